Source: an optimization exercise on an open RTL-to-GDS flow (aim: small area, a short achievable clock period and few clock cycles). Production flows keep margins and buffers that such runs may drop. The RTL was checked by simulation tests, not by an equivalence proof against the original design. The runs stand in the order in which they began. Some may have run side by side, so a run need not build on the results above it, and the first need not be the original design. Not every run is shown, and edits may drop behaviour that the tests do not exercise. Power and IR drop assume default switching activity.

### design/flow/design.v
module wordstuf_core (
    input  wire        clk,
    input  wire        rst,          
    input  wire        cmd_valid,
    output wire        cmd_ready,
    input  wire [39:0] cmd,
    output reg         rsp_valid,
    output reg         rsp_err,
    output reg         rsp_flag,
    output reg  [31:0] rsp_value
);
    localparam integer DST_SIZE = 64;
    localparam integer ENC_SIZE = 64;
    localparam [31:0] MARKER_WORD = 32'hCAFEB8DA;
    localparam [7:0] OP_ENC_OFFSET = 8'h01;
    localparam [7:0] OP_DEC_OFFSET = 8'h02;
    localparam [7:0] OP_SCAN_SETW  = 8'h10;
    localparam [7:0] OP_SCAN_GETW  = 8'h11;
    localparam [7:0] OP_SCAN_START = 8'h12;
    localparam [7:0] OP_SCAN_BYTE  = 8'h13;
    localparam [7:0] OP_DEC_INIT   = 8'h20;
    localparam [7:0] OP_DEC_INGEST = 8'h21;
    localparam [7:0] OP_DEC_STATUS = 8'h22;
    localparam [7:0] OP_DEC_LAST   = 8'h23;
    localparam [7:0] OP_ENC_FRAME  = 8'h30;
    localparam [7:0] OP_DST_WRITE  = 8'h40;
    localparam [7:0] OP_DST_READ   = 8'h41;
    localparam [7:0] OP_ENC_WRITE  = 8'h50;
    localparam [7:0] OP_ENC_READ   = 8'h51;
    localparam [2:0] ST_PARSING       = 3'd0;
    localparam [2:0] ST_DST_OVERRUN   = 3'd1;
    localparam [2:0] ST_OFFSET_TOO_BIG = 3'd2;
    localparam [2:0] ST_OFFSET_OOB    = 3'd3;
    localparam [2:0] ST_OFFSET_ODD    = 3'd4;
    localparam [1:0] S_IDLE    = 2'd0;
    localparam [1:0] S_WALK    = 2'd1;    
    localparam [1:0] S_ENC     = 2'd2;    
    localparam [1:0] S_ENC_WR  = 2'd3;    
    function [31:0] encode_offset(input [31:0] off);
        encode_offset = {off[30:7], 1'b0, off[6:0]};
    endfunction
    function [31:0] decode_offset(input [31:0] f);
        decode_offset = {1'b0, f[31:8], f[6:0]};
    endfunction
    function [31:0] shift_win(input [31:0] w, input [7:0] b);
        shift_win = {b, w[31:8]};
    endfunction
    reg [7:0]  dst [0:DST_SIZE-1];
    reg [7:0]  enc [0:ENC_SIZE-1];
    reg [1:0]  state;
    reg [31:0] scn_w;
    reg [31:0] scn_p;
    reg [2:0]  dec_status;
    reg [2:0]  dec_last;
    reg [31:0] dec_cur;
    reg [31:0] dec_w;
    reg [31:0] dec_cap;
    reg [31:0] walk_n;           
    reg [1:0]  walk_k;           
    reg [31:0] walk_field;       
    reg [31:0] enc_len;          
    reg [31:0] enc_i;            
    reg [31:0] enc_w;            
    reg [31:0] enc_slot;         
    reg [31:0] enc_cc;           
    reg [31:0] wr_addr;          
    reg [31:0] wr_word;          
    reg [1:0]  wr_k;             
    reg [1:0]  wr_what;          
    assign cmd_ready = (state == S_IDLE) && !rst;
    wire [7:0]  opcode = cmd[39:32];
    wire [31:0] arg    = cmd[31:0];
    wire        accept = cmd_valid && cmd_ready;
    reg legal;
    always @(*) begin
        case (opcode)
            OP_ENC_OFFSET, OP_DEC_OFFSET, OP_SCAN_SETW:
                legal = 1'b1;
            OP_SCAN_GETW, OP_SCAN_START, OP_DEC_STATUS, OP_DEC_LAST:
                legal = (arg == 32'd0);
            OP_SCAN_BYTE, OP_DEC_INGEST:
                legal = (arg[31:8] == 24'd0);
            OP_DEC_INIT:
                legal = (arg >= 32'd8) && (arg <= DST_SIZE);
            OP_ENC_FRAME:
                legal = ({1'b0, arg} + 33'd8 <= 33'(ENC_SIZE));
            OP_DST_WRITE:
                legal = (arg[31:16] == 16'd0) && ({24'd0, arg[15:8]} < DST_SIZE);
            OP_ENC_WRITE:
                legal = (arg[31:16] == 16'd0) && ({24'd0, arg[15:8]} < ENC_SIZE);
            OP_DST_READ:
                legal = (arg[31:16] == 16'd0) && ({24'd0, arg[15:8]} < DST_SIZE) && (arg[7:0] == 8'd0);
            OP_ENC_READ:
                legal = (arg[31:16] == 16'd0) && ({24'd0, arg[15:8]} < ENC_SIZE) && (arg[7:0] == 8'd0);
            default:
                legal = 1'b0;
        endcase
    end
    wire [31:0] dec_w_next   = shift_win(dec_w, arg[7:0]);
    wire        dec_complete = (dec_w_next == MARKER_WORD);
    wire        dec_append   = !dec_complete && (dec_status == ST_PARSING) && (dec_cur < dec_cap);
    wire        walk_end   = (walk_n == dec_cur);
    wire        walk_odd   = (walk_n + 32'd4 > dec_cur);
    wire        walk_head  = (walk_n == 32'd0);
    wire [31:0] enc_pos    = 32'd4 + enc_i;
    wire        enc_done   = (enc_i == enc_len);
    wire [31:0] enc_p      = enc_i - 32'd3;
    reg  [5:0] dst_raddr;
    reg        dst_we;
    reg  [5:0] dst_waddr;
    reg  [7:0] dst_wdata;
    wire [7:0] dst_rdata = dst[dst_raddr];
    always @(*) begin
        dst_raddr = arg[13:8];
        dst_we    = 1'b0;
        dst_waddr = arg[13:8];
        dst_wdata = arg[7:0];
        if (state == S_WALK) begin
            case (walk_k)
                2'd0: dst_raddr = walk_n[5:0] + 6'd3;
                2'd1: dst_raddr = walk_n[5:0];
                2'd2: dst_raddr = walk_n[5:0] + 6'd1;
                default: dst_raddr = walk_n[5:0] + 6'd2;
            endcase
            dst_waddr = dst_raddr;
            case (walk_k)
                2'd0: dst_wdata = MARKER_WORD[31:24];
                2'd1: dst_wdata = MARKER_WORD[7:0];
                2'd2: dst_wdata = MARKER_WORD[15:8];
                default: dst_wdata = MARKER_WORD[23:16];
            endcase
            if (walk_k == 2'd0)
                dst_we = !walk_end && !walk_odd && !dst_rdata[7] && !walk_head;
            else
                dst_we = !walk_head;
        end else if (accept && legal && opcode == OP_DST_WRITE) begin
            dst_we = 1'b1;
        end else if (accept && legal && opcode == OP_DEC_INGEST && dec_append) begin
            dst_we    = 1'b1;
            dst_waddr = dec_cur[5:0];
        end
        if (rst) dst_we = 1'b0;
    end
    always @(posedge clk) begin
        if (dst_we) dst[dst_waddr] <= dst_wdata;
    end
    reg  [5:0] enc_raddr;
    reg        enc_we;
    reg  [5:0] enc_waddr;
    reg  [7:0] enc_wdata;
    wire [7:0] enc_rdata = enc[enc_raddr];
    always @(*) begin
        enc_raddr = (state == S_ENC) ? enc_pos[5:0] : arg[13:8];
        enc_we    = 1'b0;
        enc_waddr = arg[13:8];
        enc_wdata = arg[7:0];
        if (state == S_ENC_WR) begin
            enc_we    = 1'b1;
            enc_waddr = wr_addr[5:0] + {4'd0, wr_k};
            case (wr_k)
                2'd0: enc_wdata = wr_word[7:0];
                2'd1: enc_wdata = wr_word[15:8];
                2'd2: enc_wdata = wr_word[23:16];
                default: enc_wdata = wr_word[31:24];
            endcase
        end else if (accept && legal && opcode == OP_ENC_WRITE) begin
            enc_we = 1'b1;
        end
        if (rst) enc_we = 1'b0;
    end
    always @(posedge clk) begin
        if (enc_we) enc[enc_waddr] <= enc_wdata;
    end
    wire [31:0] field_full = {walk_field[31:24], dst_rdata, walk_field[15:0]};
    wire [31:0] walk_next  = walk_n + decode_offset(field_full) + 32'd4;
    wire [31:0] enc_w_next = shift_win(enc_w, enc_rdata);
    always @(posedge clk) begin
        if (rst) begin
            state      <= S_IDLE;
            scn_w      <= 32'd0;
            scn_p      <= 32'd0;
            dec_status <= ST_PARSING;
            dec_last   <= ST_PARSING;
            dec_cur    <= 32'd0;
            dec_w      <= 32'd0;
            dec_cap    <= DST_SIZE;
            walk_n     <= 32'd0;
            walk_k     <= 2'd0;
            walk_field <= 32'd0;
            enc_len    <= 32'd0;
            enc_i      <= 32'd0;
            enc_w      <= 32'd0;
            enc_slot   <= 32'd0;
            enc_cc     <= 32'd0;
            wr_addr    <= 32'd0;
            wr_word    <= 32'd0;
            wr_k       <= 2'd0;
            wr_what    <= 2'd0;
            rsp_valid  <= 1'b0;
            rsp_err    <= 1'b0;
            rsp_flag   <= 1'b0;
            rsp_value  <= 32'd0;
        end else begin
            rsp_valid <= 1'b0;
            rsp_err   <= 1'b0;
            rsp_flag  <= 1'b0;
            rsp_value <= 32'd0;
            case (state)
                S_IDLE: begin
                    if (accept && !legal) begin
                        rsp_valid <= 1'b1;
                        rsp_err   <= 1'b1;
                    end else if (accept) begin
                        case (opcode)
                            OP_ENC_OFFSET: begin
                                rsp_valid <= 1'b1;
                                rsp_value <= encode_offset(arg);
                            end
                            OP_DEC_OFFSET: begin
                                rsp_valid <= 1'b1;
                                rsp_flag  <= (decode_offset(arg) > 32'h3FFFFFFF);
                                rsp_value <= decode_offset(arg);
                            end
                            OP_SCAN_SETW: begin
                                scn_w     <= arg;
                                rsp_valid <= 1'b1;
                            end
                            OP_SCAN_GETW: begin
                                rsp_valid <= 1'b1;
                                rsp_value <= scn_w;
                            end
                            OP_SCAN_START: begin
                                scn_p     <= 32'd0;
                                rsp_valid <= 1'b1;
                            end
                            OP_SCAN_BYTE: begin
                                scn_w     <= shift_win(scn_w, arg[7:0]);
                                scn_p     <= scn_p + 32'd1;
                                rsp_valid <= 1'b1;
                                rsp_flag  <= (shift_win(scn_w, arg[7:0]) == MARKER_WORD);
                                rsp_value <= scn_p + 32'd1;
                            end
                            OP_DEC_INIT: begin
                                dec_cap    <= arg;
                                dec_status <= ST_PARSING;
                                dec_cur    <= 32'd0;
                                dec_w      <= 32'd0;
                                dec_last   <= ST_PARSING;
                                rsp_valid  <= 1'b1;
                            end
                            OP_DEC_INGEST: begin
                                if (!dec_complete) begin
                                    dec_w <= dec_w_next;
                                    if (dec_status == ST_PARSING) begin
                                        if (dec_cur < dec_cap)
                                            dec_cur <= dec_cur + 32'd1;
                                        else
                                            dec_status <= ST_DST_OVERRUN;
                                    end
                                    rsp_valid <= 1'b1;
                                end else if (dec_status != ST_PARSING) begin
                                    dec_last   <= dec_status;
                                    dec_status <= ST_PARSING;
                                    dec_cur    <= 32'd0;
                                    dec_w      <= 32'd0;
                                    rsp_valid  <= 1'b1;
                                end else if (dec_cur == 32'd3) begin
                                    dec_cur   <= 32'd0;
                                    dec_w     <= 32'd0;
                                    rsp_valid <= 1'b1;
                                end else begin
                                    dec_cur <= dec_cur - 32'd3;
                                    dec_w   <= 32'd0;
                                    walk_n  <= 32'd0;
                                    walk_k  <= 2'd0;
                                    state   <= S_WALK;
                                end
                            end
                            OP_DEC_STATUS: begin
                                rsp_valid <= 1'b1;
                                rsp_value <= {29'd0, dec_status};
                            end
                            OP_DEC_LAST: begin
                                rsp_valid <= 1'b1;
                                rsp_value <= {29'd0, dec_last};
                            end
                            OP_ENC_FRAME: begin
                                enc_len  <= arg;
                                enc_i    <= 32'd0;
                                enc_w    <= 32'd0;
                                enc_slot <= 32'd0;
                                enc_cc   <= 32'd0;
                                state    <= S_ENC;
                            end
                            OP_DST_WRITE, OP_ENC_WRITE: begin
                                rsp_valid <= 1'b1;
                            end
                            OP_DST_READ: begin
                                rsp_valid <= 1'b1;
                                rsp_value <= {24'd0, dst_rdata};
                            end
                            OP_ENC_READ: begin
                                rsp_valid <= 1'b1;
                                rsp_value <= {24'd0, enc_rdata};
                            end
                            default: begin
                                rsp_valid <= 1'b1;
                                rsp_err   <= 1'b1;
                            end
                        endcase
                    end
                end
                S_WALK: begin
                    case (walk_k)
                        2'd0: begin
                            if (walk_end || walk_odd || dst_rdata[7]) begin
                                state      <= S_IDLE;
                                dec_status <= ST_PARSING;
                                dec_cur    <= 32'd0;
                                rsp_valid  <= 1'b1;
                                if (walk_end) begin
                                    dec_last  <= ST_PARSING;
                                    rsp_flag  <= 1'b1;
                                    rsp_value <= dec_cur - 32'd4;
                                end else if (walk_odd) begin
                                    dec_last <= ST_OFFSET_ODD;
                                end else begin
                                    dec_last <= ST_OFFSET_TOO_BIG;
                                end
                            end else begin
                                walk_field[31:24] <= dst_rdata;
                                walk_k <= 2'd1;
                            end
                        end
                        2'd1: begin
                            walk_field[7:0] <= dst_rdata;
                            walk_k <= 2'd2;
                        end
                        2'd2: begin
                            walk_field[15:8] <= dst_rdata;
                            walk_k <= 2'd3;
                        end
                        default: begin
                            walk_k <= 2'd0;
                            if (walk_next <= walk_n) begin
                                state      <= S_IDLE;
                                dec_status <= ST_PARSING;
                                dec_cur    <= 32'd0;
                                dec_last   <= ST_OFFSET_OOB;
                                rsp_valid  <= 1'b1;
                            end else begin
                                walk_n <= walk_next;
                            end
                        end
                    endcase
                end
                S_ENC: begin
                    if (enc_done) begin
                        wr_addr <= enc_slot;
                        wr_word <= encode_offset(enc_len - enc_cc);
                        wr_k    <= 2'd0;
                        wr_what <= 2'd1;
                        state   <= S_ENC_WR;
                    end else begin
                        enc_i <= enc_i + 32'd1;
                        if (enc_w_next == MARKER_WORD) begin
                            wr_addr  <= enc_slot;
                            wr_word  <= encode_offset(enc_p - enc_cc);
                            wr_k     <= 2'd0;
                            wr_what  <= 2'd0;
                            state    <= S_ENC_WR;
                            enc_slot <= 32'd4 + enc_p;
                            enc_cc   <= enc_p + 32'd4;
                            enc_w    <= 32'd0;
                        end else begin
                            enc_w <= enc_w_next;
                        end
                    end
                end
                S_ENC_WR: begin
                    wr_k <= wr_k + 2'd1;
                    if (wr_k == 2'd3) begin
                        case (wr_what)
                            2'd0: state <= S_ENC;
                            2'd1: begin
                                wr_addr <= 32'd4 + enc_len;
                                wr_word <= MARKER_WORD;
                                wr_what <= 2'd2;
                            end
                            default: begin
                                state     <= S_IDLE;
                                rsp_valid <= 1'b1;
                                rsp_value <= enc_len + 32'd8;
                            end
                        endcase
                    end
                end
            endcase
        end
    end
endmodule
### design/flow/run.sh
#!/bin/bash
# synth_recipe.tcl (not shown) runs the flow's synth.tcl, then flattens the netlist and writes it again
# the make line also repeats each setting of config.mk as NAME=value (left out here)
make -C /OpenROAD-flow-scripts/flow DESIGN_CONFIG=/design/flow/config.mk WORK_HOME=/design/flow/orfs CLKGATE_MAP_FILE= SYNTH_SCRIPT=/design/flow/synth_recipe.tcl finish
### design/flow/config.mk
export PLATFORM = sky130hd
export DESIGN_NAME = wordstuf_core
export DESIGN_NICKNAME = wordstuf_core
export VERILOG_FILES = /design/flow/design.v
export SDC_FILE = /design/flow/constraint.sdc
export NUM_CORES = 4
export LEC_CHECK = 0
export CAP_MARGIN = 20
export CORE_MARGIN = 2
export CORE_UTILIZATION = 40
export SLEW_MARGIN = 20
### design/flow/constraint.sdc
create_clock -name core_clock -period 12.0 [get_ports {clk}]
set_input_delay 2.4000 -clock core_clock [delete_from_list [all_inputs] [get_ports {clk}]]
set_output_delay 2.4000 -clock core_clock [all_outputs]
set_load 0.01 [all_outputs]
==> impl_metrics.toml, run 1 <==
[route]
routed_wl_um = 232500
drtIter0Drc = 6594
via_count = 55415
first_pass_iters = 9
viasPerCell = 5.999
drcViolationCount = 0
ant_nets = 0
drt-wirelength-per-cell_um = 25.17

[grt]
met2_usage_pct = 38.85
antenna_found_initial = 19
use_met3_pct = 3.600
grt_usage_pct = 24.62
gr-total-overflow = 0
busiest_layer = "met2"
grt_max_degree = 107
grtUsageMet1_pct = 33.07
grt_pass1_wl_um = 345100
grt_pass1_vias = 52772

[layout]
layout-drive-gt1-share_pct = 7.858
instances_no_fill = 9238
fin_util_pct = 45.00
nets = 7006
syn_to_final_growth_pct = 11.72
final_area_mm2 = 0.08038
final_common_cell = "edfxtp_1"
final_cell_mix = "edfxtp_1, nand2_1, nor2_1"

[critical_path]
cp-end-kind = "flop"
crit_fanout = 38
cp_data_arrival_time_ns = 11.69
critPathLaunch = "cmd[10]"
r2r_start = "walk_k[0]"
max_stage_delay_ns = 0.77
required_ns = 12.69
critPathMostFrequentCell = "a21oi_1"
timing_worst_setup_path_type = "input pin to flop"
cp_slowest_cell = "a2111oi_0"
cp-start-kind = "input pin"

[placed_design]
placed_area_mm2 = 0.07525
io_buffers = 78
gp_congestion = 0.9570
hpwl_um = 156000
dp_cells = 8943

[floorplan]
start_util_pct = 40.28
die-area_mm2 = 0.1833
core_area_mm2 = 0.1786
io_pins = 79
rows = 155
die_w_um = 428.1
die_h_um = 428.1

[min_path]
hp-class = "flop to flop"
worstHoldStart = "dec_cap[20]"

[clocking]
cts_hold_buf = 0
cts_resized = 0
clkSinkCount = 1434
h-tree-depth = 4
clk_latency_ns = 0.84
cts_max_path_buffers = 3
post-cts-setup-buffers = 0
cts_buffers = 155
cts_tree = "done"
cts-root-buf = "clkbuf_16"
clkTransAtPathRegs_ns = 0.05

[synth]
synth-edff-count = 1024
synthTopCellsByArea = "edfxtp_1, dfxtp_1, nand2_1"
synthCells = 6847
syn-num-nets = 7107
ys_warn_count = 1
netlist_area_mm2 = 0.07194
ys_types = 108
ys.flop_type = "edfxtp_1"
synth_top_area_share_pct = 42.74
yosysSeqAreaShare_pct = 54.15
async_reset_ff_share_pct = 0
yosys.area.top_type = "edfxtp_1"
synth_seq_cells = 1434
postSynthAreaPerCell_um2 = 10.51

[timing]
rsz0062_at_grt = "no"
finalSetupViolCount = 0
maxSlewHeadroom_pct = 22.05
period_needed_ns = 11.00
worst_pin_slew_ns = 1.168
max_freq_ghz = 0.09094
fin_hold_ws_ns = 0.4496
min_period_over_period_pct = 91.64
finalHoldViolations = 0
finalSetupTns_ns = 0
fin_skew_ns = 0.06964
slew_viol_final = 0

[power]
pwr_density_cell_mw_per_mm2 = 132.9
vdd_drop_max_mv = 0.1720
leakage_nw = 27.97

[flow_run]
drv_cap = 0

[outcome]
status = "finished clean"
## state kept, by name (all words and copies together) (netlist names), 31 cells and up
name	flops
scn_w	32
walk_n	32
enc_i	32
enc_len	32
rsp_value	32
dec_cap	32
dec_cur	32
wr_word	32
enc_cc	31
dst	512
scn_p	32
enc	512
## path summary, 6_finish.rpt
kind / to / slack, ns / cells past startpoint
worst max-delay path: dec_cur[29] / 1.00 / 32
worst min register to register: dec_cap[20] / 0.45 / 2
worst max register to register: dec_cur[29] / 1.18 / 36
worst min-delay path: dec_cap[20] / 0.45 / 2
## logic make-up (layout without fill, tap and decap cells)
family / after synthesis / count (layout) / share of synthesized area [%]
muxes: 275 / 275 / 4.440
AOI/OAI and AO/OA: 1456 / 1456 / 13.67
xor gates and xnor gates: 323 / 323 / 3.943
adders and majority gates: 217 / 217 / 3.816
buffers and inverters: 680 / 705 / 3.814
DFF: 1434 / 1434 / 54.15
and+or+nand+nor: 2462 / 2462 / 16.17
other: 0 / 11 / 0
## per-layer routing
layer	up-vias	routed length, um
li1	25181	-
met1	27244	97270
met3	484	17210
met5	-	0
met2	2506	106500
met4	0	11530
## Yosys cell counts (all sizes together), types with 20 or more instances
cell	number
a21oi	422
a22oi	27
edfxtp	1024
a222oi	37
a22o	56
a311oi	105
or3	62
xnor2	212
o211ai	32
mux2	40
o21ai	219
nor2b	30
nor2	543
buf	135
ha	213
nand2	903
nand3	221
xor2	111
dfxtp	410
a221oi	32
nor4	109
nor3	130
a211oi	102
mux2i	204
mux4	31
clkbuf	348
a31oi	77
o22ai	41
nand4	104
a21o	63
and2	85
and3	73
nand2b	89
or4	26
o31ai	43
inv	196
a31o	20
## where the power goes
| group | switching [mW] | total, mW | internal [mW] |
|---|---|---|---|
| sequential | 0.000655 | 5.30 | 5.30 |
| clock | 2.10 | 4.81 | 2.70 |
| combinational | 0.416 | 0.578 | 0.161 |
## area by class of cell
| cell class | count | area, um^2 |
|---|---|---|
| inverters | 197 | 739.5 |
| flip-flops and latches | 1434 | 38960 |
| repair buffers | 225 | 1984 |
| clock inverters | 88 | 962.2 |
| diodes | 11 | 27.53 |
| fillers | 16409 | 98240 |
| multi-input cells | 4733 | 30630 |
| clock buffers | 195 | 4120 |
| well taps | 2355 | 2947 |
## critical path: cells and delay by family
| kind | cells | cell delay (ns) |
|---|---|---|
| XOR/XNOR | 1 | 0.13 |
| adder cells (fa/ha/maj) | 3 | 0.97 |
| AND/OR/NAND/NOR | 3 | 1.15 |
| AO/OA/AOI/OAI | 21 | 5.10 |
| multiplexers | 1 | 0.43 |
| buffers and inverters | 3 | 1.44 |
## through the flow
stage,setup WS [ns],power [mW]
global placement,0.6279,5.964
finish,1.004,10.68
global route,0.6263,10.97
detailed placement,0.5268,5.969
CTS,1.325,10.74
floorplan,2.302,5.730
Testbench counts, summed over its fixed seeds: cycles 57,928.
==> run 2, diff against run 1 <==
==> design/flow/design.v (replaced) <==
module wordstuf_core (
    input  wire        clk,
    input  wire        rst,
    input  wire        cmd_valid,
    output wire        cmd_ready,
    input  wire [39:0] cmd,
    output reg         rsp_valid,
    output reg         rsp_err,
    output reg         rsp_flag,
    output reg  [31:0] rsp_value
);
    localparam [31:0] MARKER_WORD = 32'hCAFEB8DA;
    localparam [7:0]  MK0 = 8'hDA, MK1 = 8'hB8, MK2 = 8'hFE, MK3 = 8'hCA;
    localparam [7:0] OP_ENC_OFFSET = 8'h01;
    localparam [7:0] OP_DEC_OFFSET = 8'h02;
    localparam [7:0] OP_SCAN_SETW  = 8'h10;
    localparam [7:0] OP_SCAN_GETW  = 8'h11;
    localparam [7:0] OP_SCAN_START = 8'h12;
    localparam [7:0] OP_SCAN_BYTE  = 8'h13;
    localparam [7:0] OP_DEC_INIT   = 8'h20;
    localparam [7:0] OP_DEC_INGEST = 8'h21;
    localparam [7:0] OP_DEC_STATUS = 8'h22;
    localparam [7:0] OP_DEC_LAST   = 8'h23;
    localparam [7:0] OP_ENC_FRAME  = 8'h30;
    localparam [7:0] OP_DST_WRITE  = 8'h40;
    localparam [7:0] OP_DST_READ   = 8'h41;
    localparam [7:0] OP_ENC_WRITE  = 8'h50;
    localparam [7:0] OP_ENC_READ   = 8'h51;
    localparam [2:0] ST_PARSING        = 3'd0;
    localparam [2:0] ST_DST_OVERRUN    = 3'd1;
    localparam [2:0] ST_OFFSET_TOO_BIG = 3'd2;
    localparam [2:0] ST_OFFSET_ODD     = 3'd4;
    function [7:0] mk_lane(input [1:0] k, input [1:0] a);
        case (k - a)
            2'd0: mk_lane = MK0;
            2'd1: mk_lane = MK1;
            2'd2: mk_lane = MK2;
            default: mk_lane = MK3;
        endcase
    endfunction
    function [15:0] quad_rows(input [5:0] a);
        integer q;
        begin
            for (q = 0; q < 4; q = q + 1)
                quad_rows[q*4 +: 4] = a[5:2] + ((q < a[1:0]) ? 4'd1 : 4'd0);
        end
    endfunction
    reg        v_q;
    reg [39:0] cmd_q;
    reg [1:0]  fsm;
    localparam [1:0] F_IDLE = 2'd0, F_SCAN = 2'd1, F_LAST = 2'd2, F_WALK = 2'd3;
    wire busy = (fsm != F_IDLE);
    wire hold = v_q & busy;
    assign cmd_ready = !rst & !hold;
    always @(posedge clk) begin
        if (!hold) cmd_q <= cmd;
    end
    always @(posedge clk) begin
        if (rst) v_q <= 1'b0;
        else if (!hold) v_q <= cmd_valid;
    end
    wire [7:0]  opcode = cmd_q[39:32];
    wire [31:0] arg    = cmd_q[31:0];
    wire [7:0]  in_b   = arg[7:0];
    wire [5:0]  idx    = arg[13:8];
    wire        exec   = v_q & !busy;
    reg legal;
    always @(*) begin
        case (opcode)
            OP_ENC_OFFSET, OP_DEC_OFFSET, OP_SCAN_SETW:
                legal = 1'b1;
            OP_SCAN_GETW, OP_SCAN_START, OP_DEC_STATUS, OP_DEC_LAST:
                legal = (arg == 32'd0);
            OP_SCAN_BYTE, OP_DEC_INGEST:
                legal = (arg[31:8] == 24'd0);
            OP_DEC_INIT:
                legal = (arg[31:7] == 25'd0) && (arg[6:0] >= 7'd8) && (arg[6:0] <= 7'd64);
            OP_ENC_FRAME:
                legal = (arg[31:6] == 26'd0) && (arg[5:0] <= 6'd56);
            OP_DST_WRITE, OP_ENC_WRITE:
                legal = (arg[31:14] == 18'd0);
            OP_DST_READ, OP_ENC_READ:
                legal = (arg[31:14] == 18'd0) && (arg[7:0] == 8'd0);
            default:
                legal = 1'b0;
        endcase
    end
    wire ok = exec & legal;
    wire is_ingest    = (opcode == OP_DEC_INGEST);
    wire is_dst_write = (opcode == OP_DST_WRITE);
    wire is_enc_write = (opcode == OP_ENC_WRITE);
    wire is_enc_frame = (opcode == OP_ENC_FRAME);
    reg [7:0]  dst [0:63];
    reg [7:0]  enc [0:63];
    reg [31:0] scn_w;
    reg [31:0] scn_p;
    reg        dec_ovr;           
    reg [2:0]  dec_last;
    reg [6:0]  dec_cur;
    reg [1:0]  dec_k;             
    reg [6:0]  dec_cap;
    reg [5:0]  walk_n;            
    reg [15:0] walk_rows;         
    reg [6:0]  walk_t;            
    reg [5:0]  enc_len;
    reg [3:0]  enc_row;           
    reg [6:0]  enc_rem;           
    reg [5:0]  enc_dist;          
    reg [5:0]  enc_slot;          
    reg [23:0] enc_carry;         
    wire [15:0] dst_rrows = (fsm == F_WALK) ? walk_rows : {4{idx[5:2]}};
    wire [3:0]  enc_rrow  = (fsm == F_SCAN) ? enc_row : idx[5:2];
    wire [7:0]  dst_lane [0:3];
    wire [7:0]  enc_lane [0:3];
    genvar gk, gm;
    generate
        for (gk = 0; gk < 4; gk = gk + 1) begin : g_rd
            wire [3:0] dr = dst_rrows[gk*4 +: 4];
            assign dst_lane[gk] = dst[{dr, gk[1:0]}];
            assign enc_lane[gk] = enc[{enc_rrow, gk[1:0]}];
        end
    endgenerate
    wire dec_complete = (dec_k == 2'd3) && (in_b == MK3);
    wire [1:0] dec_k_next = (in_b == MK0) ? 2'd1 :
                            (in_b == MK1 && dec_k == 2'd1) ? 2'd2 :
                            (in_b == MK2 && dec_k == 2'd2) ? 2'd3 : 2'd0;
    wire dec_room = (dec_cur < dec_cap);
    wire [7:0] h0 = dst[0], h1 = dst[1], h2 = dst[2], h3 = dst[3];
    wire       h_big  = (h1 != 8'd0) || (h2 != 8'd0) || (h3[6:0] != 7'd0);
    wire [6:0] h_t    = dec_cur - 7'd7;              
    wire       h_c0   = (dec_cur == 7'd3);
    wire       h_odd0 = (dec_cur < 7'd7);            
    wire       h_end  = !h_big && (h0[6:0] == h_t);
    wire       h_odd  = h_big || ({1'b0, h0[6:0]} + 8'd4 > {1'b0, h_t});
    wire [5:0] h_n    = h0[5:0] + 6'd4;
    wire [1:0] wa = walk_n[1:0];
    reg  [7:0] f0;
    reg        f_big, f_huge;
    integer k;
    always @(*) begin
        f0 = 8'd0; f_big = 1'b0; f_huge = 1'b0;
        for (k = 0; k < 4; k = k + 1) begin
            if (k[1:0] == wa)        f0 = dst_lane[k];
            if (k[1:0] == wa + 2'd1) f_big = f_big | (dst_lane[k] != 8'd0);
            if (k[1:0] == wa + 2'd2) f_big = f_big | (dst_lane[k] != 8'd0);
            if (k[1:0] == wa + 2'd3) begin
                f_big  = f_big | (dst_lane[k][6:0] != 7'd0);
                f_huge = dst_lane[k][7];
            end
        end
    end
    wire       f_end = !f_big && (f0[6:0] == walk_t);
    wire       f_odd = f_big || ({1'b0, f0[6:0]} + 8'd4 > {1'b0, walk_t});
    wire [5:0] f_n   = walk_n + f0[5:0] + 6'd4;
    wire [6:0] f_t   = walk_t - {1'b0, f0[6:0]} - 7'd4;
    wire [55:0] ewin = {enc_lane[3], enc_lane[2], enc_lane[1], enc_lane[0], enc_carry};
    reg  [3:0]  e_hitv;
    integer j;
    always @(*) begin
        for (j = 0; j < 4; j = j + 1)
            e_hitv[j] = (ewin[j*8 +: 32] == MARKER_WORD) && !enc_rem[6] && (enc_rem[5:0] >= j[5:0]);
    end
    wire       e_hit  = |e_hitv;
    wire       e_last = enc_rem[6] || (enc_rem[5:0] <= 6'd3);
    wire [1:0] e_j    = e_hitv[1] ? 2'd1 : e_hitv[2] ? 2'd2 : e_hitv[3] ? 2'd3 : 2'd0;
    wire [5:0] e_link = enc_dist + {4'd0, e_j};
    wire [5:0] e_end  = enc_len - enc_slot;
    wire       enc_link_now = (fsm == F_LAST) || (fsm == F_SCAN && (e_hit || e_last));
    wire [5:0] link_d = (fsm == F_SCAN && e_hit) ? e_link : e_end;
    reg  [15:0] dst_wrows, enc_wrows;
    reg  [3:0]  dst_wlanes, enc_wlanes;
    reg         dst_we, enc_we;
    reg  [7:0]  dst_wd [0:3];
    reg  [7:0]  enc_wd [0:3];
    always @(*) begin
        for (k = 0; k < 4; k = k + 1) dst_wd[k] = in_b;
        if (fsm == F_WALK) begin
            dst_wrows  = walk_rows;
            dst_wlanes = 4'b1111;
            for (k = 0; k < 4; k = k + 1) dst_wd[k] = mk_lane(k[1:0], walk_n[1:0]);
            dst_we     = !f_huge;
        end else if (is_dst_write) begin
            dst_wrows  = {4{idx[5:2]}};
            dst_wlanes = 4'b0001 << idx[1:0];
            dst_we     = ok;
        end else begin
            dst_wrows  = {4{dec_cur[5:2]}};
            dst_wlanes = 4'b0001 << dec_cur[1:0];
            dst_we     = ok && is_ingest && !dec_complete && !dec_ovr && dec_room;
        end
        for (k = 0; k < 4; k = k + 1) enc_wd[k] = in_b;
        if (busy) begin
            enc_wrows  = quad_rows(enc_slot);
            enc_wlanes = 4'b1111;
            for (k = 0; k < 4; k = k + 1)
                enc_wd[k] = (k[1:0] == enc_slot[1:0]) ? {2'b0, link_d} : 8'd0;
            enc_we     = enc_link_now;
        end else if (is_enc_frame) begin
            enc_wrows  = quad_rows(arg[5:0] + 6'd4);
            enc_wlanes = 4'b1111;
            for (k = 0; k < 4; k = k + 1) enc_wd[k] = mk_lane(k[1:0], arg[1:0]);
            enc_we     = ok;
        end else begin
            enc_wrows  = {4{idx[5:2]}};
            enc_wlanes = 4'b0001 << idx[1:0];
            enc_we     = ok && is_enc_write;
        end
    end
    generate
        for (gk = 0; gk < 4; gk = gk + 1) begin : g_wr
            for (gm = 0; gm < 16; gm = gm + 1) begin : g_row
                wire d_sel = dst_wlanes[gk] && (dst_wrows[gk*4 +: 4] == gm);
                wire e_sel = enc_wlanes[gk] && (enc_wrows[gk*4 +: 4] == gm);
                always @(posedge clk) begin
                    if (d_sel && dst_we) dst[gm*4+gk] <= dst_wd[gk];
                    if (e_sel && enc_we) enc[gm*4+gk] <= enc_wd[gk];
                end
            end
        end
    endgenerate
    wire [31:0] scn_w_next = {in_b, scn_w[31:8]};
    wire [31:0] scn_p_next = scn_p + 32'd1;
    reg        r_valid, r_err, r_flag;
    reg [31:0] r_value;
    always @(*) begin
        r_valid = 1'b0; r_err = 1'b0; r_flag = 1'b0; r_value = 32'd0;
        if (exec) begin
            r_valid = 1'b1;
            if (!legal) r_err = 1'b1;
            else case (opcode)
                OP_ENC_OFFSET: r_value = {arg[30:7], 1'b0, arg[6:0]};
                OP_DEC_OFFSET: begin
                    r_flag  = arg[31];
                    r_value = {1'b0, arg[31:8], arg[6:0]};
                end
                OP_SCAN_GETW: r_value = scn_w;
                OP_SCAN_BYTE: begin
                    r_flag  = (scn_w_next == MARKER_WORD);
                    r_value = scn_p_next;
                end
                OP_DEC_INGEST: begin
                    if (dec_complete && !dec_ovr && !h_c0 && !h_odd0 && !h3[7] && !h_end && !h_odd)
                        r_valid = 1'b0;              
                    else if (dec_complete && !dec_ovr && !h_c0 && !h_odd0 && !h3[7] && h_end) begin
                        r_flag  = 1'b1;
                        r_value = {25'd0, h_t};
                    end
                end
                OP_DEC_STATUS: r_value = {31'd0, dec_ovr};
                OP_DEC_LAST:   r_value = {29'd0, dec_last};
                OP_ENC_FRAME:  r_valid = 1'b0;       
                OP_DST_READ:   r_value = {24'd0, dst_lane[idx[1:0]]};
                OP_ENC_READ:   r_value = {24'd0, enc_lane[idx[1:0]]};
                default: ;
            endcase
        end
        case (fsm)
            F_WALK: begin
                if (f_huge || f_end || f_odd) r_valid = 1'b1;
                if (!f_huge && f_end) begin
                    r_flag  = 1'b1;
                    r_value = {25'd0, dec_cur - 7'd7};
                end
            end
            F_SCAN, F_LAST: begin
                if (fsm == F_LAST || (e_last && !e_hit)) begin
                    r_valid = 1'b1;
                    r_value = {26'd0, enc_len} + 32'd8;
                end
            end
            default: ;
        endcase
    end
    always @(posedge clk) begin
        rsp_err   <= r_err;
        rsp_flag  <= r_flag;
        rsp_value <= r_value;
        if (rst) rsp_valid <= 1'b0;
        else     rsp_valid <= r_valid;
    end
    always @(posedge clk) begin
        if (rst) begin
            fsm      <= F_IDLE;
            scn_w    <= 32'd0;
            scn_p    <= 32'd0;
            dec_ovr  <= 1'b0;
            dec_last <= ST_PARSING;
            dec_cur  <= 7'd0;
            dec_k    <= 2'd0;
            dec_cap  <= 7'd64;
        end else begin
            if (ok) begin
                case (opcode)
                    OP_SCAN_SETW:  scn_w <= arg;
                    OP_SCAN_START: scn_p <= 32'd0;
                    OP_SCAN_BYTE: begin
                        scn_w <= scn_w_next;
                        scn_p <= scn_p_next;
                    end
                    OP_DEC_INIT: begin
                        dec_cap  <= arg[6:0];
                        dec_ovr  <= 1'b0;
                        dec_cur  <= 7'd0;
                        dec_k    <= 2'd0;
                        dec_last <= ST_PARSING;
                    end
                    OP_DEC_INGEST: begin
                        if (!dec_complete) begin
                            dec_k <= dec_k_next;
                            if (!dec_ovr) begin
                                if (dec_room) dec_cur <= dec_cur + 7'd1;
                                else          dec_ovr <= 1'b1;
                            end
                        end else begin
                            dec_k   <= 2'd0;
                            dec_ovr <= 1'b0;
                            dec_cur <= 7'd0;
                            if (dec_ovr)
                                dec_last <= ST_DST_OVERRUN;
                            else if (h_c0)
                                ;                            
                            else if (h_odd0)
                                dec_last <= ST_OFFSET_ODD;
                            else if (h3[7])
                                dec_last <= ST_OFFSET_TOO_BIG;
                            else if (h_end)
                                dec_last <= ST_PARSING;
                            else if (h_odd)
                                dec_last <= ST_OFFSET_ODD;
                            else begin
                                dec_cur   <= dec_cur;
                                walk_n    <= h_n;
                                walk_rows <= quad_rows(h_n);
                                walk_t    <= h_t - {1'b0, h0[6:0]} - 7'd4;
                                fsm       <= F_WALK;
                            end
                        end
                    end
                    OP_ENC_FRAME: begin
                        enc_len   <= arg[5:0];
                        enc_row   <= 4'd1;
                        enc_rem   <= {1'b0, arg[5:0]} - 7'd1;
                        enc_dist  <= 6'd61;                  
                        enc_slot  <= 6'd0;
                        enc_carry <= 24'd0;
                        fsm       <= (arg[5:0] == 6'd0) ? F_LAST : F_SCAN;
                    end
                    default: ;
                endcase
            end
            case (fsm)
                F_WALK: begin
                    if (f_huge || f_end || f_odd) begin
                        fsm     <= F_IDLE;
                        dec_cur <= 7'd0;
                        dec_last <= f_huge ? ST_OFFSET_TOO_BIG : f_end ? ST_PARSING : ST_OFFSET_ODD;
                    end else begin
                        walk_n    <= f_n;
                        walk_rows <= quad_rows(f_n);
                        walk_t    <= f_t;
                    end
                end
                F_SCAN: begin
                    enc_row   <= enc_row + 4'd1;
                    enc_rem   <= enc_rem - 7'd4;
                    enc_carry <= ewin[55:32];
                    if (e_hit) begin
                        enc_slot <= {enc_row, 2'b00} - 6'd3 + {4'd0, e_j};
                        enc_dist <= 6'd0 - {4'd0, e_j};
                    end else begin
                        enc_dist <= enc_dist + 6'd4;
                    end
                    if (e_last) fsm <= e_hit ? F_LAST : F_IDLE;
                end
                F_LAST: fsm <= F_IDLE;
                default: ;
            endcase
        end
    end
endmodule
==> run 2 against run 1 <==
Compared with the run above: cell area is 16% lower; setup slack improved by 3.3 ns; largest power group unchanged; sequential share of layout area up 6.4 points; via count fell by 19%; critical path depth down 17; utilization is 0.43 points higher; first-iteration DRC count is 13% higher; critical endpoint is now enc[5][5].
==> impl_metrics.toml, run 2 <==
[critical_path]
crit_fanout = 64
cp_data_arrival_time_ns = 8.06
cp-start-kind = "flop"
cp-end-kind = "flop"
timing_worst_setup_path_type = "flop to flop"
required_ns = 12.41

[layout]
final_cell_mix = "edfxtp_1, nor2_1, nand2_1"
final_common_cell = "edfxtp_1"
top_regs = "dst (512), enc (512), cmd_q (40)"
nets = 5084
fin_util_pct = 45.43
syn_to_final_growth_pct = 12.58
layout-drive-gt1-share_pct = 11.20

[timing]
min_period_over_period_pct = 63.74
finalSetupTns_ns = 0
fin_skew_ns = 0.03459
slew_viol_final = 0
worst_pin_slew_ns = 1.256
rsz0062_at_grt = "no"
maxSlewHeadroom_pct = 16.28
finalHoldViolations = 0
max_freq_ghz = 0.1307
period_needed_ns = 7.649
finalSetupViolCount = 0
setup_ws_ns = 4.351

[floorplan]
die_h_um = 390.2
die_w_um = 390.2
rows = 141
die-area_mm2 = 0.1522
core_area_mm2 = 0.1478
io_pins = 79
start_util_pct = 40.35

[route]
drt-wirelength-per-cell_um = 30.74
first_pass_iters = 10
drtIter0Drc = 7469
drcViolationCount = 0
routed_wl_um = 213800
via_count = 45113
ant_nets = 0
viasPerCell = 6.486

[clocking]
h-tree-depth = 4
cts_hold_buf = 0
cts_tree = "done"
post-cts-setup-buffers = 0
clkSinkCount = 1268
clkTransAtPathRegs_ns = 0.06
clk_latency_ns = 0.80
cts_buffers = 138
cts-root-buf = "clkbuf_16"
cts_resized = 0
cts_max_path_buffers = 3

[synth]
postSynthAreaPerCell_um2 = 12.25
ys_warn_count = 5
synth_top_area_share_pct = 57.69
yosys.area_share.simple_pct = 12.70
synth-xor-area-share_pct = 1.571
ys.flop_type = "edfxtp_1"
synth-edff-count = 1146
synth_compound_area_share_pct = 15.84
yosysMostFrequentCell = "edfxtp_1"
yosys.area.top_type = "edfxtp_1"
netlist_area_mm2 = 0.05966
ys_types = 120
async_reset_ff_share_pct = 0
yosysSeqAreaShare_pct = 61.78
synthCells = 4871
synthAdderAreaFrac_pct = 2.685
synth_mux_area_share_pct = 2.154
synth_comb_area_leader = "compound AO/OA/AOI/OAI gates"
synthTopCellsByArea = "edfxtp_1, dfxtp_1, nor2_1"
synthTopCellsByCount = "edfxtp_1, nor2_1, nand2_1"
syn-num-nets = 5039
synth_seq_cells = 1268

[power]
leakage_nw = 21.86
pwr_density_cell_mw_per_mm2 = 145.5
switching_share_pct = 24.43
power_frac_comb_pct = 7.9
clkPwrFrac_pct = 42.4
p_total_mw = 9.769
power.switching_mw = 2.387
vdd_drop_max_mv = 0.1534
p_int_mw = 7.382
pwr-share-seq_pct = 49.7

[grt]
grt_pass1_vias = 42354
grt_pass1_wl_um = 304900
antenna_found_initial = 11
gr-total-overflow = 0
grt_usage_pct = 27.40
grt_max_degree = 68

[flow_run]
drv_cap = 0

[outcome]
status = "finished clean"

[min_path]
hp-class = "flop to flop"

[placed_design]
pre_cts_ws_ns = 4.454
hpwl_um = 146500
io_buffers = 78
gp_congestion = 0.9711
-- run 2: changes by cell type after synthesis, sizes merged, moves of 93 or more --
cell    delta
edfxtp   +122
dfxtp    -288
clkbuf   -135
nor2      -93
mux2i    -141
xnor2    -143
ha        -93
a22oi    +154
nand2    -537
a21oi    -208
nand3     -94
-- run 2: logic make-up (layout without fill, tap and decap cells) --
group           Yosys count  in the layout
compound gates         1317           1317
other cells               0              5
xor+xnor                107            107
flops                  1268           1268
simple gates           1497           1497
buf+inv                 444            593
fa+ha+maj               125            125
mux                     113            113
-- run 2: final cells by class --
cell class	instances	area [um^2]
fillers	13359	80680
flip-flops and latches	1268	36860
multi-input cells	3159	21220
clock buffers	181	3749
well taps	1930	2415
repair buffers	221	1852
clock inverters	63	581.8
inverters	128	480.5
diodes	5	12.51
-- run 2: power by group through the flow --
stage / clock, mW / sequential [mW] / combinational [mW]
final: 4.14 / 4.85 / 0.772
after CTS: 4.18 / 4.85 / 0.747
after global routing: 4.34 / 4.85 / 0.805
after detailed placement: 0 / 4.95 / 0.743
after global placement: 0 / 4.95 / 0.743
after floorplan: 0 / 4.93 / 0.434
-- run 2: path summary, 6_finish.rpt --
kind,startpoint,to,slack [ns],cells after the start
setup / recovery,fsm[0],enc[5][5],4.35,15
hold / removal,scn_p[18],scn_p[18],0.49,2
setup reg to reg,fsm[0],enc[5][5],4.35,15
hold reg to reg,scn_p[18],scn_p[18],0.49,2
-- run 2: critical path, stage by stage (launching register included) --
cell and delay (ns):
dfxtp_1 0.46, ha_4 0.61, inv_2 0.49, o21ai_4 0.51
buf_4 0.57, a222oi_1 0.19, o211a_1 0.29, a31oi_1 0.58
or4bb_1 0.60, or2_1 0.29, o41ai_4 0.66, a21o_1 0.14
buf_4 0.33, o41ai_4 0.12, buf_4 0.43, nor2_1 0.86
-- run 2: routing by layer --
metal	global-route usage (%)	vias to the layer above	part of all wire, %
met1	38.32	22470	40
met2	41.07	3021	44
met3	6.613	515	11
li1	-	19099	-
met4	10.74	8	4.3
met5	0	-	0.022
-- run 2: through the flow --
stage          std cells  area (um^2)  hold WS, ns
2_1_floorplan       4871        59660       0.4244
3_3_place_gp        6706        62780       0.4577
3_5_place_dp        6706        62800       0.4764
4_1_cts             6950        67130       0.4856
5_1_grt             6950        67150       0.5198
6_report            6955        67160       0.4858
Testbench counts for the RTL of run 2, summed over its fixed seeds: cycles 47,447.
==> run 3, diff against run 2 <==
--- a/design/flow/design.v
+++ b/design/flow/design.v
@@ -42,5 +42,7 @@
         integer q;
+        reg [3:0] r1;
         begin
+            r1 = a[5:2] + 4'd1;
             for (q = 0; q < 4; q = q + 1)
-                quad_rows[q*4 +: 4] = a[5:2] + ((q < a[1:0]) ? 4'd1 : 4'd0);
+                quad_rows[q*4 +: 4] = (q < a[1:0]) ? r1 : a[5:2];
         end
@@ -49,5 +51,8 @@
     reg [39:0] cmd_q;
-    reg [1:0]  fsm;
-    localparam [1:0] F_IDLE = 2'd0, F_SCAN = 2'd1, F_LAST = 2'd2, F_WALK = 2'd3;
-    wire busy = (fsm != F_IDLE);
+    reg        f_scan;            
+    reg        p_v;               
+    reg        f_last;            
+    reg        f_wr;              
+    reg        f_wd;              
+    wire busy = f_scan | p_v | f_last | f_wr | f_wd;
     wire hold = v_q & busy;
@@ -104,2 +109,5 @@
     reg [6:0]  walk_t;            
+    reg [6:0]  wf_b0;             
+    reg        wf_big;            
+    reg        wf_huge;           
     reg [5:0]  enc_len;
@@ -107,7 +115,9 @@
     reg [6:0]  enc_rem;           
+    reg [23:0] enc_carry;         
+    reg [3:0]  p_hitv;            
+    reg        p_last;            
     reg [5:0]  enc_dist;          
     reg [5:0]  enc_slot;          
-    reg [23:0] enc_carry;         
-    wire [15:0] dst_rrows = (fsm == F_WALK) ? walk_rows : {4{idx[5:2]}};
-    wire [3:0]  enc_rrow  = (fsm == F_SCAN) ? enc_row : idx[5:2];
+    wire [15:0] dst_rrows = f_wr ? walk_rows : {4{idx[5:2]}};
+    wire [3:0]  enc_rrow  = f_scan ? enc_row : idx[5:2];
     wire [7:0]  dst_lane [0:3];
@@ -135,2 +145,3 @@
     wire [5:0] h_n    = h0[5:0] + 6'd4;
+    wire       h_walk = dec_complete && !dec_ovr && !h_c0 && !h_odd0 && !h3[7] && !h_end && !h_odd;
     wire [1:0] wa = walk_n[1:0];
@@ -151,6 +162,7 @@
     end
-    wire       f_end = !f_big && (f0[6:0] == walk_t);
-    wire       f_odd = f_big || ({1'b0, f0[6:0]} + 8'd4 > {1'b0, walk_t});
-    wire [5:0] f_n   = walk_n + f0[5:0] + 6'd4;
-    wire [6:0] f_t   = walk_t - {1'b0, f0[6:0]} - 7'd4;
+    wire       w_end  = !wf_big && (wf_b0 == walk_t);
+    wire       w_odd  = wf_big || ({1'b0, wf_b0} + 8'd4 > {1'b0, walk_t});
+    wire       w_stop = wf_huge || w_end || w_odd;
+    wire [5:0] w_n    = walk_n + wf_b0[5:0] + 6'd4;
+    wire [6:0] w_t    = walk_t - wf_b0 - 7'd4;
     wire [55:0] ewin = {enc_lane[3], enc_lane[2], enc_lane[1], enc_lane[0], enc_carry};
@@ -162,9 +174,8 @@
     end
-    wire       e_hit  = |e_hitv;
     wire       e_last = enc_rem[6] || (enc_rem[5:0] <= 6'd3);
-    wire [1:0] e_j    = e_hitv[1] ? 2'd1 : e_hitv[2] ? 2'd2 : e_hitv[3] ? 2'd3 : 2'd0;
-    wire [5:0] e_link = enc_dist + {4'd0, e_j};
-    wire [5:0] e_end  = enc_len - enc_slot;
-    wire       enc_link_now = (fsm == F_LAST) || (fsm == F_SCAN && (e_hit || e_last));
-    wire [5:0] link_d = (fsm == F_SCAN && e_hit) ? e_link : e_end;
+    wire       p_hit  = |p_hitv;
+    wire [1:0] p_j    = p_hitv[1] ? 2'd1 : p_hitv[2] ? 2'd2 : p_hitv[3] ? 2'd3 : 2'd0;
+    wire       p_done = p_v && p_last && !p_hit;      
+    wire       enc_link_now = f_last || (p_v && (p_hit || p_last));
+    wire [5:0] link_d = (p_v && p_hit) ? (enc_dist + {4'd0, p_j}) : (enc_len - enc_slot);
     reg  [15:0] dst_wrows, enc_wrows;
@@ -176,3 +187,3 @@
         for (k = 0; k < 4; k = k + 1) dst_wd[k] = in_b;
-        if (fsm == F_WALK) begin
+        if (f_wd) begin
             dst_wrows  = walk_rows;
@@ -180,3 +191,3 @@
             for (k = 0; k < 4; k = k + 1) dst_wd[k] = mk_lane(k[1:0], walk_n[1:0]);
-            dst_we     = !f_huge;
+            dst_we     = !wf_huge;
         end else if (is_dst_write) begin
@@ -241,3 +252,3 @@
                 OP_DEC_INGEST: begin
-                    if (dec_complete && !dec_ovr && !h_c0 && !h_odd0 && !h3[7] && !h_end && !h_odd)
+                    if (h_walk)
                         r_valid = 1'b0;              
@@ -256,18 +267,13 @@
         end
-        case (fsm)
-            F_WALK: begin
-                if (f_huge || f_end || f_odd) r_valid = 1'b1;
-                if (!f_huge && f_end) begin
-                    r_flag  = 1'b1;
-                    r_value = {25'd0, dec_cur - 7'd7};
-                end
-            end
-            F_SCAN, F_LAST: begin
-                if (fsm == F_LAST || (e_last && !e_hit)) begin
-                    r_valid = 1'b1;
-                    r_value = {26'd0, enc_len} + 32'd8;
-                end
+        if (f_wd && w_stop) begin
+            r_valid = 1'b1;
+            if (!wf_huge && w_end) begin
+                r_flag  = 1'b1;
+                r_value = {25'd0, dec_cur - 7'd7};
             end
-            default: ;
-        endcase
+        end
+        if (f_last || p_done) begin
+            r_valid = 1'b1;
+            r_value = {26'd0, enc_len} + 32'd8;
+        end
     end
@@ -282,3 +288,7 @@
         if (rst) begin
-            fsm      <= F_IDLE;
+            f_scan   <= 1'b0;
+            p_v      <= 1'b0;
+            f_last   <= 1'b0;
+            f_wr     <= 1'b0;
+            f_wd     <= 1'b0;
             scn_w    <= 32'd0;
@@ -330,7 +340,4 @@
                             else begin
-                                dec_cur   <= dec_cur;
-                                walk_n    <= h_n;
-                                walk_rows <= quad_rows(h_n);
-                                walk_t    <= h_t - {1'b0, h0[6:0]} - 7'd4;
-                                fsm       <= F_WALK;
+                                dec_cur <= dec_cur;
+                                f_wr    <= 1'b1;
                             end
@@ -339,9 +346,4 @@
                     OP_ENC_FRAME: begin
-                        enc_len   <= arg[5:0];
-                        enc_row   <= 4'd1;
-                        enc_rem   <= {1'b0, arg[5:0]} - 7'd1;
-                        enc_dist  <= 6'd61;                  
-                        enc_slot  <= 6'd0;
-                        enc_carry <= 24'd0;
-                        fsm       <= (arg[5:0] == 6'd0) ? F_LAST : F_SCAN;
+                        if (arg[5:0] == 6'd0) f_last <= 1'b1;
+                        else                  f_scan <= 1'b1;
                     end
@@ -350,29 +352,56 @@
             end
-            case (fsm)
-                F_WALK: begin
-                    if (f_huge || f_end || f_odd) begin
-                        fsm     <= F_IDLE;
-                        dec_cur <= 7'd0;
-                        dec_last <= f_huge ? ST_OFFSET_TOO_BIG : f_end ? ST_PARSING : ST_OFFSET_ODD;
-                    end else begin
-                        walk_n    <= f_n;
-                        walk_rows <= quad_rows(f_n);
-                        walk_t    <= f_t;
-                    end
+            if (f_wr) begin
+                f_wr <= 1'b0;
+                f_wd <= 1'b1;
+            end
+            if (f_wd) begin
+                f_wd <= 1'b0;
+                if (w_stop) begin
+                    dec_cur  <= 7'd0;
+                    dec_last <= wf_huge ? ST_OFFSET_TOO_BIG : w_end ? ST_PARSING : ST_OFFSET_ODD;
+                end else begin
+                    f_wr <= 1'b1;
                 end
-                F_SCAN: begin
-                    enc_row   <= enc_row + 4'd1;
-                    enc_rem   <= enc_rem - 7'd4;
-                    enc_carry <= ewin[55:32];
-                    if (e_hit) begin
-                        enc_slot <= {enc_row, 2'b00} - 6'd3 + {4'd0, e_j};
-                        enc_dist <= 6'd0 - {4'd0, e_j};
-                    end else begin
-                        enc_dist <= enc_dist + 6'd4;
-                    end
-                    if (e_last) fsm <= e_hit ? F_LAST : F_IDLE;
+            end
+            p_v <= f_scan;
+            if (f_scan && e_last) f_scan <= 1'b0;
+            if (p_v && p_last && p_hit) f_last <= 1'b1;
+            if (f_last) f_last <= 1'b0;
+        end
+    end
+    always @(posedge clk) begin
+        wf_b0   <= f0[6:0];
+        wf_big  <= f_big;
+        wf_huge <= f_huge;
+        p_hitv  <= e_hitv;
+        p_last  <= e_last;
+        if (!busy) begin
+            walk_n    <= h_n;
+            walk_rows <= quad_rows(h_n);
+            walk_t    <= h_t - {1'b0, h0[6:0]} - 7'd4;
+            enc_len   <= arg[5:0];
+            enc_row   <= 4'd1;
+            enc_rem   <= {1'b0, arg[5:0]} - 7'd1;
+            enc_carry <= 24'd0;
+            enc_dist  <= 6'd61;                  
+            enc_slot  <= 6'd0;
+        end else begin
+            if (f_wd) begin
+                walk_n    <= w_n;
+                walk_rows <= quad_rows(w_n);
+                walk_t    <= w_t;
+            end
+            if (f_scan) begin
+                enc_row   <= enc_row + 4'd1;
+                enc_rem   <= enc_rem - 7'd4;
+                enc_carry <= ewin[55:32];
+            end
+            if (p_v) begin
+                if (p_hit) begin
+                    enc_slot <= {enc_row, 2'b00} - 6'd7 + {4'd0, p_j};
+                    enc_dist <= 6'd0 - {4'd0, p_j};
+                end else begin
+                    enc_dist <= enc_dist + 6'd4;
                 end
-                F_LAST: fsm <= F_IDLE;
-                default: ;
-            endcase
+            end
         end
==> run 3 against run 2 <==
Compared with the run above: routed wire length fell by 10%; utilization hardly changed; critical path type unchanged; cell area fell by 4.6%; flip-flop and latch count grew 13; critical endpoint is now enc[26][3]; clock skew grew 0.021 ns; synthesized area fell by 5.1%; power fell by 1.7%; first-iteration DRC count shrank 11%; cell count decreased by 5.8%.
==> impl_metrics.toml, run 3 <==
[grt]
grt_usage_pct = 25.81
grt_pass1_wl_um = 276300
met2_usage_pct = 39.98
gr-total-overflow = 0
grt_pass1_vias = 38998
grtUsageMet1_pct = 35.66
grt_max_degree = 80
use_met3_pct = 5.147
antenna_found_initial = 5
busiest_layer = "met2"

[power]
leakage_nw = 20.75
vdd_drop_max_mv = 0.1255
p_total_mw = 9.602
pwr_density_cell_mw_per_mm2 = 149.9

[floorplan]
start_util_pct = 40.13
die_w_um = 380.2
die-area_mm2 = 0.1445
die_h_um = 380.2
core_area_mm2 = 0.1411
io_pins = 79
rows = 138

[synth]
synthTopCellsByCount = "edfxtp_1, nor2_1, nand2_1"
yosysMostFrequentCell = "edfxtp_1"
synthTopCellsByArea = "edfxtp_1, dfxtp_1, a22oi_1"
synthCells = 4518
ys_warn_count = 5
async_reset_ff_share_pct = 0
ys_types = 98
synth_top_area_share_pct = 58.46
synth-edff-count = 1102
netlist_area_mm2 = 0.05660
yosysSeqAreaShare_pct = 64.79
syn-num-nets = 4664
postSynthAreaPerCell_um2 = 12.53
yosys.area.top_type = "edfxtp_1"
synth_seq_cells = 1281
ys.flop_type = "edfxtp_1"

[critical_path]
rrSetupSlack_ns = 5.90
cp_data_arrival_time_ns = 6.51
worstPathCellList = "inv_1, ha_1, nor4bb_2, a21oi_1, o32ai_1, nor3_1, o21ai_1, nor2b_1, a211oi_2, buf_4, a21oi_2, or3b_1, nor3_1"
max_stage_delay_ns = 0.84
reg2reg_depth = 13
r2r_start = "cmd_q[1]"
critPathLaunch = "cmd_q[1]"
cp_slowest_cell = "nor3_1"
critPathMostFrequentCell = "nor3_1"
crit_fanout = 17
cp-end-kind = "flop"
required_ns = 12.40
cp-start-kind = "flop"
timing_worst_setup_path_type = "flop to flop"
r2r-end = "enc[26][3]"

[route]
routed_wl_um = 192200
viasPerCell = 6.306
drtIter0Drc = 6631
first_pass_iters = 9
drcViolationCount = 0
via_count = 41314
drt-wirelength-per-cell_um = 29.33
ant_nets = 0

[timing]
finalSetupTns_ns = 0
finalHoldViolations = 0
max_freq_ghz = 0.1638
maxSlewHeadroom_pct = 21.66
finalSetupViolCount = 0
worst_pin_slew_ns = 1.175
slew_viol_final = 0
rsz0062_at_grt = "no"
min_period_over_period_pct = 50.87
period_needed_ns = 6.105
fin_skew_ns = 0.05567
fin_hold_ws_ns = 0.4632

[min_path]
hp-class = "flop to flop"
worstHoldStart = "enc_carry[4]"
min_to = "enc_carry[4]"
hold_depth = 2

[layout]
instances_no_fill = 6552
layout-drive-gt1-share_pct = 9.805
final_cell_mix = "edfxtp_1, nor2_1, nand2_1"
final_common_cell = "edfxtp_1"
top_regs = "dst (512), enc (512), cmd_q (40)"
final_area_mm2 = 0.06405
syn_to_final_growth_pct = 13.15
nets = 4697

[clocking]
clk_latency_ns = 0.79
cts_tree = "done"
h-tree-depth = 4
cts-root-buf = "clkbuf_16"
cts_resized = 0
cts_max_path_buffers = 3
cts_buffers = 136
cts_hold_buf = 0
clkSinkCount = 1281
clkTransAtPathRegs_ns = 0.07
post-cts-setup-buffers = 0

[outcome]
status = "finished clean"

[placed_design]
hpwl_um = 130900
gp_congestion = 0.9571
dp_cells = 6302
io_buffers = 78
placed_area_mm2 = 0.05959

[flow_run]
drv_cap = 0
[run 3: cells by family (layout without fill, tap and decap cells)]
group | Yosys count | after routing | synth area share [%]
mux | 82 | 82 | 1.521
flops | 1281 | 1281 | 64.79
other cells | 0 | 1 | 0
buf+inv | 376 | 519 | 2.750
compound gates | 1248 | 1248 | 15.58
xor+xnor | 118 | 118 | 1.826
simple gates | 1310 | 1310 | 11.19
fa+ha+maj | 103 | 103 | 2.343
[run 3: report_power, final]
part	switching, mW	internal (mW)	total, mW
Clock	1.80	2.34	4.14
Sequential	0.0229	4.84	4.86
Combinational	0.434	0.165	0.599
Total	2.26	7.35	9.60
[run 3: how the worst max path moves through the flow]
| stage | slack (ns) | end |
|---|---|---|
| after CTS | 5.72 | enc[30][6] |
| after global placement | 5.99 | enc[30][0] |
| final | 5.90 | enc[26][3] |
| after global routing | 5.57 | enc[26][6] |
| after detailed placement | 5.74 | enc[30][6] |
| after floorplan | 6.56 | cmd_ready |
[run 3: final cells by class]
type	instances	area (um^2)
multi-input cells	2861	18790
inverters	95	356.6
repair buffers	176	1511
flip-flops and latches	1281	36680
clock inverters	75	670.6
clock buffers	173	3676
diodes	1	2.502
fillers	12633	77020
well taps	1890	2365
[run 3: stage by stage]
stage               util, %  setup slack, ns
finish                45.40            5.895
global route          45.40            5.573
CTS                   45.33            5.717
detailed placement    42.24            5.739
global placement      42.21            5.987
floorplan                 -            6.562
[run 3: worst max-delay path: cells and delay by family (launching register included)]
kind	cells	cell delay, ns
and+or+nand+nor	5	2.89
adders and majority gates	1	0.46
buffers and inverters	2	0.59
DFF	1	0.67
AOI/OAI and AO/OA	5	1.11
[run 3: layer usage]
metal,share of wire [%],wire length [um]
met1,40,76150
met5,0,0
met4,4.1,7969
met2,45,87160
met3,11,20890
Testbench counts for the RTL of run 3, summed over its fixed seeds: cycles 47,848.
==> run 4, diff against run 3 <==
--- a/design/flow/design.v
+++ b/design/flow/design.v
@@ -50,3 +50,2 @@
     reg        v_q;
-    reg [39:0] cmd_q;
     reg        f_scan;            
@@ -59,40 +58,59 @@
     assign cmd_ready = !rst & !hold;
-    always @(posedge clk) begin
-        if (!hold) cmd_q <= cmd;
-    end
-    always @(posedge clk) begin
-        if (rst) v_q <= 1'b0;
-        else if (!hold) v_q <= cmd_valid;
-    end
-    wire [7:0]  opcode = cmd_q[39:32];
-    wire [31:0] arg    = cmd_q[31:0];
-    wire [7:0]  in_b   = arg[7:0];
-    wire [5:0]  idx    = arg[13:8];
-    wire        exec   = v_q & !busy;
-    reg legal;
+    wire [7:0]  in_op  = cmd[39:32];
+    wire [31:0] in_arg = cmd[31:0];
+    reg in_legal;
     always @(*) begin
-        case (opcode)
+        case (in_op)
             OP_ENC_OFFSET, OP_DEC_OFFSET, OP_SCAN_SETW:
-                legal = 1'b1;
+                in_legal = 1'b1;
             OP_SCAN_GETW, OP_SCAN_START, OP_DEC_STATUS, OP_DEC_LAST:
-                legal = (arg == 32'd0);
+                in_legal = (in_arg == 32'd0);
             OP_SCAN_BYTE, OP_DEC_INGEST:
-                legal = (arg[31:8] == 24'd0);
+                in_legal = (in_arg[31:8] == 24'd0);
             OP_DEC_INIT:
-                legal = (arg[31:7] == 25'd0) && (arg[6:0] >= 7'd8) && (arg[6:0] <= 7'd64);
+                in_legal = (in_arg[31:7] == 25'd0) && (in_arg[6:0] >= 7'd8) && (in_arg[6:0] <= 7'd64);
             OP_ENC_FRAME:
-                legal = (arg[31:6] == 26'd0) && (arg[5:0] <= 6'd56);
+                in_legal = (in_arg[31:6] == 26'd0) && (in_arg[5:0] <= 6'd56);
             OP_DST_WRITE, OP_ENC_WRITE:
-                legal = (arg[31:14] == 18'd0);
+                in_legal = (in_arg[31:14] == 18'd0);
             OP_DST_READ, OP_ENC_READ:
-                legal = (arg[31:14] == 18'd0) && (arg[7:0] == 8'd0);
+                in_legal = (in_arg[31:14] == 18'd0) && (in_arg[7:0] == 8'd0);
             default:
-                legal = 1'b0;
+                in_legal = 1'b0;
         endcase
     end
-    wire ok = exec & legal;
-    wire is_ingest    = (opcode == OP_DEC_INGEST);
-    wire is_dst_write = (opcode == OP_DST_WRITE);
-    wire is_enc_write = (opcode == OP_ENC_WRITE);
-    wire is_enc_frame = (opcode == OP_ENC_FRAME);
+    reg [31:0] arg;
+    reg        legal;
+    reg        is_enc_offset, is_dec_offset, is_scan_setw, is_scan_getw, is_scan_start,
+               is_scan_byte, is_dec_init, is_ingest, is_dec_status, is_dec_last,
+               is_enc_frame, is_dst_write, is_dst_read, is_enc_write, is_enc_read;
+    always @(posedge clk) begin
+        if (!hold) begin
+            arg           <= in_arg;
+            legal         <= in_legal;
+            is_enc_offset <= (in_op == OP_ENC_OFFSET);
+            is_dec_offset <= (in_op == OP_DEC_OFFSET);
+            is_scan_setw  <= (in_op == OP_SCAN_SETW);
+            is_scan_getw  <= (in_op == OP_SCAN_GETW);
+            is_scan_start <= (in_op == OP_SCAN_START);
+            is_scan_byte  <= (in_op == OP_SCAN_BYTE);
+            is_dec_init   <= (in_op == OP_DEC_INIT);
+            is_ingest     <= (in_op == OP_DEC_INGEST);
+            is_dec_status <= (in_op == OP_DEC_STATUS);
+            is_dec_last   <= (in_op == OP_DEC_LAST);
+            is_enc_frame  <= (in_op == OP_ENC_FRAME);
+            is_dst_write  <= (in_op == OP_DST_WRITE);
+            is_dst_read   <= (in_op == OP_DST_READ);
+            is_enc_write  <= (in_op == OP_ENC_WRITE);
+            is_enc_read   <= (in_op == OP_ENC_READ);
+        end
+    end
+    always @(posedge clk) begin
+        if (rst) v_q <= 1'b0;
+        else if (!hold) v_q <= cmd_valid;
+    end
+    wire [7:0]  in_b   = arg[7:0];
+    wire [5:0]  idx    = arg[13:8];
+    wire        exec   = v_q & !busy;
+    wire        ok     = exec & legal;
     reg [7:0]  dst [0:63];
@@ -240,5 +258,5 @@
             if (!legal) r_err = 1'b1;
-            else case (opcode)
-                OP_ENC_OFFSET: r_value = {arg[30:7], 1'b0, arg[6:0]};
-                OP_DEC_OFFSET: begin
+            else begin
+                if (is_enc_offset) r_value = {arg[30:7], 1'b0, arg[6:0]};
+                if (is_dec_offset) begin
                     r_flag  = arg[31];
@@ -246,4 +264,4 @@
                 end
-                OP_SCAN_GETW: r_value = scn_w;
-                OP_SCAN_BYTE: begin
+                if (is_scan_getw) r_value = scn_w;
+                if (is_scan_byte) begin
                     r_flag  = (scn_w_next == MARKER_WORD);
@@ -251,3 +269,3 @@
                 end
-                OP_DEC_INGEST: begin
+                if (is_ingest) begin
                     if (h_walk)
@@ -259,9 +277,8 @@
                 end
-                OP_DEC_STATUS: r_value = {31'd0, dec_ovr};
-                OP_DEC_LAST:   r_value = {29'd0, dec_last};
-                OP_ENC_FRAME:  r_valid = 1'b0;       
-                OP_DST_READ:   r_value = {24'd0, dst_lane[idx[1:0]]};
-                OP_ENC_READ:   r_value = {24'd0, enc_lane[idx[1:0]]};
-                default: ;
-            endcase
+                if (is_dec_status) r_value = {31'd0, dec_ovr};
+                if (is_dec_last)   r_value = {29'd0, dec_last};
+                if (is_enc_frame)  r_valid = 1'b0;   
+                if (is_dst_read)   r_value = {24'd0, dst_lane[idx[1:0]]};
+                if (is_enc_read)   r_value = {24'd0, enc_lane[idx[1:0]]};
+            end
         end
@@ -302,10 +319,10 @@
             if (ok) begin
-                case (opcode)
-                    OP_SCAN_SETW:  scn_w <= arg;
-                    OP_SCAN_START: scn_p <= 32'd0;
-                    OP_SCAN_BYTE: begin
-                        scn_w <= scn_w_next;
-                        scn_p <= scn_p_next;
-                    end
-                    OP_DEC_INIT: begin
+                if (is_scan_setw)  scn_w <= arg;
+                if (is_scan_start) scn_p <= 32'd0;
+                if (is_scan_byte) begin
+                    scn_w <= scn_w_next;
+                    scn_p <= scn_p_next;
+                end
+                case (1'b1)
+                    is_dec_init: begin
                         dec_cap  <= arg[6:0];
@@ -316,3 +333,3 @@
                     end
-                    OP_DEC_INGEST: begin
+                    is_ingest: begin
                         if (!dec_complete) begin
@@ -345,3 +362,3 @@
                     end
-                    OP_ENC_FRAME: begin
+                    is_enc_frame: begin
                         if (arg[5:0] == 6'd0) f_last <= 1'b1;
==> run 4 against run 3 <==
Compared with the run above: first-iteration DRC count is 16% lower; clock power barely moved; sequential share of layout area decreased by 0.59 points; maximum frequency about the same; synthesized area up 0.76%; global-route usage decreased by 0.71 points; worst hold slack lost 0.0055 ns.
==> impl_metrics.toml, run 4 <==
[placed_design]
gp_congestion = 0.9403
pre_cts_ws_ns = 5.934
hpwl_um = 125800
io_buffers = 78

[route]
via_count = 40964
drtIter0Drc = 5549
routed_wl_um = 187600
first_pass_iters = 6
drt-wirelength-per-cell_um = 28.61
wl_met2_um = 85170
drcViolationCount = 0
route.met3.wl_um = 17210
ant_nets = 0
wl_met1_um = 77430
dr.max_layer_used = "met5"
viasPerCell = 6.245

[clocking]
cts_buffers = 140
cts_hold_buf = 0
cts-root-buf = "clkbuf_16"
cts_resized = 0
cts_tree = "done"
h-tree-depth = 4
clk_latency_ns = 0.79
clkTransAtPathRegs_ns = 0.06
cts_max_path_buffers = 3
post-cts-setup-buffers = 0
clkSinkCount = 1289

[timing]
maxSlewHeadroom_pct = 24.57
finalSetupViolCount = 0
finalSetupTns_ns = 0
worst_pin_slew_ns = 1.123
max_freq_ghz = 0.1638
rsz0062_at_grt = "no"
min_period_over_period_pct = 50.87
slew_viol_final = 0
fin_skew_ns = 0.03356
finalHoldViolations = 0
setup_ws_ns = 5.896
period_needed_ns = 6.104

[synth]
netlist_area_mm2 = 0.05704
ys.flop_type = "edfxtp_1"
synthTopCellsByCount = "edfxtp_1, nor2_1, nand2_1"
synthCells = 4499
ys_warn_count = 5
synthTopCellsByArea = "edfxtp_1, dfxtp_1, a22oi_1"
ys_types = 94
synth-edff-count = 1110
synth_top_area_share_pct = 58.44
synth_seq_cells = 1289
postSynthAreaPerCell_um2 = 12.68
syn-num-nets = 4644
async_reset_ff_share_pct = 0
yosys.area.top_type = "edfxtp_1"
yosysMostFrequentCell = "edfxtp_1"
yosysSeqAreaShare_pct = 64.72

[critical_path]
cp-start-kind = "input pin"
timing_worst_setup_path_type = "input pin to output pin"
required_ns = 9.60
cp-end-kind = "output pin"
cp_data_arrival_time_ns = 3.70
crit_fanout = 41

[layout]
num_antenna_cells = 0
top_regs = "dst (512), enc (512)"
final_common_cell = "edfxtp_1"
final_cell_mix = "edfxtp_1, nor2_1, nand2_1"
syn_to_final_growth_pct = 14.21
nets = 4703
layout-drive-gt1-share_pct = 10.79
fin_util_pct = 46.01

[power]
leakage_nw = 21.07
pwr_density_cell_mw_per_mm2 = 148.0
p_total_mw = 9.640
vdd_drop_max_mv = 0.1176

[min_path]
hp-class = "flop to flop"

[flow_run]
drv_cap = 0

[floorplan]
die_h_um = 381.6
io_pins = 79
die_w_um = 381.6
start_util_pct = 40.28
rows = 138
core_area_mm2 = 0.1416
die-area_mm2 = 0.1456

[grt]
grt_pass1_vias = 38537
grt_usage_pct = 25.10
grt_pass1_wl_um = 270300
grt_max_degree = 70
gr-total-overflow = 0
antenna_found_initial = 7

[outcome]
status = "finished clean"
[run 4: final cells by class]
class	count	area, um^2
tap	1890	2365
clock inverter	70	599.3
clock buffer	183	3757
inverter	110	412.9
sequential	1289	36920
fill	12661	76450
timing repair buffer	205	1724
multi-input combinational	2812	19360
[run 4: final timing paths]
check              from         end  slack, ns  cells after the start
max reg2reg      f_scan  enc[36][6]       6.96                     11
max                 rst   cmd_ready       5.90                      3
min          dec_cap[4]  dec_cap[4]       0.46                      2
min reg2reg  dec_cap[4]  dec_cap[4]       0.46                      2
[run 4: where the power goes]
group	switching (mW)	internal, mW	leakage (nW)	total (mW)
registers	0.0142	4.87	11.6	4.89
logic	0.430	0.176	7.39	0.605
clock network	1.80	2.35	2.10	4.15
total	2.25	7.39	21.1	9.64
[run 4: critical path, cell delays in order]
cell and delay (ns):
buf_4 0.28, a21oi_1 0.39, clkdlybuf4s50_1 0.62
[run 4: logic make-up (layout without fill, tap and decap cells)]
kind of cell             after synthesis  count (layout)  synth area share (%)
AO/OA/AOI/OAI                       1288            1288                 15.99
XOR/XNOR                             122             122                 1.898
multiplexers                          89              89                 1.904
adder cells (fa/ha/maj)              102             102                 2.303
buffers and inverters                398             568                 2.852
flip-flops                          1289            1289                 64.72
AND/OR/NAND/NOR                     1211            1211                 10.33
[run 4: routing by layer]
| metal | vias to the layer above | GRT usage [%] |
|---|---|---|
| met5 | - | 0 |
| met4 | 2 | 9.821 |
| met3 | 421 | 4.407 |
| met2 | 2368 | 39.03 |
| met1 | 20398 | 34.98 |
| li1 | 17775 | - |
[run 4: per-stage QoR]
| step | instance area [um^2] | hold slack (ns) | std cells |
|---|---|---|---|
| detailed placement | 60620 | 0.4531 | 6302 |
| floorplan | 57040 | 0.4244 | 4499 |
| global placement | 60430 | 0.4459 | 6300 |
| CTS | 64980 | 0.4642 | 6555 |
| global route | 65140 | 0.4900 | 6559 |
| finish | 65140 | 0.4577 | 6559 |
Testbench counts for the RTL of run 4, summed over its fixed seeds: cycles 47,848.
==> run 5, diff against run 4 <==
==> design/flow/flow/run.sh (new file) <==
#!/bin/bash
# The standard layout (standard.sh, all steps), with one change: the buffers
# that ORFS puts on every input and output port are sky130_fd_sc_hd__buf_2
# instead of the platform's default delay buffer. The whole flow's output is
# kept in flow_standard.log in the work folder; ORFS's per-step logs are under
# orfs/logs.
set -euo pipefail
export BUFFER_PORTS_ARGS="-buffer_cell sky130_fd_sc_hd__buf_2"
bash standard.sh > flow_standard.log 2>&1
==> design/flow/standard.sh (new file) <==
#!/bin/bash
# synth_recipe.tcl (not shown) runs the flow's synth.tcl, then flattens the netlist and writes it again
# the make line also repeats each setting of config.mk as NAME=value (left out here)
make -C /OpenROAD-flow-scripts/flow DESIGN_CONFIG=/design/flow/config.mk WORK_HOME=/design/flow/orfs CLKGATE_MAP_FILE= SYNTH_SCRIPT=/design/flow/synth_recipe.tcl "${@:-finish}"
removed: design/flow/run.sh
==> run 5 against run 4 <==
Compared with the run above: non-clock buffer count is 13 lower; clock skew down 0.011 ns; power rose by 0.14%; critical path type is now flop to output pin; largest cell class unchanged.
==> impl_metrics.toml, run 5 <==
[layout]
syn_to_final_growth_pct = 13.33
nets = 4684
num_antenna_cells = 0
final_cell_mix = "edfxtp_1, nor2_1, nand2_1"
final_area_mm2 = 0.06464
top_regs = "dst (512), enc (512)"
fillers = 12779
layout-drive-gt1-share_pct = 12.69
final_common_cell = "edfxtp_1"

[clocking]
h-tree-depth = 4
cts_tree = "done"
post-cts-setup-buffers = 0
clkSinkCount = 1289
cts_resized = 0
cts_hold_buf = 0
clk_latency_ns = 0.78
cts_buffers = 134
cts-root-buf = "clkbuf_16"
clkTransAtPathRegs_ns = 0.07
cts_max_path_buffers = 3

[route]
routed_wl_um = 189600
first_pass_iters = 9
drt-wirelength-per-cell_um = 28.99
drtIter0Drc = 5886
ant_nets = 0
viasPerCell = 6.291
via_count = 41144
drcViolationCount = 0

[placed_design]
hpwl_um = 126700
pre_cts_ws_ns = 6.384
io_buffers = 78
placed_area_mm2 = 0.06009
gp_congestion = 0.9673

[synth]
syn-num-nets = 4644
synthTopCellsByCount = "edfxtp_1, nor2_1, nand2_1"
synth_seq_cells = 1289
yosysSeqAreaShare_pct = 64.72
ys_warn_count = 5
synthCells = 4499
ys.flop_type = "edfxtp_1"
yosys.area.top_type = "edfxtp_1"
yosysMostFrequentCell = "edfxtp_1"
ys_types = 94
netlist_area_mm2 = 0.05704
synth_top_area_share_pct = 58.44
async_reset_ff_share_pct = 0
synthTopCellsByArea = "edfxtp_1, dfxtp_1, a22oi_1"
synth-edff-count = 1110
postSynthAreaPerCell_um2 = 12.68

[critical_path]
required_ns = 9.60
timing_worst_setup_path_type = "flop to output pin"
reg2reg_depth = 12
crit_fanout = 60
cp-end-kind = "output pin"
cp-start-kind = "flop"
cp_data_arrival_time_ns = 3.27

[grt]
grt_pass1_wl_um = 274400
antenna_found_initial = 7
grt_max_degree = 80
gr-total-overflow = 0
grt_pass1_vias = 39385
grt_usage_pct = 25.44

[timing]
worst_pin_slew_ns = 1.147
finalSetupTns_ns = 0
slew_viol_final = 0
finalHoldViolations = 0
rsz0062_at_grt = "no"
maxSlewHeadroom_pct = 22.91
max_freq_ghz = 0.1765
period_needed_ns = 5.667
fin_skew_ns = 0.02304
finalSetupViolCount = 0
min_period_over_period_pct = 47.23
setup_ws_ns = 6.333

[min_path]
hp-class = "flop to flop"
hold_depth = 2

[floorplan]
start_util_pct = 40.28
rows = 138
die_h_um = 381.6
die_w_um = 381.6
core_area_mm2 = 0.1416
die-area_mm2 = 0.1456
io_pins = 79

[power]
power_frac_comb_pct = 6.1
vdd_drop_max_mv = 0.1286
switching_share_pct = 23.17
p_int_mw = 7.417
clkPwrFrac_pct = 43.3
pwr_density_cell_mw_per_mm2 = 149.4
leakage_nw = 21.02
power.switching_mw = 2.237
pwr-share-seq_pct = 50.6

[flow_run]
drv_cap = 0

[outcome]
status = "finished clean"
-- run 5: cell count changes in the layout (fill, tap and decap cells not counted), sizes merged --
cell,before,now
bufinv,6,9
clkbuf,184,166
clkinv,48,55
inv,118,117
clkdlybuf4s50,77,0
buf,127,192
clkinvlp,8,10
-- run 5: worst paths after layout --
check,to,slack [ns],start
max,cmd_ready,6.33,f_scan
min,dec_cap[4],0.46,dec_cap[4]
max reg2reg,enc[60][1],6.88,f_scan
min reg2reg,dec_cap[4],0.46,dec_cap[4]
-- run 5: kinds of logic (layout without fill, tap and decap cells) --
family                     Yosys count  after routing  share of synthesized area, %
DFF                               1289           1289                         64.72
AOI/OAI and AO/OA                 1288           1288                         15.99
and+or+nand+nor                   1211           1211                         10.33
buffers and inverters              398            549                         2.852
xor gates and xnor gates           122            122                         1.898
adders and majority gates          102            102                         2.303
muxes                               89             89                         1.904
-- run 5: area by class of cell --
type | instances | area [um^2] | share of cell area (%)
clock buffer | 166 | 3671 | 5.679
multi-input combinational | 2812 | 19320 | 29.89
sequential | 1289 | 36920 | 57.11
tap | 1890 | 2365 | 3.658
timing repair buffer | 192 | 1249 | 1.932
clock inverter | 81 | 701.9 | 1.086
inverter | 110 | 412.9 | 0.6388
-- run 5: power groups by stage --
stage / clock (mW) / sequential (mW) / combinational, mW
floorplan: 0 / 4.97 / 0.319
CTS: 4.21 / 4.89 / 0.575
detailed placement: 0 / 4.98 / 0.573
global route: 4.38 / 4.89 / 0.615
finish: 4.18 / 4.89 / 0.592
global placement: 0 / 4.98 / 0.570
-- run 5: per-layer routing --
layer	global-route usage, %	vias up	part of all wire (%)
li1	-	17738	-
met1	35.08	20520	40
met2	39.62	2437	46
met3	5.173	441	9.9
met4	9.631	8	4.0
met5	0	-	0.030
-- run 5: per-stage QoR --
stage / cells / hold slack [ns] / total power, mW / utilization, %
after floorplan: 4499 / 0.4244 / 5.294 / -
after global placement: 6292 / 0.4471 / 5.552 / 42.40
after detailed placement: 6292 / 0.4508 / 5.555 / 42.44
after CTS: 6539 / 0.4596 / 9.674 / 45.53
after global routing: 6540 / 0.4830 / 9.880 / 45.65
final: 6540 / 0.4592 / 9.654 / 45.65
-- run 5: worst max-delay path, cell delays in order, from the launching register on --
cell and delay [ns]:
dfxtp_2 0.31, buf_4 0.29, nor4_1 0.81, nand2_4 0.31
a21oi_1 0.55, buf_2 0.24
==> run 6, diff against run 5 <==
--- a/design/flow/design.v
+++ b/design/flow/design.v
@@ -55,3 +55,3 @@
     reg        f_wd;              
-    wire busy = f_scan | p_v | f_last | f_wr | f_wd;
+    reg        busy;              
     wire hold = v_q & busy;
@@ -125,3 +125,2 @@
     reg [5:0]  walk_n;            
-    reg [15:0] walk_rows;         
     reg [6:0]  walk_t;            
@@ -138,2 +137,3 @@
     reg [5:0]  enc_slot;          
+    wire [15:0] walk_rows = quad_rows(walk_n);
     wire [15:0] dst_rrows = f_wr ? walk_rows : {4{idx[5:2]}};
@@ -304,2 +304,9 @@
     always @(posedge clk) begin
+        if (rst)
+            busy <= 1'b0;
+        else
+            busy <= f_scan || f_wr || (f_wd && !w_stop) || (p_v && p_last && p_hit) ||
+                    (ok && is_enc_frame) || (ok && is_ingest && h_walk);
+    end
+    always @(posedge clk) begin
         if (rst) begin
@@ -396,3 +403,2 @@
             walk_n    <= h_n;
-            walk_rows <= quad_rows(h_n);
             walk_t    <= h_t - {1'b0, h0[6:0]} - 7'd4;
@@ -407,3 +413,2 @@
                 walk_n    <= w_n;
-                walk_rows <= quad_rows(w_n);
                 walk_t    <= w_t;
--- a/design/flow/config.mk
+++ b/design/flow/config.mk
@@ -9,3 +9,6 @@
 export CORE_MARGIN = 2
-export CORE_UTILIZATION = 40
+export CORE_UTILIZATION = 60
+export CTS_BUF_LIST = sky130_fd_sc_hd__clkbuf_8
+export CTS_CLUSTER_DIAMETER = 35
+export CTS_CLUSTER_SIZE = 10
 export SLEW_MARGIN = 20
==> run 6 against run 5 <==
Compared with the run above: still clean; synthesized area grew 0.17%; critical path depth shrank 2; non-clock buffer count shrank 3; power down 4.9%; die area decreased by 33%; clock skew rose by 0.022 ns; first-iteration DRC count decreased by 8.0%; register-to-register slack worse by 0.13 ns.
==> impl_metrics.toml, run 6 <==
[clocking]
cts_hold_buf = 0
cts_max_path_buffers = 3
cts_resized = 0
clkTransAtPathRegs_ns = 0.06
cts-root-buf = "clkbuf_8"
h-tree-depth = 4
clkSinkCount = 1278
cts_buffers = 190
cts_tree = "done"
post-cts-setup-buffers = 0
clk_latency_ns = 0.90

[timing]
rsz0062_at_grt = "no"
min_period_over_period_pct = 44.22
worst_pin_slew_ns = 1.202
finalSetupTns_ns = 0
finalHoldViolations = 0
fin_hold_ws_ns = 0.4569
fin_skew_ns = 0.04521
slew_viol_final = 0
finalSetupViolCount = 0
maxSlewHeadroom_pct = 19.55
max_freq_ghz = 0.1885
period_needed_ns = 5.306

[route]
drtIter0Drc = 5413
viasPerCell = 6.709
first_pass_iters = 7
ant_nets = 0
drt-wirelength-per-cell_um = 29.39
routed_wl_um = 179100
drcViolationCount = 0
via_count = 40885

[critical_path]
cp-start-kind = "input pin"
max_stage_delay_ns = 0.29
rrSetupSlack_ns = 6.75
r2r_start = "f_wr"
cp_slowest_cell = "buf_4"
required_ns = 9.60
worstPathCellList = "buf_4, a21oi_1, buf_2"
cp-end-kind = "output pin"
crit_fanout = 28
cp_data_arrival_time_ns = 2.91
timing_worst_setup_path_type = "input pin to output pin"
path_delay_family = "buffers and inverters"
r2r-end = "wf_big"
crit_buf_inv = 2
reg2reg_depth = 12

[grt]
grt_pass1_vias = 38936
grt_usage_pct = 36.36
grt_max_degree = 91
gr-total-overflow = 0
antenna_found_initial = 6
grt_pass1_wl_um = 260900

[synth]
synth-edff-count = 1098
yosys.area.top_type = "edfxtp_1"
postSynthAreaPerCell_um2 = 12.51
ys_warn_count = 5
yosysMostFrequentCell = "edfxtp_1"
ys_types = 100
async_reset_ff_share_pct = 0
synth_top_area_share_pct = 57.71
synthCells = 4567
yosysSeqAreaShare_pct = 64.02
syn-num-nets = 4711
synthTopCellsByArea = "edfxtp_1, dfxtp_1, nor2_1"
ys.flop_type = "edfxtp_1"
synthTopCellsByCount = "edfxtp_1, nor2_1, nand2_1"
netlist_area_mm2 = 0.05713
synth_seq_cells = 1278

[outcome]
status = "finished clean"

[power]
vdd_drop_max_mv = 0.1248
pwr_density_cell_mw_per_mm2 = 145.5
leakage_nw = 21.17

[layout]
final_common_cell = "edfxtp_1"
layout-drive-gt1-share_pct = 12.91
top_regs = "dst (512), enc (512)"
syn_to_final_growth_pct = 10.48
final_cell_mix = "edfxtp_1, nor2_1, nand2_1"
nets = 4825

[min_path]
hp-class = "flop to flop"
worstHoldStart = "dec_cap[2]"
min_to = "dec_cap[2]"
hold_depth = 2

[floorplan]
core_area_mm2 = 0.09473
rows = 113
die_h_um = 312.6
io_pins = 79
die-area_mm2 = 0.09771
die_w_um = 312.6
start_util_pct = 60.31

[flow_run]
drv_cap = 0

[placed_design]
io_buffers = 78
hpwl_um = 119800
gp_congestion = 0.9702
-- run 6: cell types whose count changed after synthesis, moves of 53 or more --
cell     delta
o21ai_0    -80
mux2i_1    +66
nor2_1    +107
nor4_1     -59
nand3_1    +53
nand2_1    +56
-- run 6: area by class of cell --
| class | instances | area, um^2 |
|---|---|---|
| Clock buffer | 203 | 2794 |
| Antenna cell | 4 | 10.01 |
| Multi-Input combinational cell | 2927 | 19330 |
| Timing Repair Buffer | 189 | 1227 |
| Fill cell | 7106 | 31610 |
| Sequential cell | 1278 | 36580 |
| Inverter | 95 | 356.6 |
| Clock inverter | 133 | 1241 |
| Tap cell | 1265 | 1583 |
-- run 6: worst max path at each step --
stage               startpoint   endpoint  slack [ns]  depth (start not counted)
floorplan                  rst  cmd_ready        6.32                          4
global placement           rst  cmd_ready        6.70                          3
detailed placement         rst  cmd_ready        6.69                          3
CTS                        rst  cmd_ready        6.69                          3
global route              f_wr     wf_big        6.40                         12
finish                     rst  cmd_ready        6.69                          3
-- run 6: per-stage QoR --
stage          worst slack (ns)  utilization, %  cell area [um^2]  instances  power [mW]
2_1_floorplan             6.319               -             57130       4567       5.238
3_3_place_gp              6.697           62.27             58990       5752       5.477
3_5_place_dp              6.689           62.30             59020       5752       5.481
4_1_cts                   6.688           66.56             63050       6088       9.189
5_1_grt                   6.395           66.63             63110       6091       9.421
6_report                  6.694           66.63             63120       6094       9.184
-- run 6: tightest hold or removal path, delay by kind of cell (launching register included) --
kind	cells	cell delay, ns
flip-flops	1	0.31
AO/OA/AOI/OAI	1	0.05
AND/OR/NAND/NOR	1	0.05
-- run 6: layer usage --
| layer | global-route usage, % | vias up | wire length, um |
|---|---|---|---|
| met4 | 18.50 | 4 | 9910 |
| met1 | 47.21 | 19965 | 67020 |
| met5 | 0 | - | 27 |
| met3 | 6.981 | 521 | 17070 |
| met2 | 58.80 | 2445 | 85090 |
| li1 | - | 17950 | - |
-- run 6: cells by family (layout without fill, tap and decap cells) --
group / Yosys count / count (layout) / share of synthesized area, %
other: 0 / 4 / 0
buffers and inverters: 362 / 620 / 2.532
AOI/OAI and AO/OA: 1137 / 1137 / 14.24
xor gates and xnor gates: 113 / 113 / 1.783
adders and majority gates: 101 / 101 / 2.278
muxes: 186 / 186 / 3.767
DFF: 1278 / 1278 / 64.02
and+or+nand+nor: 1390 / 1390 / 11.39
-- run 6: power breakdown --
part           internal [mW]  switching [mW]
Combinational          0.161           0.402
Sequential              4.83          0.0157
Clock                   2.01            1.77
Total                   6.99            2.19
Testbench counts for the RTL of run 6, summed over its fixed seeds: cycles 47,848.
==> run 7, diff against run 6 <==
==> design/flow/flow/run.sh (replaced) <==
#!/bin/bash
# The standard layout (standard.sh, all steps), with these changes to how the
# layout is made:
#  - the buffers that ORFS puts on every input and output port are
#    sky130_fd_sc_hd__buf_2 instead of the platform's default delay buffer;
#  - the pin placer keeps rst, cmd_valid and cmd_ready together, since
#    cmd_ready is a short function of rst;
#  - clock tree synthesis uses clkbuf_8 buffers on small sink clusters and
#    inserts no dummy loads.
# The whole flow's output is kept in flow_standard.log in the work folder;
# ORFS's per-step logs are under orfs/logs.
set -euo pipefail
export BUFFER_PORTS_ARGS="-buffer_cell sky130_fd_sc_hd__buf_2"
export PLACE_PINS_ARGS="-group_pins {rst cmd_ready cmd_valid}"
export CTS_ARGS="-sink_clustering_enable -repair_clock_nets -dont_use_dummy_load -buf_list sky130_fd_sc_hd__clkbuf_8 -sink_clustering_size 10 -sink_clustering_max_diameter 35"
bash standard.sh > flow_standard.log 2>&1
--- a/design/flow/config.mk
+++ b/design/flow/config.mk
@@ -10,5 +10,2 @@
 export CORE_UTILIZATION = 60
-export CTS_BUF_LIST = sky130_fd_sc_hd__clkbuf_8
-export CTS_CLUSTER_DIAMETER = 35
-export CTS_CLUSTER_SIZE = 10
 export SLEW_MARGIN = 20
==> run 7 against run 6 <==
Compared with the run above: worst hold slack improved by 0.0035 ns; sequential power is essentially flat; synthesized area unchanged; register-to-register slack worse by 0.04 ns; power down 9.6%; largest cell class unchanged; largest power group unchanged.
==> impl_metrics.toml, run 7 <==
[grt]
antenna_found_initial = 4
grt_usage_pct = 35.94
use_met3_pct = 6.085
grtUsageMet1_pct = 47.43
met2_usage_pct = 58.43
busiest_layer = "met2"
gr-total-overflow = 0
grt_max_degree = 90
grt_pass1_vias = 38043
grt_pass1_wl_um = 256700

[layout]
syn_to_final_growth_pct = 7.996
nets = 4821
instances_no_fill = 5944
top_regs = "dst (512), enc (512)"
final_cell_mix = "edfxtp_1, nor2_1, nand2_1"
fin_util_pct = 65.13
final_common_cell = "edfxtp_1"
layout-drive-gt1-share_pct = 11.10
final_area_mm2 = 0.06170

[critical_path]
rrSetupSlack_ns = 6.71
cp-start-kind = "input pin"
timing_worst_setup_path_type = "input pin to output pin"
r2r_start = "walk_n[1]"
cp-end-kind = "output pin"
cp_data_arrival_time_ns = 3.40
reg2reg_depth = 12
r2r-end = "rsp_value[7]"
required_ns = 9.60
crit_fanout = 89

[route]
first_pass_iters = 6
ant_nets = 0
routed_wl_um = 177700
drcViolationCount = 0
drt-wirelength-per-cell_um = 29.89
drtIter0Drc = 5387
via_count = 40508
viasPerCell = 6.815

[synth]
syn-num-nets = 4711
netlist_area_mm2 = 0.05713
yosys.area.top_type = "edfxtp_1"
synth_seq_cells = 1278
synthTopCellsByCount = "edfxtp_1, nor2_1, nand2_1"
synth_top_area_share_pct = 57.71
ys.flop_type = "edfxtp_1"
async_reset_ff_share_pct = 0
yosysMostFrequentCell = "edfxtp_1"
synthCells = 4567
yosysSeqAreaShare_pct = 64.02
synthTopCellsByArea = "edfxtp_1, dfxtp_1, nor2_1"
ys_warn_count = 5
synth-edff-count = 1098
ys_types = 100
postSynthAreaPerCell_um2 = 12.51

[timing]
slew_viol_final = 0
finalSetupTns_ns = 0
setup_ws_ns = 6.200
max_freq_ghz = 0.1724
fin_skew_ns = 0.08855
finalSetupViolCount = 0
worst_pin_slew_ns = 1.311
period_needed_ns = 5.800
rsz0062_at_grt = "no"
min_period_over_period_pct = 48.33
fin_hold_ws_ns = 0.4603
finalHoldViolations = 0
maxSlewHeadroom_pct = 12.60

[placed_design]
gp_congestion = 0.9264
hpwl_um = 119800
pre_cts_ws_ns = 6.177
placed_area_mm2 = 0.05898
dp_cells = 5747
io_buffers = 78

[clocking]
clkSinkCount = 1278
post-cts-setup-buffers = 0
cts_hold_buf = 0
h-tree-depth = 4
cts_max_path_buffers = 3
cts_buffers = 192
cts_tree = "done"
cts-root-buf = "clkbuf_8"
clkTransAtPathRegs_ns = 0.07
clk_latency_ns = 0.90
cts_resized = 0

[min_path]
hold_depth = 2
min_to = "dec_cap[1]"
hp-class = "flop to flop"
worstHoldStart = "dec_cap[1]"

[power]
vdd_drop_max_mv = 0.1251
leakage_nw = 20.39
pwr_density_cell_mw_per_mm2 = 134.5
p_total_mw = 8.300

[floorplan]
die_h_um = 312.6
core_area_mm2 = 0.09473
rows = 113
die_w_um = 312.6
start_util_pct = 60.31
io_pins = 79
die-area_mm2 = 0.09771

[outcome]
status = "finished clean"

[flow_run]
drv_cap = 0
==> run 7: changes by cell type in the layout (fill, tap and decap cells not counted), sizes merged <==
cell,previous run,this run
bufinv,19,0
clkbuf,204,192
clkinv,51,2
inv,141,93
buf,188,183
clkinvlp,17,0
==> run 7: routing by layer <==
layer | vias up | share of wire [%] | routed length [um]
li1 | 17769 | - | -
met5 | - | 0 | 0
met2 | 2286 | 48 | 84840
met4 | 0 | 5.1 | 8984
met3 | 473 | 8.8 | 15660
met1 | 19980 | 38 | 68200
==> run 7: logic make-up after synthesis <==
logic type	synth area share (%)
compound gates	14.24
fa+ha+maj	2.278
buf+inv	2.532
flops	64.02
xor+xnor	1.783
mux	3.767
simple gates	11.39
==> run 7: layout make-up <==
cell class | instances | area [um^2]
timing repair buffer | 183 | 1192
antenna | 4 | 10.01
clock buffer | 192 | 2643
tap | 1265 | 1583
fill | 7199 | 33030
multi-input combinational | 2927 | 19330
inverter | 95 | 356.6
sequential | 1278 | 36580
==> run 7: critical path, stage by stage <==
cell     delay [ns]
buf_4          0.73
a21oi_1        0.07
buf_2          0.19
==> run 7: worst max-delay path by stage <==
stage / slack [ns] / start / cells past startpoint / to
finish: 6.20 / rst / 3 / cmd_ready
global placement: 6.17 / rst / 3 / cmd_ready
detailed placement: 6.18 / rst / 3 / cmd_ready
global route: 6.13 / rst / 3 / cmd_ready
floorplan: 6.32 / rst / 4 / cmd_ready
CTS: 6.17 / rst / 3 / cmd_ready
==> run 7: report_power, final <==
part	switching [mW]	internal, mW	total [mW]
combinational	0.401	0.160	0.561
clock	1.49	1.40	2.89
sequential	0.0159	4.83	4.85
total	1.91	6.39	8.30
==> run 8, diff against run 7 <==
--- a/design/flow/config.mk
+++ b/design/flow/config.mk
@@ -9,3 +9,3 @@
 export CORE_MARGIN = 2
-export CORE_UTILIZATION = 60
+export CORE_UTILIZATION = 70
 export SLEW_MARGIN = 20
==> run 8 against run 7 <==
Compared with the run above: critical path type unchanged; still clean on timing, DRC and antenna; cell area fell by 0.63%; die area fell by 14%; maximum frequency is 0.14% lower; largest power group unchanged; clock power fell by 4%; cell count fell by 3.4%; critical path depth stayed put; count of clock-buffer cells in the layout decreased by 15; register-to-register slack about the same; sequential share of layout area grew 0.38 points; routed wire length down 0.64%; via count up 3.2%.
==> impl_metrics.toml, run 8 <==
[outcome]
status = "finished clean"

[layout]
final_common_cell = "edfxtp_1"
instances_no_fill = 5740
top_regs = "dst (512), enc (512)"
layout-drive-gt1-share_pct = 10.95
final_area_mm2 = 0.06131
syn_to_final_growth_pct = 7.315
final_cell_mix = "edfxtp_1, nor2_1, nand2_1"
nets = 4823

[critical_path]
rrSetupSlack_ns = 6.72
r2r_start = "walk_n[1]"
critPathLaunch = "rst"
timing_worst_setup_path_type = "input pin to output pin"
required_ns = 9.60
cp-start-kind = "input pin"
endpoint = "cmd_ready"
reg2reg_depth = 11
max_stage_delay_ns = 0.74
crit_fanout = 89
cp_data_arrival_time_ns = 3.41
cp-end-kind = "output pin"
worstPathCellList = "buf_4, a21oi_1, buf_2"
cp_slowest_cell = "buf_4"
r2r-end = "rsp_value[5]"

[timing]
finalSetupViolCount = 0
min_period_over_period_pct = 48.40
worst_pin_slew_ns = 1.223
max_freq_ghz = 0.1722
finalSetupTns_ns = 0
finalHoldViolations = 0
rsz0062_at_grt = "no"
period_needed_ns = 5.808
maxSlewHeadroom_pct = 18.17
slew_viol_final = 0
fin_skew_ns = 0.1000

[clocking]
cts-root-buf = "clkbuf_8"
post-cts-setup-buffers = 0
h-tree-depth = 4
clkTransAtPathRegs_ns = 0.05
cts_tree = "done"
cts_buffers = 177
cts_hold_buf = 0
cts_resized = 0
clk_latency_ns = 0.88
clkSinkCount = 1278
cts_max_path_buffers = 3

[synth]
synth_top_area_share_pct = 57.71
yosys.area.top_type = "edfxtp_1"
synthCells = 4567
syn-num-nets = 4711
postSynthAreaPerCell_um2 = 12.51
synth_seq_cells = 1278
ys_warn_count = 5
ys.flop_type = "edfxtp_1"
synthTopCellsByCount = "edfxtp_1, nor2_1, nand2_1"
netlist_area_mm2 = 0.05713
async_reset_ff_share_pct = 0
synth-edff-count = 1098
yosysMostFrequentCell = "edfxtp_1"
ys_types = 100
synthTopCellsByArea = "edfxtp_1, dfxtp_1, nor2_1"
yosysSeqAreaShare_pct = 64.02

[placed_design]
placed_area_mm2 = 0.05878
dp_cells = 5556
io_buffers = 78
hpwl_um = 118500
gp_congestion = 1.006

[flow_run]
drv_cap = 0

[floorplan]
io_pins = 79
die_h_um = 289.7
die_w_um = 289.7
rows = 104
core_area_mm2 = 0.08068
die-area_mm2 = 0.08392
start_util_pct = 70.82

[min_path]
hp-class = "flop to flop"

[grt]
gr-total-overflow = 0
grt_max_degree = 93
grt_usage_pct = 41.88
grt_pass1_wl_um = 255100
grt_pass1_vias = 39724
antenna_found_initial = 6

[route]
routed_wl_um = 176600
via_count = 41816
drcViolationCount = 0
drtIter0Drc = 6888
drt-wirelength-per-cell_um = 30.76
ant_nets = 0
viasPerCell = 7.285
first_pass_iters = 7

[power]
vdd_drop_max_mv = 0.1438
leakage_nw = 20.37
pwr_density_cell_mw_per_mm2 = 133.5
-- run 8: worst min path at each step --
| stage | to | cells past startpoint | slack, ns | startpoint |
|---|---|---|---|---|
| floorplan | dec_cap[1] | 2 | 0.44 | dec_cap[1] |
| global placement | dec_cap[4] | 2 | 0.44 | dec_cap[4] |
| detailed placement | dec_cap[5] | 2 | 0.45 | dec_cap[5] |
| CTS | dec_cap[5] | 2 | 0.46 | dec_cap[5] |
| global route | dec_cap[0] | 2 | 0.48 | dec_cap[0] |
| finish | dec_cap[5] | 2 | 0.46 | dec_cap[5] |
-- run 8: kinds of logic after synthesis --
family,count (synthesis),synth area share (%)
compound gates,1137,14.24
fa+ha+maj,101,2.278
flops,1278,64.02
buf+inv,362,2.532
simple gates,1390,11.39
mux,186,3.767
xor+xnor,113,1.783
-- run 8: through the flow --
step	hold WS, ns	setup slack [ns]	total power, mW	utilization [%]
2_1_floorplan	0.4363	6.319	5.238	-
3_3_place_gp	0.4439	6.209	5.469	72.86
3_5_place_dp	0.4494	6.181	5.478	72.86
4_1_cts	0.4562	6.172	8.143	75.88
5_1_grt	0.4842	6.100	8.345	75.99
6_report	0.4558	6.192	8.185	76.00
-- run 8: final cells by class --
class | count | area [um^2]
multi-input cells | 2927 | 19290
well taps | 1060 | 1326
repair buffers | 200 | 1313
fillers | 5130 | 19370
diodes | 3 | 7.507
inverters | 95 | 356.6
clock buffers | 177 | 2436
flip-flops and latches | 1278 | 36580
-- run 8: worst max-delay path: cells and delay by family --
kind,cells,cell delay [ns]
buffers and inverters,2,0.93
AO/OA/AOI/OAI,1,0.07
-- run 8: layer usage --
metal | part of all wire, % | global-route usage (%) | vias to the layer above
met4 | 4.8 | 18.53 | 8
li1 | - | - | 17775
met2 | 45 | 62.92 | 3387
met3 | 15 | 11.19 | 612
met1 | 36 | 57.93 | 20034
met5 | 0.11 | 1.364 | -
-- run 8: report_power, final --
group	switching [mW]	internal, mW	total [mW]
clock network	1.48	1.29	2.77
logic	0.406	0.162	0.568
registers	0.0162	4.83	4.85
total	1.90	6.29	8.18
==> run 9, diff against run 8 <==
--- a/design/flow/design.v
+++ b/design/flow/design.v
@@ -137,5 +137,5 @@
     reg [5:0]  enc_slot;          
+    reg  [15:0] dst_rrows;
+    reg  [3:0]  enc_rrow;
     wire [15:0] walk_rows = quad_rows(walk_n);
-    wire [15:0] dst_rrows = f_wr ? walk_rows : {4{idx[5:2]}};
-    wire [3:0]  enc_rrow  = f_scan ? enc_row : idx[5:2];
     wire [7:0]  dst_lane [0:3];
@@ -303,16 +303,38 @@
     end
+    wire start_walk = ok && is_ingest && h_walk;
+    wire start_scan = ok && is_enc_frame && (arg[5:0] != 6'd0);
+    wire start_last = ok && is_enc_frame && (arg[5:0] == 6'd0);
+    wire f_scan_n   = (f_scan && !e_last) || start_scan;
+    wire p_v_n      = f_scan;
+    wire f_last_n   = start_last || (p_v && p_last && p_hit);
+    wire f_wr_n     = start_walk || (f_wd && !w_stop);
+    wire f_wd_n     = f_wr;
     always @(posedge clk) begin
-        if (rst)
-            busy <= 1'b0;
-        else
-            busy <= f_scan || f_wr || (f_wd && !w_stop) || (p_v && p_last && p_hit) ||
-                    (ok && is_enc_frame) || (ok && is_ingest && h_walk);
+        if (rst) begin
+            f_scan <= 1'b0;
+            p_v    <= 1'b0;
+            f_last <= 1'b0;
+            f_wr   <= 1'b0;
+            f_wd   <= 1'b0;
+            busy   <= 1'b0;
+        end else begin
+            f_scan <= f_scan_n;
+            p_v    <= p_v_n;
+            f_last <= f_last_n;
+            f_wr   <= f_wr_n;
+            f_wd   <= f_wd_n;
+            busy   <= f_scan_n || p_v_n || f_last_n || f_wr_n || f_wd_n;
+        end
     end
+    wire [31:0] arg_n     = (v_q && busy) ? arg : in_arg;
+    wire [5:0]  walk_n_n  = !busy ? h_n : f_wd ? w_n : walk_n;
+    wire [3:0]  enc_row_n = !busy ? 4'd1 : f_scan ? enc_row + 4'd1 : enc_row;
     always @(posedge clk) begin
-        if (rst) begin
-            f_scan   <= 1'b0;
-            p_v      <= 1'b0;
-            f_last   <= 1'b0;
-            f_wr     <= 1'b0;
-            f_wd     <= 1'b0;
+        dst_rrows <= f_wr_n ? quad_rows(walk_n_n) : {4{arg_n[13:10]}};
+        enc_rrow  <= f_scan_n ? enc_row_n : arg_n[13:10];
+    end
+    reg rst_q;
+    always @(posedge clk) rst_q <= rst;
+    always @(posedge clk) begin
+        if (rst_q) begin
             scn_w    <= 32'd0;
@@ -332,63 +354,39 @@
                 end
-                case (1'b1)
-                    is_dec_init: begin
-                        dec_cap  <= arg[6:0];
-                        dec_ovr  <= 1'b0;
-                        dec_cur  <= 7'd0;
-                        dec_k    <= 2'd0;
-                        dec_last <= ST_PARSING;
-                    end
-                    is_ingest: begin
-                        if (!dec_complete) begin
-                            dec_k <= dec_k_next;
-                            if (!dec_ovr) begin
-                                if (dec_room) dec_cur <= dec_cur + 7'd1;
-                                else          dec_ovr <= 1'b1;
-                            end
-                        end else begin
-                            dec_k   <= 2'd0;
-                            dec_ovr <= 1'b0;
-                            dec_cur <= 7'd0;
-                            if (dec_ovr)
-                                dec_last <= ST_DST_OVERRUN;
-                            else if (h_c0)
-                                ;                            
-                            else if (h_odd0)
-                                dec_last <= ST_OFFSET_ODD;
-                            else if (h3[7])
-                                dec_last <= ST_OFFSET_TOO_BIG;
-                            else if (h_end)
-                                dec_last <= ST_PARSING;
-                            else if (h_odd)
-                                dec_last <= ST_OFFSET_ODD;
-                            else begin
-                                dec_cur <= dec_cur;
-                                f_wr    <= 1'b1;
-                            end
+                if (is_dec_init) begin
+                    dec_cap  <= arg[6:0];
+                    dec_ovr  <= 1'b0;
+                    dec_cur  <= 7'd0;
+                    dec_k    <= 2'd0;
+                    dec_last <= ST_PARSING;
+                end
+                if (is_ingest) begin
+                    if (!dec_complete) begin
+                        dec_k <= dec_k_next;
+                        if (!dec_ovr) begin
+                            if (dec_room) dec_cur <= dec_cur + 7'd1;
+                            else          dec_ovr <= 1'b1;
                         end
+                    end else begin
+                        dec_k   <= 2'd0;
+                        dec_ovr <= 1'b0;
+                        if (!h_walk) dec_cur <= 7'd0;
+                        if (dec_ovr)
+                            dec_last <= ST_DST_OVERRUN;
+                        else if (h_c0)
+                            ;                            
+                        else if (h_odd0)
+                            dec_last <= ST_OFFSET_ODD;
+                        else if (h3[7])
+                            dec_last <= ST_OFFSET_TOO_BIG;
+                        else if (h_end)
+                            dec_last <= ST_PARSING;
+                        else if (h_odd)
+                            dec_last <= ST_OFFSET_ODD;
                     end
-                    is_enc_frame: begin
-                        if (arg[5:0] == 6'd0) f_last <= 1'b1;
-                        else                  f_scan <= 1'b1;
-                    end
-                    default: ;
-                endcase
-            end
-            if (f_wr) begin
-                f_wr <= 1'b0;
-                f_wd <= 1'b1;
-            end
-            if (f_wd) begin
-                f_wd <= 1'b0;
-                if (w_stop) begin
-                    dec_cur  <= 7'd0;
-                    dec_last <= wf_huge ? ST_OFFSET_TOO_BIG : w_end ? ST_PARSING : ST_OFFSET_ODD;
-                end else begin
-                    f_wr <= 1'b1;
                 end
             end
-            p_v <= f_scan;
-            if (f_scan && e_last) f_scan <= 1'b0;
-            if (p_v && p_last && p_hit) f_last <= 1'b1;
-            if (f_last) f_last <= 1'b0;
+            if (f_wd && w_stop) begin
+                dec_cur  <= 7'd0;
+                dec_last <= wf_huge ? ST_OFFSET_TOO_BIG : w_end ? ST_PARSING : ST_OFFSET_ODD;
+            end
         end
--- a/design/flow/config.mk
+++ b/design/flow/config.mk
@@ -9,3 +9,3 @@
 export CORE_MARGIN = 2
-export CORE_UTILIZATION = 70
+export CORE_UTILIZATION = 60
 export SLEW_MARGIN = 20
==> run 9 against run 8 <==
Compared with the run above: still clean; flip-flop and latch count is 21 higher; via count is 1.0% lower; sequential share of layout area is 1.1 points lower; critical path type unchanged; largest power group unchanged; highest routed layer is now met4.
==> impl_metrics.toml, run 9 <==
[layout]
final_common_cell = "edfxtp_1"
fillers = 7417
top_regs = "dst (512), enc (512)"
fin_util_pct = 65.35
nets = 4941
seqCellArea_mm2 = 0.03696
layout-drive-gt1-share_pct = 11.91
syn_to_final_growth_pct = 7.995
final_cell_mix = "edfxtp_1, nor2_1, nand2_1"
multi_input_area_mm2 = 0.02006

[clocking]
h-tree-depth = 4
clkTransAtPathRegs_ns = 0.06
cts_buffers = 197
post-cts-setup-buffers = 0
cts-root-buf = "clkbuf_8"
cts_hold_buf = 0
cts_max_path_buffers = 3
clkSinkCount = 1299
cts_resized = 0
cts_tree = "done"
clk_latency_ns = 0.89

[synth]
synthCells = 4689
async_reset_ff_share_pct = 0
synthTopCellsByArea = "edfxtp_1, dfxtp_1, nor2_1"
yosysSeqAreaShare_pct = 63.21
yosys.area.top_type = "edfxtp_1"
netlist_area_mm2 = 0.05844
synth_top_area_share_pct = 56.12
ys_warn_count = 5
syn-num-nets = 4834
ys_types = 94
ys.flop_type = "edfxtp_1"
postSynthAreaPerCell_um2 = 12.46
synth_seq_cells = 1299
synth-edff-count = 1092
yosysMostFrequentCell = "edfxtp_1"
synthTopCellsByCount = "edfxtp_1, nor2_1, nand2_1"

[grt]
grt_pass1_wl_um = 261800
grt_pass1_vias = 38540
grt_max_degree = 85
antenna_found_initial = 2
gr-total-overflow = 0
grt_usage_pct = 36.02

[floorplan]
die-area_mm2 = 0.09991
rows = 114
die_h_um = 316.1
start_util_pct = 60.51
io_pins = 79
core_area_mm2 = 0.09657
die_w_um = 316.1

[min_path]
hp-class = "flop to flop"

[placed_design]
io_buffers = 78
hpwl_um = 122700
gp_congestion = 0.9468

[critical_path]
timing_worst_setup_path_type = "input pin to output pin"
cp_data_arrival_time_ns = 2.95
required_ns = 9.60
crit_fanout = 10
cp-start-kind = "input pin"
cp-end-kind = "output pin"

[timing]
finalHoldViolations = 0
fin_skew_ns = 0.08460
worst_pin_slew_ns = 1.252
finalSetupViolCount = 0
rsz0062_at_grt = "no"
max_freq_ghz = 0.1868
finalSetupTns_ns = 0
period_needed_ns = 5.354
slew_viol_final = 0
min_period_over_period_pct = 44.61
maxSlewHeadroom_pct = 15.78

[power]
vdd_drop_max_mv = 0.1099
pwr_density_cell_mw_per_mm2 = 134.6
leakage_nw = 21.08

[route]
via_count = 41397
drcViolationCount = 0
routed_wl_um = 181500
ant_nets = 0
drtIter0Drc = 5851
viasPerCell = 6.817
drt-wirelength-per-cell_um = 29.89
first_pass_iters = 8

[flow_run]
drv_cap = 0

[outcome]
status = "finished clean"
-- run 9: cell count changes after synthesis, moves of 24 or more --
| cell | previous run | this run |
|---|---|---|
| nand2_1 | 324 | 271 |
| nor2_1 | 522 | 477 |
| a22oi_1 | 181 | 157 |
| o21ai_0 | 133 | 164 |
| nor2b_1 | 27 | 86 |
| dfxtp_1 | 180 | 207 |
| a222oi_1 | 59 | 20 |
| mux2_2 | 32 | 74 |
| clkbuf_1 | 195 | 220 |
-- run 9: worst max-delay path: stages --
cell	delay, ns
buf_2	0.18
a21oi_1	0.20
buf_2	0.17
-- run 9: cells by family after synthesis --
kind of cell,share of synthesized area (%)
buffers and inverters,2.852
multiplexers,4.700
XOR/XNOR,1.764
adder cells (fa/ha/maj),2.248
flip-flops,63.21
AO/OA/AOI/OAI,13.40
AND/OR/NAND/NOR,11.83
-- run 9: layout make-up --
type	count	share of cell area, %
tap	1276	2.530
multi-input combinational	2976	31.78
clock buffer	197	4.296
inverter	119	0.7078
sequential	1299	58.56
timing repair buffer	203	2.112
antenna	3	0.01190
-- run 9: worst paths after layout --
kind	start	endpoint	slack (ns)	cells after the start
worst max-delay path	rst	cmd_ready	6.65	3
worst max register to register	dec_cur[0]	rsp_value[9]	7.28	10
worst min-delay path	dec_cap[5]	dec_cap[5]	0.46	2
worst min register to register	dec_cap[5]	dec_cap[5]	0.46	2
-- run 9: metrics by stage --
stage | setup slack, ns | cells | power (mW) | cell area (um^2) | hold slack [ns]
floorplan | 6.817 | 4689 | 5.339 | 58440 | 0.4244
global placement | 6.713 | 5871 | 5.582 | 60330 | 0.4442
detailed placement | 6.675 | 5872 | 5.587 | 60350 | 0.4498
CTS | 6.670 | 6069 | 8.498 | 63060 | 0.4568
global route | 6.654 | 6071 | 8.704 | 63100 | 0.4709
finish | 6.646 | 6073 | 8.496 | 63110 | 0.4598
-- run 9: layer usage --
metal  global-route usage [%]  vias to the layer above  share of wire (%)
li1                         -                    18068                  -
met1                    52.68                    20502                 41
met3                    7.116                      334                 11
met2                    54.78                     2493                 45
met5                        0                        -                  0
met4                    11.33                        0                3.1
-- run 9: power breakdown --
group          internal, mW  leakage (nW)  total (mW)  switching (mW)
sequential             4.90          11.6        4.93          0.0247
combinational         0.174          8.03       0.587           0.412
clock                  1.43          1.42        2.98            1.55
total                  6.51          21.1        8.50            1.98
Testbench counts for the RTL of run 9, summed over its fixed seeds: cycles 47,848.
==> run 10, diff against run 9 <==
--- a/design/flow/flow/run.sh
+++ b/design/flow/flow/run.sh
@@ -14,3 +14,3 @@
 export PLACE_PINS_ARGS="-group_pins {rst cmd_ready cmd_valid}"
-export CTS_ARGS="-sink_clustering_enable -repair_clock_nets -dont_use_dummy_load -buf_list sky130_fd_sc_hd__clkbuf_8 -sink_clustering_size 10 -sink_clustering_max_diameter 35"
+export CTS_ARGS="-sink_clustering_enable -repair_clock_nets -dont_use_dummy_load -buf_list sky130_fd_sc_hd__clkbuf_8 -sink_clustering_size 16 -sink_clustering_max_diameter 45"
 bash standard.sh > flow_standard.log 2>&1
--- a/design/flow/config.mk
+++ b/design/flow/config.mk
@@ -9,3 +9,3 @@
 export CORE_MARGIN = 2
-export CORE_UTILIZATION = 60
+export CORE_UTILIZATION = 70
 export SLEW_MARGIN = 20
==> run 10 against run 9 <==
Compared with the run above: still clean on timing, DRC and antenna; maximum frequency grew 1.7%; global-route usage grew 3.2 points; sequential power is essentially flat; critical path depth is the same; synthesized area is the same; synthesized cell count is the same; clock skew grew 0.038 ns; cell area shrank 1.8%; power shrank 6.6%; clock power shrank 18%; utilization grew 9.9 points; combinational power shrank 1%; critical path type unchanged; largest cell class unchanged.
==> impl_metrics.toml, run 10 <==
[timing]
maxSlewHeadroom_pct = 22.11
finalHoldViolations = 0
finalSetupViolCount = 0
finalSetupTns_ns = 0
min_period_over_period_pct = 43.85
slew_viol_final = 0
period_needed_ns = 5.262
fin_hold_ws_ns = 0.4588
rsz0062_at_grt = "no"
setup_ws_ns = 6.738
worst_pin_slew_ns = 1.164
fin_skew_ns = 0.1222
max_freq_ghz = 0.1900

[clocking]
cts_hold_buf = 0
cts_max_path_buffers = 3
clk_latency_ns = 0.85
cts_tree = "done"
post-cts-setup-buffers = 0
cts_buffers = 138
h-tree-depth = 4
cts_resized = 0
clkTransAtPathRegs_ns = 0.06
cts-root-buf = "clkbuf_8"
clkSinkCount = 1299

[layout]
layout-drive-gt1-share_pct = 10.62
final_common_cell = "edfxtp_1"
syn_to_final_growth_pct = 6.038
top_regs = "dst (512), enc (512)"
final_area_mm2 = 0.06196
final_cell_mix = "edfxtp_1, nor2_1, nand2_1"
fin_util_pct = 75.22
instances_no_fill = 5799
nets = 4875

[floorplan]
start_util_pct = 70.94
core_area_mm2 = 0.08237
die_w_um = 292.9
io_pins = 79
die_h_um = 292.9
rows = 105
die-area_mm2 = 0.08581

[grt]
grt_usage_pct = 39.27
grt_pass1_vias = 39210
grt_pass1_wl_um = 248700
antenna_found_initial = 4
grt_max_degree = 82
gr-total-overflow = 0

[synth]
ys_warn_count = 5
synthTopCellsByCount = "edfxtp_1, nor2_1, nand2_1"
synth-edff-count = 1092
netlist_area_mm2 = 0.05844
ys_types = 94
async_reset_ff_share_pct = 0
ys.flop_type = "edfxtp_1"
synthTopCellsByArea = "edfxtp_1, dfxtp_1, nor2_1"
yosysMostFrequentCell = "edfxtp_1"
synthCells = 4689
synth_seq_cells = 1299
yosysSeqAreaShare_pct = 63.21
yosys.area.top_type = "edfxtp_1"
postSynthAreaPerCell_um2 = 12.46
synth_top_area_share_pct = 56.12
syn-num-nets = 4834

[critical_path]
crit_buf_inv = 2
required_ns = 9.60
cp_data_arrival_time_ns = 2.86
max_stage_delay_ns = 0.17
critPathLaunch = "rst"
critPathMostFrequentCell = "buf_2"
r2r_start = "enc_rrow[3]"
crit_fanout = 10
cp-start-kind = "input pin"
worstPathCellList = "buf_2, a21oi_1, buf_2"
timing_worst_setup_path_type = "input pin to output pin"
cp_slowest_cell = "buf_2"
path_delay_family = "buffers and inverters"
cp-end-kind = "output pin"

[placed_design]
pre_cts_ws_ns = 6.732
gp_congestion = 0.9873
placed_area_mm2 = 0.06003
dp_cells = 5660
hpwl_um = 113200
io_buffers = 78

[outcome]
status = "finished clean"

[min_path]
worstHoldStart = "dec_cap[3]"
hp-class = "flop to flop"

[power]
p_total_mw = 7.933
vdd_drop_max_mv = 0.1370
pwr_density_cell_mw_per_mm2 = 128.0
leakage_nw = 20.62

[route]
via_count = 41108
drcViolationCount = 0
drtIter0Drc = 6188
drt-wirelength-per-cell_um = 29.06
viasPerCell = 7.089
routed_wl_um = 168500
first_pass_iters = 7
ant_nets = 0

[flow_run]
drv_cap = 0
## run 10: cell count changes in the layout (fill, tap and decap cells not counted), moves of 3 or more
cell	previous run	this run
o21ai_0	156	159
o22ai_2	4	1
nor2_2	8	5
clkbuf_8	197	138
o22ai_1	25	28
buf_4	124	118
nor2_1	468	471
## run 10: cell families after synthesis
kind of cell    Yosys count  synth area share [%]
flops                  1299                 63.21
buf+inv                 414                 2.852
simple gates           1394                 11.83
xor+xnor                116                 1.764
fa+ha+maj               102                 2.248
compound gates         1118                 13.40
mux                     246                 4.700
## run 10: final cells by class
cell class                 instances  area, um^2
sequential                      1299       36950
clock buffer                     138        1899
inverter                         119       446.7
multi-input combinational       2976       20050
antenna                            1       2.502
timing repair buffer             196        1276
fill                            5392       20410
tap                             1070        1339
## run 10: metal layers
metal  vias up  wire [um]  global-route usage [%]  share of wire [%]
li1      17948          -                       -                  -
met1     19836      63150                   55.54                 37
met2      2866      75450                   59.42                 45
met4         4       6781                   14.86                4.0
met3       454      23090                   9.924                 14
met5         -         31                       0              0.018
## run 10: worst min-delay path, delay by kind of cell, from the launching register on
| family | cells | cell delay [ns] |
|---|---|---|
| flops | 1 | 0.31 |
| simple gates | 1 | 0.05 |
| compound gates | 1 | 0.05 |
## run 10: path summary, 6_finish.rpt
path,cells after the start,endpoint,slack [ns]
max reg2reg,10,rsp_value[1],7.42
max,3,cmd_ready,6.74
min,2,dec_cap[3],0.46
min reg2reg,2,dec_cap[3],0.46
## run 10: power breakdown
part	leakage (nW)	switching (mW)	total [mW]	internal [mW]
Sequential	11.6	0.0259	4.92	4.89
Clock	0.992	1.41	2.43	1.02
Combinational	7.99	0.406	0.580	0.175
==> run 11, diff against run 10 <==
--- a/design/flow/design.v
+++ b/design/flow/design.v
@@ -125,3 +125,2 @@
     reg [5:0]  walk_n;            
-    reg [6:0]  walk_t;            
     reg [6:0]  wf_b0;             
@@ -131,3 +130,2 @@
     reg [3:0]  enc_row;           
-    reg [6:0]  enc_rem;           
     reg [23:0] enc_carry;         
@@ -135,3 +133,2 @@
     reg        p_last;            
-    reg [5:0]  enc_dist;          
     reg [5:0]  enc_slot;          
@@ -180,2 +177,3 @@
     end
+    wire [6:0] walk_t = dec_cur - 7'd7 - {1'b0, walk_n};    
     wire       w_end  = !wf_big && (wf_b0 == walk_t);
@@ -184,3 +182,2 @@
     wire [5:0] w_n    = walk_n + wf_b0[5:0] + 6'd4;
-    wire [6:0] w_t    = walk_t - wf_b0 - 7'd4;
     wire [55:0] ewin = {enc_lane[3], enc_lane[2], enc_lane[1], enc_lane[0], enc_carry};
@@ -190,5 +187,6 @@
         for (j = 0; j < 4; j = j + 1)
-            e_hitv[j] = (ewin[j*8 +: 32] == MARKER_WORD) && !enc_rem[6] && (enc_rem[5:0] >= j[5:0]);
+            e_hitv[j] = (ewin[j*8 +: 32] == MARKER_WORD) &&
+                        ({1'b0, enc_row, 2'b00} + j[6:0] <= {1'b0, enc_len} + 7'd3);
     end
-    wire       e_last = enc_rem[6] || (enc_rem[5:0] <= 6'd3);
+    wire       e_last = ({enc_row, 2'b00} >= enc_len);
     wire       p_hit  = |p_hitv;
@@ -197,3 +195,4 @@
     wire       enc_link_now = f_last || (p_v && (p_hit || p_last));
-    wire [5:0] link_d = (p_v && p_hit) ? (enc_dist + {4'd0, p_j}) : (enc_len - enc_slot);
+    wire [5:0] link_d = (p_v && p_hit) ? ({enc_row, 2'b00} - 6'd11 + {4'd0, p_j} - enc_slot)
+                                       : (enc_len - enc_slot);
     reg  [15:0] dst_wrows, enc_wrows;
@@ -401,8 +400,5 @@
             walk_n    <= h_n;
-            walk_t    <= h_t - {1'b0, h0[6:0]} - 7'd4;
             enc_len   <= arg[5:0];
             enc_row   <= 4'd1;
-            enc_rem   <= {1'b0, arg[5:0]} - 7'd1;
             enc_carry <= 24'd0;
-            enc_dist  <= 6'd61;                  
             enc_slot  <= 6'd0;
@@ -411,3 +407,2 @@
                 walk_n    <= w_n;
-                walk_t    <= w_t;
             end
@@ -415,3 +410,2 @@
                 enc_row   <= enc_row + 4'd1;
-                enc_rem   <= enc_rem - 7'd4;
                 enc_carry <= ewin[55:32];
@@ -419,8 +413,3 @@
             if (p_v) begin
-                if (p_hit) begin
-                    enc_slot <= {enc_row, 2'b00} - 6'd7 + {4'd0, p_j};
-                    enc_dist <= 6'd0 - {4'd0, p_j};
-                end else begin
-                    enc_dist <= enc_dist + 6'd4;
-                end
+                if (p_hit) enc_slot <= {enc_row, 2'b00} - 6'd7 + {4'd0, p_j};
             end
==> run 11 against run 10 <==
Compared with the run above: combinational power is 0.7% higher; power is 1.5% lower; synthesized area is 0.62% lower; first-iteration DRC count is 2.0% lower; die area is 0.61% lower; utilization is 0.23 points higher; largest power group unchanged; routed wire length is 1.4% higher; critical path type is now flop to flop; highest routed layer unchanged; non-clock buffer count is 27 higher.
==> impl_metrics.toml, run 11 <==
[critical_path]
crit_fanout = 18
required_ns = 12.68
cp_slowest_cell = "a2bb2o_1"
max_stage_delay_ns = 1.06
cp-end-kind = "flop"
reg2reg_depth = 15
critPathLaunch = "dec_cur[0]"
cp-start-kind = "flop"
endpoint = "dst_rrows[12]"
cp_data_arrival_time_ns = 6.08
r2r_start = "dec_cur[0]"
timing_worst_setup_path_type = "flop to flop"
critPathMostFrequentCell = "ha_1"
worstPathCellList = "ha_1, xor2_1, ha_1, a211oi_1, o21bai_1, a21oi_1, xor2_1, ha_1, nand3_1, a21oi_1, o32a_1, a311oi_1, nand2_1, a2bb2o_1, mux2i_1"
r2r-end = "dst_rrows[12]"
rrSetupSlack_ns = 6.60

[grt]
grt_pass1_vias = 38780
antenna_found_initial = 3
use_met3_pct = 6.850
grt_max_degree = 68
busiest_layer = "met2"
met2_usage_pct = 61.51
grt_pass1_wl_um = 248700
grt_usage_pct = 39.69
grtUsageMet1_pct = 53.74
gr-total-overflow = 0

[power]
leakage_nw = 20.53
pwr_density_cell_mw_per_mm2 = 126.1
vdd_drop_max_mv = 0.1315
p_total_mw = 7.810

[min_path]
hp-class = "flop to flop"

[placed_design]
gp_congestion = 0.9735
hpwl_um = 113700
io_buffers = 78
placed_area_mm2 = 0.06002

[floorplan]
rows = 105
start_util_pct = 70.73
die_h_um = 292.0
die-area_mm2 = 0.08528
io_pins = 79
die_w_um = 292.0
core_area_mm2 = 0.08211

[route]
drt-wirelength-per-cell_um = 29.61
drcViolationCount = 0
ant_nets = 0
drtIter0Drc = 6063
viasPerCell = 7.153
routed_wl_um = 170800
via_count = 41270
first_pass_iters = 8

[synth]
yosysSeqAreaShare_pct = 62.67
yosysMostFrequentCell = "edfxtp_1"
synth_seq_cells = 1279
ys_types = 96
synth-edff-count = 1078
ys.flop_type = "edfxtp_1"
async_reset_ff_share_pct = 0
yosys.area.top_type = "edfxtp_1"
syn-num-nets = 4775
netlist_area_mm2 = 0.05807
synth_top_area_share_pct = 55.74
synthTopCellsByCount = "edfxtp_1, nor2_1, nand2_1"
synthCells = 4632
postSynthAreaPerCell_um2 = 12.54
ys_warn_count = 5
synthTopCellsByArea = "edfxtp_1, dfxtp_1, mux2i_1"

[timing]
rsz0062_at_grt = "no"
finalSetupViolCount = 0
slew_viol_final = 0
max_freq_ghz = 0.1853
finalSetupTns_ns = 0
fin_skew_ns = 0.08545
min_period_over_period_pct = 44.96
maxSlewHeadroom_pct = 16.95
period_needed_ns = 5.396
finalHoldViolations = 0
worst_pin_slew_ns = 1.241

[clocking]
cts-root-buf = "clkbuf_8"
cts_buffers = 135
cts_resized = 0
post-cts-setup-buffers = 0
cts_hold_buf = 0
clkTransAtPathRegs_ns = 0.08
h-tree-depth = 4
cts_max_path_buffers = 3
clk_latency_ns = 0.85
cts_tree = "done"
clkSinkCount = 1279

[layout]
final_cell_mix = "edfxtp_1, nor2_1, nand2_1"
fin_util_pct = 75.46
layout-drive-gt1-share_pct = 12.39
final_area_mm2 = 0.06196
top_regs = "dst (512), enc (512)"
nets = 4843
final_common_cell = "edfxtp_1"
syn_to_final_growth_pct = 6.690

[flow_run]
drv_cap = 0

[outcome]
status = "finished clean"
run 11: changes by cell type after synthesis, moves of 14 or more:
cell,delta
nor2_1,-60
nor3_1,+39
clkbuf_1,-38
buf_2,+37
nand3_1,-29
a211oi_1,-27
nor4_1,+21
a211oi_2,+19
edfxtp_1,-14
run 11: area by class of cell:
type                            instances  area [um^2]
Multi-Input combinational cell       2938        20410
Clock buffer                          135         1858
Timing Repair Buffer                  223         1478
Tap cell                             1070         1339
Fill cell                            5328        20150
Antenna cell                            2        5.005
Inverter                              123        461.7
Sequential cell                      1279        36410
run 11: kinds of logic after synthesis:
| group | synth area share (%) |
|---|---|
| AOI/OAI and AO/OA | 13.61 |
| xor gates and xnor gates | 1.829 |
| adders and majority gates | 2.206 |
| buffers and inverters | 2.924 |
| DFF | 62.67 |
| muxes | 4.996 |
| and+or+nand+nor | 11.77 |
run 11: how the worst min path moves through the flow:
stage / from / endpoint / depth (start not counted)
after floorplan: arg[5] / enc_len[5] / 0
after global placement: dec_cap[1] / dec_cap[1] / 2
after detailed placement: dec_cap[1] / dec_cap[1] / 2
after CTS: f_wr / f_wd / 1
after global routing: f_wr / f_wd / 1
final: f_wr / f_wd / 1
run 11: worst max-delay path: cells and delay by family, from the launching register on:
family,cells,cell delay [ns]
AOI/OAI and AO/OA,7,2.52
DFF,1,0.53
and+or+nand+nor,2,0.27
xor gates and xnor gates,2,0.67
muxes,1,0.26
adders and majority gates,3,1.03
run 11: through the flow:
stage	hold slack (ns)	instances	setup WS (ns)
2_1_floorplan	0.4244	4632	6.822
3_3_place_gp	0.4433	5628	6.748
3_5_place_dp	0.4481	5630	6.639
4_1_cts	0.4515	5765	6.647
5_1_grt	0.4538	5770	6.311
6_report	0.4504	5770	6.604
run 11: per-layer routing:
layer	up-vias	wire length (um)	share of wire (%)
met2	2896	78190	46
met4	2	11190	6.5
met5	-	13	0.0076
li1	17882	-	-
met3	594	18720	11
met1	19896	62730	37
run 11: power by group:
group,total (mW),internal [mW],switching (mW)
Sequential,4.84,4.82,0.0236
Clock,2.38,0.999,1.38
Combinational,0.584,0.170,0.414
Testbench counts for the RTL of run 11, summed over its fixed seeds: cycles 47,848.
==> run 12, diff against run 11 <==
--- a/design/flow/config.mk
+++ b/design/flow/config.mk
@@ -7,5 +7,5 @@
 export LEC_CHECK = 0
-export CAP_MARGIN = 20
+export CAP_MARGIN = 10
 export CORE_MARGIN = 2
 export CORE_UTILIZATION = 70
-export SLEW_MARGIN = 20
+export SLEW_MARGIN = 10
==> run 12 against run 11 <==
Compared with the run above: clock skew up 0.0016 ns; via count fell by 0.35%; still clean on timing, DRC and antenna; critical path type unchanged; cell area is 0.15% lower; register-to-register slack is essentially flat; largest power group unchanged; power barely moved; utilization decreased by 0.11 points.
==> impl_metrics.toml, run 12 <==
[floorplan]
die_w_um = 292.0
start_util_pct = 70.73
rows = 105
die_h_um = 292.0
core_area_mm2 = 0.08211
io_pins = 79
die-area_mm2 = 0.08528

[synth]
ys_types = 96
synth_seq_cells = 1279
ys_warn_count = 5
synth-edff-count = 1078
synthCells = 4632
synthTopCellsByArea = "edfxtp_1, dfxtp_1, mux2i_1"
synth_comb_area_leader = "compound AO/OA/AOI/OAI gates"
yosys.area_share.simple_pct = 11.77
synth-xor-area-share_pct = 1.829
postSynthAreaPerCell_um2 = 12.54
async_reset_ff_share_pct = 0
synthAdderAreaFrac_pct = 2.206
synth_mux_area_share_pct = 4.996
ys.flop_type = "edfxtp_1"
yosys.area.top_type = "edfxtp_1"
synth_compound_area_share_pct = 13.61
netlist_area_mm2 = 0.05807
syn-num-nets = 4775
synthTopCellsByCount = "edfxtp_1, nor2_1, nand2_1"
yosysMostFrequentCell = "edfxtp_1"
yosysSeqAreaShare_pct = 62.67
synth_top_area_share_pct = 55.74

[critical_path]
path_delay_family = "compound AO/OA/AOI/OAI gates"
cp-start-kind = "flop"
cp_slowest_cell = "a2bb2o_1"
cp_data_arrival_time_ns = 6.10
required_ns = 12.70
crit_fanout = 18
crit_buf_inv = 0
max_stage_delay_ns = 1.05
worstPathCellList = "ha_1, xor2_1, ha_1, a211oi_1, o21bai_1, a21oi_1, xor2_1, ha_1, nand3_1, a21oi_1, o32a_1, a311oi_1, nand2_1, a2bb2o_1, mux2i_1"
critPathMostFrequentCell = "ha_1"
cp-end-kind = "flop"
timing_worst_setup_path_type = "flop to flop"

[clocking]
cts_resized = 0
cts_buffers = 135
clkSinkCount = 1279
h-tree-depth = 4
clkTransAtPathRegs_ns = 0.05
cts_max_path_buffers = 3
post-cts-setup-buffers = 0
clk_latency_ns = 0.87
cts-root-buf = "clkbuf_8"
cts_tree = "done"
cts_hold_buf = 0

[layout]
seqCellArea_mm2 = 0.03641
final_cell_mix = "edfxtp_1, nor2_1, nand2_1"
top_regs = "dst (512), enc (512)"
multi_input_area_mm2 = 0.02033
fillers = 5389
layout-drive-gt1-share_pct = 12.09
syn_to_final_growth_pct = 6.532
nets = 4842
final_common_cell = "edfxtp_1"
final_area_mm2 = 0.06187

[grt]
grt_max_degree = 68
gr-total-overflow = 0
grt_pass1_vias = 38459
grt_pass1_wl_um = 248100
antenna_found_initial = 3
grt_usage_pct = 39.67

[timing]
period_needed_ns = 5.397
worst_pin_slew_ns = 1.320
max_freq_ghz = 0.1853
rsz0062_at_grt = "no"
fin_skew_ns = 0.08701
slew_viol_final = 0
finalSetupTns_ns = 0
maxSlewHeadroom_pct = 12.01
fin_hold_ws_ns = 0.4549
min_period_over_period_pct = 44.98
finalSetupViolCount = 0
finalHoldViolations = 0

[route]
viasPerCell = 7.130
drt-wirelength-per-cell_um = 29.51
routed_wl_um = 170200
drtIter0Drc = 6085
ant_nets = 0
drcViolationCount = 0
first_pass_iters = 9
via_count = 41126

[power]
leakage_nw = 20.49
vdd_drop_max_mv = 0.1274
pwr_density_cell_mw_per_mm2 = 126.2

[placed_design]
gp_congestion = 0.9735
io_buffers = 78
placed_area_mm2 = 0.05997
hpwl_um = 113800

[flow_run]
drv_cap = 0

[min_path]
hp-class = "flop to flop"

[outcome]
status = "finished clean"
## run 12: cell types whose count changed in the layout (fill, tap and decap cells not counted), moves of 2 or more
| cell | before | now |
|---|---|---|
| nor3_2 | 17 | 12 |
| o21ai_1 | 7 | 10 |
| nor2_1 | 412 | 414 |
| nor4_2 | 20 | 22 |
| nor4_4 | 2 | 0 |
| nor2_2 | 2 | 0 |
| o22ai_1 | 29 | 32 |
| o22ai_2 | 3 | 0 |
| nor3_1 | 82 | 87 |
| o21ai_2 | 5 | 2 |
## run 12: where the power goes
part,internal (mW),switching (mW)
Clock,0.999,1.39
Sequential,4.82,0.0236
Combinational,0.170,0.413
Total,5.99,1.82
## run 12: worst register-to-register path, cell delays in order (launching register included)
cell and delay, ns:
dfxtp_1 0.53, ha_1 0.39, xor2_1 0.41, ha_1 0.36
a211oi_1 0.27, o21bai_1 0.12, a21oi_1 0.18, xor2_1 0.25
ha_1 0.29, nand3_1 0.11, a21oi_1 0.05, o32a_1 0.33
a311oi_1 0.54, nand2_1 0.15, a2bb2o_1 1.05, mux2i_1 0.30
## run 12: worst paths after layout
kind / startpoint / end / slack [ns] / depth (start not counted)
worst max-delay path: dec_cur[0] / dst_rrows[13] / 6.60 / 15
worst min-delay path: dec_cap[4] / dec_cap[4] / 0.45 / 2
worst max register to register: dec_cur[0] / dst_rrows[13] / 6.60 / 15
worst min register to register: dec_cap[4] / dec_cap[4] / 0.45 / 2
## run 12: per-stage QoR
stage	util [%]	cells	power (mW)	setup slack, ns
2_1_floorplan	-	4632	5.260	6.822
3_3_place_gp	73.01	5628	5.492	6.748
3_5_place_dp	73.03	5628	5.499	6.615
4_1_cts	75.30	5763	7.786	6.583
5_1_grt	75.35	5768	7.973	6.281
6_report	75.35	5768	7.810	6.603
## run 12: layout make-up
class                      count  area share (%)
sequential                  1279           58.85
multi-input combinational   2938           32.86
clock buffer                 135           3.003
timing repair buffer         222           2.370
tap                         1070           2.164
inverter                     123          0.7463
antenna                        1        0.004045
## run 12: logic make-up after synthesis
logic type | after synthesis
flip-flops | 1279
AND/OR/NAND/NOR | 1358
AO/OA/AOI/OAI | 1111
buffers and inverters | 415
multiplexers | 254
adder cells (fa/ha/maj) | 100
XOR/XNOR | 115
## run 12: routing by layer
metal | GRT usage (%) | part of all wire [%] | up-vias
met1 | 53.74 | 37 | 19792
met4 | 21.78 | 6.4 | 2
met2 | 61.48 | 46 | 2877
met3 | 7.277 | 11 | 588
li1 | - | - | 17867
met5 | 0 | 0.0076 | -
==> run 13, diff against run 12 <==
--- a/design/flow/design.v
+++ b/design/flow/design.v
@@ -122,2 +122,3 @@
     reg [6:0]  dec_cur;
+    reg [7:0]  dec_m11;           
     reg [1:0]  dec_k;             
@@ -125,2 +126,3 @@
     reg [5:0]  walk_n;            
+    reg [6:0]  walk_t;            
     reg [6:0]  wf_b0;             
@@ -130,2 +132,3 @@
     reg [3:0]  enc_row;           
+    reg [6:0]  enc_rem;           
     reg [23:0] enc_carry;         
@@ -133,2 +136,3 @@
     reg        p_last;            
+    reg [5:0]  enc_dist;          
     reg [5:0]  enc_slot;          
@@ -160,3 +164,4 @@
     wire [5:0] h_n    = h0[5:0] + 6'd4;
-    wire       h_walk = dec_complete && !dec_ovr && !h_c0 && !h_odd0 && !h3[7] && !h_end && !h_odd;
+    wire       h_walk = dec_complete && !dec_ovr && !h3[7] && !h_big &&
+                        !dec_m11[7] && (h0[6:0] <= dec_m11[6:0]);
     wire [1:0] wa = walk_n[1:0];
@@ -177,3 +182,2 @@
     end
-    wire [6:0] walk_t = dec_cur - 7'd7 - {1'b0, walk_n};    
     wire       w_end  = !wf_big && (wf_b0 == walk_t);
@@ -182,2 +186,3 @@
     wire [5:0] w_n    = walk_n + wf_b0[5:0] + 6'd4;
+    wire [6:0] w_t    = walk_t - wf_b0 - 7'd4;
     wire [55:0] ewin = {enc_lane[3], enc_lane[2], enc_lane[1], enc_lane[0], enc_carry};
@@ -187,6 +192,5 @@
         for (j = 0; j < 4; j = j + 1)
-            e_hitv[j] = (ewin[j*8 +: 32] == MARKER_WORD) &&
-                        ({1'b0, enc_row, 2'b00} + j[6:0] <= {1'b0, enc_len} + 7'd3);
+            e_hitv[j] = (ewin[j*8 +: 32] == MARKER_WORD) && !enc_rem[6] && (enc_rem[5:0] >= j[5:0]);
     end
-    wire       e_last = ({enc_row, 2'b00} >= enc_len);
+    wire       e_last = enc_rem[6] || (enc_rem[5:0] <= 6'd3);
     wire       p_hit  = |p_hitv;
@@ -195,4 +199,3 @@
     wire       enc_link_now = f_last || (p_v && (p_hit || p_last));
-    wire [5:0] link_d = (p_v && p_hit) ? ({enc_row, 2'b00} - 6'd11 + {4'd0, p_j} - enc_slot)
-                                       : (enc_len - enc_slot);
+    wire [5:0] link_d = (p_v && p_hit) ? (enc_dist + {4'd0, p_j}) : (enc_len - enc_slot);
     reg  [15:0] dst_wrows, enc_wrows;
@@ -343,2 +346,3 @@
             dec_cur  <= 7'd0;
+            dec_m11  <= -8'sd11;
             dec_k    <= 2'd0;
@@ -357,2 +361,3 @@
                     dec_cur  <= 7'd0;
+                    dec_m11  <= -8'sd11;
                     dec_k    <= 2'd0;
@@ -364,3 +369,6 @@
                         if (!dec_ovr) begin
-                            if (dec_room) dec_cur <= dec_cur + 7'd1;
+                            if (dec_room) begin
+                                dec_cur <= dec_cur + 7'd1;
+                                dec_m11 <= dec_m11 + 8'd1;
+                            end
                             else          dec_ovr <= 1'b1;
@@ -370,3 +378,6 @@
                         dec_ovr <= 1'b0;
-                        if (!h_walk) dec_cur <= 7'd0;
+                        if (!h_walk) begin
+                            dec_cur <= 7'd0;
+                            dec_m11 <= -8'sd11;
+                        end
                         if (dec_ovr)
@@ -388,2 +399,3 @@
                 dec_cur  <= 7'd0;
+                dec_m11  <= -8'sd11;
                 dec_last <= wf_huge ? ST_OFFSET_TOO_BIG : w_end ? ST_PARSING : ST_OFFSET_ODD;
@@ -400,5 +412,8 @@
             walk_n    <= h_n;
+            walk_t    <= h_t - {1'b0, h0[6:0]} - 7'd4;
             enc_len   <= arg[5:0];
             enc_row   <= 4'd1;
+            enc_rem   <= {1'b0, arg[5:0]} - 7'd1;
             enc_carry <= 24'd0;
+            enc_dist  <= 6'd61;                  
             enc_slot  <= 6'd0;
@@ -407,2 +422,3 @@
                 walk_n    <= w_n;
+                walk_t    <= w_t;
             end
@@ -410,2 +426,3 @@
                 enc_row   <= enc_row + 4'd1;
+                enc_rem   <= enc_rem - 7'd4;
                 enc_carry <= ewin[55:32];
@@ -413,3 +430,8 @@
             if (p_v) begin
-                if (p_hit) enc_slot <= {enc_row, 2'b00} - 6'd7 + {4'd0, p_j};
+                if (p_hit) begin
+                    enc_slot <= {enc_row, 2'b00} - 6'd7 + {4'd0, p_j};
+                    enc_dist <= 6'd0 - {4'd0, p_j};
+                end else begin
+                    enc_dist <= enc_dist + 6'd4;
+                end
             end
--- a/design/flow/config.mk
+++ b/design/flow/config.mk
@@ -7,5 +7,5 @@
 export LEC_CHECK = 0
-export CAP_MARGIN = 10
+export CAP_MARGIN = 20
 export CORE_MARGIN = 2
 export CORE_UTILIZATION = 70
-export SLEW_MARGIN = 10
+export SLEW_MARGIN = 20
==> run 13 against run 12 <==
Compared with the run above: critical path depth down 12; clock skew grew 0.014 ns; cell area rose by 1.8%; synthesized cell count rose by 4.6%.
==> impl_metrics.toml, run 13 <==
[outcome]
status = "finished clean"

[route]
drcViolationCount = 0
drt-wirelength-per-cell_um = 29.34
drtIter0Drc = 6867
routed_wl_um = 176600
via_count = 42878
ant_nets = 0
first_pass_iters = 9
viasPerCell = 7.124

[layout]
nets = 5036
final_common_cell = "edfxtp_1"
top_regs = "dst (512), enc (512)"
syn_to_final_growth_pct = 6.047
final_area_mm2 = 0.06298
final_cell_mix = "edfxtp_1, nor2_1, nand2_1"
layout-drive-gt1-share_pct = 10.74

[synth]
synth-edff-count = 1092
synth_seq_cells = 1307
yosys.area.top_type = "edfxtp_1"
syn-num-nets = 5000
ys_types = 90
synthTopCellsByCount = "edfxtp_1, nor2_1, nand2_1"
synthTopCellsByArea = "edfxtp_1, dfxtp_1, nor2_1"
ys_warn_count = 5
netlist_area_mm2 = 0.05938
postSynthAreaPerCell_um2 = 12.25
ys.flop_type = "edfxtp_1"
async_reset_ff_share_pct = 0
synth_top_area_share_pct = 55.22
synthCells = 4847
yosysSeqAreaShare_pct = 62.47
yosysMostFrequentCell = "edfxtp_1"

[timing]
finalSetupViolCount = 0
max_freq_ghz = 0.1911
slew_viol_final = 0
maxSlewHeadroom_pct = 15.86
finalSetupTns_ns = 0
rsz0062_at_grt = "no"
finalHoldViolations = 0
fin_skew_ns = 0.1011
worst_pin_slew_ns = 1.257
period_needed_ns = 5.232
min_period_over_period_pct = 43.60

[flow_run]
drv_cap = 0

[critical_path]
timing_worst_setup_path_type = "input pin to output pin"
critPathLaunch = "rst"
required_ns = 9.60
rrSetupSlack_ns = 7.15
r2r-end = "p_hitv[3]"
crit_fanout = 10
cp_data_arrival_time_ns = 2.83
r2r_start = "enc_rrow[1]"
cp-start-kind = "input pin"
endpoint = "cmd_ready"
reg2reg_depth = 10
cp-end-kind = "output pin"

[placed_design]
hpwl_um = 119000
gp_congestion = 0.9707
io_buffers = 78
placed_area_mm2 = 0.06104

[power]
pwr_density_cell_mw_per_mm2 = 127.1
power.switching_mw = 1.892
switching_share_pct = 23.64
p_int_mw = 6.112
vdd_drop_max_mv = 0.1525
leakage_nw = 20.86
power_frac_comb_pct = 7.7
pwr-share-seq_pct = 61.8
clkPwrFrac_pct = 30.5

[floorplan]
die-area_mm2 = 0.08718
core_area_mm2 = 0.08382
rows = 106
io_pins = 79
die_h_um = 295.3
die_w_um = 295.3
start_util_pct = 70.85

[clocking]
cts_buffers = 137
post-cts-setup-buffers = 0
cts_tree = "done"
cts_resized = 0
cts-root-buf = "clkbuf_8"
h-tree-depth = 4
clkSinkCount = 1307
clkTransAtPathRegs_ns = 0.06
cts_hold_buf = 0
clk_latency_ns = 0.88
cts_max_path_buffers = 3

[grt]
gr-total-overflow = 0
grt_pass1_wl_um = 257700
grt_pass1_vias = 40029
grt_usage_pct = 40.48
grt_max_degree = 83
antenna_found_initial = 5

[min_path]
hp-class = "flop to flop"
-- run 13: cell count changes in the layout (fill, tap and decap cells not counted), sizes merged, moves of 24 or more --
| cell | before | now |
|---|---|---|
| mux2i | 165 | 193 |
| nor4 | 55 | 22 |
| a21oi | 195 | 260 |
| nand3 | 107 | 131 |
| a22oi | 165 | 123 |
| buf | 222 | 188 |
| nor2 | 417 | 515 |
-- run 13: worst max-delay path, stage by stage --
cell     delay (ns)
buf_2          0.16
a21oi_1        0.12
buf_2          0.14
-- run 13: worst min path at each step --
| stage | startpoint | to | slack, ns | cells after the start |
|---|---|---|---|---|
| 3_5_place_dp | dec_cap[0] | dec_cap[0] | 0.45 | 2 |
| 2_1_floorplan | arg[5] | enc_len[5] | 0.42 | 0 |
| 3_3_place_gp | dec_cap[4] | dec_cap[4] | 0.45 | 2 |
| 6_report | f_wr | f_wd | 0.46 | 1 |
| 4_1_cts | f_wr | f_wd | 0.46 | 1 |
| 5_1_grt | f_wr | f_wd | 0.48 | 1 |
-- run 13: power groups by stage --
stage | Sequential (mW) | Clock [mW] | Combinational (mW)
floorplan | 5.03 | 0 | 0.352
global placement | 5.05 | 0 | 0.578
detailed placement | 5.05 | 0 | 0.583
CTS | 4.95 | 2.43 | 0.586
global route | 4.95 | 2.58 | 0.635
finish | 4.95 | 2.44 | 0.619
-- run 13: cells by family after synthesis --
group / count (synthesis) / share of synthesized area, %
flip-flops: 1307 / 62.47
multiplexers: 294 / 5.554
adder cells (fa/ha/maj): 110 / 2.381
AND/OR/NAND/NOR: 1430 / 11.57
XOR/XNOR: 120 / 1.770
buffers and inverters: 409 / 2.739
AO/OA/AOI/OAI: 1177 / 13.52
-- run 13: layer usage --
metal / up-vias / global-route usage, % / share of wire [%]
met1: 20583 / 57.97 / 38
li1: 18424 / - / -
met5: - / 0.8315 / 0.10
met2: 3354 / 58.52 / 43
met3: 507 / 12.67 / 15
met4: 10 / 15.06 / 3.9
-- run 13: cell type report --
class                      count  area, um^2
sequential                  1307       37120
multi-input combinational   3131       20880
fill                        5626       20850
clock buffer                 137        1886
tap                         1134        1419
timing repair buffer         188        1217
inverter                     118       442.9
antenna                        4       10.01
-- run 13: stage by stage --
step | cells | worst slack (ns) | utilization (%) | power (mW) | hold WS (ns)
global placement | 5872 | 6.762 | 72.69 | 5.626 | 0.4451
CTS | 6014 | 6.762 | 75.07 | 7.961 | 0.4560
detailed placement | 5877 | 6.763 | 72.82 | 5.632 | 0.4530
global route | 6017 | 6.724 | 75.13 | 8.162 | 0.4757
floorplan | 4847 | 6.817 | - | 5.385 | 0.4244
finish | 6019 | 6.768 | 75.13 | 8.004 | 0.4572
Testbench counts for the RTL of run 13, summed over its fixed seeds: cycles 47,848.
==> run 14, diff against run 13 <==
--- a/design/flow/design.v
+++ b/design/flow/design.v
@@ -126,3 +126,2 @@
     reg [5:0]  walk_n;            
-    reg [6:0]  walk_t;            
     reg [6:0]  wf_b0;             
@@ -132,3 +131,2 @@
     reg [3:0]  enc_row;           
-    reg [6:0]  enc_rem;           
     reg [23:0] enc_carry;         
@@ -136,3 +134,2 @@
     reg        p_last;            
-    reg [5:0]  enc_dist;          
     reg [5:0]  enc_slot;          
@@ -182,2 +179,3 @@
     end
+    wire [6:0] walk_t = dec_cur - 7'd7 - {1'b0, walk_n};    
     wire       w_end  = !wf_big && (wf_b0 == walk_t);
@@ -186,3 +184,2 @@
     wire [5:0] w_n    = walk_n + wf_b0[5:0] + 6'd4;
-    wire [6:0] w_t    = walk_t - wf_b0 - 7'd4;
     wire [55:0] ewin = {enc_lane[3], enc_lane[2], enc_lane[1], enc_lane[0], enc_carry};
@@ -192,5 +189,6 @@
         for (j = 0; j < 4; j = j + 1)
-            e_hitv[j] = (ewin[j*8 +: 32] == MARKER_WORD) && !enc_rem[6] && (enc_rem[5:0] >= j[5:0]);
+            e_hitv[j] = (ewin[j*8 +: 32] == MARKER_WORD) &&
+                        ({1'b0, enc_row, 2'b00} + j[6:0] <= {1'b0, enc_len} + 7'd3);
     end
-    wire       e_last = enc_rem[6] || (enc_rem[5:0] <= 6'd3);
+    wire       e_last = ({enc_row, 2'b00} >= enc_len);
     wire       p_hit  = |p_hitv;
@@ -199,3 +197,4 @@
     wire       enc_link_now = f_last || (p_v && (p_hit || p_last));
-    wire [5:0] link_d = (p_v && p_hit) ? (enc_dist + {4'd0, p_j}) : (enc_len - enc_slot);
+    wire [5:0] link_d = (p_v && p_hit) ? ({enc_row, 2'b00} - 6'd11 + {4'd0, p_j} - enc_slot)
+                                       : (enc_len - enc_slot);
     reg  [15:0] dst_wrows, enc_wrows;
@@ -412,8 +411,5 @@
             walk_n    <= h_n;
-            walk_t    <= h_t - {1'b0, h0[6:0]} - 7'd4;
             enc_len   <= arg[5:0];
             enc_row   <= 4'd1;
-            enc_rem   <= {1'b0, arg[5:0]} - 7'd1;
             enc_carry <= 24'd0;
-            enc_dist  <= 6'd61;                  
             enc_slot  <= 6'd0;
@@ -422,3 +418,2 @@
                 walk_n    <= w_n;
-                walk_t    <= w_t;
             end
@@ -426,3 +421,2 @@
                 enc_row   <= enc_row + 4'd1;
-                enc_rem   <= enc_rem - 7'd4;
                 enc_carry <= ewin[55:32];
@@ -430,8 +424,3 @@
             if (p_v) begin
-                if (p_hit) begin
-                    enc_slot <= {enc_row, 2'b00} - 6'd7 + {4'd0, p_j};
-                    enc_dist <= 6'd0 - {4'd0, p_j};
-                end else begin
-                    enc_dist <= enc_dist + 6'd4;
-                end
+                if (p_hit) enc_slot <= {enc_row, 2'b00} - 6'd7 + {4'd0, p_j};
             end
==> run 14 against run 13 <==
Compared with the run above: synthesized area is 1.3% lower; utilization decreased by 0.85 points; die area decreased by 1.3%; combinational power fell by 6.5%; routed wire length rose by 0.57%; cell count decreased by 3.4%; still clean on timing, DRC and antenna; largest power group unchanged; count of clock-buffer cells in the layout fell by 1; sequential share of layout area grew 0.18 points; synthesized cell count shrank 2.7%; critical path depth unchanged; critical endpoint unchanged; setup slack lost 0.024 ns.
==> impl_metrics.toml, run 14 <==
[floorplan]
core_area_mm2 = 0.08329
start_util_pct = 70.36
die_w_um = 293.3
io_pins = 79
die-area_mm2 = 0.08605
rows = 106
die_h_um = 293.3

[route]
routed_wl_um = 177600
first_pass_iters = 6
ant_nets = 0
drtIter0Drc = 6874
drt-wirelength-per-cell_um = 30.54
via_count = 42094
drcViolationCount = 0
viasPerCell = 7.239

[min_path]
min_to = "dec_cap[5]"
worstHoldStart = "dec_cap[5]"
hold_depth = 2
hp-class = "flop to flop"

[placed_design]
hpwl_um = 120200
io_buffers = 78
gp_congestion = 0.9814

[timing]
worst_pin_slew_ns = 1.314
max_freq_ghz = 0.1902
finalSetupTns_ns = 0
fin_skew_ns = 0.1513
slew_viol_final = 0
min_period_over_period_pct = 43.80
rsz0062_at_grt = "no"
fin_hold_ws_ns = 0.4645
finalSetupViolCount = 0
maxSlewHeadroom_pct = 11.88
period_needed_ns = 5.257
finalHoldViolations = 0

[outcome]
status = "finished clean"

[clocking]
post-cts-setup-buffers = 0
clkTransAtPathRegs_ns = 0.05
clkSinkCount = 1287
cts-root-buf = "clkbuf_8"
cts_resized = 0
clk_latency_ns = 0.85
cts_buffers = 136
h-tree-depth = 4
cts_tree = "done"
cts_max_path_buffers = 3
cts_hold_buf = 0

[synth]
syn-num-nets = 4867
postSynthAreaPerCell_um2 = 12.43
yosys.area.top_type = "edfxtp_1"
ys_types = 107
synth_top_area_share_pct = 55.24
synthTopCellsByArea = "edfxtp_1, dfxtp_1, nor2_1"
synthTopCellsByCount = "edfxtp_1, nor2_1, nand2_1"
synth_seq_cells = 1287
synthCells = 4716
netlist_area_mm2 = 0.05860
ys.flop_type = "edfxtp_1"
synth-edff-count = 1078
yosysMostFrequentCell = "edfxtp_1"
ys_warn_count = 5
yosysSeqAreaShare_pct = 62.38
async_reset_ff_share_pct = 0

[layout]
layout-drive-gt1-share_pct = 10.84
nets = 4886
fin_util_pct = 74.28
fillers = 5601
syn_to_final_growth_pct = 5.573
top_regs = "dst (512), enc (512)"
final_common_cell = "edfxtp_1"
final_cell_mix = "edfxtp_1, nor2_1, nand2_1"

[power]
power_frac_comb_pct = 7.4
clkPwrFrac_pct = 30.6
p_int_mw = 6.015
leakage_nw = 20.32
vdd_drop_max_mv = 0.1325
switching_share_pct = 23.46
power.switching_mw = 1.844
pwr_density_cell_mw_per_mm2 = 127.0
pwr-share-seq_pct = 62.0

[critical_path]
cp_data_arrival_time_ns = 2.86
rrSetupSlack_ns = 7.06
timing_worst_setup_path_type = "input pin to output pin"
reg2reg_depth = 11
r2r_start = "arg[0]"
cp-start-kind = "input pin"
r2r-end = "rsp_value[2]"
crit_fanout = 10
cp-end-kind = "output pin"
required_ns = 9.60

[grt]
antenna_found_initial = 6
grt_pass1_wl_um = 257000
gr-total-overflow = 0
grt_max_degree = 78
grt_usage_pct = 40.91
grt_pass1_vias = 39087

[flow_run]
drv_cap = 0
## run 14: how the worst max path moves through the flow
stage / from / cells past startpoint / end
3_5_place_dp: rst / 3 / cmd_ready
2_1_floorplan: rst / 2 / cmd_ready
4_1_cts: rst / 3 / cmd_ready
3_3_place_gp: rst / 3 / cmd_ready
5_1_grt: rst / 3 / cmd_ready
6_report: rst / 3 / cmd_ready
## run 14: kinds of logic after synthesis
group / share of synthesized area (%)
and+or+nand+nor: 11.31
DFF: 62.38
AOI/OAI and AO/OA: 14.54
buffers and inverters: 3.070
muxes: 4.561
xor gates and xnor gates: 1.781
adders and majority gates: 2.357
## run 14: power by group through the flow
stage | clock, mW | combinational (mW) | sequential, mW
2_1_floorplan | 0 | 0.331 | 4.96
3_3_place_gp | 0 | 0.543 | 4.97
3_5_place_dp | 0 | 0.550 | 4.97
4_1_cts | 2.40 | 0.552 | 4.87
5_1_grt | 2.55 | 0.596 | 4.88
6_report | 2.40 | 0.579 | 4.88
## run 14: area by class of cell
type / count / area, um^2 / area share (%)
flip-flops and latches: 1287 / 36580 / 59.12
inverters: 136 / 510.5 / 0.8251
clock buffers: 136 / 1872 / 3.026
diodes: 2 / 5.005 / 0.008090
well taps: 1080 / 1351 / 2.184
repair buffers: 173 / 1101 / 1.780
multi-input cells: 3001 / 20450 / 33.06
## run 14: worst max-delay path: stages
cell,delay (ns)
buf_2,0.18
a21oi_1,0.13
buf_2,0.15
## run 14: routing by layer
layer	vias up	GRT usage (%)	wire (um)
li1	18043	-	-
met5	-	0	0
met1	20294	57.25	65200
met2	3248	62.01	79600
met3	509	9.312	23970
met4	0	18.03	8829
## run 14: metrics by stage
stage / worst slack (ns) / area, um^2 / instances / total power, mW
2_1_floorplan: 6.821 / 58600 / 4716 / 5.288
3_3_place_gp: 6.744 / 59870 / 5675 / 5.517
3_5_place_dp: 6.744 / 59890 / 5676 / 5.524
4_1_cts: 6.743 / 61760 / 5812 / 7.825
5_1_grt: 6.718 / 61860 / 5814 / 8.025
6_report: 6.743 / 61870 / 5815 / 7.860
Testbench counts for the RTL of run 14, summed over its fixed seeds: cycles 47,848.

-- afterwards: timing with drivers on the ports --
In the flow no input, the clock included, has a driving cell. The finished layouts below were timed again as built, in two steps. Step 1 sets driving cells, clkbuf_16 on the clock port and buf_2 on the other inputs (assumed; they add their load-dependent delay and slew). Step 2, shift: input delay + t, output delay - t, t = (earliest + latest rising clock arrival at the registers) / 2. This alone moves slack from input paths to output paths. a / b / c = no drivers / after step 1 / after step 2; a / b = the first two.
run	t (ns)	setup slack, ns	worst setup path after step 2	latest minus earliest clock arrival (ns)
run 1	0.889	1.004 / 1.067 / 0.178	input to register	0.072 / 0.073
run 2	0.865	4.351 / 4.351 / 4.351	register to register	0.039 / 0.039
run 3	0.848	5.895 / 5.895 / 5.895	register to register	0.055 / 0.056
run 4	0.850	5.896 / 5.871 / 5.871	input to output	0.035 / 0.034
run 5	0.841	6.333 / 6.257 / 6.327	input to output	0.026 / 0.026
run 6	0.941	6.694 / 6.670 / 6.670	input to output	0.046 / 0.047
run 7	0.922	6.200 / 6.173 / 6.173	input to output	0.097 / 0.098
run 8	0.898	6.192 / 6.153 / 6.153	input to output	0.100 / 0.100
run 9	0.911	6.646 / 6.617 / 6.617	input to output	0.095 / 0.095
run 10	0.857	6.738 / 6.718 / 6.718	input to output	0.122 / 0.122
run 11	0.881	6.604 / 6.604 / 6.604	register to register	0.088 / 0.088
run 12	0.895	6.603 / 6.603 / 6.603	register to register	0.087 / 0.087
run 13	0.892	6.768 / 6.750 / 6.750	input to output	0.112 / 0.113
run 14	0.848	6.743 / 6.726 / 6.726	input to output	0.152 / 0.151
After both steps setup and hold are still met in every run listed. For run 1, which loses most, drivers alone change the setup slack by +0.063 ns; drivers and shift together by -0.826 ns.
